Background: an optimization exercise with open tools, aiming at small area, a short achievable clock period and few clock cycles per item. Do not read the settings as production practice. At most, simulation tests tie the RTL to the original design; equivalence was not proved. Runs are listed by start time; runs that overlapped did not see each other's results, and the first one shown may already differ from the original design. The series may have gaps, and a smaller design here may also do less where the tests do not look. No functional check of the RTL was part of runs 6 to 8.

==> flow/design.v <==
module irig_tce (
    input  wire        clk,
    input  wire        rst,
    input  wire        load,
    input  wire        tick,
    input  wire [1:0]  rc,           
    output wire        cmd_ready,
    input  wire        tbl_we,
    input  wire [6:0]  tbl_addr,
    input  wire [7:0]  tbl_wdata,
    input  wire        cfg_irig,
    input  wire        cfg_year,
    input  wire        cfg_ieee,
    input  wire        leap_ins,
    input  wire        leap_del,
    input  wire [6:0]  leap_tyear,
    input  wire [8:0]  leap_tday,
    input  wire [4:0]  leap_thour,
    input  wire [5:0]  leap_tmin,
    input  wire        leap_warn,
    input  wire [6:0]  start_year,
    input  wire [8:0]  start_day,
    input  wire [4:0]  start_hour,
    input  wire [5:0]  start_min,
    input  wire [5:0]  start_sec,
    input  wire        dst_req,
    input  wire        dst_active0,
    input  wire [6:0]  dst_tyear,
    input  wire [8:0]  dst_tday,
    input  wire [4:0]  dst_thour,
    input  wire [5:0]  dst_tmin,
    input  wire        cfg_off_sign,
    input  wire [3:0]  cfg_off_hours,
    input  wire        cfg_off_half,
    input  wire [3:0]  tq,
    input  wire [3:0]  dut1,
    input  wire [10:0] fsync,
    input  wire [10:0] fhour,
    output wire        pd_valid,
    input  wire        pd_ready,
    output reg  [9:0]  pd_dur,
    output reg  [10:0] pd_freq,
    output reg  [1:0]  pd_level,
    output reg         fault,
    output reg  [2:0]  fcause,
    output reg  [6:0]  findex,
    output reg  [6:0]  ct_year,
    output reg  [8:0]  ct_day,
    output reg  [4:0]  ct_hour,
    output reg  [5:0]  ct_min,
    output reg  [5:0]  ct_sec,
    output reg         dst_active,
    output reg         dst_pend,
    output reg         off_sign,
    output reg  [3:0]  off_hours,
    output reg         off_half
);
    localparam [1:0] LS_NORMAL = 2'd0, LS_DELETING = 2'd1,
                     LS_INSERTING = 2'd2, LS_ZAI = 2'd3;
    localparam [1:0] LVL_OFF = 2'd0, LVL_LOW = 2'd1, LVL_HIGH = 2'd2;
    localparam [1:0] K_ZERO = 2'd0, K_ONE = 2'd1, K_PI = 2'd2;
    localparam [6:0] IRIG_RC_BIT = 7'd42;
    localparam [2:0] FC_OP = 3'd1, FC_ARG = 3'd2, FC_FMT = 3'd3, FC_CUR = 3'd4;
    localparam [1:0] ST_IDLE = 2'd0, ST_EXTRA = 2'd1, ST_EXEC = 2'd2;
    reg [1:0]  state;
    reg [1:0]  sub;             
    reg [1:0]  rc_q;
    reg [1:0]  leap_state;
    reg [6:0]  dst_ty;
    reg [8:0]  dst_td;
    reg [4:0]  dst_th;
    reg [5:0]  dst_tm;
    reg [4:0]  cur;
    reg [6:0]  bit_idx;
    reg [7:0]  wwv_tbl  [0:63];   
    reg [7:0]  irig_tbl [0:49];   
    assign cmd_ready = (state == ST_IDLE);
    function [8:0] year_len;
        input [6:0] y;
        year_len = (y[1:0] == 2'b00) ? 9'd366 : 9'd365;
    endfunction
    reg  [1:0] ls1, adv_ls;
    reg  [5:0] adv_sec;
    reg  [6:0] adv_min;
    reg  [4:0] adv_hour;
    reg  [8:0] adv_day;
    reg  [6:0] adv_year;
    reg        adv_active, adv_pend, adv_extra;
    reg        adv_osign, adv_ohalf;
    reg  [3:0] adv_ohours;
    reg        dst_fire;
    wire leap_match = (ct_year == leap_tyear) && (ct_day == leap_tday) &&
                      (ct_hour == leap_thour) && (ct_min == leap_tmin);
    always @* begin
        ls1 = leap_state;
        if (leap_state == LS_NORMAL && leap_match) begin
            if (leap_del && ct_sec == 6'd58)
                ls1 = LS_DELETING;
            else if (leap_ins && ct_sec == 6'd59)
                ls1 = LS_INSERTING;
        end
        case (ls1)
            LS_NORMAL: begin
                adv_sec = (ct_sec >= 6'd59) ? ct_sec - 6'd59 : ct_sec + 6'd1;
                adv_ls  = LS_NORMAL;
            end
            LS_DELETING: begin
                adv_sec = 6'd0;
                adv_ls  = LS_NORMAL;
            end
            LS_INSERTING: begin
                adv_sec = 6'd60;
                adv_ls  = LS_ZAI;
            end
            default: begin
                adv_sec = 6'd0;
                adv_ls  = LS_NORMAL;
            end
        endcase
        adv_min    = {1'b0, ct_min};
        adv_hour   = ct_hour;
        adv_day    = ct_day;
        adv_year   = ct_year;
        adv_active = dst_active;
        adv_pend   = dst_pend;
        adv_osign  = off_sign;
        adv_ohours = off_hours;
        adv_ohalf  = off_half;
        adv_extra  = 1'b0;
        dst_fire   = 1'b0;
        if (adv_sec == 6'd0) begin
            adv_min = adv_min + 7'd1;
            if (adv_min >= 7'd60) begin
                adv_min  = 7'd0;
                adv_hour = adv_hour + 5'd1;
            end
            dst_fire = dst_pend && (ct_year == dst_ty) && (ct_day == dst_td) &&
                       (adv_hour == dst_th) && (adv_min[5:0] == dst_tm);
            if (dst_fire) begin
                if (!dst_active) begin
                    adv_hour   = adv_hour + 5'd1;
                    adv_active = 1'b1;
                    if (!off_sign) begin
                        if (off_hours == 4'd15) begin
                            adv_osign  = 1'b1;
                            adv_ohours = off_half ? 4'd7 : 4'd8;
                        end else begin
                            adv_osign  = 1'b0;
                            adv_ohours = off_hours + 4'd1;
                        end
                    end else begin
                        if (off_hours == 4'd0) begin
                            adv_osign  = 1'b0;
                            adv_ohours = off_half ? 4'd0 : 4'd1;
                        end else begin
                            adv_osign  = 1'b1;
                            adv_ohours = off_hours - 4'd1;
                        end
                    end
                end else begin
                    adv_hour   = adv_hour - 5'd1;
                    adv_active = 1'b0;
                    if (off_sign) begin
                        if (off_hours == 4'd15) begin
                            adv_osign  = 1'b0;
                            adv_ohours = off_half ? 4'd7 : 4'd8;
                        end else begin
                            adv_osign  = 1'b1;
                            adv_ohours = off_hours + 4'd1;
                        end
                    end else begin
                        if (off_hours == 4'd0) begin
                            adv_osign  = 1'b1;
                            adv_ohours = off_half ? 4'd0 : 4'd1;
                        end else begin
                            adv_osign  = 1'b0;
                            adv_ohours = off_hours - 4'd1;
                        end
                    end
                end
                adv_pend = 1'b0;
            end
        end
        if (adv_hour >= 5'd24) begin
            adv_hour = adv_hour - 5'd24;
            adv_day  = adv_day + 9'd1;
        end
        if (adv_day > year_len(ct_year)) begin
            adv_extra = leap_warn;
            adv_day   = 9'd1;
            adv_year  = (ct_year >= 7'd99) ? 7'd0 : ct_year + 7'd1;
        end
    end
    reg [6:0] pm_year;
    reg [8:0] pm_day;
    reg [4:0] pm_hour;
    reg [5:0] pm_min;
    reg [7:0] pm_ytmp;
    always @* begin
        pm_year = dst_ty;
        pm_day  = dst_td;
        pm_hour = dst_th;
        pm_min  = dst_tm;
        pm_ytmp = {1'b0, dst_ty} + 8'd99;
        if (dst_tm != 6'd0) begin
            pm_min = dst_tm - 6'd1;
        end else if (dst_th != 5'd0) begin
            pm_hour = dst_th - 5'd1;
            pm_min  = 6'd59;
        end else if (dst_td > 9'd1) begin
            pm_day  = dst_td - 9'd1;
            pm_hour = 5'd23;
            pm_min  = 6'd59;
        end else begin
            if (pm_ytmp >= 8'd200)
                pm_ytmp = pm_ytmp - 8'd200;
            else if (pm_ytmp >= 8'd100)
                pm_ytmp = pm_ytmp - 8'd100;
            pm_year = pm_ytmp[6:0];
            pm_day  = year_len(pm_ytmp[6:0]);
            pm_hour = 5'd23;
            pm_min  = 6'd59;
        end
    end
    wire leap_pending  = (leap_ins || leap_del) && leap_match;
    wire leap_polarity = leap_del && leap_match;
    wire dst_pending   = dst_pend && (ct_year == pm_year) && (ct_day == pm_day) &&
                         (ct_hour == pm_hour) && (ct_min == pm_min);
    wire [13:0] cf_data = cfg_ieee ?
        {tq, off_half, off_hours, off_sign, dst_active, dst_pending, leap_polarity, leap_pending} :
        14'd0;
    wire [3:0] yr_tens   = (ct_year / 10) % 10;
    wire [3:0] yr_units  = ct_year % 10;
    wire [3:0] day_hund  = (ct_day / 100) % 10;
    wire [3:0] day_tens  = (ct_day / 10) % 10;
    wire [3:0] day_units = ct_day % 10;
    wire [3:0] hr_tens   = (ct_hour / 10) % 10;
    wire [3:0] hr_units  = ct_hour % 10;
    wire [3:0] mn_tens   = (ct_min / 10) % 10;
    wire [3:0] mn_units  = ct_min % 10;
    wire [3:0] sc_tens   = (ct_sec / 10) % 10;
    wire [3:0] sc_units  = ct_sec % 10;
    wire [19:0] sbs = {14'd0, ct_sec} + 20'd60 * {13'd0, ct_min} + 20'd3600 * {15'd0, ct_hour};
    wire [3:0] iy_tens  = cfg_year ? yr_tens  : 4'd0;
    wire [3:0] iy_units = cfg_year ? yr_units : 4'd0;
    wire parity = cfg_ieee & (^cf_data ^ ^iy_tens ^ ^iy_units ^ ^day_hund ^ ^day_tens ^
                              ^day_units ^ ^hr_tens ^ ^hr_units ^ ^mn_tens ^ ^mn_units ^
                              ^sc_tens ^ ^sc_units);
    wire [19:0] cf_word = {5'd0, parity, cf_data};
    reg [2:0] frame_tbl;
    reg [6:0] frame_no;
    reg [3:0] frame_pos;
    always @* begin
        frame_no  = bit_idx / 10;
        frame_pos = bit_idx % 10;
        case (frame_no)
            7'd0:    frame_tbl = 3'd0;
            7'd6:    frame_tbl = 3'd2;
            7'd7:    frame_tbl = 3'd3;
            7'd8:    frame_tbl = 3'd2;
            7'd9:    frame_tbl = 3'd4;
            default: frame_tbl = 3'd1;
        endcase
    end
    wire [5:0] irig_addr = frame_tbl * 10 + frame_pos;
    wire [7:0] entry     = cfg_irig ? irig_tbl[irig_addr] : wwv_tbl[ct_sec];
    wire [3:0] op        = entry[7:4];
    wire [3:0] arg       = entry[3:0];
    wire op_is_dec  = (op == 4'd3) || (op == 4'd4) || (op == 4'd5) || (op == 4'd7);
    wire op_wwvonly = (op == 4'd1) || (op == 4'd7) || (op == 4'd8) || (op == 4'd9) ||
                      (op == 4'd10) || (op == 4'd11) || (op == 4'd12);
    wire f_op  = (op >= 4'd13);
    wire f_fmt = cfg_irig && op_wwvonly;
    wire f_arg = ((op == 4'd0) || (op == 4'd1)) && (arg >= 4'd3);
    wire f_cur = op_is_dec && (cur == 5'd0);
    reg        ex_fault;
    reg [2:0]  ex_cause;
    always @* begin
        ex_fault = 1'b1;
        if (f_op)
            ex_cause = FC_OP;
        else if (f_fmt)
            ex_cause = FC_FMT;
        else if (f_arg)
            ex_cause = FC_ARG;
        else if (f_cur)
            ex_cause = FC_CUR;
        else begin
            ex_cause = 3'd0;
            ex_fault = 1'b0;
        end
    end
    wire [4:0] eff_cur = op_is_dec ? cur - 5'd1 : cur;
    reg [3:0] digit;
    always @* begin
        digit = 4'd0;
        if (cfg_irig) begin
            case (eff_cur)
                5'd0:  digit = sbs[19:16];
                5'd1:  digit = sbs[15:12];
                5'd2:  digit = sbs[11:8];
                5'd3:  digit = sbs[7:4];
                5'd4:  digit = sbs[3:0];
                5'd5:  digit = cf_word[19:16];
                5'd6:  digit = cf_word[15:12];
                5'd7:  digit = cf_word[11:8];
                5'd8:  digit = cf_word[7:4];
                5'd9:  digit = cf_word[3:0];
                5'd10: digit = iy_tens;
                5'd11: digit = iy_units;
                5'd12: digit = 4'd0;
                5'd13: digit = day_hund;
                5'd14: digit = day_tens;
                5'd15: digit = day_units;
                5'd16: digit = hr_tens;
                5'd17: digit = hr_units;
                5'd18: digit = mn_tens;
                5'd19: digit = mn_units;
                5'd20: digit = sc_tens;
                5'd21: digit = sc_units;
                default: digit = 4'd0;
            endcase
        end else begin
            case (eff_cur)
                5'd0: digit = yr_tens;
                5'd1: digit = day_hund;
                5'd2: digit = day_tens;
                5'd3: digit = day_units;
                5'd4: digit = hr_tens;
                5'd5: digit = hr_units;
                5'd6: digit = mn_tens;
                5'd7: digit = mn_units;
                5'd8: digit = yr_units;
                default: digit = 4'd0;
            endcase
        end
    end
    reg [1:0] kind;
    reg       notick;
    reg       marker;
    always @* begin
        kind   = K_ZERO;
        notick = 1'b0;
        marker = 1'b0;
        case (op)
            4'd0:  kind = arg[1:0];
            4'd1:  begin kind = arg[1:0]; notick = 1'b1; end
            4'd2:  kind = ((digit & arg) != 4'd0) ? K_ONE : K_ZERO;
            4'd3:  kind = K_PI;
            4'd4:  kind = ((digit & arg) != 4'd0) ? K_ONE : K_ZERO;
            4'd5:  kind = K_ZERO;
            4'd6:  kind = K_PI;
            4'd7:  begin kind = K_PI; notick = 1'b1; end
            4'd8:  marker = 1'b1;
            4'd9:  kind = leap_warn ? K_ONE : K_ZERO;
            4'd10: kind = ((dut1 & arg) != 4'd0) ? K_ONE : K_ZERO;
            4'd11: kind = dst_active ? K_ONE : K_ZERO;
            4'd12: kind = dst_active ? K_ONE : K_ZERO;
            default: kind = K_ZERO;
        endcase
    end
    wire        rc_add = (rc_q == 2'd1);
    wire        rc_rem = (rc_q == 2'd2);
    reg  [9:0]  wwv_w;      
    reg  [9:0]  irig_m;     
    reg  [9:0]  wwv_quiet;
    reg  [9:0]  irig_space;
    reg  [9:0]  mark_quiet;
    reg  [1:0]  grp_last;   
    always @* begin
        case (kind)
            K_ONE:   begin wwv_w = 10'd570; irig_m = 10'd5; end
            K_PI:    begin wwv_w = 10'd770; irig_m = 10'd8; end
            default: begin wwv_w = 10'd170; irig_m = 10'd2; end
        endcase
        if (state == ST_EXTRA)
            wwv_w = 10'd170;
        wwv_quiet  = 10'd970 - wwv_w;
        mark_quiet = 10'd200;
        if (rc_add) begin
            wwv_quiet  = wwv_quiet + 10'd10;
            mark_quiet = mark_quiet + 10'd10;
        end else if (rc_rem) begin
            wwv_quiet  = wwv_quiet - 10'd10;
            mark_quiet = mark_quiet - 10'd10;
        end
        irig_space = 10'd10 - irig_m;
        if (bit_idx == IRIG_RC_BIT) begin
            if (rc_add)
                irig_space = irig_space + 10'd1;
            else if (rc_rem)
                irig_space = irig_space - 10'd1;
        end
        grp_last = 2'd3;
        pd_dur   = 10'd0;
        pd_freq  = 11'd0;
        pd_level = LVL_OFF;
        if (state == ST_EXEC && cfg_irig) begin
            grp_last = 2'd1;
            if (sub == 2'd0) begin
                pd_dur = irig_m;     pd_freq = 11'd1000; pd_level = LVL_HIGH;
            end else begin
                pd_dur = irig_space; pd_freq = 11'd1000; pd_level = LVL_LOW;
            end
        end else if (state == ST_EXEC && marker) begin
            grp_last = 2'd1;
            if (sub == 2'd0) begin
                pd_dur = 10'd800; pd_freq = (ct_min == 6'd0) ? fhour : fsync; pd_level = LVL_HIGH;
            end else begin
                pd_dur = mark_quiet; pd_freq = 11'd0; pd_level = LVL_OFF;
            end
        end else if (state == ST_EXEC && notick) begin
            grp_last = 2'd2;
            case (sub)
                2'd0:    begin pd_dur = 10'd30;    pd_freq = 11'd0;   pd_level = LVL_OFF; end
                2'd1:    begin pd_dur = wwv_w;     pd_freq = 11'd100; pd_level = LVL_LOW; end
                default: begin pd_dur = wwv_quiet; pd_freq = 11'd0;   pd_level = LVL_OFF; end
            endcase
        end else begin
            case (sub)
                2'd0:    begin pd_dur = 10'd5;     pd_freq = 11'd1000; pd_level = LVL_HIGH; end
                2'd1:    begin pd_dur = 10'd25;    pd_freq = 11'd0;    pd_level = LVL_OFF;  end
                2'd2:    begin pd_dur = wwv_w;     pd_freq = 11'd100;  pd_level = LVL_LOW;  end
                default: begin pd_dur = wwv_quiet; pd_freq = 11'd0;    pd_level = LVL_OFF;  end
            endcase
        end
    end
    assign pd_valid = (state == ST_EXTRA) || (state == ST_EXEC && !ex_fault);
    wire pd_fire   = pd_valid && pd_ready;
    wire grp_done  = pd_fire && (sub == grp_last);
    always @(posedge clk) begin
        if (tbl_we) begin
            if (tbl_addr < 7'd61)
                wwv_tbl[tbl_addr[5:0]] <= tbl_wdata;
            else if (tbl_addr >= 7'd64 && tbl_addr < 7'd114)
                irig_tbl[tbl_addr - 7'd64] <= tbl_wdata;
        end
    end
    always @(posedge clk) begin
        if (rst) begin
            state <= ST_IDLE;
            sub   <= 2'd0;
        end else begin
            case (state)
                ST_IDLE: begin
                    sub <= 2'd0;
                    if (load) begin
                        ct_year    <= start_year;
                        ct_day     <= start_day;
                        ct_hour    <= start_hour;
                        ct_min     <= start_min;
                        ct_sec     <= start_sec;
                        leap_state <= LS_NORMAL;
                        dst_active <= dst_active0;
                        dst_pend   <= dst_req;
                        dst_ty     <= dst_tyear;
                        dst_td     <= dst_tday;
                        dst_th     <= dst_thour;
                        dst_tm     <= dst_tmin;
                        off_sign   <= cfg_off_sign;
                        off_hours  <= cfg_off_hours;
                        off_half   <= cfg_off_half;
                        cur        <= cfg_irig ? 5'd21 : 5'd8;
                        bit_idx    <= 7'd0;
                        fault      <= 1'b0;
                        fcause     <= 3'd0;
                        findex     <= 7'd0;
                    end else if (tick && !fault) begin
                        rc_q       <= rc;
                        ct_year    <= adv_year;
                        ct_day     <= adv_day;
                        ct_hour    <= adv_hour;
                        ct_min     <= adv_min[5:0];
                        ct_sec     <= adv_sec;
                        leap_state <= adv_ls;
                        dst_active <= adv_active;
                        dst_pend   <= adv_pend;
                        off_sign   <= adv_osign;
                        off_hours  <= adv_ohours;
                        off_half   <= adv_ohalf;
                        bit_idx    <= 7'd0;
                        if (cfg_irig)
                            cur <= 5'd21;
                        else if (adv_sec == 6'd0)
                            cur <= 5'd8;
                        state <= adv_extra ? ST_EXTRA : ST_EXEC;
                    end
                end
                ST_EXTRA: begin
                    if (pd_fire) begin
                        if (sub == 2'd3) begin
                            sub   <= 2'd0;
                            state <= ST_EXEC;
                        end else begin
                            sub <= sub + 2'd1;
                        end
                    end
                end
                ST_EXEC: begin
                    if (ex_fault) begin
                        fault  <= 1'b1;
                        fcause <= ex_cause;
                        findex <= cfg_irig ? bit_idx : {1'b0, ct_sec};
                        state  <= ST_IDLE;
                    end else if (grp_done) begin
                        sub <= 2'd0;
                        if (op_is_dec)
                            cur <= cur - 5'd1;
                        if (cfg_irig && bit_idx != 7'd99) begin
                            bit_idx <= bit_idx + 7'd1;
                        end else begin
                            bit_idx <= 7'd0;
                            state   <= ST_IDLE;
                        end
                    end else if (pd_fire) begin
                        sub <= sub + 2'd1;
                    end
                end
                default: state <= ST_IDLE;
            endcase
        end
    end
endmodule
==> flow/run.sh <==
#!/bin/bash
# synth_recipe.tcl (not shown) runs the flow's synth.tcl, then flattens the netlist and writes it again
# the make line also repeats each setting of config.mk as NAME=value (left out here)
make -C /OpenROAD-flow-scripts/flow DESIGN_CONFIG=/design/flow/config.mk WORK_HOME=/design/flow/orfs CLKGATE_MAP_FILE= SYNTH_SCRIPT=/design/flow/synth_recipe.tcl finish
==> flow/config.mk <==
export PLATFORM = sky130hd
export DESIGN_NAME = irig_tce
export DESIGN_NICKNAME = irig_tce
export VERILOG_FILES = /design/flow/design.v
export SDC_FILE = /design/flow/constraint.sdc
export NUM_CORES = 4
export LEC_CHECK = 0
export CAP_MARGIN = 20
export CORE_MARGIN = 2
export CORE_UTILIZATION = 40
export PLACE_DENSITY = 0.6
export SLEW_MARGIN = 20
==> flow/constraint.sdc <==
create_clock -name core_clock -period 13.0 [get_ports {clk}]
set_input_delay 2.6000 -clock core_clock [delete_from_list [all_inputs] [get_ports {clk}]]
set_output_delay 2.6000 -clock core_clock [all_outputs]
set_load 0.01 [all_outputs]
==> impl_metrics.toml, run 1 <==
[clocking]
insertion_delay_ps = 730
clockRootBuffer = "sky130_fd_sc_hd__clkbuf_16"
cts_hold_repair.buffers = 0
tritoncts_clock_tree = "built"
clkTransAtPathRegs_ps = 60
cts_inserted_buffers = 107
htree_levels = 3
clockBufferDepth = 3
cts_num_sinks = 1016

[sta]
finalHoldViolCount = 0
final.min_clock_period_ps = 12680
clock-skew-final_ps = 62.8
setup_viol_count_final = 0
drv_slew = 0
final.period_utilization_pct = 97.6
worstMarginPinSlew_ps = 1070
clock.fmax_ghz = 0.0788
setup_repair_after_global_routing_missed_its_margin = "true"
timing.max_slew.rel_slack_pct = 28.8

[flow_run]
max_capacitance_violation_count = 0

[drt]
wl_um = 153000
drc = 0
drt.antenna.violating_nets = 0
num_vias = 34200
route.detailed.wl_per_inst_um = 26.1
post_drt_via_cell_ratio = 5.82
detailedRoute.firstPassIterationCount = 8
drt_iter0_drc = 3368

[layout]
nets = 4357
final_design_area_no_fill_um2 = 61100
layout_common_cells = "1006 x sky130_fd_sc_hd__edfxtp_1, 321 x sky130_fd_sc_hd__nor2_1, 274 x sky130_fd_sc_hd__mux4_2"
layout_commonest_cell = "sky130_fd_sc_hd__edfxtp_1"
final_cells = 5874
area_growth_syn_to_layout_pct = 16.9
final_core_utilization_pct = 47.1
drive_gt1_share_pct = 17.7

[placement]
placed_cells = 5643
portBuffers = 230
dp_hpwl_um = 105000
gp_congestion = 0.957
cell_area_after_placement_um2 = 56800

[setup_path]
critical_path.top_delay_family = "compound AO/OA/AOI/OAI gates"
timing.critical_path.from_type = "flip-flop"
biggest_fanout_along_the_worst_timing_path = 9
cpMaxStageDelayCell = "sky130_fd_sc_hd__fa_2"
worst_path_buffer_plus_inverter_count = 9
ff2ff_setup_slack_ps = 4440
crit_path_frequent_cell = "sky130_fd_sc_hd__buf_4"
critPathArrivalTime_ps = 10080
critical_path_required_ps = 10400
worstReg2RegStart = "bit_idx[4]"
worst_r2r_endpoint = "cur[2]"
setup.worst_path.end_class = "output port"
category_of_the_most_critical_setup_path = "reg -> out"
delay_contributed_by_the_slowest_stage_of_the_critical_path_ps = 730
r2r.worst_path.cells = 30

[die]
die_height_um = 366
core.rowCount = 132
top_level_ports = 231
die-area_um2 = 134000
initial_utilization_pct = 40.3
core_area_um2 = 130000
die_x_um = 366

[synthesis]
synth-warning-count = 1
synth-seq-area-share_pct = 58.1
synth-main-ff-cell = "sky130_fd_sc_hd__edfxtp_1"
synth_largest_area_cell = "sky130_fd_sc_hd__edfxtp_1"
synth_top_cell_area_share_pct = 57.8
ys_async_sr_fraction_pct = 0
netlist_area_um2 = 52300
syn_inst = 3751
synth_area_per_cell_um2 = 13.9
post_synth_main_area_contributors = "sky130_fd_sc_hd__edfxtp_1 58%, sky130_fd_sc_hd__mux4_2 12%, sky130_fd_sc_hd__ha_1 3.3%"
ys_ff_latch = 1016
ys_types = 122
synth-edff-count = 1006

[worst_hold_path]
hold_path_class = "reg -> reg"
hp-start = "state[0]"
min_to = "state[0]"
hold_depth = 2

[global_routing]
grt_overflow = 0
gr-usage-all-layers_pct = 22.5
grt_pass1_wl_um = 222000
vias_in_the_first_global_route = 33100
initial_antenna_violation_count = 12
grt_max_degree = 96

[run_status]
outcome = "finished clean"
==> synth_stat cells (14+ instances only) <==
| cell type | n |
|---|---|
| sky130_fd_sc_hd__edfxtp_1 | 1006 |
| sky130_fd_sc_hd__nor2_1 | 327 |
| sky130_fd_sc_hd__mux4_2 | 274 |
| sky130_fd_sc_hd__nand2_1 | 234 |
| sky130_fd_sc_hd__xnor2_1 | 163 |
| sky130_fd_sc_hd__a21oi_1 | 149 |
| sky130_fd_sc_hd__ha_1 | 140 |
| sky130_fd_sc_hd__o21ai_0 | 137 |
| sky130_fd_sc_hd__clkbuf_1 | 135 |
| sky130_fd_sc_hd__inv_1 | 128 |
| sky130_fd_sc_hd__nor3_1 | 79 |
| sky130_fd_sc_hd__nand3_1 | 70 |
| sky130_fd_sc_hd__xor2_1 | 56 |
| sky130_fd_sc_hd__mux2i_1 | 55 |
| sky130_fd_sc_hd__buf_2 | 38 |
| sky130_fd_sc_hd__o31ai_1 | 34 |
| sky130_fd_sc_hd__nand2b_1 | 33 |
| sky130_fd_sc_hd__a22oi_1 | 32 |
| sky130_fd_sc_hd__a31oi_1 | 32 |
| sky130_fd_sc_hd__nor2b_1 | 31 |
| sky130_fd_sc_hd__nor4_1 | 26 |
| sky130_fd_sc_hd__o22ai_1 | 26 |
| sky130_fd_sc_hd__buf_1 | 24 |
| sky130_fd_sc_hd__o211ai_1 | 24 |
| sky130_fd_sc_hd__and2_1 | 23 |
| sky130_fd_sc_hd__mux2_2 | 23 |
| sky130_fd_sc_hd__a21o_1 | 22 |
| sky130_fd_sc_hd__nand4_1 | 20 |
| sky130_fd_sc_hd__and3_1 | 18 |
| sky130_fd_sc_hd__o21a_1 | 18 |
| sky130_fd_sc_hd__fa_1 | 17 |
| sky130_fd_sc_hd__a211oi_1 | 15 |
| sky130_fd_sc_hd__or3_1 | 14 |
==> metrics by stage <==
stage	TNS (ps)	hold slack [ps]	setup WS, ps
2_1_floorplan	0	463	1500
5_1_grt	-126	548	-105
6_report	0	498	315
3_3_place_gp	0	483	145
3_5_place_dp	0	486	78.0
4_1_cts	0	504	0.989
==> kinds of logic (layout without fill, tap and decap cells) <==
| family | after synthesis | count (layout) | synth area share [%] |
|---|---|---|---|
| AO/OA/AOI/OAI | 697 | 697 | 9.27 |
| XOR/XNOR | 220 | 220 | 3.71 |
| adder cells (fa/ha/maj) | 160 | 160 | 4.06 |
| buffers and inverters | 352 | 707 | 2.78 |
| flip-flops | 1016 | 1016 | 58.1 |
| multiplexers | 354 | 355 | 13.4 |
| other | 1 | 26 | 0.00717 |
| AND/OR/NAND/NOR | 951 | 951 | 8.61 |
==> layer usage <==
| layer | share of wire [%] | global-route usage (%) | wire length, µm | vias up |
|---|---|---|---|---|
| met5 | 0.067 | 0 | 103 | - |
| met4 | 3.7 | 7.97 | 5740 | 16 |
| met3 | 7.0 | 3.76 | 10700 | 287 |
| met2 | 47 | 36.5 | 72700 | 1415 |
| met1 | 42 | 30.6 | 63900 | 17300 |
| li1 | - | - | - | 15200 |
==> tightest hold or removal path, stage by stage (launching register included) <==
cell and delay, ps:
sky130_fd_sc_hd__dfxtp_1 330, sky130_fd_sc_hd__nand3b_1 80, sky130_fd_sc_hd__nand2_1 50
==> worst max-delay path by stage <==
stage / start / cells after the start / slack [ps] / to
floorplan: bit_idx[0] / 43 / 1500 / pd_dur[5]
global placement: bit_idx[5] / 43 / 140 / pd_dur[5]
CTS: bit_idx[5] / 42 / 1 / pd_dur[4]
detailed placement: bit_idx[5] / 42 / 80 / pd_dur[5]
global route: bit_idx[4] / 42 / -100 / pd_dur[4]
finish: bit_idx[4] / 41 / 320 / pd_dur[4]
==> area by class of cell <==
type	count	area, µm²
inverters	138	518
well taps	1742	2180
flip-flops and latches	1016	30400
clock buffers	126	2790
repair buffers	376	3460
fillers	11300	68500
clock inverters	67	783
multi-input cells	2407	21000
diodes	2	5.00
==> registers in the layout, summed over array words and instances (netlist names), 7 cells and up, named ones only <==
| register | flops |
|---|---|
| ct_year | 7 |
| bit_idx | 7 |
| dst_ty | 7 |
| dst_td | 9 |
| irig_tbl | 400 |
| wwv_tbl | 512 |
| findex | 7 |
| ct_day | 9 |
==> what timing repair did <==
action                                  CTS  global route
endpoints found under the setup margin    8             9
pin swaps                                 5            21
cloned                                    1             1
setup buffers                             6            28
resized for setup                        19            57
Testbench counts, summed over its fixed seeds: cycles 43,302, items 40,182.
Power of run 1 is not shown: the default activity estimate is doubtful for this run.
==> inputs of run 2 (changes only) <==
==> flow/design.v (replaced) <==
module irig_tce (
    input  wire        clk,
    input  wire        rst,
    input  wire        load,
    input  wire        tick,
    input  wire [1:0]  rc,           
    output reg         cmd_ready,
    input  wire        tbl_we,
    input  wire [6:0]  tbl_addr,
    input  wire [7:0]  tbl_wdata,
    input  wire        cfg_irig,
    input  wire        cfg_year,
    input  wire        cfg_ieee,
    input  wire        leap_ins,
    input  wire        leap_del,
    input  wire [6:0]  leap_tyear,
    input  wire [8:0]  leap_tday,
    input  wire [4:0]  leap_thour,
    input  wire [5:0]  leap_tmin,
    input  wire        leap_warn,
    input  wire [6:0]  start_year,
    input  wire [8:0]  start_day,
    input  wire [4:0]  start_hour,
    input  wire [5:0]  start_min,
    input  wire [5:0]  start_sec,
    input  wire        dst_req,
    input  wire        dst_active0,
    input  wire [6:0]  dst_tyear,
    input  wire [8:0]  dst_tday,
    input  wire [4:0]  dst_thour,
    input  wire [5:0]  dst_tmin,
    input  wire        cfg_off_sign,
    input  wire [3:0]  cfg_off_hours,
    input  wire        cfg_off_half,
    input  wire [3:0]  tq,
    input  wire [3:0]  dut1,
    input  wire [10:0] fsync,
    input  wire [10:0] fhour,
    output reg         pd_valid,
    input  wire        pd_ready,
    output reg  [9:0]  pd_dur,
    output reg  [10:0] pd_freq,
    output reg  [1:0]  pd_level,
    output reg         fault,
    output reg  [2:0]  fcause,
    output reg  [6:0]  findex,
    output reg  [6:0]  ct_year,
    output reg  [8:0]  ct_day,
    output reg  [4:0]  ct_hour,
    output reg  [5:0]  ct_min,
    output reg  [5:0]  ct_sec,
    output reg         dst_active,
    output reg         dst_pend,
    output reg         off_sign,
    output reg  [3:0]  off_hours,
    output reg         off_half
);
    localparam [1:0] LVL_OFF = 2'd0, LVL_LOW = 2'd1, LVL_HIGH = 2'd2;
    localparam [1:0] K_ZERO = 2'd0, K_ONE = 2'd1, K_PI = 2'd2;
    localparam [1:0] G_TICK = 2'd0, G_NOTICK = 2'd1, G_MARK = 2'd2;
    localparam [1:0] ST_IDLE = 2'd0, ST_GRP = 2'd1, ST_BITS = 2'd2;
    function [5:0] enc;
        input [7:0] e;
        input       irig;
        reg   [3:0] op, a;
        begin
            op = e[7:4];
            a  = e[3:0];
            if (op >= 4'd13)
                enc = 6'h3B;
            else if (irig && (op == 4'd1 || op >= 4'd7))
                enc = 6'h3D;
            else begin
                case (op)
                    4'd0:  enc = (a >= 4'd3) ? 6'h3C : (a == 4'd0) ? 6'h00 :
                                 (a == 4'd1) ? 6'h30 : 6'h31;
                    4'd1:  enc = (a >= 4'd3) ? 6'h3C : (a == 4'd0) ? 6'h32 :
                                 (a == 4'd1) ? 6'h33 : 6'h34;
                    4'd2:  enc = {2'b00, a};
                    4'd3:  enc = 6'h35;
                    4'd4:  enc = {2'b01, a};
                    4'd5:  enc = 6'h10;
                    4'd6:  enc = 6'h36;
                    4'd7:  enc = 6'h37;
                    4'd8:  enc = 6'h38;
                    4'd9:  enc = 6'h39;
                    4'd10: enc = (a == 4'd0) ? 6'h00 : {2'b10, a};
                    default: enc = 6'h3A;
                endcase
            end
        end
    endfunction
    function cdec;               
        input [5:0] c;
        cdec = (c[5:4] == 2'b01) || (c == 6'h35) || (c == 6'h37);
    endfunction
    function [8:0] dcd;
        input [5:0] c;
        input [3:0] dg;
        input       curz;
        input [3:0] d1v;
        input       lw;
        input       act;
        reg   [3:0] m;
        reg         f;
        reg   [2:0] cs;
        reg   [1:0] k, ty;
        reg         dc;
        begin
            m  = c[3:0];
            f  = 1'b0;
            cs = 3'd0;
            k  = K_ZERO;
            ty = G_TICK;
            dc = 1'b0;
            case (c[5:4])
                2'd0: k = ((dg & m) != 4'd0) ? K_ONE : K_ZERO;
                2'd1: begin
                    dc = 1'b1;
                    k  = ((dg & m) != 4'd0) ? K_ONE : K_ZERO;
                end
                2'd2: k = ((d1v & m) != 4'd0) ? K_ONE : K_ZERO;
                default: begin
                    case (m)
                        4'd0:  k = K_ONE;
                        4'd1:  k = K_PI;
                        4'd2:  begin k = K_ZERO; ty = G_NOTICK; end
                        4'd3:  begin k = K_ONE;  ty = G_NOTICK; end
                        4'd4:  begin k = K_PI;   ty = G_NOTICK; end
                        4'd5:  begin k = K_PI;   dc = 1'b1; end
                        4'd6:  k = K_PI;
                        4'd7:  begin k = K_PI;   ty = G_NOTICK; dc = 1'b1; end
                        4'd8:  ty = G_MARK;
                        4'd9:  k = lw ? K_ONE : K_ZERO;
                        4'd10: k = act ? K_ONE : K_ZERO;
                        4'd12: begin f = 1'b1; cs = 3'd2; end
                        4'd13: begin f = 1'b1; cs = 3'd3; end
                        default: begin f = 1'b1; cs = 3'd1; end
                    endcase
                end
            endcase
            if (dc && curz) begin
                f  = 1'b1;
                cs = 3'd4;
            end
            dcd = {f, cs, k, dc, ty};
        end
    endfunction
    function [7:0] bcd7;         
        input [6:0] v;
        reg   [14:0] s;
        integer i;
        begin
            s = {8'd0, v};
            for (i = 0; i < 7; i = i + 1) begin
                if (s[10:7] >= 4'd5) s[10:7] = s[10:7] + 4'd3;
                if (s[14:11] >= 4'd5) s[14:11] = s[14:11] + 4'd3;
                s = s << 1;
            end
            bcd7 = s[14:7];
        end
    endfunction
    function [9:0] bcd9;         
        input [8:0] v;
        reg   [20:0] s;
        integer i;
        begin
            s = {12'd0, v};
            for (i = 0; i < 9; i = i + 1) begin
                if (s[12:9] >= 4'd5)  s[12:9]  = s[12:9]  + 4'd3;
                if (s[16:13] >= 4'd5) s[16:13] = s[16:13] + 4'd3;
                if (s[20:17] >= 4'd5) s[20:17] = s[20:17] + 4'd3;
                s = s << 1;
            end
            bcd9 = s[18:9];
        end
    endfunction
    function [3:0] inc10;
        input [3:0] v;
        inc10 = (v == 4'd9) ? 4'd0 : v + 4'd1;
    endfunction
    reg [5:0] wtab [0:60];
    reg [5:0] itab [0:49];
    always @(posedge clk) begin
        if (tbl_we) begin
            if (tbl_addr < 7'd61)
                wtab[tbl_addr[5:0]] <= enc(tbl_wdata, 1'b0);
            else if (tbl_addr >= 7'd64 && tbl_addr < 7'd114)
                itab[tbl_addr - 7'd64] <= enc(tbl_wdata, 1'b1);
        end
    end
    reg        zai;              
    reg [4:0]  cur;
    reg [1:0]  st;
    reg [1:0]  sub;
    reg        gx;               
    reg [1:0]  gtype, gkind;
    reg        gfsel, gfault;
    reg [2:0]  gcause;
    reg [1:0]  rc_q;
    reg [2:0]  settle;
    reg [6:0]  b;                
    reg        ph;               
    reg [3:0]  fpos, fframe;     
    reg [1:0]  kc;               
    reg [5:0]  e1;               
    reg [3:0]  d1;               
    reg [8:0]  k1;               
    reg        k1_fsel;          
    reg        lm_q, dfc_q, dpm_q;
    reg        arm_del_q, arm_ins_q, s59_q, m59_q, dge_q;
    reg [7:0]  by_q;             
    reg [9:0]  bd_q;             
    reg [7:0]  bh_q, bm_q, bs_q;
    reg [16:0] sbs_q;
    wire [8:0] ylen = (ct_year[1:0] == 2'b00) ? 9'd366 : 9'd365;
    always @(posedge clk) begin
        lm_q  <= (ct_year == leap_tyear) && (ct_day == leap_tday) &&
                 (ct_hour == leap_thour) && (ct_min == leap_tmin);
        dfc_q <= (ct_year == dst_tyear) && (ct_day == dst_tday) &&
                 ((ct_min != 6'd59 && ct_hour == dst_thour && ct_min + 6'd1 == dst_tmin) ||
                  (ct_min == 6'd59 && ct_hour + 5'd1 == dst_thour && dst_tmin == 6'd0));
        dpm_q <= (dst_tmin != 6'd0) ?
                     (ct_year == dst_tyear && ct_day == dst_tday && ct_hour == dst_thour &&
                      ct_min + 6'd1 == dst_tmin) :
                 (dst_thour != 5'd0) ?
                     (ct_year == dst_tyear && ct_day == dst_tday && ct_min == 6'd59 &&
                      ct_hour + 5'd1 == dst_thour) :
                 (dst_tday > 9'd1) ?
                     (ct_year == dst_tyear && ct_min == 6'd59 && ct_hour == 5'd23 &&
                      ct_day + 9'd1 == dst_tday) :
                     (ct_min == 6'd59 && ct_hour == 5'd23 && ct_day == ylen &&
                      ((dst_tyear == 7'd0 && ct_year == 7'd99) ||
                       (dst_tyear <= 7'd100 && ct_year + 7'd1 == dst_tyear) ||
                       (dst_tyear > 7'd100 && {1'b0, ct_year} + 8'd101 == {1'b0, dst_tyear})));
        arm_del_q <= !zai && leap_del && ct_sec == 6'd58 &&
                     (ct_year == leap_tyear) && (ct_day == leap_tday) &&
                     (ct_hour == leap_thour) && (ct_min == leap_tmin);
        arm_ins_q <= !zai && leap_ins && ct_sec == 6'd59 &&
                     (ct_year == leap_tyear) && (ct_day == leap_tday) &&
                     (ct_hour == leap_thour) && (ct_min == leap_tmin);
        s59_q <= (ct_sec == 6'd59);
        m59_q <= (ct_min == 6'd59);
        dge_q <= (ct_day >= ylen);
        by_q  <= bcd7(ct_year);
        bd_q  <= bcd9(ct_day);
        bh_q  <= bcd7({2'b00, ct_hour});
        bm_q  <= bcd7({1'b0, ct_min});
        bs_q  <= bcd7({1'b0, ct_sec});
        sbs_q <= {11'd0, ct_sec} + 17'd60 * {11'd0, ct_min} + 17'd3600 * {12'd0, ct_hour};
    end
    wire m59     = m59_q;
    wire ins_arm = arm_ins_q;
    wire wrap    = zai || arm_del_q || (!arm_ins_q && s59_q);
    wire [5:0] nsec = wrap ? 6'd0 : ins_arm ? 6'd60 : ct_sec + 6'd1;
    wire fire    = wrap && dst_pend && dfc_q;
    reg  [5:0] nmin;
    reg  [4:0] h1, h2, nhour;
    reg        hw, dw;
    reg  [8:0] dd, nday;
    reg  [6:0] nyear;
    reg        nact, npend, nosign, nohalf;
    reg  [3:0] nohours;
    always @* begin
        nmin = wrap ? (m59 ? 6'd0 : ct_min + 6'd1) : ct_min;
        h1   = (wrap && m59) ? ct_hour + 5'd1 : ct_hour;
        nact    = dst_active;
        npend   = dst_pend;
        nosign  = off_sign;
        nohours = off_hours;
        nohalf  = off_half;
        h2 = h1;
        if (fire) begin
            npend = 1'b0;
            nact  = !dst_active;
            if (!dst_active) begin
                h2 = h1 + 5'd1;
                if (!off_sign) begin
                    if (off_hours == 4'd15) begin
                        nosign  = 1'b1;
                        nohours = off_half ? 4'd7 : 4'd8;
                    end else
                        nohours = off_hours + 4'd1;
                end else begin
                    if (off_hours == 4'd0) begin
                        nosign  = 1'b0;
                        nohours = off_half ? 4'd0 : 4'd1;
                    end else
                        nohours = off_hours - 4'd1;
                end
            end else begin
                h2 = h1 - 5'd1;
                if (off_sign) begin
                    if (off_hours == 4'd15) begin
                        nosign  = 1'b0;
                        nohours = off_half ? 4'd7 : 4'd8;
                    end else
                        nohours = off_hours + 4'd1;
                end else begin
                    if (off_hours == 4'd0) begin
                        nosign  = 1'b1;
                        nohours = off_half ? 4'd0 : 4'd1;
                    end else
                        nohours = off_hours - 4'd1;
                end
            end
        end
        hw    = (h2 >= 5'd24);
        nhour = hw ? h2 - 5'd24 : h2;
        dd    = ct_day + {8'd0, hw};
        dw    = hw && dge_q;
        nday  = dw ? 9'd1 : dd;
        nyear = dw ? ((ct_year >= 7'd99) ? 7'd0 : ct_year + 7'd1) : ct_year;
    end
    reg  nextra;
    always @(posedge clk) nextra <= dw && leap_warn;
    wire [3:0] n_su = wrap ? 4'd0 : ins_arm ? 4'd0 : inc10(bs_q[3:0]);
    wire [3:0] n_st = wrap ? 4'd0 : ins_arm ? 4'd6 :
                      (bs_q[3:0] == 4'd9) ? bs_q[7:4] + 4'd1 : bs_q[7:4];
    wire [3:0] n_mu = wrap ? inc10(bm_q[3:0]) : bm_q[3:0];
    wire [3:0] n_yu = dw ? inc10(by_q[3:0]) : by_q[3:0];
    wire [3:0] iy_t = cfg_year ? by_q[7:4] : 4'd0;
    wire [3:0] iy_u = cfg_year ? by_q[3:0] : 4'd0;
    wire [13:0] cf_data = cfg_ieee ?
        {tq, off_half, off_hours, off_sign, dst_active, dst_pend && dpm_q,
         leap_del && lm_q, (leap_ins || leap_del) && lm_q} : 14'd0;
    reg [14:0] cf_q;
    always @(posedge clk)
        cf_q <= {cfg_ieee & (^cf_data ^ ^iy_t ^ ^iy_u ^ ^bd_q ^ ^bh_q ^ ^bm_q ^ ^bs_q), cf_data};
    function [3:0] wdig;         
        input [4:0] i;
        begin
            case (i)
                5'd0: wdig = by_q[7:4];
                5'd1: wdig = {2'b00, bd_q[9:8]};
                5'd2: wdig = bd_q[7:4];
                5'd3: wdig = bd_q[3:0];
                5'd4: wdig = bh_q[7:4];
                5'd5: wdig = bh_q[3:0];
                5'd6: wdig = bm_q[7:4];
                5'd7: wdig = bm_q[3:0];
                5'd8: wdig = by_q[3:0];
                default: wdig = 4'd0;
            endcase
        end
    endfunction
    function [3:0] idig;         
        input [4:0] i;
        begin
            case (i)
                5'd0:  idig = {3'd0, sbs_q[16]};
                5'd1:  idig = sbs_q[15:12];
                5'd2:  idig = sbs_q[11:8];
                5'd3:  idig = sbs_q[7:4];
                5'd4:  idig = sbs_q[3:0];
                5'd5:  idig = 4'd0;
                5'd6:  idig = {1'b0, cf_q[14:12]};
                5'd7:  idig = cf_q[11:8];
                5'd8:  idig = cf_q[7:4];
                5'd9:  idig = cf_q[3:0];
                5'd10: idig = iy_t;
                5'd11: idig = iy_u;
                5'd13: idig = {2'b00, bd_q[9:8]};
                5'd14: idig = bd_q[7:4];
                5'd15: idig = bd_q[3:0];
                5'd16: idig = bh_q[7:4];
                5'd17: idig = bh_q[3:0];
                5'd18: idig = bm_q[7:4];
                5'd19: idig = bm_q[3:0];
                5'd20: idig = bs_q[7:4];
                5'd21: idig = bs_q[3:0];
                default: idig = 4'd0;
            endcase
        end
    endfunction
    wire [4:0] cur_w  = wrap ? 5'd8 : cur;             
    wire       dec_w  = cdec(e1);
    wire       dec_i0 = cdec(itab[0]);
    reg  [2:0] ftab;
    always @* begin
        case (fframe)
            4'd0:    ftab = 3'd0;
            4'd6:    ftab = 3'd2;
            4'd7:    ftab = 3'd3;
            4'd8:    ftab = 3'd2;
            4'd9:    ftab = 3'd4;
            default: ftab = 3'd1;
        endcase
    end
    wire [5:0] faddr = {ftab, 3'b000} + {2'b00, ftab, 1'b0} + {2'b00, fpos};
    wire in_bits  = (st == ST_BITS);
    wire prime_e  = !cfg_irig || (st == ST_IDLE) || (in_bits && ((b == 7'd98 && ph) || b == 7'd99));
    wire prime_k  = !cfg_irig || (st == ST_IDLE) || (in_bits && b == 7'd99);
    wire        st_dec  = k1[2];
    wire [4:0]  cur_s   = cur - {4'd0, st_dec};
    wire [4:0]  eff_n   = cur_s - {4'd0, cdec(e1)};
    function [22:0] wdesc;       
        input [1:0]  ty;
        input [1:0]  kd;
        input [1:0]  sb;
        input [1:0]  rq;
        input [10:0] fm;
        reg   [9:0]  w, q;
        begin
            case (kd)
                K_ONE:   begin w = 10'd570; q = 10'd400; end
                K_PI:    begin w = 10'd770; q = 10'd200; end
                default: begin w = 10'd170; q = 10'd800; end
            endcase
            if (ty == G_MARK) q = 10'd200;
            if (rq == 2'd1)      q = q + 10'd10;
            else if (rq == 2'd2) q = q - 10'd10;
            case (ty)
                G_MARK:
                    wdesc = (sb == 2'd0) ? {10'd800, fm, LVL_HIGH} : {q, 11'd0, LVL_OFF};
                G_NOTICK:
                    wdesc = (sb == 2'd0) ? {10'd30, 11'd0, LVL_OFF} :
                            (sb == 2'd1) ? {w, 11'd100, LVL_LOW} : {q, 11'd0, LVL_OFF};
                default:
                    wdesc = (sb == 2'd0) ? {10'd5, 11'd1000, LVL_HIGH} :
                            (sb == 2'd1) ? {10'd25, 11'd0, LVL_OFF} :
                            (sb == 2'd2) ? {w, 11'd100, LVL_LOW} : {q, 11'd0, LVL_OFF};
            endcase
        end
    endfunction
    function [9:0] imark;
        input [1:0] kd;
        imark = (kd == K_ONE) ? 10'd5 : (kd == K_PI) ? 10'd8 : 10'd2;
    endfunction
    function [9:0] ispace;
        input [1:0] kd;
        input       b42;
        input [1:0] rq;
        reg   [9:0] s;
        begin
            s = (kd == K_ONE) ? 10'd5 : (kd == K_PI) ? 10'd2 : 10'd8;
            if (b42 && rq == 2'd1)      s = s + 10'd1;
            else if (b42 && rq == 2'd2) s = s - 10'd1;
            ispace = s;
        end
    endfunction
    function [1:0] glast;
        input [1:0] ty;
        glast = (ty == G_MARK) ? 2'd1 : (ty == G_NOTICK) ? 2'd2 : 2'd3;
    endfunction
    wire [10:0] fm_k1 = k1_fsel ? fhour : fsync;
    wire [10:0] fm_g  = gfsel ? fhour : fsync;
    wire accept_tick = cmd_ready && tick && !load && !fault;
    wire accept_load = cmd_ready && load;
    wire xfer        = pd_valid && pd_ready;
    reg [1:0] st_n;
    reg [2:0] settle_n;
    always @(posedge clk) begin
        if (prime_e) begin
            e1 <= cfg_irig ? itab[1] : wtab[nsec];
            d1 <= cfg_irig ? (dec_i0 ? n_st : n_su) :
                  (wrap ? (dec_w ? n_mu : n_yu) : wdig(cur_w - {4'd0, dec_w}));
        end
        if (prime_k) begin
            k1      <= cfg_irig ? dcd(itab[0], d1, 1'b0, dut1, leap_warn, nact) :
                                  dcd(e1, d1, cur_w == 5'd0, dut1, leap_warn, nact);
            k1_fsel <= (nmin == 6'd0);
        end
        st_n     = st;
        settle_n = (settle != 3'd0) ? settle - 3'd1 : 3'd0;
        if (rst) begin
            st_n     = ST_IDLE;
            settle_n = 3'd0;
            pd_valid <= 1'b0;
        end else if (accept_load) begin
            ct_year    <= start_year;
            ct_day     <= start_day;
            ct_hour    <= start_hour;
            ct_min     <= start_min;
            ct_sec     <= start_sec;
            zai        <= 1'b0;
            dst_active <= dst_active0;
            dst_pend   <= dst_req;
            off_sign   <= cfg_off_sign;
            off_hours  <= cfg_off_hours;
            off_half   <= cfg_off_half;
            cur        <= cfg_irig ? 5'd21 : 5'd8;
            fault      <= 1'b0;
            fcause     <= 3'd0;
            findex     <= 7'd0;
            settle_n   = 3'd4;
        end else if (accept_tick) begin
            ct_year    <= nyear;
            ct_day     <= nday;
            ct_hour    <= nhour;
            ct_min     <= nmin;
            ct_sec     <= nsec;
            zai        <= ins_arm;
            dst_active <= nact;
            dst_pend   <= npend;
            off_sign   <= nosign;
            off_hours  <= nohours;
            off_half   <= nohalf;
            rc_q       <= rc;
            settle_n   = 3'd4;
            gtype  <= k1[1:0];
            gkind  <= k1[4:3];
            gfsel  <= k1_fsel;
            gfault <= k1[8];
            gcause <= k1[7:5];
            if (nextra) begin
                gx       <= 1'b1;
                sub      <= 2'd0;
                pd_valid <= 1'b1;
                {pd_dur, pd_freq, pd_level} <= wdesc(G_TICK, K_ZERO, 2'd0, 2'd0, 11'd0);
                st_n = ST_GRP;
                if (cfg_irig)
                    cur <= 5'd21;
                else
                    cur <= cur_w - {4'd0, k1[2] && !k1[8]};
            end else if (k1[8]) begin
                fault  <= 1'b1;
                fcause <= k1[7:5];
                findex <= cfg_irig ? 7'd0 : {1'b0, nsec};
                cur    <= cfg_irig ? 5'd21 : cur_w;
            end else if (!cfg_irig) begin
                gx       <= 1'b0;
                sub      <= 2'd0;
                pd_valid <= 1'b1;
                {pd_dur, pd_freq, pd_level} <= wdesc(k1[1:0], 2'd0, 2'd0, 2'd0, fm_k1);
                cur      <= cur_w - {4'd0, k1[2]};
                st_n = ST_GRP;
            end else begin
                pd_valid <= 1'b1;
                {pd_dur, pd_freq, pd_level} <= {imark(k1[4:3]), 11'd1000, LVL_HIGH};
                kc     <= k1[4:3];
                cur    <= 5'd21 - {4'd0, k1[2]};
                b      <= 7'd0;
                ph     <= 1'b0;
                fpos   <= 4'd2;
                fframe <= 4'd0;
                case (5'd21 - {4'd0, k1[2]} - {4'd0, cdec(e1)})
                    5'd21:   d1 <= n_su;
                    5'd20:   d1 <= n_st;
                    default: d1 <= n_mu;
                endcase
                st_n = ST_BITS;
            end
        end else if (xfer) begin
            if (st == ST_GRP) begin
                if (sub == (gx ? 2'd3 : glast(gtype))) begin
                    if (gx && !cfg_irig) begin
                        gx  <= 1'b0;
                        sub <= 2'd0;
                        if (gfault) begin
                            fault    <= 1'b1;
                            fcause   <= gcause;
                            findex   <= {1'b0, ct_sec};
                            pd_valid <= 1'b0;
                            st_n = ST_IDLE;
                        end else
                            {pd_dur, pd_freq, pd_level} <= wdesc(gtype, gkind, 2'd0, rc_q, fm_g);
                    end else if (gx) begin
                        gx <= 1'b0;
                        if (k1[8]) begin
                            fault    <= 1'b1;
                            fcause   <= k1[7:5];
                            findex   <= 7'd0;
                            pd_valid <= 1'b0;
                            st_n = ST_IDLE;
                        end else begin
                            {pd_dur, pd_freq, pd_level} <= {imark(k1[4:3]), 11'd1000, LVL_HIGH};
                            kc     <= k1[4:3];
                            cur    <= cur_s;
                            b      <= 7'd0;
                            ph     <= 1'b0;
                            fpos   <= 4'd2;
                            fframe <= 4'd0;
                            d1     <= idig(eff_n);
                            st_n = ST_BITS;
                        end
                    end else begin
                        pd_valid <= 1'b0;
                        st_n = ST_IDLE;
                    end
                end else begin
                    sub <= sub + 2'd1;
                    if (gx)
                        {pd_dur, pd_freq, pd_level} <= wdesc(G_TICK, K_ZERO, sub + 2'd1, rc_q, fm_g);
                    else
                        {pd_dur, pd_freq, pd_level} <= wdesc(gtype, gkind, sub + 2'd1, rc_q, fm_g);
                end
            end else if (st == ST_BITS) begin
                if (!ph) begin
                    ph <= 1'b1;
                    {pd_dur, pd_freq, pd_level} <=
                        {ispace(kc, b == 7'd42, rc_q), 11'd1000, LVL_LOW};
                    if (!prime_k)
                        k1 <= dcd(e1, d1, cur == 5'd0, dut1, leap_warn, dst_active);
                    if (!prime_e)
                        e1 <= itab[faddr];
                    if (fpos == 4'd9) begin
                        fpos   <= 4'd0;
                        fframe <= fframe + 4'd1;
                    end else
                        fpos <= fpos + 4'd1;
                end else if (b == 7'd99) begin
                    pd_valid <= 1'b0;
                    st_n = ST_IDLE;
                end else if (k1[8]) begin
                    fault    <= 1'b1;
                    fcause   <= k1[7:5];
                    findex   <= b + 7'd1;
                    pd_valid <= 1'b0;
                    st_n = ST_IDLE;
                end else begin
                    ph <= 1'b0;
                    b  <= b + 7'd1;
                    {pd_dur, pd_freq, pd_level} <= {imark(k1[4:3]), 11'd1000, LVL_HIGH};
                    kc  <= k1[4:3];
                    cur <= cur_s;
                    if (!prime_e)
                        d1 <= idig(eff_n);
                end
            end
        end
        if (tbl_we && !rst)
            settle_n = 3'd4;
        st        <= st_n;
        settle    <= settle_n;
        cmd_ready <= (st_n == ST_IDLE) && (settle_n == 3'd0);
    end
endmodule
==> run 2 against run 1 <==
Compared with the run above: die area fell by 10%; clock skew fell by 34 ps; wire length fell by 14%; sequential share of layout area fell by 2.4 points; highest routed layer is now met4; clock-buffer cell count fell by 4; critical endpoint is now bd_q[2]; maximum frequency rose by 83%; design area fell by 12%; synthesized area fell by 11%; register-to-register slack improved by 1600 ps; still clean; global-route usage fell by 0.92 points; core utilization fell by 0.77 points; final cell count fell by 2.6%.
==> impl_metrics.toml, run 2 <==
[setup_path]
worstReg2RegStart = "ct_day[6]"
worst_path_buffer_plus_inverter_count = 4
biggest_fanout_along_the_worst_timing_path = 11
critical_path_required_ps = 13540
timing.critical_path.from_type = "flip-flop"
crit_path_frequent_cell = "sky130_fd_sc_hd__ha_1"
delay_contributed_by_the_slowest_stage_of_the_critical_path_ps = 640
cpMaxStageDelayCell = "sky130_fd_sc_hd__edfxtp_1"
ff2ff_setup_slack_ps = 6060
critical_path.top_delay_family = "adder cells"
startpoint = "ct_day[6]"
critical_path_depth = 30
category_of_the_most_critical_setup_path = "reg -> reg"
setup.worst_path.end_class = "flip-flop"
r2r.worst_path.cells = 30
critPathArrivalTime_ps = 7480

[synthesis]
synth-edff-count = 780
ys_ff_latch = 884
ys_types = 95
synth_area_per_cell_um2 = 11.8
synth_top_cell_area_share_pct = 50.0
netlist_area_um2 = 46800
post_synth_main_area_contributors = "sky130_fd_sc_hd__edfxtp_1 50%, sky130_fd_sc_hd__mux4_2 5.3%, sky130_fd_sc_hd__ha_1 4.8%"
synthTopCellsByCount = "780 x sky130_fd_sc_hd__edfxtp_1, 389 x sky130_fd_sc_hd__nand2_1, 309 x sky130_fd_sc_hd__nor2_1, 219 x sky130_fd_sc_hd__a21oi_1, 196 x sky130_fd_sc_hd__clkbuf_1"
syn_inst = 3977
synth-seq-area-share_pct = 54.5
synth-main-ff-cell = "sky130_fd_sc_hd__edfxtp_1"
synth-warning-count = 1
synth_most_common_cell = "sky130_fd_sc_hd__edfxtp_1"
ys_async_sr_fraction_pct = 0
synth_largest_area_cell = "sky130_fd_sc_hd__edfxtp_1"

[flow_run]
max_capacitance_violation_count = 0

[die]
die-area_um2 = 120000
top_level_ports = 231
die_x_um = 346
initial_utilization_pct = 40.3
die_height_um = 346
core_area_um2 = 116000
core.rowCount = 125

[clocking]
tritoncts_clock_tree = "built"
cts.repair_timing.setup_buffer_count = 0
clockBufferDepth = 3
cts_inserted_buffers = 97
clockRootBuffer = "sky130_fd_sc_hd__clkbuf_16"
cts_hold_repair.buffers = 0
insertion_delay_ps = 690
cts_num_sinks = 884
clkTransAtPathRegs_ps = 60
cts_resized = 0
htree_levels = 3

[layout]
n_antenna_cell = 0
final_design_area_no_fill_um2 = 53800
area_growth_syn_to_layout_pct = 15.0
multi_input_comb_area_um2 = 20000
final.fill_count = 10500
layout_commonest_cell = "sky130_fd_sc_hd__edfxtp_1"
final-seq-area_um2 = 25500
drive_gt1_share_pct = 9.62
largest_register_ff_count = 366
layout_common_cells = "780 x sky130_fd_sc_hd__edfxtp_1, 384 x sky130_fd_sc_hd__nand2_1, 306 x sky130_fd_sc_hd__nor2_1"
nets = 4470

[sta]
clock-skew-final_ps = 29.0
setup_viol_count_final = 0
final.min_clock_period_ps = 6940
drv_slew = 0
final.period_utilization_pct = 53.4
setup_total_negative_slack_ps = 0
setup_repair_after_global_routing_missed_its_margin = "false"
finalHoldViolCount = 0
timing.max_slew.rel_slack_pct = 22.5
worstMarginPinSlew_ps = 1160
clock.fmax_ghz = 0.144

[global_routing]
gr-usage-all-layers_pct = 21.6
vias_in_the_first_global_route = 32200
grt_pass1_wl_um = 200000
initial_antenna_violation_count = 0
grt_overflow = 0
grt_max_degree = 69

[drt]
drt.antenna.violating_nets = 0
drt_iter0_drc = 2985
wl_um = 132000
post_drt_via_cell_ratio = 5.77
drc = 0
detailedRoute.firstPassIterationCount = 6
num_vias = 33000
route.detailed.wl_per_inst_um = 23.0

[placement]
gp_congestion = 0.948
portBuffers = 230
dp_hpwl_um = 88900
cell_area_after_placement_um2 = 50700

[worst_hold_path]
hold_path_class = "reg -> reg"
hp-start = "settle[0]"
hold_depth = 1

[run_status]
outcome = "finished clean"
==> run 2: worst paths after layout <==
check	end
worst min-delay path	settle[0]
worst min register to register	settle[0]
worst max register to register	bd_q[2]
worst max-delay path	bd_q[2]
==> run 2: worst reg2reg max path: cells and delay by family (launching register included) <==
family,cells,cell delay (ps)
and+or+nand+nor,6,1050
DFF,1,640
adders and majority gates,7,1750
AOI/OAI and AO/OA,7,1420
xor gates and xnor gates,5,1440
buffers and inverters,4,350
muxes,1,130
==> run 2: logic make-up (layout without fill, tap and decap cells) <==
kind of cell | after synthesis | in the layout | share of synthesized area [%]
adders and majority gates | 197 | 197 | 5.55
DFF | 884 | 884 | 54.5
buffers and inverters | 381 | 604 | 3.14
muxes | 298 | 298 | 9.42
and+or+nand+nor | 1161 | 1161 | 11.5
AOI/OAI and AO/OA | 836 | 836 | 11.7
xor gates and xnor gates | 220 | 220 | 4.13
==> run 2: through the flow <==
step | hold WS [ps] | util, % | setup WS (ps) | std cells
2_1_floorplan | 430 | - | 6070 | 3977
3_3_place_gp | 467 | 43.6 | 6370 | 5543
3_5_place_dp | 466 | 43.7 | 6190 | 5545
4_1_cts | 481 | 46.4 | 6110 | 5724
5_1_grt | 509 | 46.4 | 5520 | 5724
6_report | 474 | 46.4 | 6060 | 5724
==> run 2: area by class of cell <==
cell class	count	share of cell area, %
clock buffers	122	4.80
repair buffers	288	5.08
clock inverters	57	1.03
inverters	137	0.955
multi-input cells	2712	37.2
flip-flops and latches	884	47.4
well taps	1524	3.54
==> run 2: routing by layer <==
layer / GRT usage [%] / vias up / share of wire [%] / routed length (µm)
li1: - / 15200 / - / -
met1: 30.3 / 16300 / 44 / 57700
met2: 35.1 / 1244 / 47 / 61900
met3: 2.91 / 200 / 6.7 / 8770
met4: 6.07 / 0 / 2.4 / 3220
met5: 0 / - / 0 / 0
Testbench counts for the RTL of run 2, summed over its fixed seeds: cycles 43,892, items 40,182.
Power of run 2 is not shown: the default activity estimate is doubtful for this run.
==> inputs of run 3 (changes only) <==
--- a/flow/design.v
+++ b/flow/design.v
@@ -61,2 +61,4 @@
     localparam [1:0] ST_IDLE = 2'd0, ST_GRP = 2'd1, ST_BITS = 2'd2;
+    localparam [3:0] D_T0 = 4'd0, D_T1 = 4'd1, D_N0 = 4'd2, D_W = 4'd3, D_Q = 4'd4,
+                     D_M0 = 4'd5, D_MQ = 4'd6, D_I1 = 4'd7, D_I2 = 4'd8;
     function [5:0] enc;
@@ -162,17 +164,2 @@
     endfunction
-    function [9:0] bcd9;         
-        input [8:0] v;
-        reg   [20:0] s;
-        integer i;
-        begin
-            s = {12'd0, v};
-            for (i = 0; i < 9; i = i + 1) begin
-                if (s[12:9] >= 4'd5)  s[12:9]  = s[12:9]  + 4'd3;
-                if (s[16:13] >= 4'd5) s[16:13] = s[16:13] + 4'd3;
-                if (s[20:17] >= 4'd5) s[20:17] = s[20:17] + 4'd3;
-                s = s << 1;
-            end
-            bcd9 = s[18:9];
-        end
-    endfunction
     function [3:0] inc10;
@@ -181,12 +168,3 @@
     endfunction
-    reg [5:0] wtab [0:60];
-    reg [5:0] itab [0:49];
-    always @(posedge clk) begin
-        if (tbl_we) begin
-            if (tbl_addr < 7'd61)
-                wtab[tbl_addr[5:0]] <= enc(tbl_wdata, 1'b0);
-            else if (tbl_addr >= 7'd64 && tbl_addr < 7'd114)
-                itab[tbl_addr - 7'd64] <= enc(tbl_wdata, 1'b1);
-        end
-    end
+    reg        irig;             
     reg        zai;              
@@ -203,4 +181,4 @@
     reg        ph;               
-    reg [3:0]  fpos, fframe;     
     reg [1:0]  kc;               
+    reg        chg;              
     reg [5:0]  e1;               
@@ -209,12 +187,70 @@
     reg        k1_fsel;          
+    reg  [365:0] wv;             
+    reg  [5:0]   wpos;           
+    reg  [59:0]  iv [0:4];       
+    reg          wr_busy, wr_w;
+    reg  [5:0]   wr_idx;
+    reg  [2:0]   wr_ring;
+    reg  [3:0]   wr_cnt;
+    reg  [5:0]   wr_code;
+    wire [6:0] ia = tbl_addr - 7'd64;
+    wire       w_ok = (tbl_addr < 7'd61);
+    wire       i_ok = (tbl_addr >= 7'd64) && (tbl_addr < 7'd114);
+    wire       wr_take = tbl_we && !wr_busy && (w_ok || i_ok);
+    reg        lv;               
+    reg  [2:0] ia_ring;
+    reg  [3:0] ia_idx;
+    always @* begin
+        if (ia[5:0] >= 6'd40)      begin ia_ring = 3'd4; ia_idx = ia[5:0] - 6'd40; end
+        else if (ia[5:0] >= 6'd30) begin ia_ring = 3'd3; ia_idx = ia[5:0] - 6'd30; end
+        else if (ia[5:0] >= 6'd20) begin ia_ring = 3'd2; ia_idx = ia[5:0] - 6'd20; end
+        else if (ia[5:0] >= 6'd10) begin ia_ring = 3'd1; ia_idx = ia[5:0] - 6'd10; end
+        else                       begin ia_ring = 3'd0; ia_idx = ia[3:0]; end
+    end
+    reg  [3:0] fpos, fframe;
+    reg  [2:0] ftab;
+    always @* begin
+        case (fframe)
+            4'd0:    ftab = 3'd0;
+            4'd6:    ftab = 3'd2;
+            4'd7:    ftab = 3'd3;
+            4'd8:    ftab = 3'd2;
+            4'd9:    ftab = 3'd4;
+            default: ftab = 3'd1;
+        endcase
+    end
+    wire f_rest = (fframe == 4'd0 && fpos <= 4'd2) || (fframe >= 4'd2 && fpos == 4'd0) ||
+                  (fframe >= 4'd10);
+    wire f_live = (fframe < 4'd10) && !(fframe == 4'd0 && fpos < 4'd2);
+    wire bit_fetch;              
+    wire f_step = (st == ST_BITS) ? bit_fetch : !f_rest;
+    wire [59:0] ring_f = iv[ftab];
+    wire [5:0]  e_f    = (ftab == 3'd0) ? ring_f[17:12] : ring_f[5:0];
     reg        lm_q, dfc_q, dpm_q;
     reg        arm_del_q, arm_ins_q, s59_q, m59_q, dge_q;
-    reg [7:0]  by_q;             
-    reg [9:0]  bd_q;             
-    reg [7:0]  bh_q, bm_q, bs_q;
-    reg [16:0] sbs_q;
+    reg [3:0]  yu_q, yt_q;
+    reg [2:0]  st_q, mt_q;
+    reg [3:0]  su_q, mu_q;
+    reg [1:0]  ht_q;
+    reg [3:0]  hu_q;
+    reg [1:0]  dh_q;
+    reg [6:0]  dr_q;             
+    reg [3:0]  dt_q, du_q;       
+    reg [11:0] sp_q;             
+    reg [12:0] sh_q;             
+    reg [16:0] sbs_q;            
     wire [8:0] ylen = (ct_year[1:0] == 2'b00) ? 9'd366 : 9'd365;
+    wire       lm   = (ct_year == leap_tyear) && (ct_day == leap_tday) &&
+                      (ct_hour == leap_thour) && (ct_min == leap_tmin);
+    wire [7:0] by = bcd7(ct_year);
+    wire [7:0] bm = bcd7({1'b0, ct_min});
+    wire [7:0] bs = bcd7({1'b0, ct_sec});
+    wire [7:0] dtu = bcd7(dr_q);
     always @(posedge clk) begin
-        lm_q  <= (ct_year == leap_tyear) && (ct_day == leap_tday) &&
-                 (ct_hour == leap_thour) && (ct_min == leap_tmin);
+        lm_q  <= lm;
+        arm_del_q <= !zai && leap_del && ct_sec == 6'd58 && lm;
+        arm_ins_q <= !zai && leap_ins && ct_sec == 6'd59 && lm;
+        s59_q <= (ct_sec == 6'd59);
+        m59_q <= (ct_min == 6'd59);
+        dge_q <= (ct_day >= ylen);
         dfc_q <= (ct_year == dst_tyear) && (ct_day == dst_tday) &&
@@ -235,17 +271,20 @@
                        (dst_tyear > 7'd100 && {1'b0, ct_year} + 8'd101 == {1'b0, dst_tyear})));
-        arm_del_q <= !zai && leap_del && ct_sec == 6'd58 &&
-                     (ct_year == leap_tyear) && (ct_day == leap_tday) &&
-                     (ct_hour == leap_thour) && (ct_min == leap_tmin);
-        arm_ins_q <= !zai && leap_ins && ct_sec == 6'd59 &&
-                     (ct_year == leap_tyear) && (ct_day == leap_tday) &&
-                     (ct_hour == leap_thour) && (ct_min == leap_tmin);
-        s59_q <= (ct_sec == 6'd59);
-        m59_q <= (ct_min == 6'd59);
-        dge_q <= (ct_day >= ylen);
-        by_q  <= bcd7(ct_year);
-        bd_q  <= bcd9(ct_day);
-        bh_q  <= bcd7({2'b00, ct_hour});
-        bm_q  <= bcd7({1'b0, ct_min});
-        bs_q  <= bcd7({1'b0, ct_sec});
-        sbs_q <= {11'd0, ct_sec} + 17'd60 * {11'd0, ct_min} + 17'd3600 * {12'd0, ct_hour};
+        yt_q <= by[7:4];
+        yu_q <= by[3:0];
+        mt_q <= bm[6:4];
+        mu_q <= bm[3:0];
+        st_q <= bs[6:4];
+        su_q <= bs[3:0];
+        ht_q <= (ct_hour >= 5'd20) ? 2'd2 : (ct_hour >= 5'd10) ? 2'd1 : 2'd0;
+        hu_q <= (ct_hour >= 5'd20) ? ct_hour - 5'd20 :
+                (ct_hour >= 5'd10) ? ct_hour - 5'd10 : ct_hour[3:0];
+        dh_q <= (ct_day >= 9'd300) ? 2'd3 : (ct_day >= 9'd200) ? 2'd2 :
+                (ct_day >= 9'd100) ? 2'd1 : 2'd0;
+        dr_q <= (ct_day >= 9'd300) ? ct_day - 9'd300 : (ct_day >= 9'd200) ? ct_day - 9'd200 :
+                (ct_day >= 9'd100) ? ct_day - 9'd100 : ct_day[6:0];
+        dt_q <= dtu[7:4];
+        du_q <= dtu[3:0];
+        sp_q <= {ct_min, 6'd0} - {4'd0, ct_min, 2'd0} + {6'd0, ct_sec};
+        sh_q <= {ct_hour, 8'd0} - {3'd0, ct_hour, 5'd0} + {8'd0, ct_hour};
+        sbs_q <= {sh_q, 4'd0} + {5'd0, sp_q};
     end
@@ -316,9 +355,9 @@
     always @(posedge clk) nextra <= dw && leap_warn;
-    wire [3:0] n_su = wrap ? 4'd0 : ins_arm ? 4'd0 : inc10(bs_q[3:0]);
+    wire [3:0] n_su = (wrap || ins_arm) ? 4'd0 : inc10(su_q);
     wire [3:0] n_st = wrap ? 4'd0 : ins_arm ? 4'd6 :
-                      (bs_q[3:0] == 4'd9) ? bs_q[7:4] + 4'd1 : bs_q[7:4];
-    wire [3:0] n_mu = wrap ? inc10(bm_q[3:0]) : bm_q[3:0];
-    wire [3:0] n_yu = dw ? inc10(by_q[3:0]) : by_q[3:0];
-    wire [3:0] iy_t = cfg_year ? by_q[7:4] : 4'd0;
-    wire [3:0] iy_u = cfg_year ? by_q[3:0] : 4'd0;
+                      (su_q == 4'd9) ? {1'b0, st_q} + 4'd1 : {1'b0, st_q};
+    wire [3:0] n_mu = wrap ? inc10(mu_q) : mu_q;
+    wire [3:0] n_yu = dw ? inc10(yu_q) : yu_q;
+    wire [3:0] iy_t = cfg_year ? yt_q : 4'd0;
+    wire [3:0] iy_u = cfg_year ? yu_q : 4'd0;
     wire [13:0] cf_data = cfg_ieee ?
@@ -328,3 +367,4 @@
     always @(posedge clk)
-        cf_q <= {cfg_ieee & (^cf_data ^ ^iy_t ^ ^iy_u ^ ^bd_q ^ ^bh_q ^ ^bm_q ^ ^bs_q), cf_data};
+        cf_q <= {cfg_ieee & (^cf_data ^ ^iy_t ^ ^iy_u ^ ^dh_q ^ ^dt_q ^ ^du_q ^ ^ht_q ^
+                             ^hu_q ^ ^mt_q ^ ^mu_q ^ ^st_q ^ ^su_q), cf_data};
     function [3:0] wdig;         
@@ -333,11 +373,11 @@
             case (i)
-                5'd0: wdig = by_q[7:4];
-                5'd1: wdig = {2'b00, bd_q[9:8]};
-                5'd2: wdig = bd_q[7:4];
-                5'd3: wdig = bd_q[3:0];
-                5'd4: wdig = bh_q[7:4];
-                5'd5: wdig = bh_q[3:0];
-                5'd6: wdig = bm_q[7:4];
-                5'd7: wdig = bm_q[3:0];
-                5'd8: wdig = by_q[3:0];
+                5'd0: wdig = yt_q;
+                5'd1: wdig = {2'b00, dh_q};
+                5'd2: wdig = dt_q;
+                5'd3: wdig = du_q;
+                5'd4: wdig = {2'b00, ht_q};
+                5'd5: wdig = hu_q;
+                5'd6: wdig = {1'b0, mt_q};
+                5'd7: wdig = mu_q;
+                5'd8: wdig = yu_q;
                 default: wdig = 4'd0;
@@ -355,3 +395,2 @@
                 5'd4:  idig = sbs_q[3:0];
-                5'd5:  idig = 4'd0;
                 5'd6:  idig = {1'b0, cf_q[14:12]};
@@ -362,11 +401,11 @@
                 5'd11: idig = iy_u;
-                5'd13: idig = {2'b00, bd_q[9:8]};
-                5'd14: idig = bd_q[7:4];
-                5'd15: idig = bd_q[3:0];
-                5'd16: idig = bh_q[7:4];
-                5'd17: idig = bh_q[3:0];
-                5'd18: idig = bm_q[7:4];
-                5'd19: idig = bm_q[3:0];
-                5'd20: idig = bs_q[7:4];
-                5'd21: idig = bs_q[3:0];
+                5'd13: idig = {2'b00, dh_q};
+                5'd14: idig = dt_q;
+                5'd15: idig = du_q;
+                5'd16: idig = {2'b00, ht_q};
+                5'd17: idig = hu_q;
+                5'd18: idig = {1'b0, mt_q};
+                5'd19: idig = mu_q;
+                5'd20: idig = {1'b0, st_q};
+                5'd21: idig = su_q;
                 default: idig = 4'd0;
@@ -375,49 +414,32 @@
     endfunction
-    wire [4:0] cur_w  = wrap ? 5'd8 : cur;             
-    wire       dec_w  = cdec(e1);
-    wire       dec_i0 = cdec(itab[0]);
-    reg  [2:0] ftab;
-    always @* begin
-        case (fframe)
-            4'd0:    ftab = 3'd0;
-            4'd6:    ftab = 3'd2;
-            4'd7:    ftab = 3'd3;
-            4'd8:    ftab = 3'd2;
-            4'd9:    ftab = 3'd4;
-            default: ftab = 3'd1;
-        endcase
-    end
-    wire [5:0] faddr = {ftab, 3'b000} + {2'b00, ftab, 1'b0} + {2'b00, fpos};
-    wire in_bits  = (st == ST_BITS);
-    wire prime_e  = !cfg_irig || (st == ST_IDLE) || (in_bits && ((b == 7'd98 && ph) || b == 7'd99));
-    wire prime_k  = !cfg_irig || (st == ST_IDLE) || (in_bits && b == 7'd99);
-    wire        st_dec  = k1[2];
-    wire [4:0]  cur_s   = cur - {4'd0, st_dec};
-    wire [4:0]  eff_n   = cur_s - {4'd0, cdec(e1)};
-    function [22:0] wdesc;       
-        input [1:0]  ty;
+    wire [5:0] wpos_m1 = (wpos == 6'd0) ? 6'd60 : wpos - 6'd1;
+    wire       w_at0   = (nsec == wpos);
+    wire       w_al    = w_at0 || (nsec == wpos_m1);
+    wire [5:0] e_w     = w_at0 ? wv[5:0] : wv[365:360];
+    function [22:0] desc;        
+        input [3:0]  id;
         input [1:0]  kd;
-        input [1:0]  sb;
         input [1:0]  rq;
+        input        b42;
         input [10:0] fm;
-        reg   [9:0]  w, q;
+        reg   [9:0]  w, q, m, s, a;
         begin
             case (kd)
-                K_ONE:   begin w = 10'd570; q = 10'd400; end
-                K_PI:    begin w = 10'd770; q = 10'd200; end
-                default: begin w = 10'd170; q = 10'd800; end
+                K_ONE:   begin w = 10'd570; q = 10'd400; m = 10'd5; s = 10'd5; end
+                K_PI:    begin w = 10'd770; q = 10'd200; m = 10'd8; s = 10'd2; end
+                default: begin w = 10'd170; q = 10'd800; m = 10'd2; s = 10'd8; end
             endcase
-            if (ty == G_MARK) q = 10'd200;
-            if (rq == 2'd1)      q = q + 10'd10;
-            else if (rq == 2'd2) q = q - 10'd10;
-            case (ty)
-                G_MARK:
-                    wdesc = (sb == 2'd0) ? {10'd800, fm, LVL_HIGH} : {q, 11'd0, LVL_OFF};
-                G_NOTICK:
-                    wdesc = (sb == 2'd0) ? {10'd30, 11'd0, LVL_OFF} :
-                            (sb == 2'd1) ? {w, 11'd100, LVL_LOW} : {q, 11'd0, LVL_OFF};
+            a = (rq == 2'd1) ? 10'd10 : (rq == 2'd2) ? 10'h3F6 : 10'd0;
+            case (id)
+                D_T0: desc = {10'd5, 11'd1000, LVL_HIGH};
+                D_T1: desc = {10'd25, 11'd0, LVL_OFF};
+                D_N0: desc = {10'd30, 11'd0, LVL_OFF};
+                D_W:  desc = {w, 11'd100, LVL_LOW};
+                D_Q:  desc = {q + a, 11'd0, LVL_OFF};
+                D_M0: desc = {10'd800, fm, LVL_HIGH};
+                D_MQ: desc = {10'd200 + a, 11'd0, LVL_OFF};
+                D_I1: desc = {m, 11'd1000, LVL_HIGH};
                 default:
-                    wdesc = (sb == 2'd0) ? {10'd5, 11'd1000, LVL_HIGH} :
-                            (sb == 2'd1) ? {10'd25, 11'd0, LVL_OFF} :
-                            (sb == 2'd2) ? {w, 11'd100, LVL_LOW} : {q, 11'd0, LVL_OFF};
+                    desc = {s + ((b42 && rq == 2'd1) ? 10'd1 : (b42 && rq == 2'd2) ? 10'h3FF : 10'd0),
+                            11'd1000, LVL_LOW};
             endcase
@@ -425,16 +447,15 @@
     endfunction
-    function [9:0] imark;
-        input [1:0] kd;
-        imark = (kd == K_ONE) ? 10'd5 : (kd == K_PI) ? 10'd8 : 10'd2;
-    endfunction
-    function [9:0] ispace;
-        input [1:0] kd;
-        input       b42;
-        input [1:0] rq;
-        reg   [9:0] s;
+    function [3:0] gfirst;
+        input [1:0] ty;
+        gfirst = (ty == G_MARK) ? D_M0 : (ty == G_NOTICK) ? D_N0 : D_T0;
+    endfunction
+    function [3:0] gnext;        
+        input [1:0] ty;
+        input [1:0] sb;
         begin
-            s = (kd == K_ONE) ? 10'd5 : (kd == K_PI) ? 10'd2 : 10'd8;
-            if (b42 && rq == 2'd1)      s = s + 10'd1;
-            else if (b42 && rq == 2'd2) s = s - 10'd1;
-            ispace = s;
+            case (ty)
+                G_MARK:   gnext = D_MQ;
+                G_NOTICK: gnext = (sb == 2'd1) ? D_W : D_Q;
+                default:  gnext = (sb == 2'd1) ? D_T1 : (sb == 2'd2) ? D_W : D_Q;
+            endcase
         end
@@ -445,4 +466,2 @@
     endfunction
-    wire [10:0] fm_k1 = k1_fsel ? fhour : fsync;
-    wire [10:0] fm_g  = gfsel ? fhour : fsync;
     wire accept_tick = cmd_ready && tick && !load && !fault;
@@ -450,17 +469,102 @@
     wire xfer        = pd_valid && pd_ready;
-    reg [1:0] st_n;
-    reg [2:0] settle_n;
+    assign bit_fetch = xfer && (st == ST_BITS) && !ph;
+    wire in_bits  = (st == ST_BITS);
+    wire prime_e  = !irig || (st == ST_IDLE) || (in_bits && ((b == 7'd98 && ph) || b == 7'd99));
+    wire prime_k  = !irig || (st == ST_IDLE) || (in_bits && b == 7'd99);
+    wire [5:0] r1_0 = iv[0][5:0];
+    wire [5:0] r1_1 = iv[0][11:6];
+    wire [4:0] cur_w = wrap ? 5'd8 : cur;        
+    wire [4:0] cur_s = cur - {4'd0, k1[2]};
+    wire [4:0] eff_n = cur_s - {4'd0, cdec(e1)};
+    reg        rot_w, sub_w;
+    reg [4:0]  rot_i, sub_i;
+    reg        spec_rot;         
+    integer    t;
+    always @* begin
+        rot_w = 1'b0;
+        sub_w = 1'b0;
+        if (wr_busy && wr_w) begin
+            rot_w = 1'b1;
+            sub_w = (wpos == wr_idx) || (wr_idx > 6'd60);
+        end else if (lv && !irig && !chg && !w_al)
+            rot_w = 1'b1;
+        else if (spec_rot && w_at0)
+            rot_w = 1'b1;
+        for (t = 0; t < 5; t = t + 1) begin
+            rot_i[t] = (f_step && f_live && ftab == t) ||
+                       (f_step && t == 0 && fframe == 4'd1 && fpos < 4'd2) ||
+                       (wr_busy && !wr_w && wr_ring == t);
+            sub_i[t] = wr_busy && !wr_w && wr_ring == t && wr_cnt == wr_idx[3:0];
+        end
+    end
     always @(posedge clk) begin
-        if (prime_e) begin
-            e1 <= cfg_irig ? itab[1] : wtab[nsec];
-            d1 <= cfg_irig ? (dec_i0 ? n_st : n_su) :
-                  (wrap ? (dec_w ? n_mu : n_yu) : wdig(cur_w - {4'd0, dec_w}));
-        end
-        if (prime_k) begin
-            k1      <= cfg_irig ? dcd(itab[0], d1, 1'b0, dut1, leap_warn, nact) :
-                                  dcd(e1, d1, cur_w == 5'd0, dut1, leap_warn, nact);
-            k1_fsel <= (nmin == 6'd0);
+        if (rot_w) begin
+            wv   <= {sub_w ? wr_code : wv[5:0], wv[365:6]};
+            wpos <= (wpos >= 6'd60) ? 6'd0 : wpos + 6'd1;
+        end
+        for (t = 0; t < 5; t = t + 1)
+            if (rot_i[t])
+                iv[t] <= {sub_i[t] ? wr_code : iv[t][5:0], iv[t][59:6]};
+        if (wr_busy) begin
+            if (wr_w) begin
+                if (sub_w) wr_busy <= 1'b0;
+            end else begin
+                wr_cnt <= wr_cnt + 4'd1;
+                if (wr_cnt >= 4'd9) wr_busy <= 1'b0;
+            end
+        end else if (wr_take) begin
+            wr_busy <= 1'b1;
+            wr_w    <= w_ok;
+            wr_idx  <= w_ok ? tbl_addr[5:0] : {2'b00, ia_idx};
+            wr_ring <= ia_ring;
+            wr_cnt  <= 4'd0;
+            wr_code <= enc(tbl_wdata, !w_ok);
+        end
+        fpos   <= fpos_n;
+        fframe <= fframe_n;
+    end
+    reg [3:0] fpos_n, fframe_n;
+    always @* begin
+        fpos_n   = fpos;
+        fframe_n = fframe;
+        if (f_step) begin
+            if (fpos >= 4'd9) begin
+                fpos_n   = 4'd0;
+                fframe_n = fframe + 4'd1;
+            end else
+                fpos_n = fpos + 4'd1;
+        end else if (st != ST_BITS) begin
+            fpos_n   = 4'd2;
+            fframe_n = 4'd0;
         end
+    end
+    wire f_rest_n = (fframe_n == 4'd0 && fpos_n <= 4'd2) || (fframe_n >= 4'd2 && fpos_n == 4'd0) ||
+                    (fframe_n >= 4'd10);
+    reg [1:0]  st_n;
+    reg [2:0]  settle_n;
+    reg        pd_ld;
+    reg [3:0]  pd_id;
+    reg [1:0]  pd_kd;
+    reg        pd_fs;
+    reg        k_ld, k_prime;
+    reg        d_ld;
+    reg [3:0]  d_val;
+    always @* begin
+        spec_rot = accept_tick && !rst && !irig;
+    end
+    always @(posedge clk) begin
+        chg <= 1'b0;
         st_n     = st;
         settle_n = (settle != 3'd0) ? settle - 3'd1 : 3'd0;
+        pd_ld    = 1'b0;
+        pd_id    = D_T0;
+        pd_kd    = K_ZERO;
+        pd_fs    = gfsel;
+        k_ld     = prime_k;
+        k_prime  = prime_k;
+        d_ld     = prime_e;
+        d_val    = irig ? (cdec(r1_0) ? n_st : n_su) :
+                   (wrap ? (cdec(e1) ? n_mu : n_yu) : wdig(cur_w - {4'd0, cdec(e1)}));
+        if (prime_e)
+            e1 <= irig ? r1_1 : e_w;
         if (rst) begin
@@ -469,3 +573,5 @@
             pd_valid <= 1'b0;
+            lv       <= 1'b0;
         end else if (accept_load) begin
+            lv         <= 1'b1;
             ct_year    <= start_year;
@@ -481,2 +587,3 @@
             off_half   <= cfg_off_half;
+            irig       <= cfg_irig;
             cur        <= cfg_irig ? 5'd21 : 5'd8;
@@ -485,2 +592,3 @@
             findex     <= 7'd0;
+            chg        <= 1'b1;
             settle_n   = 3'd4;
@@ -499,2 +607,3 @@
             rc_q       <= rc;
+            chg        <= 1'b1;
             settle_n   = 3'd4;
@@ -505,2 +614,6 @@
             gcause <= k1[7:5];
+            if (irig)
+                cur <= 5'd21;
+            else
+                cur <= cur_w - {4'd0, k1[2] && !k1[8]};
             if (nextra) begin
@@ -509,8 +622,5 @@
                 pd_valid <= 1'b1;
-                {pd_dur, pd_freq, pd_level} <= wdesc(G_TICK, K_ZERO, 2'd0, 2'd0, 11'd0);
-                st_n = ST_GRP;
-                if (cfg_irig)
-                    cur <= 5'd21;
-                else
-                    cur <= cur_w - {4'd0, k1[2] && !k1[8]};
+                pd_ld    = 1'b1;
+                pd_id    = D_T0;
+                st_n     = ST_GRP;
             end else if (k1[8]) begin
@@ -518,5 +628,4 @@
                 fcause <= k1[7:5];
-                findex <= cfg_irig ? 7'd0 : {1'b0, nsec};
-                cur    <= cfg_irig ? 5'd21 : cur_w;
-            end else if (!cfg_irig) begin
+                findex <= irig ? 7'd0 : {1'b0, nsec};
+            end else if (!irig) begin
                 gx       <= 1'b0;
@@ -524,20 +633,22 @@
                 pd_valid <= 1'b1;
-                {pd_dur, pd_freq, pd_level} <= wdesc(k1[1:0], 2'd0, 2'd0, 2'd0, fm_k1);
-                cur      <= cur_w - {4'd0, k1[2]};
-                st_n = ST_GRP;
+                pd_ld    = 1'b1;
+                pd_id    = gfirst(k1[1:0]);
+                pd_fs    = k1_fsel;
+                st_n     = ST_GRP;
             end else begin
                 pd_valid <= 1'b1;
-                {pd_dur, pd_freq, pd_level} <= {imark(k1[4:3]), 11'd1000, LVL_HIGH};
-                kc     <= k1[4:3];
-                cur    <= 5'd21 - {4'd0, k1[2]};
-                b      <= 7'd0;
-                ph     <= 1'b0;
-                fpos   <= 4'd2;
-                fframe <= 4'd0;
+                pd_ld    = 1'b1;
+                pd_id    = D_I1;
+                pd_kd    = k1[4:3];
+                kc       <= k1[4:3];
+                cur      <= 5'd21 - {4'd0, k1[2]};
+                b        <= 7'd0;
+                ph       <= 1'b0;
+                d_ld     = 1'b1;
                 case (5'd21 - {4'd0, k1[2]} - {4'd0, cdec(e1)})
-                    5'd21:   d1 <= n_su;
-                    5'd20:   d1 <= n_st;
-                    default: d1 <= n_mu;
+                    5'd21:   d_val = n_su;
+                    5'd20:   d_val = n_st;
+                    default: d_val = n_mu;
                 endcase
-                st_n = ST_BITS;
+                st_n     = ST_BITS;
             end
@@ -546,3 +657,3 @@
                 if (sub == (gx ? 2'd3 : glast(gtype))) begin
-                    if (gx && !cfg_irig) begin
+                    if (gx && !irig) begin
                         gx  <= 1'b0;
@@ -554,5 +665,7 @@
                             pd_valid <= 1'b0;
-                            st_n = ST_IDLE;
-                        end else
-                            {pd_dur, pd_freq, pd_level} <= wdesc(gtype, gkind, 2'd0, rc_q, fm_g);
+                            st_n     = ST_IDLE;
+                        end else begin
+                            pd_ld = 1'b1;
+                            pd_id = gfirst(gtype);
+                        end
                     end else if (gx) begin
@@ -564,5 +677,7 @@
                             pd_valid <= 1'b0;
-                            st_n = ST_IDLE;
+                            st_n     = ST_IDLE;
                         end else begin
-                            {pd_dur, pd_freq, pd_level} <= {imark(k1[4:3]), 11'd1000, LVL_HIGH};
+                            pd_ld  = 1'b1;
+                            pd_id  = D_I1;
+                            pd_kd  = k1[4:3];
                             kc     <= k1[4:3];
@@ -571,6 +686,5 @@
                             ph     <= 1'b0;
-                            fpos   <= 4'd2;
-                            fframe <= 4'd0;
-                            d1     <= idig(eff_n);
-                            st_n = ST_BITS;
+                            d_ld   = 1'b1;
+                            d_val  = idig(eff_n);
+                            st_n   = ST_BITS;
                         end
@@ -578,10 +692,9 @@
                         pd_valid <= 1'b0;
-                        st_n = ST_IDLE;
+                        st_n     = ST_IDLE;
                     end
                 end else begin
-                    sub <= sub + 2'd1;
-                    if (gx)
-                        {pd_dur, pd_freq, pd_level} <= wdesc(G_TICK, K_ZERO, sub + 2'd1, rc_q, fm_g);
-                    else
-                        {pd_dur, pd_freq, pd_level} <= wdesc(gtype, gkind, sub + 2'd1, rc_q, fm_g);
+                    sub   <= sub + 2'd1;
+                    pd_ld = 1'b1;
+                    pd_id = gx ? gnext(G_TICK, sub + 2'd1) : gnext(gtype, sub + 2'd1);
+                    pd_kd = gx ? K_ZERO : gkind;
                 end
@@ -589,17 +702,12 @@
                 if (!ph) begin
-                    ph <= 1'b1;
-                    {pd_dur, pd_freq, pd_level} <=
-                        {ispace(kc, b == 7'd42, rc_q), 11'd1000, LVL_LOW};
-                    if (!prime_k)
-                        k1 <= dcd(e1, d1, cur == 5'd0, dut1, leap_warn, dst_active);
+                    ph    <= 1'b1;
+                    pd_ld = 1'b1;
+                    pd_id = D_I2;
+                    pd_kd = kc;
+                    k_ld  = 1'b1;
                     if (!prime_e)
-                        e1 <= itab[faddr];
-                    if (fpos == 4'd9) begin
-                        fpos   <= 4'd0;
-                        fframe <= fframe + 4'd1;
-                    end else
-                        fpos <= fpos + 4'd1;
+                        e1 <= e_f;
                 end else if (b == 7'd99) begin
                     pd_valid <= 1'b0;
-                    st_n = ST_IDLE;
+                    st_n     = ST_IDLE;
                 end else if (k1[8]) begin
@@ -609,11 +717,15 @@
                     pd_valid <= 1'b0;
-                    st_n = ST_IDLE;
+                    st_n     = ST_IDLE;
                 end else begin
-                    ph <= 1'b0;
-                    b  <= b + 7'd1;
-                    {pd_dur, pd_freq, pd_level} <= {imark(k1[4:3]), 11'd1000, LVL_HIGH};
-                    kc  <= k1[4:3];
-                    cur <= cur_s;
-                    if (!prime_e)
-                        d1 <= idig(eff_n);
+                    ph    <= 1'b0;
+                    b     <= b + 7'd1;
+                    pd_ld = 1'b1;
+                    pd_id = D_I1;
+                    pd_kd = k1[4:3];
+                    kc    <= k1[4:3];
+                    cur   <= cur_s;
+                    if (!prime_e) begin
+                        d_ld  = 1'b1;
+                        d_val = idig(eff_n);
+                    end
                 end
@@ -621,7 +733,19 @@
         end
-        if (tbl_we && !rst)
-            settle_n = 3'd4;
+        if (pd_ld)
+            {pd_dur, pd_freq, pd_level} <= desc(pd_id, pd_kd, rc_q, b == 7'd42,
+                                                pd_fs ? fhour : fsync);
+        if (d_ld)
+            d1 <= d_val;
+        if (k_ld) begin
+            k1      <= k_prime ?
+                       (irig ? dcd(r1_0, d1, 1'b0, dut1, leap_warn, nact) :
+                               dcd(e1, d1, cur_w == 5'd0, dut1, leap_warn, nact)) :
+                       dcd(e1, d1, cur == 5'd0, dut1, leap_warn, dst_active);
+            k1_fsel <= (nmin == 6'd0);
+        end
+        if (rot_w || (rot_i != 5'd0) || wr_busy || wr_take)
+            if (settle_n < 3'd3) settle_n = 3'd3;
         st        <= st_n;
         settle    <= settle_n;
-        cmd_ready <= (st_n == ST_IDLE) && (settle_n == 3'd0);
+        cmd_ready <= (st_n == ST_IDLE) && (settle_n == 3'd0) && f_rest_n;
     end
==> run 3 against run 2 <==
Compared with the run above: sequential share of layout area up 8.0 points; final cell count shrank 15%; core utilization is 0.84 points higher; critical path depth fell by 15; clock skew rose by 34 ps; non-clock buffer count down 29; synthesized cell count is 20% lower; design area down 9.2%; largest cell class unchanged; worst hold slack worse by 150 ps; highest routed layer is now met5; critical path type is now in -> reg; first-iteration DRC count shrank 16%; flip-flop and latch count is 61 higher.
==> impl_metrics.toml, run 3 <==
[setup_path]
critPathArrivalTime_ps = 6830
setup.worst_path.end_class = "flip-flop"
category_of_the_most_critical_setup_path = "in -> reg"
biggest_fanout_along_the_worst_timing_path = 54
critical_path_required_ps = 13390
timing.critical_path.from_type = "input pin"

[die]
top_level_ports = 231
core.rowCount = 118
die_x_um = 327
die-area_um2 = 107000
initial_utilization_pct = 40.3
die_height_um = 327
core_area_um2 = 103000

[clocking]
cts.repair_timing.setup_buffer_count = 0
clockRootBuffer = "sky130_fd_sc_hd__clkbuf_16"
insertion_delay_ps = 700
cts_resized = 0
cts_hold_repair.buffers = 0
cts_inserted_buffers = 98
htree_levels = 3
cts_num_sinks = 945
tritoncts_clock_tree = "built"
clockBufferDepth = 3
clkTransAtPathRegs_ps = 60

[synthesis]
synth_most_common_cell = "sky130_fd_sc_hd__edfxtp_1"
synth-seq-area-share_pct = 64.9
synthTopCellsByCount = "812 x sky130_fd_sc_hd__edfxtp_1, 232 x sky130_fd_sc_hd__nor2_1, 220 x sky130_fd_sc_hd__nand2_1, 164 x sky130_fd_sc_hd__xnor2_1, 155 x sky130_fd_sc_hd__ha_1"
ys_async_sr_fraction_pct = 0
synth_area_per_cell_um2 = 13.0
synth_top_cell_area_share_pct = 58.5
post_synth_main_area_contributors = "sky130_fd_sc_hd__edfxtp_1 59%, sky130_fd_sc_hd__dfxtp_1 6.4%, sky130_fd_sc_hd__ha_1 4.7%"
netlist_area_um2 = 41700
synth_largest_area_cell = "sky130_fd_sc_hd__edfxtp_1"
syn_inst = 3198
synth-edff-count = 812
synth-main-ff-cell = "sky130_fd_sc_hd__edfxtp_1"
ys_types = 93
synth-warning-count = 2
ys_ff_latch = 945

[sta]
finalHoldViolCount = 0
setup_total_negative_slack_ps = 0
timing.max_slew.rel_slack_pct = 23.5
final.period_utilization_pct = 49.6
worstMarginPinSlew_ps = 1150
setup_repair_after_global_routing_missed_its_margin = "false"
clock.fmax_ghz = 0.155
clock-skew-final_ps = 63.4
setup_viol_count_final = 0
drv_slew = 0
final.min_clock_period_ps = 6450

[layout]
drive_gt1_share_pct = 8.20
area_growth_syn_to_layout_pct = 17.2
layout_common_cells = "812 x sky130_fd_sc_hd__edfxtp_1, 231 x sky130_fd_sc_hd__nor2_1, 230 x sky130_fd_sc_hd__clkdlybuf4s50_1"
largest_register_ff_count = 366
layout_commonest_cell = "sky130_fd_sc_hd__edfxtp_1"
nets = 3732

[placement]
portBuffers = 230
dp_hpwl_um = 68300
gp_congestion = 0.925

[global_routing]
grt_pass1_wl_um = 149000
grt.busiest_layer = "met2"
grt_overflow = 0
groute.layer.met1.usage_pct = 26.4
initial_antenna_violation_count = 7
gr-usage-all-layers_pct = 18.0
use_met3_pct = 3.76
grt_max_degree = 166
groute.layer.met2.usage_pct = 26.9
vias_in_the_first_global_route = 24900

[drt]
route.detailed.wl_per_inst_um = 20.2
detailedRoute.firstPassIterationCount = 8
drt.antenna.violating_nets = 0
post_drt_via_cell_ratio = 5.35
num_vias = 26100
drt_iter0_drc = 2521
drc = 0
wl_um = 98600

[flow_run]
max_capacitance_violation_count = 0

[run_status]
outcome = "finished clean"

[worst_hold_path]
hold_path_class = "reg -> reg"
==> run 3: routing by layer <==
metal	routed length (µm)	part of all wire (%)
met5	13	0.013
met4	2580	2.6
met3	6820	6.9
met2	42900	43
met1	46400	47
==> run 3: worst paths after layout <==
| path | depth (start not counted) | end | from | slack, ps |
|---|---|---|---|---|
| hold reg to reg | 0 | du_q[0] | dr_q[0] | 320 |
| hold / removal | 0 | du_q[0] | dr_q[0] | 320 |
| setup / recovery | 15 | flip-flop | load | 6550 |
| setup reg to reg | 11 | wv[108] | ct_sec[1] | 7350 |
==> run 3: worst max-delay path, cell delays in order <==
cell,delay [ps]
sky130_fd_sc_hd__clkdlybuf4s50_1,560
sky130_fd_sc_hd__and2_2,270
sky130_fd_sc_hd__buf_4,310
sky130_fd_sc_hd__nor2_1,480
sky130_fd_sc_hd__o21ai_1,330
sky130_fd_sc_hd__a21oi_2,590
sky130_fd_sc_hd__and2_1,360
sky130_fd_sc_hd__nand2_1,120
sky130_fd_sc_hd__and2_1,220
sky130_fd_sc_hd__ha_1,280
sky130_fd_sc_hd__a21o_1,160
sky130_fd_sc_hd__a21oi_1,160
sky130_fd_sc_hd__xor2_1,180
sky130_fd_sc_hd__xnor2_1,130
sky130_fd_sc_hd__nor2_1,50
==> run 3: per-stage QoR <==
stage               cells  hold slack (ps)  worst slack [ps]  area [µm²]  util, %
finish               4885              325              6550       48900     47.2
global route         4882              333              6270       48900     47.2
CTS                  4882              325              6620       48900     47.2
detailed placement   4699              312              5950       45500     43.9
global placement     4699              312              5950       45500     43.9
floorplan            3198              310              1260       41700        -
==> run 3: cell families after synthesis <==
family / synth area share (%)
flops: 64.9
simple gates: 10.2
compound gates: 9.41
buf+inv: 2.49
xor+xnor: 5.14
fa+ha+maj: 4.85
mux: 3.07
==> run 3: cell type report <==
cell class                      count  area, µm²
Fill cell                        9060      54600
Sequential cell                   945      27000
Multi-Input combinational cell   1985      13700
Timing Repair Buffer              259       2530
Clock buffer                      110       2520
Tap cell                         1380       1730
Clock inverter                     73        851
Inverter                          130        488
Antenna cell                        3       7.51
Testbench counts for the RTL of run 3, summed over its fixed seeds: cycles 44,021, items 40,182.
Power of run 3 is not shown: the default activity estimate is doubtful for this run.
==> inputs of run 4 (changes only) <==
--- a/flow/design.v
+++ b/flow/design.v
@@ -478,16 +478,15 @@
     wire [4:0] eff_n = cur_s - {4'd0, cdec(e1)};
+    reg        need_al;          
+    reg  [5:0] rot_cnt;
+    reg        spec_q;           
+    wire [6:0] al_d0 = {1'b0, nsec} - {1'b0, wpos};
+    wire [6:0] al_d1 = al_d0[6] ? al_d0 + 7'd61 : al_d0;
+    wire [5:0] al_dist  = (al_d1 == 7'd60) ? 6'd0 : al_d1[5:0];
+    wire       al_go = need_al && lv && !irig && !chg && !wr_busy;
     reg        rot_w, sub_w;
     reg [4:0]  rot_i, sub_i;
-    reg        spec_rot;         
     integer    t;
     always @* begin
-        rot_w = 1'b0;
-        sub_w = 1'b0;
-        if (wr_busy && wr_w) begin
-            rot_w = 1'b1;
-            sub_w = (wpos == wr_idx) || (wr_idx > 6'd60);
-        end else if (lv && !irig && !chg && !w_al)
-            rot_w = 1'b1;
-        else if (spec_rot && w_at0)
-            rot_w = 1'b1;
+        sub_w = wr_busy && wr_w && ((wpos == wr_idx) || (wr_idx > 6'd60));
+        rot_w = (wr_busy && wr_w) || (rot_cnt != 6'd0) || spec_q;
         for (t = 0; t < 5; t = t + 1) begin
@@ -522,2 +521,11 @@
         end
+        spec_q <= accept_tick && !irig && w_at0;
+        if (al_go)
+            rot_cnt <= al_dist;
+        else if (rot_cnt != 6'd0)
+            rot_cnt <= rot_cnt - 6'd1;
+        if (accept_load || accept_tick || (wr_busy && sub_w))
+            need_al <= 1'b1;
+        else if (al_go)
+            need_al <= 1'b0;
         fpos   <= fpos_n;
@@ -542,32 +550,162 @@
                     (fframe_n >= 4'd10);
-    reg [1:0]  st_n;
-    reg [2:0]  settle_n;
-    reg        pd_ld;
-    reg [3:0]  pd_id;
-    reg [1:0]  pd_kd;
-    reg        pd_fs;
-    reg        k_ld, k_prime;
-    reg        d_ld;
-    reg [3:0]  d_val;
+    reg [22:0] t_pd;
+    reg        t_valid, t_fault;
+    reg [1:0]  t_st;
+    reg [4:0]  t_cur;
+    reg [3:0]  t_d;
     always @* begin
-        spec_rot = accept_tick && !rst && !irig;
+        t_fault = 1'b0;
+        t_st    = ST_GRP;
+        t_valid = 1'b1;
+        t_pd    = {10'd5, 11'd1000, LVL_HIGH};
+        if (nextra) begin
+            t_pd = {10'd5, 11'd1000, LVL_HIGH};
+        end else if (k1[8]) begin
+            t_valid = 1'b0;
+            t_fault = 1'b1;
+            t_st    = ST_IDLE;
+        end else if (!irig) begin
+            case (k1[1:0])
+                G_MARK:   t_pd = {10'd800, k1_fsel ? fhour : fsync, LVL_HIGH};
+                G_NOTICK: t_pd = {10'd30, 11'd0, LVL_OFF};
+                default:  t_pd = {10'd5, 11'd1000, LVL_HIGH};
+            endcase
+        end else begin
+            t_st = ST_BITS;
+            t_pd = desc(D_I1, k1[4:3], 2'd0, 1'b0, 11'd0);
+        end
+        if (irig)
+            t_cur = (nextra || k1[8]) ? 5'd21 : 5'd21 - {4'd0, k1[2]};
+        else
+            t_cur = cur_w - {4'd0, k1[2] && !k1[8]};
+        case (5'd21 - {4'd0, k1[2]} - {4'd0, cdec(e1)})
+            5'd21:   t_d = n_su;
+            5'd20:   t_d = n_st;
+            default: t_d = n_mu;
+        endcase
     end
-    always @(posedge clk) begin
-        chg <= 1'b0;
-        st_n     = st;
+    wire t_bits = irig && !nextra && !k1[8];        
+    reg [3:0]  x_id;
+    reg [1:0]  x_kd;
+    reg        x_fs;
+    reg        x_valid, x_fault, x_gx0, x_bits0, x_l1, x_l2, x_subinc;
+    reg [1:0]  x_st;
+    reg [2:0]  x_cause;
+    reg [6:0]  x_findex;
+    always @* begin
+        x_id     = D_T0;
+        x_kd     = K_ZERO;
+        x_fs     = gfsel;
+        x_valid  = 1'b1;
+        x_fault  = 1'b0;
+        x_cause  = k1[7:5];
+        x_findex = 7'd0;
+        x_st     = st;
+        x_gx0    = 1'b0;            
+        x_bits0  = 1'b0;            
+        x_l1     = 1'b0;            
+        x_l2     = 1'b0;            
+        x_subinc = 1'b0;
+        if (st == ST_GRP) begin
+            if (sub == (gx ? 2'd3 : glast(gtype))) begin
+                if (gx && !irig) begin
+                    x_gx0 = 1'b1;
+                    if (gfault) begin
+                        x_valid  = 1'b0;
+                        x_fault  = 1'b1;
+                        x_cause  = gcause;
+                        x_findex = {1'b0, ct_sec};
+                        x_st     = ST_IDLE;
+                    end else
+                        x_id = gfirst(gtype);
+                end else if (gx) begin
+                    x_gx0 = 1'b1;
+                    if (k1[8]) begin
+                        x_valid = 1'b0;
+                        x_fault = 1'b1;
+                        x_st    = ST_IDLE;
+                    end else begin
+                        x_id    = D_I1;
+                        x_kd    = k1[4:3];
+                        x_bits0 = 1'b1;
+                        x_st    = ST_BITS;
+                    end
+                end else begin
+                    x_valid = 1'b0;
+                    x_st    = ST_IDLE;
+                end
+            end else begin
+                x_subinc = 1'b1;
+                x_id     = gx ? gnext(G_TICK, sub + 2'd1) : gnext(gtype, sub + 2'd1);
+                x_kd     = gx ? K_ZERO : gkind;
+            end
+        end else begin
+            if (!ph) begin
+                x_l2 = 1'b1;
+                x_id = D_I2;
+                x_kd = kc;
+            end else if (b == 7'd99) begin
+                x_valid = 1'b0;
+                x_st    = ST_IDLE;
+            end else if (k1[8]) begin
+                x_valid  = 1'b0;
+                x_fault  = 1'b1;
+                x_findex = b + 7'd1;
+                x_st     = ST_IDLE;
+            end else begin
+                x_l1 = 1'b1;
+                x_id = D_I1;
+                x_kd = k1[4:3];
+            end
+        end
+    end
+    wire [22:0] x_pd = desc(x_id, x_kd, rc_q, b == 7'd42, x_fs ? fhour : fsync);
+    wire [3:0] p_d = irig ? (cdec(r1_0) ? n_st : n_su) :
+                     (wrap ? (cdec(e1) ? n_mu : n_yu) : wdig(cur_w - {4'd0, cdec(e1)}));
+    wire [8:0] k_in  = dcd(e1, d1, cur == 5'd0, dut1, leap_warn, dst_active);
+    wire [8:0] k_pr  = irig ? dcd(r1_0, d1, 1'b0, dut1, leap_warn, nact) :
+                              dcd(e1, d1, cur_w == 5'd0, dut1, leap_warn, nact);
+    reg [2:0] settle_n;
+    reg [1:0] st_n;
+    always @* begin
         settle_n = (settle != 3'd0) ? settle - 3'd1 : 3'd0;
-        pd_ld    = 1'b0;
-        pd_id    = D_T0;
-        pd_kd    = K_ZERO;
-        pd_fs    = gfsel;
-        k_ld     = prime_k;
-        k_prime  = prime_k;
-        d_ld     = prime_e;
-        d_val    = irig ? (cdec(r1_0) ? n_st : n_su) :
-                   (wrap ? (cdec(e1) ? n_mu : n_yu) : wdig(cur_w - {4'd0, cdec(e1)}));
+        st_n     = st;
+        if (rst) begin
+            settle_n = 3'd0;
+            st_n     = ST_IDLE;
+        end else if (accept_load) begin
+            settle_n = 3'd4;
+        end else if (accept_tick) begin
+            settle_n = 3'd4;
+            st_n     = t_st;
+        end else if (xfer)
+            st_n = x_st;
+        if (rot_w || (rot_i != 5'd0) || wr_busy || wr_take || spec_q)
+            if (settle_n < 3'd3) settle_n = 3'd3;
+        if ((need_al && lv && !irig) || rot_cnt != 6'd0)
+            if (settle_n == 3'd0) settle_n = 3'd1;
+    end
+    always @(posedge clk) begin
+        chg       <= !rst && (accept_load || accept_tick);
+        st        <= st_n;
+        settle    <= settle_n;
+        cmd_ready <= (st_n == ST_IDLE) && (settle_n == 3'd0) && f_rest_n;
         if (prime_e)
             e1 <= irig ? r1_1 : e_w;
+        else if (xfer && x_l2)
+            e1 <= e_f;
+        if (!rst && accept_tick && t_bits)
+            d1 <= t_d;
+        else if (!rst && xfer && (x_l1 || x_bits0) && !prime_e)
+            d1 <= idig(eff_n);
+        else if (prime_e)
+            d1 <= p_d;
+        if (prime_k) begin
+            k1      <= k_pr;
+            k1_fsel <= (nmin == 6'd0);
+        end else if (xfer && x_l2)
+            k1 <= k_in;
+        if (accept_tick || xfer)
+            {pd_dur, pd_freq, pd_level} <= accept_tick ? t_pd : x_pd;
         if (rst) begin
-            st_n     = ST_IDLE;
-            settle_n = 3'd0;
             pd_valid <= 1'b0;
@@ -592,4 +730,2 @@
             findex     <= 7'd0;
-            chg        <= 1'b1;
-            settle_n   = 3'd4;
         end else if (accept_tick) begin
@@ -607,21 +743,15 @@
             rc_q       <= rc;
-            chg        <= 1'b1;
-            settle_n   = 3'd4;
-            gtype  <= k1[1:0];
-            gkind  <= k1[4:3];
-            gfsel  <= k1_fsel;
-            gfault <= k1[8];
-            gcause <= k1[7:5];
-            if (irig)
-                cur <= 5'd21;
-            else
-                cur <= cur_w - {4'd0, k1[2] && !k1[8]};
-            if (nextra) begin
-                gx       <= 1'b1;
-                sub      <= 2'd0;
-                pd_valid <= 1'b1;
-                pd_ld    = 1'b1;
-                pd_id    = D_T0;
-                st_n     = ST_GRP;
-            end else if (k1[8]) begin
+            gtype    <= k1[1:0];
+            gkind    <= k1[4:3];
+            gfsel    <= k1_fsel;
+            gfault   <= k1[8];
+            gcause   <= k1[7:5];
+            gx       <= nextra;
+            sub      <= 2'd0;
+            pd_valid <= t_valid;
+            cur      <= t_cur;
+            kc       <= k1[4:3];
+            b        <= 7'd0;
+            ph       <= 1'b0;
+            if (t_fault && !nextra) begin
                 fault  <= 1'b1;
@@ -629,123 +759,28 @@
                 findex <= irig ? 7'd0 : {1'b0, nsec};
-            end else if (!irig) begin
-                gx       <= 1'b0;
-                sub      <= 2'd0;
-                pd_valid <= 1'b1;
-                pd_ld    = 1'b1;
-                pd_id    = gfirst(k1[1:0]);
-                pd_fs    = k1_fsel;
-                st_n     = ST_GRP;
-            end else begin
-                pd_valid <= 1'b1;
-                pd_ld    = 1'b1;
-                pd_id    = D_I1;
-                pd_kd    = k1[4:3];
-                kc       <= k1[4:3];
-                cur      <= 5'd21 - {4'd0, k1[2]};
-                b        <= 7'd0;
-                ph       <= 1'b0;
-                d_ld     = 1'b1;
-                case (5'd21 - {4'd0, k1[2]} - {4'd0, cdec(e1)})
-                    5'd21:   d_val = n_su;
-                    5'd20:   d_val = n_st;
-                    default: d_val = n_mu;
-                endcase
-                st_n     = ST_BITS;
             end
         end else if (xfer) begin
-            if (st == ST_GRP) begin
-                if (sub == (gx ? 2'd3 : glast(gtype))) begin
-                    if (gx && !irig) begin
-                        gx  <= 1'b0;
-                        sub <= 2'd0;
-                        if (gfault) begin
-                            fault    <= 1'b1;
-                            fcause   <= gcause;
-                            findex   <= {1'b0, ct_sec};
-                            pd_valid <= 1'b0;
-                            st_n     = ST_IDLE;
-                        end else begin
-                            pd_ld = 1'b1;
-                            pd_id = gfirst(gtype);
-                        end
-                    end else if (gx) begin
-                        gx <= 1'b0;
-                        if (k1[8]) begin
-                            fault    <= 1'b1;
-                            fcause   <= k1[7:5];
-                            findex   <= 7'd0;
-                            pd_valid <= 1'b0;
-                            st_n     = ST_IDLE;
-                        end else begin
-                            pd_ld  = 1'b1;
-                            pd_id  = D_I1;
-                            pd_kd  = k1[4:3];
-                            kc     <= k1[4:3];
-                            cur    <= cur_s;
-                            b      <= 7'd0;
-                            ph     <= 1'b0;
-                            d_ld   = 1'b1;
-                            d_val  = idig(eff_n);
-                            st_n   = ST_BITS;
-                        end
-                    end else begin
-                        pd_valid <= 1'b0;
-                        st_n     = ST_IDLE;
-                    end
-                end else begin
-                    sub   <= sub + 2'd1;
-                    pd_ld = 1'b1;
-                    pd_id = gx ? gnext(G_TICK, sub + 2'd1) : gnext(gtype, sub + 2'd1);
-                    pd_kd = gx ? K_ZERO : gkind;
-                end
-            end else if (st == ST_BITS) begin
-                if (!ph) begin
-                    ph    <= 1'b1;
-                    pd_ld = 1'b1;
-                    pd_id = D_I2;
-                    pd_kd = kc;
-                    k_ld  = 1'b1;
-                    if (!prime_e)
-                        e1 <= e_f;
-                end else if (b == 7'd99) begin
-                    pd_valid <= 1'b0;
-                    st_n     = ST_IDLE;
-                end else if (k1[8]) begin
-                    fault    <= 1'b1;
-                    fcause   <= k1[7:5];
-                    findex   <= b + 7'd1;
-                    pd_valid <= 1'b0;
-                    st_n     = ST_IDLE;
-                end else begin
-                    ph    <= 1'b0;
-                    b     <= b + 7'd1;
-                    pd_ld = 1'b1;
-                    pd_id = D_I1;
-                    pd_kd = k1[4:3];
-                    kc    <= k1[4:3];
-                    cur   <= cur_s;
-                    if (!prime_e) begin
-                        d_ld  = 1'b1;
-                        d_val = idig(eff_n);
-                    end
-                end
+            pd_valid <= x_valid;
+            if (x_fault) begin
+                fault  <= 1'b1;
+                fcause <= x_cause;
+                findex <= x_findex;
             end
+            if (x_gx0) begin
+                gx  <= 1'b0;
+                sub <= 2'd0;
+            end
+            if (x_subinc)
+                sub <= sub + 2'd1;
+            if (x_bits0 || x_l1) begin
+                kc  <= k1[4:3];
+                cur <= cur_s;
+                ph  <= 1'b0;
+            end
+            if (x_bits0)
+                b <= 7'd0;
+            if (x_l1)
+                b <= b + 7'd1;
+            if (x_l2)
+                ph <= 1'b1;
         end
-        if (pd_ld)
-            {pd_dur, pd_freq, pd_level} <= desc(pd_id, pd_kd, rc_q, b == 7'd42,
-                                                pd_fs ? fhour : fsync);
-        if (d_ld)
-            d1 <= d_val;
-        if (k_ld) begin
-            k1      <= k_prime ?
-                       (irig ? dcd(r1_0, d1, 1'b0, dut1, leap_warn, nact) :
-                               dcd(e1, d1, cur_w == 5'd0, dut1, leap_warn, nact)) :
-                       dcd(e1, d1, cur == 5'd0, dut1, leap_warn, dst_active);
-            k1_fsel <= (nmin == 6'd0);
-        end
-        if (rot_w || (rot_i != 5'd0) || wr_busy || wr_take)
-            if (settle_n < 3'd3) settle_n = 3'd3;
-        st        <= st_n;
-        settle    <= settle_n;
-        cmd_ready <= (st_n == ST_IDLE) && (settle_n == 3'd0) && f_rest_n;
     end
==> run 4 against run 3 <==
Compared with the run above: still clean on timing, DRC and antenna; critical path depth fell by 8; synthesized cell count rose by 1.4%; wire length rose by 2.6%; die area rose by 1.9%; synthesized area rose by 1.9%; flip-flop and latch count rose by 8.
==> impl_metrics.toml, run 4 <==
[run_status]
outcome = "finished clean"

[clocking]
clockBufferDepth = 3
cts_num_sinks = 953
cts_resized = 0
cts_inserted_buffers = 98
cts_hold_repair.buffers = 0
clkTransAtPathRegs_ps = 70
htree_levels = 3
cts.repair_timing.setup_buffer_count = 0
insertion_delay_ps = 690
clockRootBuffer = "sky130_fd_sc_hd__clkbuf_16"
tritoncts_clock_tree = "built"

[synthesis]
synth_largest_area_cell = "sky130_fd_sc_hd__edfxtp_1"
ys_types = 101
syn_inst = 3242
post_synth_main_area_contributors = "sky130_fd_sc_hd__edfxtp_1 58%, sky130_fd_sc_hd__dfxtp_1 6.1%, sky130_fd_sc_hd__ha_1 4.7%"
synth-seq-area-share_pct = 64.4
synth-edff-count = 824
synth-main-ff-cell = "sky130_fd_sc_hd__edfxtp_1"
netlist_area_um2 = 42500
synth-warning-count = 2
synth_area_per_cell_um2 = 13.1
synth_most_common_cell = "sky130_fd_sc_hd__edfxtp_1"
synthTopCellsByCount = "824 x sky130_fd_sc_hd__edfxtp_1, 227 x sky130_fd_sc_hd__nand2_1, 209 x sky130_fd_sc_hd__nor2_1, 162 x sky130_fd_sc_hd__xnor2_1, 161 x sky130_fd_sc_hd__ha_1"
ys_ff_latch = 953
synth_top_cell_area_share_pct = 58.3
ys_async_sr_fraction_pct = 0

[die]
die_x_um = 330
initial_utilization_pct = 40.3
top_level_ports = 231
core.rowCount = 119
die_height_um = 330
core_area_um2 = 105000
die-area_um2 = 109000

[sta]
clock-skew-final_ps = 43.6
finalHoldViolCount = 0
timing.max_slew.rel_slack_pct = 26.5
worstMarginPinSlew_ps = 1100
setup_viol_count_final = 0
final.min_clock_period_ps = 5160
clock.fmax_ghz = 0.194
final.period_utilization_pct = 39.7
drv_slew = 0
setup_total_negative_slack_ps = 0
setup_repair_after_global_routing_missed_its_margin = "false"

[drt]
wl_um = 101000
drt.antenna.violating_nets = 0
detailedRoute.firstPassIterationCount = 6
num_vias = 26400
drc = 0
route.detailed.wl_per_inst_um = 20.5
drt_iter0_drc = 2501
post_drt_via_cell_ratio = 5.35

[placement]
dp_hpwl_um = 70900
gp_congestion = 0.907
portBuffers = 230

[global_routing]
vias_in_the_first_global_route = 25300
grt_max_degree = 200
grt_overflow = 0
grt_pass1_wl_um = 154000
gr-usage-all-layers_pct = 18.4
initial_antenna_violation_count = 9

[setup_path]
setup.worst_path.end_class = "flip-flop"
timing.critical_path.from_type = "input pin"
critical_path.top_delay_family = "simple AND/OR/NAND/NOR gates"
cpMaxStageDelayCell = "sky130_fd_sc_hd__nor2_2"
critPathArrivalTime_ps = 5580
category_of_the_most_critical_setup_path = "in -> reg"
path_cells = "clkdlybuf4s50_1 > nor2_2 > inv_1 > nor3_1 > a2111oi_0 > o31a_1 > a221o_1"
worst_path_buffer_plus_inverter_count = 2
biggest_fanout_along_the_worst_timing_path = 17
critical_path_required_ps = 13420
delay_contributed_by_the_slowest_stage_of_the_critical_path_ps = 920

[flow_run]
max_capacitance_violation_count = 0

[layout]
area_growth_syn_to_layout_pct = 16.6
largest_register_ff_count = 366
nets = 3779
drive_gt1_share_pct = 8.26
layout_common_cells = "824 x sky130_fd_sc_hd__edfxtp_1, 230 x sky130_fd_sc_hd__clkdlybuf4s50_1, 224 x sky130_fd_sc_hd__nand2_1"
layout_commonest_cell = "sky130_fd_sc_hd__edfxtp_1"

[worst_hold_path]
hold_path_class = "reg -> reg"
run 4: cell families after synthesis:
| logic type | Yosys count | synth area share, % |
|---|---|---|
| AO/OA/AOI/OAI | 626 | 9.78 |
| XOR/XNOR | 246 | 5.20 |
| adder cells (fa/ha/maj) | 166 | 4.98 |
| buffers and inverters | 280 | 2.62 |
| flip-flops | 953 | 64.4 |
| multiplexers | 125 | 3.23 |
| AND/OR/NAND/NOR | 846 | 9.84 |
run 4: worst register-to-register path: stages, from the launching register on:
cell and delay [ps]:
sky130_fd_sc_hd__dfxtp_1 420, sky130_fd_sc_hd__and2b_1 510, sky130_fd_sc_hd__nor2_1 140, sky130_fd_sc_hd__nand2_1 150
sky130_fd_sc_hd__ha_1 440, sky130_fd_sc_hd__ha_1 470, sky130_fd_sc_hd__nor3b_1 460, sky130_fd_sc_hd__xor2_1 210
sky130_fd_sc_hd__a21oi_1 390, sky130_fd_sc_hd__a21oi_1 100, sky130_fd_sc_hd__or3_1 440, sky130_fd_sc_hd__o41a_1 400
sky130_fd_sc_hd__o211ai_1 110, sky130_fd_sc_hd__a221o_1 190
run 4: path summary, 6_finish.rpt:
| path | cells after the start | to | start | slack, ps |
|---|---|---|---|---|
| worst max-delay path | 7 | d1[2] | rst | 7840 |
| worst min-delay path | 0 | du_q[0] | dr_q[0] | 330 |
| worst max register to register | 13 | d1[2] | arm_ins_q | 8430 |
| worst min register to register | 0 | du_q[0] | dr_q[0] | 330 |
run 4: metrics by stage:
| step | util [%] | instances | worst slack (ps) | instance area [µm²] | hold WS [ps] |
|---|---|---|---|---|---|
| 2_1_floorplan | - | 3242 | 3210 | 42500 | 310 |
| 4_1_cts | 47.0 | 4927 | 7950 | 49500 | 327 |
| 3_3_place_gp | 43.9 | 4749 | 7350 | 46200 | 312 |
| 6_report | 47.0 | 4929 | 7840 | 49500 | 326 |
| 3_5_place_dp | 43.9 | 4750 | 7230 | 46200 | 315 |
| 5_1_grt | 47.0 | 4929 | 7740 | 49500 | 332 |
run 4: area by class of cell:
| class | count | area [µm²] |
|---|---|---|
| antenna | 2 | 5.00 |
| clock buffer | 129 | 2690 |
| clock inverter | 48 | 549 |
| fill | 9218 | 55800 |
| inverter | 133 | 499 |
| multi-input combinational | 2009 | 14100 |
| sequential | 953 | 27300 |
| tap | 1391 | 1740 |
| timing repair buffer | 264 | 2570 |
run 4: per-layer routing:
| metal | part of all wire (%) | global-route usage (%) | up-vias | wire (µm) |
|---|---|---|---|---|
| li1 | - | - | 12500 | - |
| met4 | 2.8 | 5.42 | 8 | 2820 |
| met5 | 0.054 | 0 | - | 55 |
| met2 | 45 | 28.4 | 766 | 45300 |
| met3 | 6.6 | 3.72 | 176 | 6630 |
| met1 | 46 | 26.4 | 12900 | 46400 |
Testbench counts for the RTL of run 4, summed over its fixed seeds: cycles 44,066, items 40,182.
Power of run 4 is not shown: the default activity estimate is doubtful for this run.
==> inputs of run 5 (changes only) <==
==> flow/flow/run.sh (new file) <==
#!/bin/bash
set -e
cat >> config.mk <<'EOC'
export SETUP_SLACK_MARGIN = 9.2
export TNS_END_PERCENT = 100
EOC
bash standard.sh > flow_standard.log 2>&1
==> flow/standard.sh (new file) <==
#!/bin/bash
# synth_recipe.tcl (not shown) runs the flow's synth.tcl, then flattens the netlist and writes it again
# the make line also repeats each setting of config.mk as NAME=value (left out here)
make -C /OpenROAD-flow-scripts/flow DESIGN_CONFIG=/design/flow/config.mk WORK_HOME=/design/flow/orfs CLKGATE_MAP_FILE= SYNTH_SCRIPT=/design/flow/synth_recipe.tcl "${@:-finish}"
--- a/flow/config.mk
+++ b/flow/config.mk
@@ -12 +12,3 @@
 export SLEW_MARGIN = 20
+export SETUP_SLACK_MARGIN = 9.2
+export TNS_END_PERCENT = 100
removed: flow/run.sh
==> run 5 against run 4 <==
Compared with the run above: flip-flop and latch count unchanged; design area rose by 5.2%; sequential share of layout area decreased by 2.7 points; critical path depth decreased by 6; core utilization increased by 2.4 points; clock-buffer cell count down 3; maximum frequency rose by 28%; global-route usage increased by 1.1 points; critical path type is now reg -> out; critical endpoint is now ct_sec[5].
==> impl_metrics.toml, run 5 <==
[drt]
wl_um = 109000
drt.antenna.violating_nets = 0
post_drt_via_cell_ratio = 5.42
drc = 0
num_vias = 27600
drt_iter0_drc = 2473
detailedRoute.firstPassIterationCount = 6
route.detailed.wl_per_inst_um = 21.4

[layout]
nets = 3935
drive_gt1_share_pct = 19.7
largest_register_ff_count = 366
layout_common_cells = "824 x sky130_fd_sc_hd__edfxtp_1, 217 x sky130_fd_sc_hd__nand2_1, 191 x sky130_fd_sc_hd__nor2_1"
final_design_area_no_fill_um2 = 52100
area_growth_syn_to_layout_pct = 22.6
layout_commonest_cell = "sky130_fd_sc_hd__edfxtp_1"

[synthesis]
netlist_area_um2 = 42500
syn_inst = 3242
synth_area_per_cell_um2 = 13.1
ys_types = 101
synth-warning-count = 2
synth-seq-area-share_pct = 64.4
ys_async_sr_fraction_pct = 0
synth_largest_area_cell = "sky130_fd_sc_hd__edfxtp_1"
synth_most_common_cell = "sky130_fd_sc_hd__edfxtp_1"
ys_ff_latch = 953
synth-main-ff-cell = "sky130_fd_sc_hd__edfxtp_1"
synth_top_cell_area_share_pct = 58.3
post_synth_main_area_contributors = "sky130_fd_sc_hd__edfxtp_1 58%, sky130_fd_sc_hd__dfxtp_1 6.1%, sky130_fd_sc_hd__ha_1 4.7%"
synth-edff-count = 824
synthTopCellsByCount = "824 x sky130_fd_sc_hd__edfxtp_1, 227 x sky130_fd_sc_hd__nand2_1, 209 x sky130_fd_sc_hd__nor2_1, 162 x sky130_fd_sc_hd__xnor2_1, 161 x sky130_fd_sc_hd__ha_1"

[clocking]
cts_num_sinks = 953
clockBufferDepth = 3
cts_inserted_buffers = 100
cts_hold_repair.buffers = 0
htree_levels = 3
clockRootBuffer = "sky130_fd_sc_hd__clkbuf_16"
insertion_delay_ps = 680
clkTransAtPathRegs_ps = 60
tritoncts_clock_tree = "built"

[setup_path]
biggest_fanout_along_the_worst_timing_path = 2
category_of_the_most_critical_setup_path = "reg -> out"
cpMaxStageDelayCell = "sky130_fd_sc_hd__edfxtp_1"
critical_path.top_delay_family = "flip-flops"
ff2ff_setup_slack_ps = 9140
path_cells = "buf_2"
critical_path_required_ps = 10400
setup.worst_path.end_class = "output port"
timing.critical_path.from_type = "flip-flop"
worst_path_buffer_plus_inverter_count = 1
critPathArrivalTime_ps = 1440
delay_contributed_by_the_slowest_stage_of_the_critical_path_ps = 560

[sta]
clock-skew-final_ps = 35.5
drv_slew = 0
finalHoldViolCount = 0
setup_total_negative_slack_ps = 0
clock.fmax_ghz = 0.248
setup_repair_after_global_routing_missed_its_margin = "true"
worstMarginPinSlew_ps = 1050
final.min_clock_period_ps = 4040
setup_viol_count_final = 0
timing.max_slew.rel_slack_pct = 29.6
final.period_utilization_pct = 31.0

[global_routing]
grt.busiest_layer = "met2"
grt_overflow = 0
gr-usage-all-layers_pct = 19.5
vias_in_the_first_global_route = 26200
grt_pass1_wl_um = 162000
groute.layer.met2.usage_pct = 29.9
initial_antenna_violation_count = 13
groute.layer.met1.usage_pct = 27.4
grt_max_degree = 231
use_met3_pct = 4.58

[die]
core.rowCount = 119
top_level_ports = 231
die_x_um = 330
die-area_um2 = 109000
die_height_um = 330
initial_utilization_pct = 40.3
core_area_um2 = 105000

[worst_hold_path]
hold_path_class = "reg -> reg"

[placement]
dp_hpwl_um = 70700
cell_area_after_placement_um2 = 46500
portBuffers = 230
gp_congestion = 0.925

[flow_run]
max_capacitance_violation_count = 0

[run_status]
outcome = "finished clean"
-- run 5: changes by cell type in the layout (fill, tap and decap cells not counted), sizes merged, moves of 3 or more --
cell           delta
dlygate4sd2       +9
dlymetal6s2s      +9
diode             +3
bufbuf            +3
clkinvlp          +6
clkbuf            +4
clkdlybuf4s50   -107
buf             +232
clkinv            +6
-- run 5: logic make-up (layout without fill, tap and decap cells) --
group / after synthesis / count (layout) / share of synthesized area, %
and+or+nand+nor: 846 / 847 / 9.84
xor gates and xnor gates: 246 / 246 / 5.20
muxes: 125 / 125 / 3.23
DFF: 953 / 953 / 64.4
AOI/OAI and AO/OA: 626 / 626 / 9.78
other: 0 / 5 / 0
adders and majority gates: 166 / 166 / 4.98
buffers and inverters: 280 / 734 / 2.62
-- run 5: per-layer routing --
metal	wire, µm	vias up
met5	115	-
met2	49400	929
met1	48300	13600
met4	3170	16
li1	-	12800
met3	7780	238
-- run 5: area by class of cell --
type	instances	area [µm²]
tap	1391	1740
clock inverter	58	543
antenna	5	12.5
multi-input combinational	2010	15400
fill	8993	53200
sequential	953	27300
timing repair buffer	417	3810
clock buffer	126	2700
inverter	133	526
-- run 5: metrics by stage --
stage               hold WS (ps)  cells  setup slack [ps]  util [%]
floorplan                    310   3242              8340         -
CTS                          329   5026              8950      48.4
finish                       328   5093              8960      49.4
detailed placement           316   4740              7100      44.1
global route                 341   5092              8940      49.4
global placement             312   4740              7160      44.1
-- run 5: worst paths after layout --
| kind | endpoint | depth (start not counted) | startpoint |
|---|---|---|---|
| min | sbs_q[2] | 0 | sp_q[2] |
| max | ct_sec[5] | 1 | ct_sec[5] |
| min reg2reg | sbs_q[2] | 0 | sp_q[2] |
| max reg2reg | d1[2] | 15 | ct_hour[0] |
-- run 5: repair_timing --
item	in CTS	in global routing
pin swaps	38	67
resized for setup	518	146
gates cloned	8	0
endpoints found under the setup margin	554	353
setup buffers	94	61
Power of run 5 is not shown: the default activity estimate is doubtful for this run.
==> inputs of run 6 (changes only) <==
--- a/flow/design.v
+++ b/flow/design.v
@@ -229,8 +229,3 @@
     reg        lm_q, dfc_q, dpm_q;
-    reg        arm_del_q, arm_ins_q, s59_q, m59_q, dge_q;
-    reg [3:0]  yu_q, yt_q;
-    reg [2:0]  st_q, mt_q;
-    reg [3:0]  su_q, mu_q;
-    reg [1:0]  ht_q;
-    reg [3:0]  hu_q;
+    reg        arm_del_q, arm_ins_q, s59_q, m59_q, dge_q, h22_q, h23_q;
     reg [1:0]  dh_q;
@@ -239,3 +234,2 @@
     reg [11:0] sp_q;             
-    reg [12:0] sh_q;             
     reg [16:0] sbs_q;            
@@ -248,2 +242,25 @@
     wire [7:0] dtu = bcd7(dr_q);
+    wire [3:0] yt_q = by[7:4];
+    wire [3:0] yu_q = by[3:0];
+    wire [2:0] mt_q = bm[6:4];
+    wire [3:0] mu_q = bm[3:0];
+    wire [2:0] st_q = bs[6:4];
+    wire [3:0] su_q = bs[3:0];
+    wire [1:0] ht_q = (ct_hour >= 5'd20) ? 2'd2 : (ct_hour >= 5'd10) ? 2'd1 : 2'd0;
+    wire [3:0] hu_q = (ct_hour >= 5'd20) ? ct_hour[3:0] - 4'd4 :
+                      (ct_hour >= 5'd10) ? ct_hour[3:0] - 4'd10 : ct_hour[3:0];
+    reg  [12:0] h225;
+    always @* begin
+        case (ct_hour)
+            5'd0: h225 = 13'd0;     5'd1: h225 = 13'd225;   5'd2: h225 = 13'd450;
+            5'd3: h225 = 13'd675;   5'd4: h225 = 13'd900;   5'd5: h225 = 13'd1125;
+            5'd6: h225 = 13'd1350;  5'd7: h225 = 13'd1575;  5'd8: h225 = 13'd1800;
+            5'd9: h225 = 13'd2025;  5'd10: h225 = 13'd2250; 5'd11: h225 = 13'd2475;
+            5'd12: h225 = 13'd2700; 5'd13: h225 = 13'd2925; 5'd14: h225 = 13'd3150;
+            5'd15: h225 = 13'd3375; 5'd16: h225 = 13'd3600; 5'd17: h225 = 13'd3825;
+            5'd18: h225 = 13'd4050; 5'd19: h225 = 13'd4275; 5'd20: h225 = 13'd4500;
+            5'd21: h225 = 13'd4725; 5'd22: h225 = 13'd4950; 5'd23: h225 = 13'd5175;
+            default: h225 = 13'd0;
+        endcase
+    end
     always @(posedge clk) begin
@@ -254,2 +271,4 @@
         m59_q <= (ct_min == 6'd59);
+        h22_q <= (ct_hour >= 5'd22);
+        h23_q <= (ct_hour == 5'd23);
         dge_q <= (ct_day >= ylen);
@@ -271,11 +290,2 @@
                        (dst_tyear > 7'd100 && {1'b0, ct_year} + 8'd101 == {1'b0, dst_tyear})));
-        yt_q <= by[7:4];
-        yu_q <= by[3:0];
-        mt_q <= bm[6:4];
-        mu_q <= bm[3:0];
-        st_q <= bs[6:4];
-        su_q <= bs[3:0];
-        ht_q <= (ct_hour >= 5'd20) ? 2'd2 : (ct_hour >= 5'd10) ? 2'd1 : 2'd0;
-        hu_q <= (ct_hour >= 5'd20) ? ct_hour - 5'd20 :
-                (ct_hour >= 5'd10) ? ct_hour - 5'd10 : ct_hour[3:0];
         dh_q <= (ct_day >= 9'd300) ? 2'd3 : (ct_day >= 9'd200) ? 2'd2 :
@@ -287,4 +297,3 @@
         sp_q <= {ct_min, 6'd0} - {4'd0, ct_min, 2'd0} + {6'd0, ct_sec};
-        sh_q <= {ct_hour, 8'd0} - {3'd0, ct_hour, 5'd0} + {8'd0, ct_hour};
-        sbs_q <= {sh_q, 4'd0} + {5'd0, sp_q};
+        sbs_q <= {h225, 4'd0} + {5'd0, sp_q};
     end
@@ -304,3 +313,2 @@
         nmin = wrap ? (m59 ? 6'd0 : ct_min + 6'd1) : ct_min;
-        h1   = (wrap && m59) ? ct_hour + 5'd1 : ct_hour;
         nact    = dst_active;
@@ -310,3 +318,2 @@
         nohalf  = off_half;
-        h2 = h1;
         if (fire) begin
@@ -315,3 +322,2 @@
             if (!dst_active) begin
-                h2 = h1 + 5'd1;
                 if (!off_sign) begin
@@ -330,3 +336,2 @@
             end else begin
-                h2 = h1 - 5'd1;
                 if (off_sign) begin
@@ -346,5 +351,11 @@
         end
-        hw    = (h2 >= 5'd24);
-        nhour = hw ? h2 - 5'd24 : h2;
-        dd    = ct_day + {8'd0, hw};
+        case ({wrap && m59, fire, fire && dst_active})
+            3'b100:         begin h2 = ct_hour + 5'd1; hw = h23_q; end
+            3'b010:         begin h2 = ct_hour + 5'd1; hw = h23_q; end
+            3'b110:         begin h2 = ct_hour + 5'd2; hw = h22_q; end
+            3'b011:         begin h2 = ct_hour - 5'd1; hw = 1'b0; end
+            default:        begin h2 = ct_hour;        hw = 1'b0; end
+        endcase
+        nhour = hw ? {4'd0, h23_q && !(h2 == 5'd24)} : h2;
+        dd    = hw ? ct_day + 9'd1 : ct_day;
         dw    = hw && dge_q;
@@ -365,6 +376,7 @@
          leap_del && lm_q, (leap_ins || leap_del) && lm_q} : 14'd0;
-    reg [14:0] cf_q;
+    reg        par_q;
     always @(posedge clk)
-        cf_q <= {cfg_ieee & (^cf_data ^ ^iy_t ^ ^iy_u ^ ^dh_q ^ ^dt_q ^ ^du_q ^ ^ht_q ^
-                             ^hu_q ^ ^mt_q ^ ^mu_q ^ ^st_q ^ ^su_q), cf_data};
+        par_q <= cfg_ieee & (^cf_data ^ ^iy_t ^ ^iy_u ^ ^dh_q ^ ^dt_q ^ ^du_q ^ ^ht_q ^
+                             ^hu_q ^ ^mt_q ^ ^mu_q ^ ^st_q ^ ^su_q);
+    wire [14:0] cf_q = {par_q, cf_data};
     function [3:0] wdig;         
@@ -424,10 +436,30 @@
         input [10:0] fm;
-        reg   [9:0]  w, q, m, s, a;
+        reg   [9:0]  w, q, m, s, mq;
         begin
             case (kd)
-                K_ONE:   begin w = 10'd570; q = 10'd400; m = 10'd5; s = 10'd5; end
-                K_PI:    begin w = 10'd770; q = 10'd200; m = 10'd8; s = 10'd2; end
-                default: begin w = 10'd170; q = 10'd800; m = 10'd2; s = 10'd8; end
+                K_ONE:   begin w = 10'd570; m = 10'd5; end
+                K_PI:    begin w = 10'd770; m = 10'd8; end
+                default: begin w = 10'd170; m = 10'd2; end
+            endcase
+            case ({kd, rq})
+                4'b0001: q = 10'd810;  4'b0010: q = 10'd790;
+                4'b0101: q = 10'd410;  4'b0110: q = 10'd390;
+                4'b1001: q = 10'd210;  4'b1010: q = 10'd190;
+                4'b0100, 4'b0111: q = 10'd400;
+                4'b1000, 4'b1011: q = 10'd200;
+                default: q = 10'd800;
+            endcase
+            case (rq)
+                2'd1:    mq = 10'd210;
+                2'd2:    mq = 10'd190;
+                default: mq = 10'd200;
+            endcase
+            case ({kd, b42 && rq == 2'd1, b42 && rq == 2'd2})
+                4'b0010: s = 10'd9;  4'b0001: s = 10'd7;
+                4'b0110: s = 10'd6;  4'b0101: s = 10'd4;
+                4'b1010: s = 10'd3;  4'b1001: s = 10'd1;
+                4'b0100, 4'b0111: s = 10'd5;
+                4'b1000, 4'b1011: s = 10'd2;
+                default: s = 10'd8;
             endcase
-            a = (rq == 2'd1) ? 10'd10 : (rq == 2'd2) ? 10'h3F6 : 10'd0;
             case (id)
@@ -437,9 +469,7 @@
                 D_W:  desc = {w, 11'd100, LVL_LOW};
-                D_Q:  desc = {q + a, 11'd0, LVL_OFF};
+                D_Q:  desc = {q, 11'd0, LVL_OFF};
                 D_M0: desc = {10'd800, fm, LVL_HIGH};
-                D_MQ: desc = {10'd200 + a, 11'd0, LVL_OFF};
+                D_MQ: desc = {mq, 11'd0, LVL_OFF};
                 D_I1: desc = {m, 11'd1000, LVL_HIGH};
-                default:
-                    desc = {s + ((b42 && rq == 2'd1) ? 10'd1 : (b42 && rq == 2'd2) ? 10'h3FF : 10'd0),
-                            11'd1000, LVL_LOW};
+                default: desc = {s, 11'd1000, LVL_LOW};
             endcase
@@ -688,3 +718,3 @@
     always @(posedge clk) begin
-        chg       <= !rst && (accept_load || accept_tick);
+        chg       <= accept_load || accept_tick;
         st        <= st_n;
@@ -696,5 +726,5 @@
             e1 <= e_f;
-        if (!rst && accept_tick && t_bits)
+        if (accept_tick && t_bits)
             d1 <= t_d;
-        else if (!rst && xfer && (x_l1 || x_bits0) && !prime_e)
+        else if (xfer && (x_l1 || x_bits0) && !prime_e)
             d1 <= idig(eff_n);
@@ -709,7 +739,13 @@
             {pd_dur, pd_freq, pd_level} <= accept_tick ? t_pd : x_pd;
-        if (rst) begin
+        if (rst)
             pd_valid <= 1'b0;
-            lv       <= 1'b0;
-        end else if (accept_load) begin
-            lv         <= 1'b1;
+        else if (accept_tick)
+            pd_valid <= t_valid;
+        else if (xfer)
+            pd_valid <= x_valid;
+        if (rst)
+            lv <= 1'b0;
+        else if (accept_load)
+            lv <= 1'b1;
+        if (accept_load) begin
             ct_year    <= start_year;
@@ -750,3 +786,2 @@
             sub      <= 2'd0;
-            pd_valid <= t_valid;
             cur      <= t_cur;
@@ -761,3 +796,2 @@
         end else if (xfer) begin
-            pd_valid <= x_valid;
             if (x_fault) begin
--- a/flow/flow/run.sh
+++ b/flow/flow/run.sh
@@ -5,2 +5,5 @@
 export TNS_END_PERCENT = 100
+export BUFFER_PORTS_ARGS = -buffer_cell sky130_fd_sc_hd__buf_1
+export CTS_BUF_LIST = sky130_fd_sc_hd__clkbuf_8
+export CTS_CLUSTER_SIZE = 30
 EOC
--- a/flow/config.mk
+++ b/flow/config.mk
@@ -14 +14,4 @@
 export TNS_END_PERCENT = 100
+export BUFFER_PORTS_ARGS = -buffer_cell sky130_fd_sc_hd__buf_1
+export CTS_BUF_LIST = sky130_fd_sc_hd__clkbuf_8
+export CTS_CLUSTER_SIZE = 30
==> run 6 against run 5 <==
Compared with the run above: global-route usage increased by 0.97 points; final cell count increased by 4.0%; still clean on timing, DRC and antenna; critical path type is now reg -> reg; design area decreased by 2.0%.
==> impl_metrics.toml, run 6 <==
[die]
die_x_um = 328
core.rowCount = 119
core_area_um2 = 105000
initial_utilization_pct = 40.2
top_level_ports = 231
die_height_um = 328
die-area_um2 = 108000

[sta]
final.min_clock_period_ps = 5580
setup_viol_count_final = 0
clock.fmax_ghz = 0.179
setup_repair_after_global_routing_missed_its_margin = "true"
drv_slew = 0
worst_slack_ps = 7420
worstMarginPinSlew_ps = 1130
clock-skew-final_ps = 49.5
finalHoldViolCount = 0
setup_total_negative_slack_ps = 0
final.period_utilization_pct = 42.9
timing.max_slew.rel_slack_pct = 24.9

[layout]
area_growth_syn_to_layout_pct = 21.1
layout_common_cells = "812 x sky130_fd_sc_hd__edfxtp_1, 239 x sky130_fd_sc_hd__nor2_1, 231 x sky130_fd_sc_hd__nand2_1"
nets = 4104
drive_gt1_share_pct = 20.9
largest_register_ff_count = 366
final.fill_count = 9392
layout_commonest_cell = "sky130_fd_sc_hd__edfxtp_1"

[run_status]
outcome = "finished clean"

[setup_path]
setup.worst_path.end_class = "flip-flop"
critical_path.top_delay_family = "compound AO/OA/AOI/OAI gates"
critPathArrivalTime_ps = 6340
critical_path_required_ps = 13760
cpMaxStageDelayCell = "sky130_fd_sc_hd__edfxtp_1"
category_of_the_most_critical_setup_path = "reg -> reg"
timing.critical_path.from_type = "flip-flop"
crit_path_frequent_cell = "sky130_fd_sc_hd__xnor2_1"
delay_contributed_by_the_slowest_stage_of_the_critical_path_ps = 500
biggest_fanout_along_the_worst_timing_path = 4
worst_path_buffer_plus_inverter_count = 3

[clocking]
clockBufferDepth = 3
insertion_delay_ps = 840
htree_levels = 4
tritoncts_clock_tree = "built"
clkTransAtPathRegs_ps = 60
clockRootBuffer = "sky130_fd_sc_hd__clkbuf_8"
cts_inserted_buffers = 149
cts_num_sinks = 914

[drt]
route.detailed.wl_per_inst_um = 21.5
detailedRoute.firstPassIterationCount = 6
drt_iter0_drc = 2693
drc = 0
drt.antenna.violating_nets = 0
post_drt_via_cell_ratio = 5.38
wl_um = 114000
num_vias = 28500

[worst_hold_path]
hold_path_class = "reg -> reg"

[global_routing]
grt_overflow = 0
vias_in_the_first_global_route = 27400
grt_max_degree = 171
gr-usage-all-layers_pct = 20.5
grt_pass1_wl_um = 168000
initial_antenna_violation_count = 9

[synthesis]
synth-main-ff-cell = "sky130_fd_sc_hd__edfxtp_1"
ys_ff_latch = 914
syn_inst = 3334
synth_top_cell_area_share_pct = 57.9
synth-warning-count = 2
ys_async_sr_fraction_pct = 0
post_synth_main_area_contributors = "sky130_fd_sc_hd__edfxtp_1 58%, sky130_fd_sc_hd__ha_1 4.9%, sky130_fd_sc_hd__dfxtp_1 4.8%"
synth-edff-count = 812
synth_largest_area_cell = "sky130_fd_sc_hd__edfxtp_1"
synth_area_per_cell_um2 = 12.6
synthTopCellsByCount = "812 x sky130_fd_sc_hd__edfxtp_1, 255 x sky130_fd_sc_hd__nor2_1, 245 x sky130_fd_sc_hd__nand2_1, 170 x sky130_fd_sc_hd__a21oi_1, 165 x sky130_fd_sc_hd__ha_1"
ys_types = 99
synth-seq-area-share_pct = 62.7
netlist_area_um2 = 42100
synth_most_common_cell = "sky130_fd_sc_hd__edfxtp_1"

[placement]
dp_hpwl_um = 76200
portBuffers = 230
gp_congestion = 0.948
place_ws_ps = 6730

[flow_run]
max_capacitance_violation_count = 0
[run 6: final timing paths]
kind                   to  depth (start not counted)  slack (ps)  startpoint
hold reg to reg   du_q[0]                          0         320     dr_q[0]
hold / removal    du_q[0]                          0         320     dr_q[0]
setup / recovery    par_q                         28        7420   ct_min[4]
setup reg to reg    par_q                         28        7420   ct_min[4]
[run 6: routing by layer]
layer	wire (µm)	part of all wire, %	vias up	GRT usage [%]
met1	49300	43	14000	26.9
met4	4610	4.0	14	9.08
li1	-	-	13400	-
met5	87	0.076	-	0
met3	6390	5.6	238	4.35
met2	53500	47	823	32.7
[run 6: final cells by class]
class | instances | area (µm²) | share of cell area [%]
multi-input cells | 2141 | 16200 | 31.8
well taps | 1391 | 1740 | 3.41
clock buffers | 156 | 2150 | 4.21
diodes | 4 | 10.0 | 0.0196
clock inverters | 115 | 727 | 1.43
repair buffers | 430 | 3060 | 5.99
flip-flops and latches | 914 | 26500 | 51.9
inverters | 147 | 626 | 1.23
[run 6: worst reg2reg max path, delay by kind of cell (launching register included)]
| family | cells | cell delay [ps] |
|---|---|---|
| and+or+nand+nor | 3 | 510 |
| adders and majority gates | 5 | 1020 |
| DFF | 1 | 500 |
| xor gates and xnor gates | 9 | 1360 |
| buffers and inverters | 3 | 270 |
| muxes | 1 | 340 |
| AOI/OAI and AO/OA | 7 | 1510 |
[run 6: cell families (layout without fill, tap and decap cells)]
| group | count (synthesis) | in the layout | share of synthesized area, % |
|---|---|---|---|
| xor gates and xnor gates | 224 | 224 | 4.78 |
| muxes | 121 | 121 | 3.08 |
| adders and majority gates | 167 | 167 | 5.00 |
| buffers and inverters | 281 | 848 | 2.56 |
| other | 0 | 4 | 0 |
| and+or+nand+nor | 923 | 924 | 10.6 |
| DFF | 914 | 914 | 62.7 |
| AOI/OAI and AO/OA | 704 | 705 | 11.2 |
[run 6: what timing repair did]
item                       4_1_cts  5_1_grt
pin swaps                       53       33
gates resized for setup        254      124
hold buffers                     0        0
cloned                           3        3
setup buffers                  120       48
setup endpoints to repair      486      384
[run 6: stage by stage]
stage | hold WS (ps) | cells | instance area [µm²] | util, %
final | 322 | 5298 | 51000 | 48.7
after global routing | 335 | 5297 | 51000 | 48.7
after CTS | 322 | 5243 | 50200 | 47.9
after detailed placement | 312 | 4849 | 45400 | 43.3
after global placement | 312 | 4849 | 45400 | 43.3
after floorplan | 310 | 3334 | 43200 | -
Power of run 6 is not shown: the default activity estimate is doubtful for this run.
==> inputs of run 7 (changes only) <==
==> flow/flow/run.sh (replaced) <==
#!/bin/bash

# Each tool's full output is in flow_standard.log and in orfs/logs/.
set -e
cat >> config.mk <<'EOC'
export SETUP_SLACK_MARGIN = 9.2
export TNS_END_PERCENT = 100
export BUFFER_PORTS_ARGS = -buffer_cell sky130_fd_sc_hd__buf_1
EOC
bash standard.sh > flow_standard.log 2>&1
--- a/flow/config.mk
+++ b/flow/config.mk
@@ -15,3 +15 @@
 export BUFFER_PORTS_ARGS = -buffer_cell sky130_fd_sc_hd__buf_1
-export CTS_BUF_LIST = sky130_fd_sc_hd__clkbuf_8
-export CTS_CLUSTER_SIZE = 30
==> run 7 against run 6 <==
Compared with the run above: first-iteration DRC count rose by 1.2%; final cell count fell by 1.2%; worst hold slack improved by 3.4 ps; synthesized area did not move; flip-flop and latch count did not move.
==> impl_metrics.toml, run 7 <==
[sta]
clock.fmax_ghz = 0.179
setup_viol_count_final = 0
setup_total_negative_slack_ps = 0
final.period_utilization_pct = 43.0
timing.max_slew.rel_slack_pct = 26.5
finalHoldViolCount = 0
worstMarginPinSlew_ps = 1100
drv_slew = 0
clock-skew-final_ps = 36.8
final.min_clock_period_ps = 5590
setup_repair_after_global_routing_missed_its_margin = "true"

[setup_path]
critical_path_required_ps = 13590
critical_path.top_delay_family = "compound AO/OA/AOI/OAI gates"
cpMaxStageDelayCell = "sky130_fd_sc_hd__edfxtp_1"
biggest_fanout_along_the_worst_timing_path = 4
crit_path_frequent_cell = "sky130_fd_sc_hd__xnor2_1"
worst_path_buffer_plus_inverter_count = 3
worst_r2r_endpoint = "par_q"
critical_path_depth = 28
critPathArrivalTime_ps = 6180
worstReg2RegStart = "ct_min[4]"
timing.critical_path.from_type = "flip-flop"
r2r.worst_path.cells = 28
setup.worst_path.end_class = "flip-flop"
startpoint = "ct_min[4]"
delay_contributed_by_the_slowest_stage_of_the_critical_path_ps = 500
ff2ff_setup_slack_ps = 7410
category_of_the_most_critical_setup_path = "reg -> reg"
endpoint = "par_q"

[drt]
post_drt_via_cell_ratio = 5.45
route.detailed.wl_per_inst_um = 22.0
drt_iter0_drc = 2725
num_vias = 28500
wl_um = 115000
detailedRoute.firstPassIterationCount = 6
drc = 0
drt.antenna.violating_nets = 0

[placement]
portBuffers = 230
dp_hpwl_um = 76200
gp_congestion = 0.948

[synthesis]
synth-edff-count = 812
post_synth_main_area_contributors = "sky130_fd_sc_hd__edfxtp_1 58%, sky130_fd_sc_hd__ha_1 4.9%, sky130_fd_sc_hd__dfxtp_1 4.8%"
netlist_area_um2 = 42100
ys_types = 99
synth_largest_area_cell = "sky130_fd_sc_hd__edfxtp_1"
synthTopCellsByCount = "812 x sky130_fd_sc_hd__edfxtp_1, 255 x sky130_fd_sc_hd__nor2_1, 245 x sky130_fd_sc_hd__nand2_1, 170 x sky130_fd_sc_hd__a21oi_1, 165 x sky130_fd_sc_hd__ha_1"
synth-seq-area-share_pct = 62.7
synth-warning-count = 2
ys_ff_latch = 914
synth-main-ff-cell = "sky130_fd_sc_hd__edfxtp_1"
synth_area_per_cell_um2 = 12.6
synth_top_cell_area_share_pct = 57.9
syn_inst = 3334
synth_most_common_cell = "sky130_fd_sc_hd__edfxtp_1"
ys_async_sr_fraction_pct = 0

[clocking]
htree_levels = 3
insertion_delay_ps = 670
cts_num_sinks = 914
clkTransAtPathRegs_ps = 60
clockBufferDepth = 3
clockRootBuffer = "sky130_fd_sc_hd__clkbuf_16"
cts_inserted_buffers = 93
tritoncts_clock_tree = "built"

[layout]
area_growth_syn_to_layout_pct = 23.2
largest_register_ff_count = 366
drive_gt1_share_pct = 21.3
layout_common_cells = "812 x sky130_fd_sc_hd__edfxtp_1, 237 x sky130_fd_sc_hd__nor2_1, 233 x sky130_fd_sc_hd__nand2_1"
final_core_utilization_pct = 49.5
layout_commonest_cell = "sky130_fd_sc_hd__edfxtp_1"
nets = 4084

[worst_hold_path]
hold_path_class = "reg -> reg"
hp-start = "sp_q[2]"

[die]
die_height_um = 328
top_level_ports = 231
core.rowCount = 119
core_area_um2 = 105000
initial_utilization_pct = 40.2
die_x_um = 328
die-area_um2 = 108000

[global_routing]
gr-usage-all-layers_pct = 20.6
grt_pass1_wl_um = 168000
grt_overflow = 0
vias_in_the_first_global_route = 27000
initial_antenna_violation_count = 9
grt_max_degree = 171

[run_status]
outcome = "finished clean"

[flow_run]
max_capacitance_violation_count = 0
==> run 7: cell count changes in the layout (fill, tap and decap cells not counted), moves of 5 or more <==
| cell | delta |
|---|---|
| sky130_fd_sc_hd__buf_12 | +8 |
| sky130_fd_sc_hd__buf_2 | +5 |
| sky130_fd_sc_hd__buf_4 | +10 |
| sky130_fd_sc_hd__buf_6 | +9 |
| sky130_fd_sc_hd__clkbuf_1 | +21 |
| sky130_fd_sc_hd__clkbuf_16 | +100 |
| sky130_fd_sc_hd__clkbuf_2 | -5 |
| sky130_fd_sc_hd__clkbuf_8 | -153 |
| sky130_fd_sc_hd__clkinv_1 | -19 |
| sky130_fd_sc_hd__clkinv_2 | +5 |
| sky130_fd_sc_hd__clkinvlp_4 | +5 |
| sky130_fd_sc_hd__inv_1 | -57 |
| sky130_fd_sc_hd__inv_12 | -7 |
==> run 7: logic make-up after synthesis <==
logic type | synth area share [%]
XOR/XNOR | 4.78
multiplexers | 3.08
adder cells (fa/ha/maj) | 5.00
AO/OA/AOI/OAI | 11.2
flip-flops | 62.7
AND/OR/NAND/NOR | 10.6
buffers and inverters | 2.56
==> run 7: final cells by class <==
type | instances | area, µm²
fill | 9231 | 52900
sequential | 914 | 26500
multi-input combinational | 2141 | 16300
timing repair buffer | 466 | 3670
clock buffer | 118 | 2470
tap | 1391 | 1740
inverter | 147 | 646
clock inverter | 54 | 569
antenna | 1 | 2.50
==> run 7: how the worst min path moves through the flow <==
stage	slack [ps]	cells after the start	endpoint
3_5_place_dp	310	0	du_q[0]
5_1_grt	340	0	sbs_q[1]
6_report	330	0	sbs_q[2]
4_1_cts	330	0	sbs_q[2]
2_1_floorplan	310	0	du_q[0]
3_3_place_gp	310	0	sbs_q[2]
==> run 7: per-stage QoR <==
stage	hold WS, ps	cell area [µm²]	std cells	setup WS, ps
final	326	51900	5232	7410
after global routing	335	51900	5231	7130
after CTS	326	50700	5170	7500
after detailed placement	312	45400	4849	6730
after global placement	312	45400	4849	6770
after floorplan	310	43200	3334	7120
==> run 7: repair_timing <==
action / in CTS / in global routing
pin swaps: 60 / 49
hold buffers: 0 / 0
resized for setup: 275 / 143
setup buffers: 142 / 47
cloned: 7 / 14
endpoints found under the setup margin: 522 / 428
==> run 7: routing by layer <==
metal  routed length (µm)  vias to the layer above  global-route usage (%)  part of all wire, %
li1                     -                    13400                       -                    -
met1                50300                    14100                    27.5                   44
met2                54200                      860                    33.4                   47
met3                 6280                      232                    3.09                  5.4
met4                 4420                       12                    8.78                  3.8
met5                   73                        -                       0                0.063
Power of run 7 is not shown: the default activity estimate is doubtful for this run.
==> inputs of run 8 (changes only) <==
--- a/flow/design.v
+++ b/flow/design.v
@@ -185,2 +185,3 @@
     reg [3:0]  d1;               
+    reg [3:0]  d1b;              
     reg [8:0]  k1;               
@@ -203,7 +204,55 @@
     always @* begin
-        if (ia[5:0] >= 6'd40)      begin ia_ring = 3'd4; ia_idx = ia[5:0] - 6'd40; end
-        else if (ia[5:0] >= 6'd30) begin ia_ring = 3'd3; ia_idx = ia[5:0] - 6'd30; end
-        else if (ia[5:0] >= 6'd20) begin ia_ring = 3'd2; ia_idx = ia[5:0] - 6'd20; end
-        else if (ia[5:0] >= 6'd10) begin ia_ring = 3'd1; ia_idx = ia[5:0] - 6'd10; end
-        else                       begin ia_ring = 3'd0; ia_idx = ia[3:0]; end
+        case (tbl_addr)
+            7'd64: begin ia_ring = 3'd0; ia_idx = 4'd0; end
+            7'd65: begin ia_ring = 3'd0; ia_idx = 4'd1; end
+            7'd66: begin ia_ring = 3'd0; ia_idx = 4'd2; end
+            7'd67: begin ia_ring = 3'd0; ia_idx = 4'd3; end
+            7'd68: begin ia_ring = 3'd0; ia_idx = 4'd4; end
+            7'd69: begin ia_ring = 3'd0; ia_idx = 4'd5; end
+            7'd70: begin ia_ring = 3'd0; ia_idx = 4'd6; end
+            7'd71: begin ia_ring = 3'd0; ia_idx = 4'd7; end
+            7'd72: begin ia_ring = 3'd0; ia_idx = 4'd8; end
+            7'd73: begin ia_ring = 3'd0; ia_idx = 4'd9; end
+            7'd74: begin ia_ring = 3'd1; ia_idx = 4'd0; end
+            7'd75: begin ia_ring = 3'd1; ia_idx = 4'd1; end
+            7'd76: begin ia_ring = 3'd1; ia_idx = 4'd2; end
+            7'd77: begin ia_ring = 3'd1; ia_idx = 4'd3; end
+            7'd78: begin ia_ring = 3'd1; ia_idx = 4'd4; end
+            7'd79: begin ia_ring = 3'd1; ia_idx = 4'd5; end
+            7'd80: begin ia_ring = 3'd1; ia_idx = 4'd6; end
+            7'd81: begin ia_ring = 3'd1; ia_idx = 4'd7; end
+            7'd82: begin ia_ring = 3'd1; ia_idx = 4'd8; end
+            7'd83: begin ia_ring = 3'd1; ia_idx = 4'd9; end
+            7'd84: begin ia_ring = 3'd2; ia_idx = 4'd0; end
+            7'd85: begin ia_ring = 3'd2; ia_idx = 4'd1; end
+            7'd86: begin ia_ring = 3'd2; ia_idx = 4'd2; end
+            7'd87: begin ia_ring = 3'd2; ia_idx = 4'd3; end
+            7'd88: begin ia_ring = 3'd2; ia_idx = 4'd4; end
+            7'd89: begin ia_ring = 3'd2; ia_idx = 4'd5; end
+            7'd90: begin ia_ring = 3'd2; ia_idx = 4'd6; end
+            7'd91: begin ia_ring = 3'd2; ia_idx = 4'd7; end
+            7'd92: begin ia_ring = 3'd2; ia_idx = 4'd8; end
+            7'd93: begin ia_ring = 3'd2; ia_idx = 4'd9; end
+            7'd94: begin ia_ring = 3'd3; ia_idx = 4'd0; end
+            7'd95: begin ia_ring = 3'd3; ia_idx = 4'd1; end
+            7'd96: begin ia_ring = 3'd3; ia_idx = 4'd2; end
+            7'd97: begin ia_ring = 3'd3; ia_idx = 4'd3; end
+            7'd98: begin ia_ring = 3'd3; ia_idx = 4'd4; end
+            7'd99: begin ia_ring = 3'd3; ia_idx = 4'd5; end
+            7'd100: begin ia_ring = 3'd3; ia_idx = 4'd6; end
+            7'd101: begin ia_ring = 3'd3; ia_idx = 4'd7; end
+            7'd102: begin ia_ring = 3'd3; ia_idx = 4'd8; end
+            7'd103: begin ia_ring = 3'd3; ia_idx = 4'd9; end
+            7'd104: begin ia_ring = 3'd4; ia_idx = 4'd0; end
+            7'd105: begin ia_ring = 3'd4; ia_idx = 4'd1; end
+            7'd106: begin ia_ring = 3'd4; ia_idx = 4'd2; end
+            7'd107: begin ia_ring = 3'd4; ia_idx = 4'd3; end
+            7'd108: begin ia_ring = 3'd4; ia_idx = 4'd4; end
+            7'd109: begin ia_ring = 3'd4; ia_idx = 4'd5; end
+            7'd110: begin ia_ring = 3'd4; ia_idx = 4'd6; end
+            7'd111: begin ia_ring = 3'd4; ia_idx = 4'd7; end
+            7'd112: begin ia_ring = 3'd4; ia_idx = 4'd8; end
+            7'd113: begin ia_ring = 3'd4; ia_idx = 4'd9; end
+            default: begin ia_ring = 3'd0; ia_idx = 4'd0; end
+        endcase
     end
@@ -242,11 +291,16 @@
     wire [7:0] dtu = bcd7(dr_q);
-    wire [3:0] yt_q = by[7:4];
-    wire [3:0] yu_q = by[3:0];
-    wire [2:0] mt_q = bm[6:4];
-    wire [3:0] mu_q = bm[3:0];
-    wire [2:0] st_q = bs[6:4];
-    wire [3:0] su_q = bs[3:0];
-    wire [1:0] ht_q = (ct_hour >= 5'd20) ? 2'd2 : (ct_hour >= 5'd10) ? 2'd1 : 2'd0;
-    wire [3:0] hu_q = (ct_hour >= 5'd20) ? ct_hour[3:0] - 4'd4 :
-                      (ct_hour >= 5'd10) ? ct_hour[3:0] - 4'd10 : ct_hour[3:0];
+    reg  [3:0] yt_q, yu_q, mu_q, su_q, hu_q;
+    reg  [2:0] mt_q, st_q;
+    reg  [1:0] ht_q;
+    always @(posedge clk) begin
+        yt_q <= by[7:4];
+        yu_q <= by[3:0];
+        mt_q <= bm[6:4];
+        mu_q <= bm[3:0];
+        st_q <= bs[6:4];
+        su_q <= bs[3:0];
+        ht_q <= (ct_hour >= 5'd20) ? 2'd2 : (ct_hour >= 5'd10) ? 2'd1 : 2'd0;
+        hu_q <= (ct_hour >= 5'd20) ? ct_hour[3:0] - 4'd4 :
+                (ct_hour >= 5'd10) ? ct_hour[3:0] - 4'd10 : ct_hour[3:0];
+    end
     reg  [12:0] h225;
@@ -692,7 +746,7 @@
     wire [22:0] x_pd = desc(x_id, x_kd, rc_q, b == 7'd42, x_fs ? fhour : fsync);
-    wire [3:0] p_d = irig ? (cdec(r1_0) ? n_st : n_su) :
-                     (wrap ? (cdec(e1) ? n_mu : n_yu) : wdig(cur_w - {4'd0, cdec(e1)}));
+    wire [3:0] p_d  = irig ? (cdec(r1_0) ? n_st : n_su) : (wrap ? n_yu : wdig(cur_w));
+    wire [3:0] p_db = wrap ? n_mu : wdig(cur_w - 5'd1);
     wire [8:0] k_in  = dcd(e1, d1, cur == 5'd0, dut1, leap_warn, dst_active);
     wire [8:0] k_pr  = irig ? dcd(r1_0, d1, 1'b0, dut1, leap_warn, nact) :
-                              dcd(e1, d1, cur_w == 5'd0, dut1, leap_warn, nact);
+                              dcd(e1, cdec(e1) ? d1b : d1, cur_w == 5'd0, dut1, leap_warn, nact);
     reg [2:0] settle_n;
@@ -706,5 +760,5 @@
         end else if (accept_load) begin
-            settle_n = 3'd4;
+            settle_n = 3'd3;
         end else if (accept_tick) begin
-            settle_n = 3'd4;
+            settle_n = 3'd3;
             st_n     = t_st;
@@ -713,3 +767,3 @@
         if (rot_w || (rot_i != 5'd0) || wr_busy || wr_take || spec_q)
-            if (settle_n < 3'd3) settle_n = 3'd3;
+            if (settle_n < 3'd2) settle_n = 3'd2;
         if ((need_al && lv && !irig) || rot_cnt != 6'd0)
@@ -732,2 +786,3 @@
             d1 <= p_d;
+        d1b <= p_db;
         if (prime_k) begin
==> flow/flow/run.sh (replaced) <==
#!/bin/bash
set -e
cat >> config.mk <<'EOC'
export SETUP_SLACK_MARGIN = 9.2
export TNS_END_PERCENT = 100
EOC
bash standard.sh > flow_standard.log 2>&1
--- a/flow/config.mk
+++ b/flow/config.mk
@@ -14,2 +14 @@
 export TNS_END_PERCENT = 100
-export BUFFER_PORTS_ARGS = -buffer_cell sky130_fd_sc_hd__buf_1
==> run 8 against run 7 <==
Compared with the run above: flip-flop and latch count increased by 31; register-to-register slack improved by 1800 ps; still clean; via count decreased by 1.8%; design area increased by 0.41%; clock skew increased by 13 ps; wire length decreased by 4.6%; maximum frequency increased by 39%; synthesized area increased by 0.37%; worst hold slack improved by 0.94 ps; final cell count decreased by 1.8%; setup slack improved by 1600 ps.
==> impl_metrics.toml, run 8 <==
[run_status]
outcome = "finished clean"

[setup_path]
critPathArrivalTime_ps = 1420
setup.worst_path.end_class = "output port"
category_of_the_most_critical_setup_path = "reg -> out"
critical_path.top_delay_family = "flip-flops"
path_cells = "buf_8 > buf_6"
worst_path_buffer_plus_inverter_count = 2
cpMaxStageDelayCell = "sky130_fd_sc_hd__edfxtp_1"
biggest_fanout_along_the_worst_timing_path = 2
timing.critical_path.from_type = "flip-flop"
critical_path_required_ps = 10400
delay_contributed_by_the_slowest_stage_of_the_critical_path_ps = 440

[sta]
final.period_utilization_pct = 30.9
worstMarginPinSlew_ps = 1030
clock.fmax_ghz = 0.249
setup_repair_after_global_routing_missed_its_margin = "true"
timing.max_slew.rel_slack_pct = 31.0
setup_viol_count_final = 0
setup_total_negative_slack_ps = 0
drv_slew = 0
final.min_clock_period_ps = 4020
clock-skew-final_ps = 49.9
finalHoldViolCount = 0

[drt]
post_drt_via_cell_ratio = 5.45
route.detailed.wl_per_inst_um = 21.4
wl_um = 110000
drc = 0
drt.antenna.violating_nets = 0
num_vias = 28000
detailedRoute.firstPassIterationCount = 6
drt_iter0_drc = 2835

[synthesis]
synth-warning-count = 2
ys_async_sr_fraction_pct = 0
synth_area_per_cell_um2 = 12.9
post_synth_main_area_contributors = "sky130_fd_sc_hd__edfxtp_1 58%, sky130_fd_sc_hd__dfxtp_1 6.3%, sky130_fd_sc_hd__ha_1 4.6%"
synth_largest_area_cell = "sky130_fd_sc_hd__edfxtp_1"
ys_ff_latch = 945
synth_top_cell_area_share_pct = 57.7
synth-seq-area-share_pct = 64.0
synth-main-ff-cell = "sky130_fd_sc_hd__edfxtp_1"
ys_types = 97
synth_most_common_cell = "sky130_fd_sc_hd__edfxtp_1"
synth-edff-count = 812
netlist_area_um2 = 42300
synthTopCellsByCount = "812 x sky130_fd_sc_hd__edfxtp_1, 223 x sky130_fd_sc_hd__nor2_1, 220 x sky130_fd_sc_hd__nand2_1, 185 x sky130_fd_sc_hd__a21oi_1, 157 x sky130_fd_sc_hd__ha_1"
syn_inst = 3279

[flow_run]
max_capacitance_violation_count = 0

[worst_hold_path]
hold_path_class = "reg -> reg"

[clocking]
clkTransAtPathRegs_ps = 60
tritoncts_clock_tree = "built"
clockBufferDepth = 3
cts_num_sinks = 945
htree_levels = 3
cts_inserted_buffers = 99
insertion_delay_ps = 700
clockRootBuffer = "sky130_fd_sc_hd__clkbuf_16"

[layout]
layout_common_cells = "812 x sky130_fd_sc_hd__edfxtp_1, 209 x sky130_fd_sc_hd__nor2_1, 209 x sky130_fd_sc_hd__nand2_1"
layout_commonest_cell = "sky130_fd_sc_hd__edfxtp_1"
area_growth_syn_to_layout_pct = 23.2
nets = 3972
drive_gt1_share_pct = 19.5
final_design_area_no_fill_um2 = 52100
largest_register_ff_count = 366
final.fill_count = 9242

[placement]
cell_area_after_placement_um2 = 46500
dp_hpwl_um = 70900
portBuffers = 230
gp_congestion = 0.904

[die]
core_area_um2 = 105000
top_level_ports = 231
initial_utilization_pct = 40.2
die_height_um = 329
die-area_um2 = 108000
die_x_um = 329
core.rowCount = 119

[global_routing]
grt_overflow = 0
grt_pass1_wl_um = 162000
vias_in_the_first_global_route = 26500
gr-usage-all-layers_pct = 19.6
grt_max_degree = 178
initial_antenna_violation_count = 3
run 8: cell types whose count changed after synthesis, sizes merged, moves of 14 or more:
cell / previous run / this run
o211ai: 37 / 11
a21oi: 174 / 190
mux2i: 54 / 83
dfxtp: 102 / 133
a211oi: 21 / 42
nand2: 245 / 220
a22oi: 31 / 13
nor2: 255 / 225
nor2b: 43 / 29
run 8: what timing repair did:
action                     4_1_cts  5_1_grt
setup buffers                   96       54
setup endpoints to repair      685      503
resized for setup              544      140
pin swaps                       32       53
cloned                           7        5
hold buffers                     0        0
run 8: through the flow:
step                cells  worst slack (ps)  hold WS (ps)  utilization, %
floorplan            3279              8300           310               -
global placement     4786              7080           312            44.2
detailed placement   4786              7050           312            44.2
CTS                  5077              8940           325            48.6
global route         5138              8940           335            49.6
finish               5139              8980           327            49.6
run 8: layer usage:
layer | part of all wire, % | global-route usage, % | up-vias
met5 | 0 | 0 | -
met4 | 3.4 | 6.64 | 0
met3 | 6.2 | 3.08 | 221
met2 | 46 | 30.3 | 926
met1 | 45 | 28.1 | 13800
li1 | - | - | 13000
run 8: cell type report:
type,count,area [µm²],area share [%]
sequential,945,27100,52.0
multi-input combinational,2059,15400,29.6
timing repair buffer,407,3630,6.97
clock buffer,115,2630,5.05
tap,1391,1740,3.34
clock inverter,73,898,1.72
inverter,143,637,1.22
timing repair inverter,4,50.0,0.0961
antenna,2,5.00,0.00961
run 8: worst paths after layout:
check               to  depth (start not counted)  slack (ps)      start
max reg2reg    h225[8]                         18        9170      s59_q
max          ct_sec[4]                          2        8980  ct_sec[4]
min reg2reg    du_q[0]                          0         330    dr_q[0]
min            du_q[0]                          0         330    dr_q[0]
run 8: logic make-up (layout without fill, tap and decap cells):
family | count (synthesis) | in the layout | share of synthesized area (%)
DFF | 945 | 945 | 64.0
and+or+nand+nor | 855 | 858 | 10.1
AOI/OAI and AO/OA | 679 | 679 | 10.5
buffers and inverters | 278 | 742 | 2.54
xor gates and xnor gates | 222 | 222 | 4.65
adders and majority gates | 159 | 159 | 4.74
muxes | 141 | 141 | 3.51
other | 0 | 2 | 0
run 8: worst register-to-register path, stage by stage (launching register included):
cell,delay (ps)
sky130_fd_sc_hd__dfxtp_1,450
sky130_fd_sc_hd__nor2b_2,320
sky130_fd_sc_hd__nor2_4,80
sky130_fd_sc_hd__buf_12,160
sky130_fd_sc_hd__nor2_2,200
sky130_fd_sc_hd__ha_1,230
sky130_fd_sc_hd__nand2b_1,180
sky130_fd_sc_hd__a22oi_2,100
sky130_fd_sc_hd__buf_4,190
sky130_fd_sc_hd__o22ai_1,460
sky130_fd_sc_hd__inv_1,170
sky130_fd_sc_hd__a31oi_4,250
sky130_fd_sc_hd__mux2i_4,120
sky130_fd_sc_hd__buf_4,150
sky130_fd_sc_hd__buf_6,100
sky130_fd_sc_hd__buf_4,130
sky130_fd_sc_hd__ha_2,170
sky130_fd_sc_hd__o22ai_2,130
sky130_fd_sc_hd__a2bb2oi_1,160
Power of run 8 is not shown: the default activity estimate is doubtful for this run.
==> inputs of run 9 (changes only) <==
--- a/flow/design.v
+++ b/flow/design.v
@@ -150,2 +150,15 @@
     endfunction
+    function [3:0] add3;         
+        input [3:0] d;
+        begin
+            case (d)
+                4'd5:    add3 = 4'd8;
+                4'd6:    add3 = 4'd9;
+                4'd7:    add3 = 4'd10;
+                4'd8:    add3 = 4'd11;
+                4'd9:    add3 = 4'd12;
+                default: add3 = d;
+            endcase
+        end
+    endfunction
     function [7:0] bcd7;         
@@ -157,4 +170,4 @@
             for (i = 0; i < 7; i = i + 1) begin
-                if (s[10:7] >= 4'd5) s[10:7] = s[10:7] + 4'd3;
-                if (s[14:11] >= 4'd5) s[14:11] = s[14:11] + 4'd3;
+                s[10:7]  = add3(s[10:7]);
+                s[14:11] = add3(s[14:11]);
                 s = s << 1;
@@ -346,4 +359,4 @@
                 (ct_day >= 9'd100) ? 2'd1 : 2'd0;
-        dr_q <= (ct_day >= 9'd300) ? ct_day - 9'd300 : (ct_day >= 9'd200) ? ct_day - 9'd200 :
-                (ct_day >= 9'd100) ? ct_day - 9'd100 : ct_day[6:0];
+        dr_q <= ct_day - ((ct_day >= 9'd300) ? 9'd300 : (ct_day >= 9'd200) ? 9'd200 :
+                          (ct_day >= 9'd100) ? 9'd100 : 9'd0);
         dt_q <= dtu[7:4];
--- a/flow/flow/run.sh
+++ b/flow/flow/run.sh
@@ -5,2 +5,4 @@
 export TNS_END_PERCENT = 100
+export BUFFER_PORTS_ARGS = -buffer_cell sky130_fd_sc_hd__buf_1
+export CTS_ARGS = -sink_clustering_enable -repair_clock_nets -sink_clustering_size 20 -sink_clustering_max_diameter 120 -buf_list sky130_fd_sc_hd__clkbuf_16 -dont_use_dummy_load
 EOC
--- a/flow/config.mk
+++ b/flow/config.mk
@@ -14 +14,3 @@
 export TNS_END_PERCENT = 100
+export BUFFER_PORTS_ARGS = -buffer_cell sky130_fd_sc_hd__buf_1
+export CTS_ARGS = -sink_clustering_enable -repair_clock_nets -sink_clustering_size 20 -sink_clustering_max_diameter 120 -buf_list sky130_fd_sc_hd__clkbuf_16 -dont_use_dummy_load
==> run 9 against run 8 <==
Compared with the run above: still clean on timing, DRC and antenna; synthesized area fell by 0.67%; register-to-register slack improved by 130 ps; die area shrank 0.67%; clock-buffer cell count fell by 62; critical path depth did not move; setup slack better by 64 ps; design area down 7.6%; global-route usage is 0.78 points lower; worst hold slack better by 6.2 ps; non-clock buffer count decreased by 2; wire length fell by 4.4%; flip-flop and latch count unchanged; critical path type unchanged; highest routed layer is now met5.
==> impl_metrics.toml, run 9 <==
[run_status]
outcome = "finished clean"

[setup_path]
biggest_fanout_along_the_worst_timing_path = 2
delay_contributed_by_the_slowest_stage_of_the_critical_path_ps = 440
timing.critical_path.from_type = "flip-flop"
worstReg2RegStart = "ct_sec[3]"
setup.worst_path.end_class = "output port"
critPathArrivalTime_ps = 1350
category_of_the_most_critical_setup_path = "reg -> out"
critical_path_required_ps = 10400
path_cells = "buf_12 > buf_6"
cpMaxStageDelayCell = "sky130_fd_sc_hd__edfxtp_1"
startpoint = "ct_year[4]"

[global_routing]
gr-usage-all-layers_pct = 18.8
grt_max_degree = 152
vias_in_the_first_global_route = 25800
initial_antenna_violation_count = 2
grt_pass1_wl_um = 157000
grt_overflow = 0

[sta]
timing.max_slew.rel_slack_pct = 23.4
worstMarginPinSlew_ps = 1140
setup_repair_after_global_routing_missed_its_margin = "true"
clock-skew-final_ps = 57.8
drv_slew = 0
setup_viol_count_final = 0
final.period_utilization_pct = 30.4
setup_total_negative_slack_ps = 0
final.min_clock_period_ps = 3950
finalHoldViolCount = 0
clock.fmax_ghz = 0.253

[clocking]
cts_num_sinks = 945
cts_inserted_buffers = 53
cts_hold_repair.buffers = 0
clkTransAtPathRegs_ps = 90
clockRootBuffer = "sky130_fd_sc_hd__clkbuf_16"
insertion_delay_ps = 650
tritoncts_clock_tree = "built"
htree_levels = 2
clockBufferDepth = 3

[synthesis]
synth-warning-count = 2
synth-seq-area-share_pct = 64.4
ys_types = 98
ys_async_sr_fraction_pct = 0
netlist_area_um2 = 42000
synthTopCellsByCount = "812 x sky130_fd_sc_hd__edfxtp_1, 288 x sky130_fd_sc_hd__nand2_1, 261 x sky130_fd_sc_hd__nor2_1, 175 x sky130_fd_sc_hd__o21ai_0, 162 x sky130_fd_sc_hd__a21oi_1"
synth_largest_area_cell = "sky130_fd_sc_hd__edfxtp_1"
syn_inst = 3341
synth_most_common_cell = "sky130_fd_sc_hd__edfxtp_1"
post_synth_main_area_contributors = "sky130_fd_sc_hd__edfxtp_1 58%, sky130_fd_sc_hd__dfxtp_1 6.3%, sky130_fd_sc_hd__ha_1 3.4%"
synth-main-ff-cell = "sky130_fd_sc_hd__edfxtp_1"
synth_area_per_cell_um2 = 12.6
synth-edff-count = 812
ys_ff_latch = 945
synth_top_cell_area_share_pct = 58.1

[drt]
num_vias = 27600
drt_iter0_drc = 2855
wl_um = 105000
route.detailed.wl_per_inst_um = 21.0
post_drt_via_cell_ratio = 5.50
drt.antenna.violating_nets = 0
detailedRoute.firstPassIterationCount = 6
drc = 0

[die]
core_area_um2 = 104000
initial_utilization_pct = 40.5
die_x_um = 328
die-area_um2 = 108000
top_level_ports = 231
core.rowCount = 118
die_height_um = 328

[layout]
drive_gt1_share_pct = 14.0
n_antenna_cell = 0
layout_commonest_cell = "sky130_fd_sc_hd__edfxtp_1"
area_growth_syn_to_layout_pct = 14.7
final.fill_count = 9305
layout_common_cells = "812 x sky130_fd_sc_hd__edfxtp_1, 277 x sky130_fd_sc_hd__nand2_1, 250 x sky130_fd_sc_hd__nor2_1"
nets = 3915
largest_register_ff_count = 366

[placement]
gp_congestion = 0.934
portBuffers = 230
dp_hpwl_um = 69600

[worst_hold_path]
hp-start = "dr_q[0]"
hold_path_class = "reg -> reg"

[flow_run]
max_capacitance_violation_count = 0
## run 9: changes by cell type in the layout (fill, tap and decap cells not counted), sizes merged, moves of 20 or more
| cell | before | now |
|---|---|---|
| a21oi | 190 | 165 |
| buf | 260 | 353 |
| clkbuf | 123 | 99 |
| clkdlybuf4s50 | 104 | 0 |
| clkinv | 54 | 3 |
| dlymetal6s2s | 24 | 0 |
| ha | 157 | 114 |
| inv | 142 | 122 |
| mux2i | 83 | 53 |
| nand2 | 222 | 289 |
| nor2 | 225 | 262 |
| o21ai | 156 | 184 |
## run 9: cell families after synthesis
logic type,share of synthesized area [%]
adders and majority gates,3.56
AOI/OAI and AO/OA,11.2
xor gates and xnor gates,4.71
muxes,2.82
DFF,64.4
buffers and inverters,2.74
and+or+nand+nor,10.6
## run 9: path summary, 6_finish.rpt
path	slack (ps)	to	depth (start not counted)
setup / recovery	9050	ct_year[4]	2
hold / removal	330	du_q[0]	0
setup reg to reg	9300	rot_cnt[4]	16
hold reg to reg	330	du_q[0]	0
## run 9: metal layers
layer  vias to the layer above  track usage, %  share of wire (%)
met4                         2            4.65                2.6
met1                     13500            28.2                 47
met5                         -               0             0.0076
met2                       972            27.8                 43
li1                      13000               -                  -
met3                       164            3.74                7.8
## run 9: layout make-up
| type | instances | area, µm² | share of cell area, % |
|---|---|---|---|
| flip-flops and latches | 945 | 27100 | 56.2 |
| multi-input cells | 2114 | 14600 | 30.3 |
| repair buffers | 405 | 2920 | 6.06 |
| well taps | 1380 | 1730 | 3.59 |
| clock buffers | 53 | 1330 | 2.75 |
| inverters | 124 | 518 | 1.08 |
| repair inverters | 1 | 8.76 | 0.0182 |
## run 9: timing repair
action / in CTS / in global routing
pin swaps: 27 / 27
endpoints found under the hold margin: 0 / 0
endpoints found under the setup margin: 522 / 241
setup buffers: 84 / 50
gates resized for setup: 155 / 105
cloned: 11 / 6
## run 9: per-stage QoR
stage	cells	instance area [µm²]	utilization (%)	hold WS (ps)	worst slack, ps
finish	5022	48200	46.4	333	9050
global route	5022	48200	46.4	336	8980
CTS	4966	47300	45.6	333	9000
detailed placement	4818	44500	42.9	315	7450
global placement	4818	44500	42.9	313	7450
floorplan	3341	42500	-	310	7200
## run 9: worst max-delay path, delay by kind of cell, from the launching register on
family | cells | cell delay, ps
flops | 1 | 440
buf+inv | 2 | 270
Testbench counts for the RTL of run 9, summed over its fixed seeds: cycles 43,832, items 40,182.
Power of run 9 is not shown: the default activity estimate is doubtful for this run.
==> inputs of run 10 (changes only) <==
==> flow/flow/run.sh (replaced) <==
#!/bin/bash
set -e
cat >> config.mk <<'EOC'
export SETUP_SLACK_MARGIN = 9.05
export TNS_END_PERCENT = 100
export BUFFER_PORTS_ARGS = -buffer_cell sky130_fd_sc_hd__buf_1
export CTS_ARGS = -sink_clustering_enable -repair_clock_nets -sink_clustering_size 24 -sink_clustering_max_diameter 100 -buf_list sky130_fd_sc_hd__clkbuf_16 -dont_use_dummy_load
EOC
bash standard.sh > flow_standard.log 2>&1
--- a/flow/config.mk
+++ b/flow/config.mk
@@ -12,5 +12,5 @@
 export SLEW_MARGIN = 20
-export SETUP_SLACK_MARGIN = 9.2
+export SETUP_SLACK_MARGIN = 9.05
 export TNS_END_PERCENT = 100
 export BUFFER_PORTS_ARGS = -buffer_cell sky130_fd_sc_hd__buf_1
-export CTS_ARGS = -sink_clustering_enable -repair_clock_nets -sink_clustering_size 20 -sink_clustering_max_diameter 120 -buf_list sky130_fd_sc_hd__clkbuf_16 -dont_use_dummy_load
+export CTS_ARGS = -sink_clustering_enable -repair_clock_nets -sink_clustering_size 24 -sink_clustering_max_diameter 100 -buf_list sky130_fd_sc_hd__clkbuf_16 -dont_use_dummy_load
==> run 10 against run 9 <==
Compared with the run above: setup slack worse by 24 ps; design area is 1.8% lower; maximum frequency decreased by 0.61%; worst hold slack worse by 55 ps; flip-flop and latch count stayed put; highest routed layer is now met4; synthesized area unchanged; clock-buffer cell count decreased by 3; critical path type unchanged; register-to-register slack got worse by 160 ps; first-iteration DRC count is 2.0% higher.
==> impl_metrics.toml, run 10 <==
[clocking]
htree_levels = 2
cts_num_sinks = 945
clkTransAtPathRegs_ps = 100
clockRootBuffer = "sky130_fd_sc_hd__clkbuf_16"
clockBufferDepth = 3
tritoncts_clock_tree = "built"
cts_inserted_buffers = 50
cts_hold_repair.buffers = 0
insertion_delay_ps = 680

[global_routing]
grt_overflow = 0
vias_in_the_first_global_route = 25700
grt_pass1_wl_um = 158000
grt_max_degree = 201
gr-usage-all-layers_pct = 19.0
initial_antenna_violation_count = 5

[sta]
clock.fmax_ghz = 0.251
setup_viol_count_final = 0
drv_slew = 0
final.min_clock_period_ps = 3980
final.period_utilization_pct = 30.6
setup_repair_after_global_routing_missed_its_margin = "true"
worstMarginPinSlew_ps = 1120
clock-skew-final_ps = 116
timing.max_slew.rel_slack_pct = 25.3
setup_total_negative_slack_ps = 0
finalHoldViolCount = 0

[placement]
dp_hpwl_um = 71400
portBuffers = 230
gp_congestion = 0.950
placed_cells = 4820

[drt]
post_drt_via_cell_ratio = 5.56
detailedRoute.firstPassIterationCount = 7
drc = 0
drt_iter0_drc = 2912
route.detailed.wl_per_inst_um = 21.2
num_vias = 27700
drt.antenna.violating_nets = 0
wl_um = 106000

[layout]
largest_register_ff_count = 366
final_cells = 4979
layout_commonest_cell = "sky130_fd_sc_hd__edfxtp_1"
n_antenna_cell = 0
multi_input_comb_area_um2 = 14400
final.fill_count = 9519
layout_common_cells = "812 x sky130_fd_sc_hd__edfxtp_1, 282 x sky130_fd_sc_hd__nand2_1, 253 x sky130_fd_sc_hd__nor2_1"
drive_gt1_share_pct = 10.8
area_growth_syn_to_layout_pct = 12.6
nets = 3872
final-seq-area_um2 = 27100

[synthesis]
synth-edff-count = 812
synth_top_cell_area_share_pct = 58.1
synth_largest_area_cell = "sky130_fd_sc_hd__edfxtp_1"
post_synth_main_area_contributors = "sky130_fd_sc_hd__edfxtp_1 58%, sky130_fd_sc_hd__dfxtp_1 6.3%, sky130_fd_sc_hd__ha_1 3.4%"
synthTopCellsByCount = "812 x sky130_fd_sc_hd__edfxtp_1, 288 x sky130_fd_sc_hd__nand2_1, 261 x sky130_fd_sc_hd__nor2_1, 175 x sky130_fd_sc_hd__o21ai_0, 162 x sky130_fd_sc_hd__a21oi_1"
netlist_area_um2 = 42000
ys_types = 98
synth-seq-area-share_pct = 64.4
syn_inst = 3341
synth-main-ff-cell = "sky130_fd_sc_hd__edfxtp_1"
ys_ff_latch = 945
synth_area_per_cell_um2 = 12.6
ys_async_sr_fraction_pct = 0
synth_most_common_cell = "sky130_fd_sc_hd__edfxtp_1"
synth-warning-count = 2

[setup_path]
setup.worst_path.end_class = "output port"
cpMaxStageDelayCell = "sky130_fd_sc_hd__edfxtp_1"
delay_contributed_by_the_slowest_stage_of_the_critical_path_ps = 520
timing.critical_path.from_type = "flip-flop"
biggest_fanout_along_the_worst_timing_path = 2
critical_path_required_ps = 10400
category_of_the_most_critical_setup_path = "reg -> out"
critical_path.top_delay_family = "flip-flops"
critPathArrivalTime_ps = 1380
worst_path_buffer_plus_inverter_count = 1
path_cells = "clkbuf_2"

[die]
initial_utilization_pct = 40.5
die-area_um2 = 108000
die_x_um = 328
core.rowCount = 118
die_height_um = 328
top_level_ports = 231
core_area_um2 = 104000

[worst_hold_path]
hold_path_class = "reg -> reg"

[flow_run]
max_capacitance_violation_count = 0

[run_status]
outcome = "finished clean"
==> run 10: metrics by stage <==
stage	instance area, µm²	utilization [%]	hold WS (ps)	setup slack, ps
6_report	47300	45.5	278	9020
5_1_grt	47300	45.5	276	8940
4_1_cts	46800	45.1	282	8970
3_5_place_dp	44500	42.8	313	7190
3_3_place_gp	44500	42.8	311	7340
2_1_floorplan	42300	-	310	7200
==> run 10: logic make-up (layout without fill, tap and decap cells) <==
| group | count (synthesis) | count (layout) | share of synthesized area [%] |
|---|---|---|---|
| buffers and inverters | 283 | 540 | 2.74 |
| flip-flops | 945 | 945 | 64.4 |
| AO/OA/AOI/OAI | 717 | 717 | 11.2 |
| multiplexers | 110 | 110 | 2.82 |
| adder cells (fa/ha/maj) | 118 | 118 | 3.56 |
| AND/OR/NAND/NOR | 946 | 947 | 10.6 |
| XOR/XNOR | 222 | 222 | 4.71 |
==> run 10: final timing paths <==
check	startpoint	endpoint	slack (ps)	depth (start not counted)
min	sp_q[1]	sbs_q[1]	280	0
max reg2reg	arm_del_q	h225[9]	9140	15
min reg2reg	sp_q[1]	sbs_q[1]	280	0
max	ct_day[5]	ct_day[5]	9020	1
==> run 10: per-layer routing <==
metal / up-vias / routed length, µm / track usage, %
met1: 13600 / 49400 / 28.5
met3: 136 / 7300 / 2.90
li1: 12900 / - / -
met5: - / 0 / 0
met4: 0 / 2600 / 5.11
met2: 1002 / 46300 / 28.5
==> run 10: final cells by class <==
cell class | count | area share [%]
Inverter | 124 | 1.05
Multi-Input combinational cell | 2114 | 30.5
Tap cell | 1380 | 3.65
Sequential cell | 945 | 57.2
Timing Repair Buffer | 366 | 4.92
Clock buffer | 50 | 2.65
==> run 10: timing repair <==
item,CTS,global route
setup endpoints to repair,526,170
cloned,7,3
pin swaps,14,19
resized for setup,105,47
setup buffers,66,33
Power of run 10 is not shown: the default activity estimate is doubtful for this run.
==> inputs of run 11 (changes only) <==
--- a/flow/config.mk
+++ b/flow/config.mk
@@ -9,4 +9,4 @@
 export CORE_MARGIN = 2
-export CORE_UTILIZATION = 40
-export PLACE_DENSITY = 0.6
+export CORE_UTILIZATION = 60
+export PLACE_DENSITY = 0.75
 export SLEW_MARGIN = 20
==> run 11 against run 10 <==
Compared with the run above: clock-buffer cell count fell by 4; critical path depth did not move; first-iteration DRC count rose by 16%; worst hold slack improved by 57 ps; non-clock buffer count did not move; core utilization rose by 22 points; still clean on timing, DRC and antenna; die area fell by 33%; synthesized area did not move; wire length fell by 2.3%; global-route usage rose by 8.7 points; clock skew fell by 53 ps; maximum frequency fell by 3.7%.
==> impl_metrics.toml, run 11 <==
[setup_path]
biggest_fanout_along_the_worst_timing_path = 11
ff2ff_setup_slack_ps = 8970
path_cells = "buf_1"
timing.critical_path.from_type = "flip-flop"
critPathArrivalTime_ps = 1530
critical_path_depth = 1
worst_r2r_endpoint = "h225[9]"
critical_path.top_delay_family = "flip-flops"
worst_path_buffer_plus_inverter_count = 1
critical_path_required_ps = 10400
worstReg2RegStart = "dst_pend"
setup.worst_path.end_class = "output port"
delay_contributed_by_the_slowest_stage_of_the_critical_path_ps = 720
r2r.worst_path.cells = 15
cpMaxStageDelayCell = "sky130_fd_sc_hd__edfxtp_1"
category_of_the_most_critical_setup_path = "reg -> out"

[synthesis]
netlist_area_um2 = 42000
synth-main-ff-cell = "sky130_fd_sc_hd__edfxtp_1"
synth_area_per_cell_um2 = 12.6
synth-warning-count = 2
synth_top_cell_area_share_pct = 58.1
synth_largest_area_cell = "sky130_fd_sc_hd__edfxtp_1"
synthTopCellsByCount = "812 x sky130_fd_sc_hd__edfxtp_1, 288 x sky130_fd_sc_hd__nand2_1, 261 x sky130_fd_sc_hd__nor2_1, 175 x sky130_fd_sc_hd__o21ai_0, 162 x sky130_fd_sc_hd__a21oi_1"
synth-xor-area-share_pct = 4.71
synth-seq-area-share_pct = 64.4
ys_types = 98
ys_ff_latch = 945
post_synth_and_or_nand_nor_area_fraction_pct = 10.6
synth_most_common_cell = "sky130_fd_sc_hd__edfxtp_1"
synth-compound-area-share_pct = 11.2
syn_inst = 3341
synth-edff-count = 812
synth_fa_ha_area_share_pct = 3.56
ys_async_sr_fraction_pct = 0
largest_family_of_logic_cells_by_synthesized_area = "compound AO/OA/AOI/OAI gates"
synth_mux_area_share_pct = 2.82
post_synth_main_area_contributors = "sky130_fd_sc_hd__edfxtp_1 58%, sky130_fd_sc_hd__dfxtp_1 6.3%, sky130_fd_sc_hd__ha_1 3.4%"

[die]
die_x_um = 269
die_height_um = 269
core_area_um2 = 68900
die-area_um2 = 72100
initial_utilization_pct = 60.9
top_level_ports = 231
core.rowCount = 96

[sta]
worstMarginPinSlew_ps = 1080
setup_repair_after_global_routing_missed_its_margin = "true"
setup_total_negative_slack_ps = 0
clock.fmax_ghz = 0.242
timing.max_slew.rel_slack_pct = 27.8
drv_slew = 0
final.min_clock_period_ps = 4130
clock-skew-final_ps = 62.8
setup_viol_count_final = 0
finalHoldViolCount = 0
final.period_utilization_pct = 31.8

[clocking]
cts_num_sinks = 945
htree_levels = 2
cts_inserted_buffers = 46
clockBufferDepth = 3
clkTransAtPathRegs_ps = 90
clockRootBuffer = "sky130_fd_sc_hd__clkbuf_16"
insertion_delay_ps = 640
cts_hold_repair.buffers = 0
tritoncts_clock_tree = "built"

[layout]
largest_register_ff_count = 366
layout_commonest_cell = "sky130_fd_sc_hd__edfxtp_1"
layout_common_cells = "812 x sky130_fd_sc_hd__edfxtp_1, 281 x sky130_fd_sc_hd__nand2_1, 253 x sky130_fd_sc_hd__nor2_1"
drive_gt1_share_pct = 10.9
area_growth_syn_to_layout_pct = 11.1
nets = 3868
final.fill_count = 4951

[placement]
gp_congestion = 0.983
dp_hpwl_um = 68800
portBuffers = 230

[global_routing]
gr-usage-all-layers_pct = 27.7
grt_pass1_wl_um = 153000
vias_in_the_first_global_route = 26400
initial_antenna_violation_count = 4
grt_overflow = 0
grt_max_degree = 101

[worst_hold_path]
hp-start = "sp_q[1]"
hold_depth = 0
hold_path_class = "reg -> reg"
min_to = "sbs_q[1]"

[flow_run]
max_capacitance_violation_count = 0

[drt]
num_vias = 28200
route.detailed.wl_per_inst_um = 22.8
post_drt_via_cell_ratio = 6.24
wl_um = 103000
drc = 0
detailedRoute.firstPassIterationCount = 8
drt.antenna.violating_nets = 0
drt_iter0_drc = 3383

[run_status]
outcome = "finished clean"
## run 11: layer usage
metal | vias to the layer above | share of wire (%) | GRT usage, %
met1 | 13800 | 43 | 40.9
li1 | 12800 | - | -
met2 | 1340 | 45 | 43.0
met5 | - | 0.0078 | 0
met3 | 224 | 8.1 | 3.51
met4 | 2 | 3.4 | 9.01
## run 11: repair_timing
action                     in CTS  in global routing
pin swaps                      12                 32
setup endpoints to repair     454                305
cloned                          4                  4
gates resized for setup        96                 72
setup buffers                  68                 35
## run 11: kinds of logic (layout without fill, tap and decap cells)
group / Yosys count / in the layout
multiplexers: 110 / 110
AND/OR/NAND/NOR: 946 / 947
buffers and inverters: 283 / 536
adder cells (fa/ha/maj): 118 / 118
XOR/XNOR: 222 / 222
AO/OA/AOI/OAI: 717 / 717
flip-flops: 945 / 945
other: 0 / 2
## run 11: how the worst max path moves through the flow
stage	endpoint	slack (ps)	start
2_1_floorplan	iv[4][0]	7200	pd_ready
3_3_place_gp	h225[9]	7530	load
3_5_place_dp	h225[9]	7330	load
4_1_cts	h225[9]	8820	load
5_1_grt	ct_hour[2]	8820	ct_hour[2]
6_report	ct_hour[2]	8870	ct_hour[2]
## run 11: stage by stage
stage	area [µm²]	hold slack [ps]	util (%)	std cells	worst slack (ps)
after floorplan	42300	310	-	3341	7200
after global placement	43900	315	63.6	4368	7530
after detailed placement	43900	318	63.6	4368	7330
after CTS	46000	334	66.7	4486	8820
after global routing	46600	338	67.6	4526	8820
final	46600	334	67.6	4528	8870
## run 11: cell type report
cell class / count / area [µm²] / share of cell area [%]
Multi-Input combinational cell: 2114 / 14500 / 31.0
Timing Repair Buffer: 366 / 2280 / 4.89
Antenna cell: 2 / 5.00 / 0.0107
Tap cell: 931 / 1160 / 2.50
Sequential cell: 945 / 27000 / 58.0
Inverter: 124 / 504 / 1.08
Clock buffer: 46 / 1150 / 2.47
Power of run 11 is not shown: the default activity estimate is doubtful for this run.
==> inputs of run 12 (changes only) <==
--- a/flow/flow/run.sh
+++ b/flow/flow/run.sh
@@ -3,3 +3,3 @@
 cat >> config.mk <<'EOC'
-export SETUP_SLACK_MARGIN = 9.05
+export SETUP_SLACK_MARGIN = 9.15
 export TNS_END_PERCENT = 100
--- a/flow/config.mk
+++ b/flow/config.mk
@@ -9,6 +9,6 @@
 export CORE_MARGIN = 2
-export CORE_UTILIZATION = 60
-export PLACE_DENSITY = 0.75
+export CORE_UTILIZATION = 40
+export PLACE_DENSITY = 0.5
 export SLEW_MARGIN = 20
-export SETUP_SLACK_MARGIN = 9.05
+export SETUP_SLACK_MARGIN = 9.15
 export TNS_END_PERCENT = 100
==> run 12 against run 11 <==
Compared with the run above: synthesized cell count stayed put; global-route usage is 6.9 points lower; register-to-register slack better by 250 ps; die area is 49% higher; clock skew is 8.4 ps higher; core utilization is 22 points lower; critical path depth is 1 higher; design area is 2.6% higher; worst hold slack worse by 2.9 ps; via count is 0.67% lower; final cell count is 11% higher; first-iteration DRC count is 18% lower.
==> impl_metrics.toml, run 12 <==
[clocking]
cts_num_sinks = 945
insertion_delay_ps = 670
clkTransAtPathRegs_ps = 70
htree_levels = 2
tritoncts_clock_tree = "built"
clockBufferDepth = 3
cts_inserted_buffers = 51
clockRootBuffer = "sky130_fd_sc_hd__clkbuf_16"
cts_hold_repair.buffers = 0

[drt]
drc = 0
wl_um = 114000
route.detailed.wl_per_inst_um = 22.8
post_drt_via_cell_ratio = 5.60
num_vias = 28100
detailedRoute.firstPassIterationCount = 8
uppermost_layer_routed = "met5"
drt.antenna.violating_nets = 0
drt_iter0_drc = 2759
routed-wl-met2_um = 53100
met3_length_um = 6000
route.layer.met1.wl_um = 50600

[layout]
nets = 3903
final.fill_count = 9325
final-seq-area_um2 = 27100
area_growth_syn_to_layout_pct = 13.9
multi_input_comb_area_um2 = 14700
largest_register_ff_count = 366
drive_gt1_share_pct = 13.2
layout_common_cells = "812 x sky130_fd_sc_hd__edfxtp_1, 275 x sky130_fd_sc_hd__nand2_1, 246 x sky130_fd_sc_hd__nor2_1"
layout_commonest_cell = "sky130_fd_sc_hd__edfxtp_1"

[die]
core.rowCount = 118
die_x_um = 328
core_area_um2 = 104000
top_level_ports = 231
die-area_um2 = 108000
initial_utilization_pct = 40.5
die_height_um = 328

[global_routing]
grt_pass1_wl_um = 171000
grt_overflow = 0
gr-usage-all-layers_pct = 20.8
grt_max_degree = 206
initial_antenna_violation_count = 4
vias_in_the_first_global_route = 27300

[sta]
clock-skew-final_ps = 71.2
setup_total_negative_slack_ps = 0
finalHoldViolCount = 0
setup_viol_count_final = 0
final.min_clock_period_ps = 4040
worstMarginPinSlew_ps = 1180
final.period_utilization_pct = 31.1
clock.fmax_ghz = 0.248
timing.max_slew.rel_slack_pct = 20.5
drv_slew = 0
setup_repair_after_global_routing_missed_its_margin = "true"

[synthesis]
ys_async_sr_fraction_pct = 0
synth-main-ff-cell = "sky130_fd_sc_hd__edfxtp_1"
synth_most_common_cell = "sky130_fd_sc_hd__edfxtp_1"
ys_ff_latch = 945
synth-seq-area-share_pct = 64.4
synth_top_cell_area_share_pct = 58.1
synthTopCellsByCount = "812 x sky130_fd_sc_hd__edfxtp_1, 288 x sky130_fd_sc_hd__nand2_1, 261 x sky130_fd_sc_hd__nor2_1, 175 x sky130_fd_sc_hd__o21ai_0, 162 x sky130_fd_sc_hd__a21oi_1"
synth_largest_area_cell = "sky130_fd_sc_hd__edfxtp_1"
syn_inst = 3341
synth-warning-count = 2
synth-edff-count = 812
ys_types = 98
synth_area_per_cell_um2 = 12.6
netlist_area_um2 = 42000
post_synth_main_area_contributors = "sky130_fd_sc_hd__edfxtp_1 58%, sky130_fd_sc_hd__dfxtp_1 6.3%, sky130_fd_sc_hd__ha_1 3.4%"

[setup_path]
path_cells = "buf_12 > buf_6"
setup.worst_path.end_class = "output port"
critical_path.top_delay_family = "flip-flops"
critPathArrivalTime_ps = 1440
worst_path_buffer_plus_inverter_count = 2
timing.critical_path.from_type = "flip-flop"
critical_path_required_ps = 10400
cpMaxStageDelayCell = "sky130_fd_sc_hd__edfxtp_1"
biggest_fanout_along_the_worst_timing_path = 2
delay_contributed_by_the_slowest_stage_of_the_critical_path_ps = 530
category_of_the_most_critical_setup_path = "reg -> out"

[placement]
portBuffers = 230
dp_hpwl_um = 76400
gp_congestion = 0.952

[flow_run]
max_capacitance_violation_count = 0

[worst_hold_path]
hold_path_class = "reg -> reg"

[run_status]
outcome = "finished clean"
[run 12: cell count changes in the layout (fill, tap and decap cells not counted), moves of 5 or more]
| cell | delta |
|---|---|
| sky130_fd_sc_hd__buf_1 | -18 |
| sky130_fd_sc_hd__buf_12 | +6 |
| sky130_fd_sc_hd__nor2_2 | +6 |
| sky130_fd_sc_hd__nor2_1 | -7 |
| sky130_fd_sc_hd__nand2_1 | -6 |
| sky130_fd_sc_hd__dfxtp_1 | -5 |
| sky130_fd_sc_hd__buf_4 | +19 |
| sky130_fd_sc_hd__clkbuf_2 | +14 |
[run 12: kinds of logic (layout without fill, tap and decap cells)]
group | Yosys count | after routing | share of synthesized area [%]
AOI/OAI and AO/OA | 717 | 717 | 11.2
xor gates and xnor gates | 222 | 222 | 4.71
adders and majority gates | 118 | 118 | 3.56
buffers and inverters | 283 | 569 | 2.74
DFF | 945 | 945 | 64.4
muxes | 110 | 110 | 2.82
other | 0 | 1 | 0
and+or+nand+nor | 946 | 949 | 10.6
[run 12: area by class of cell]
type                       count  area share [%]
timing repair buffer         392            5.38
multi-input combinational   2116            30.7
timing repair inverter         2          0.0366
sequential                   945            56.6
inverter                     124            1.08
tap                         1380            3.61
antenna                        1         0.00523
clock buffer                  51            2.67
[run 12: metal layers]
| metal | vias to the layer above | global-route usage (%) |
|---|---|---|
| li1 | 13000 | - |
| met3 | 210 | 2.71 |
| met5 | - | 0 |
| met1 | 14000 | 28.9 |
| met4 | 2 | 8.20 |
| met2 | 920 | 33.1 |
[run 12: worst paths after layout]
| path | startpoint | end | slack (ps) | cells after the start |
|---|---|---|---|---|
| hold reg to reg | sp_q[1] | sbs_q[1] | 330 | 0 |
| hold / removal | sp_q[1] | sbs_q[1] | 330 | 0 |
| setup reg to reg | dst_pend | h225[8] | 9220 | 17 |
| setup / recovery | ct_sec[1] | ct_sec[1] | 8960 | 2 |
[run 12: repair_timing]
item / CTS / global route
gates resized for setup: 142 / 104
pin swaps: 21 / 35
setup buffers: 102 / 29
gates cloned: 9 / 0
endpoints found under the setup margin: 535 / 328
[run 12: metrics by stage]
step	std cells	setup WS [ps]	util, %	instance area, µm²	hold slack, ps
detailed placement	4819	7030	42.9	44500	313
CTS	4981	8930	45.5	47200	330
finish	5011	8960	46.1	47800	331
global route	5010	8950	46.1	47800	332
global placement	4819	7090	42.9	44500	313
floorplan	3341	7200	-	42400	310
Power of run 12 is not shown: the default activity estimate is doubtful for this run.
==> inputs of run 13 (changes only) <==
==> flow/flow/run.sh (replaced) <==
#!/bin/bash
set -e
cat >> config.mk <<'EOC'
export SETUP_SLACK_MARGIN = 9.05
export TNS_END_PERCENT = 100
export BUFFER_PORTS_ARGS = -buffer_cell sky130_fd_sc_hd__buf_1
export CTS_ARGS = -sink_clustering_enable -repair_clock_nets -sink_clustering_size 24 -sink_clustering_max_diameter 100 -buf_list "sky130_fd_sc_hd__clkbuf_8 sky130_fd_sc_hd__clkbuf_16" -dont_use_dummy_load
EOC
bash standard.sh > flow_standard.log 2>&1
==> flow/config.mk (replaced) <==
export PLATFORM = sky130hd
export DESIGN_NAME = irig_tce
export DESIGN_NICKNAME = irig_tce
export VERILOG_FILES = /design/flow/design.v
export SDC_FILE = /design/flow/constraint.sdc
export NUM_CORES = 4
export LEC_CHECK = 0
export CAP_MARGIN = 20
export CORE_MARGIN = 2
export CORE_UTILIZATION = 40
export PLACE_DENSITY = 0.6
export SLEW_MARGIN = 20
export SETUP_SLACK_MARGIN = 9.05
export TNS_END_PERCENT = 100
export BUFFER_PORTS_ARGS = -buffer_cell sky130_fd_sc_hd__buf_1
export CTS_ARGS = -sink_clustering_enable -repair_clock_nets -sink_clustering_size 24 -sink_clustering_max_diameter 100 -buf_list "sky130_fd_sc_hd__clkbuf_8 sky130_fd_sc_hd__clkbuf_16" -dont_use_dummy_load
==> run 13 against run 12 <==
Compared with the run above: via count down 1.4%; setup slack gained 59 ps; largest cell class unchanged; final cell count is 0.64% lower; clock skew grew 45 ps; maximum frequency grew 1.5%; die area unchanged; still clean on timing, DRC and antenna; sequential share of layout area is 0.67 points higher; core utilization decreased by 0.55 points; non-clock buffer count shrank 26.
==> impl_metrics.toml, run 13 <==
[run_status]
outcome = "finished clean"

[synthesis]
ys_async_sr_fraction_pct = 0
synthTopCellsByCount = "812 x sky130_fd_sc_hd__edfxtp_1, 288 x sky130_fd_sc_hd__nand2_1, 261 x sky130_fd_sc_hd__nor2_1, 175 x sky130_fd_sc_hd__o21ai_0, 162 x sky130_fd_sc_hd__a21oi_1"
synth_largest_area_cell = "sky130_fd_sc_hd__edfxtp_1"
synth-warning-count = 2
post_synth_main_area_contributors = "sky130_fd_sc_hd__edfxtp_1 58%, sky130_fd_sc_hd__dfxtp_1 6.3%, sky130_fd_sc_hd__ha_1 3.4%"
synth-xor-area-share_pct = 4.71
syn_inst = 3341
synth_mux_area_share_pct = 2.82
synth-compound-area-share_pct = 11.2
netlist_area_um2 = 42000
synth-main-ff-cell = "sky130_fd_sc_hd__edfxtp_1"
ys_ff_latch = 945
synth-edff-count = 812
ys_types = 98
largest_family_of_logic_cells_by_synthesized_area = "compound AO/OA/AOI/OAI gates"
synth-seq-area-share_pct = 64.4
synth_area_per_cell_um2 = 12.6
synth_fa_ha_area_share_pct = 3.56
synth_most_common_cell = "sky130_fd_sc_hd__edfxtp_1"
post_synth_and_or_nand_nor_area_fraction_pct = 10.6
synth_top_cell_area_share_pct = 58.1

[clocking]
clockBufferDepth = 3
cts_inserted_buffers = 50
clkTransAtPathRegs_ps = 100
cts_hold_repair.buffers = 0
cts_num_sinks = 945
clockRootBuffer = "sky130_fd_sc_hd__clkbuf_16"
insertion_delay_ps = 680
tritoncts_clock_tree = "built"
htree_levels = 2

[drt]
num_vias = 27700
post_drt_via_cell_ratio = 5.56
route.detailed.wl_per_inst_um = 21.2
drc = 0
wl_um = 106000
drt_iter0_drc = 2912
detailedRoute.firstPassIterationCount = 7
drt.antenna.violating_nets = 0

[setup_path]
delay_contributed_by_the_slowest_stage_of_the_critical_path_ps = 520
critical_path_depth = 1
cpMaxStageDelayCell = "sky130_fd_sc_hd__edfxtp_1"
critical_path.top_delay_family = "flip-flops"
ff2ff_setup_slack_ps = 9140
worst_path_buffer_plus_inverter_count = 1
timing.critical_path.from_type = "flip-flop"
worstReg2RegStart = "arm_del_q"
r2r.worst_path.cells = 15
setup.worst_path.end_class = "output port"
path_cells = "clkbuf_2"
critPathArrivalTime_ps = 1380
biggest_fanout_along_the_worst_timing_path = 2
worst_r2r_endpoint = "h225[9]"
endpoint = "ct_day[5]"
startpoint = "ct_day[5]"
critical_path_required_ps = 10400
category_of_the_most_critical_setup_path = "reg -> out"

[global_routing]
grt_pass1_wl_um = 158000
vias_in_the_first_global_route = 25700
grt_overflow = 0
gr-usage-all-layers_pct = 19.0
initial_antenna_violation_count = 5
grt_max_degree = 201

[sta]
worstMarginPinSlew_ps = 1120
timing.max_slew.rel_slack_pct = 25.3
setup_viol_count_final = 0
drv_slew = 0
setup_repair_after_global_routing_missed_its_margin = "true"
clock.fmax_ghz = 0.251
final.min_clock_period_ps = 3980
final.period_utilization_pct = 30.6
finalHoldViolCount = 0
setup_total_negative_slack_ps = 0
clock-skew-final_ps = 116

[layout]
n_antenna_cell = 0
layout_common_cells = "812 x sky130_fd_sc_hd__edfxtp_1, 282 x sky130_fd_sc_hd__nand2_1, 253 x sky130_fd_sc_hd__nor2_1"
area_growth_syn_to_layout_pct = 12.6
largest_register_ff_count = 366
nets = 3872
layout_commonest_cell = "sky130_fd_sc_hd__edfxtp_1"
drive_gt1_share_pct = 10.8

[die]
die-area_um2 = 108000
core_area_um2 = 104000
die_x_um = 328
top_level_ports = 231
core.rowCount = 118
initial_utilization_pct = 40.5
die_height_um = 328

[flow_run]
max_capacitance_violation_count = 0

[placement]
portBuffers = 230
gp_congestion = 0.950
dp_hpwl_um = 71400

[worst_hold_path]
hold_path_class = "reg -> reg"
[run 13: layout make-up]
type / count / area, µm²
fillers: 9519 / 56500
flip-flops and latches: 945 / 27100
multi-input cells: 2114 / 14400
repair buffers: 366 / 2330
well taps: 1380 / 1730
clock buffers: 50 / 1250
inverters: 124 / 497
[run 13: metrics by stage]
stage	std cells	util (%)	cell area, µm²	hold slack (ps)	setup slack, ps
finish	4979	45.5	47300	278	9020
detailed placement	4820	42.8	44500	313	7190
CTS	4943	45.1	46800	282	8970
floorplan	3341	-	42300	310	7200
global placement	4820	42.8	44500	311	7340
global route	4979	45.5	47300	276	8940
[run 13: kinds of logic after synthesis]
group | Yosys count
AND/OR/NAND/NOR | 946
buffers and inverters | 283
XOR/XNOR | 222
flip-flops | 945
multiplexers | 110
AO/OA/AOI/OAI | 717
adder cells (fa/ha/maj) | 118
[run 13: per-layer routing]
metal	GRT usage, %	vias to the layer above	share of wire [%]
met5	0	-	0
met4	5.11	0	2.5
met3	2.90	136	6.9
met2	28.5	1002	44
met1	28.5	13600	47
li1	-	12900	-
[run 13: what timing repair did]
action / CTS / global route
resized for setup: 105 / 47
cloned: 7 / 3
endpoints found under the setup margin: 526 / 170
setup buffers: 66 / 33
pin swaps: 14 / 19
[run 13: worst min path at each step]
stage | start | endpoint | slack [ps] | cells after the start
2_1_floorplan | dr_q[0] | du_q[0] | 310 | 0
3_3_place_gp | sp_q[1] | sbs_q[1] | 310 | 0
3_5_place_dp | dr_q[0] | du_q[0] | 310 | 0
4_1_cts | sp_q[1] | sbs_q[1] | 280 | 0
5_1_grt | sp_q[1] | sbs_q[1] | 280 | 0
6_report | sp_q[1] | sbs_q[1] | 280 | 0
Power of run 13 is not shown: the default activity estimate is doubtful for this run.
==> inputs of run 14 (changes only) <==
==> flow/flow/run.sh (replaced) <==
#!/bin/bash
set -e
cat >> config.mk <<'EOC'
export SETUP_SLACK_MARGIN = 9.05
export TNS_END_PERCENT = 100
export BUFFER_PORTS_ARGS = -buffer_cell sky130_fd_sc_hd__buf_1
export CTS_ARGS = -sink_clustering_enable -repair_clock_nets -sink_clustering_size 28 -sink_clustering_max_diameter 110 -buf_list sky130_fd_sc_hd__clkbuf_16 -dont_use_dummy_load
EOC
bash standard.sh > flow_standard.log 2>&1
--- a/flow/config.mk
+++ b/flow/config.mk
@@ -15,2 +15,2 @@
 export BUFFER_PORTS_ARGS = -buffer_cell sky130_fd_sc_hd__buf_1
-export CTS_ARGS = -sink_clustering_enable -repair_clock_nets -sink_clustering_size 24 -sink_clustering_max_diameter 100 -buf_list "sky130_fd_sc_hd__clkbuf_8 sky130_fd_sc_hd__clkbuf_16" -dont_use_dummy_load
+export CTS_ARGS = -sink_clustering_enable -repair_clock_nets -sink_clustering_size 28 -sink_clustering_max_diameter 110 -buf_list sky130_fd_sc_hd__clkbuf_16 -dont_use_dummy_load
==> run 14 against run 13 <==
Compared with the run above: die area unchanged; clock-buffer cell count decreased by 7; maximum frequency is 0.26% higher; critical path type is now in -> reg; critical endpoint is now cmd_ready.
==> impl_metrics.toml, run 14 <==
[run_status]
outcome = "finished clean"

[layout]
n_antenna_cell = 0
layout_common_cells = "812 x sky130_fd_sc_hd__edfxtp_1, 282 x sky130_fd_sc_hd__nand2_1, 251 x sky130_fd_sc_hd__nor2_1"
largest_register_ff_count = 366
layout_commonest_cell = "sky130_fd_sc_hd__edfxtp_1"
area_growth_syn_to_layout_pct = 12.2
drive_gt1_share_pct = 10.9
nets = 3867

[drt]
wl_um = 106000
drt.antenna.violating_nets = 0
drt_iter0_drc = 2708
routed-wl-met2_um = 46500
post_drt_via_cell_ratio = 5.54
num_vias = 27600
drc = 0
detailedRoute.firstPassIterationCount = 7
met3_length_um = 7560
uppermost_layer_routed = "met4"
route.detailed.wl_per_inst_um = 21.3
route.layer.met1.wl_um = 49200

[synthesis]
synth_largest_area_cell = "sky130_fd_sc_hd__edfxtp_1"
synth_area_per_cell_um2 = 12.6
post_synth_main_area_contributors = "sky130_fd_sc_hd__edfxtp_1 58%, sky130_fd_sc_hd__dfxtp_1 6.3%, sky130_fd_sc_hd__ha_1 3.4%"
ys_ff_latch = 945
synth-warning-count = 2
ys_async_sr_fraction_pct = 0
synth-edff-count = 812
synthTopCellsByCount = "812 x sky130_fd_sc_hd__edfxtp_1, 288 x sky130_fd_sc_hd__nand2_1, 261 x sky130_fd_sc_hd__nor2_1, 175 x sky130_fd_sc_hd__o21ai_0, 162 x sky130_fd_sc_hd__a21oi_1"
ys_types = 98
synth-main-ff-cell = "sky130_fd_sc_hd__edfxtp_1"
synth-seq-area-share_pct = 64.4
synth_most_common_cell = "sky130_fd_sc_hd__edfxtp_1"
synth_top_cell_area_share_pct = 58.1
syn_inst = 3341
netlist_area_um2 = 42000

[sta]
final.min_clock_period_ps = 3970
drv_slew = 0
clock-skew-final_ps = 112
setup_total_negative_slack_ps = 0
setup_repair_after_global_routing_missed_its_margin = "true"
finalHoldViolCount = 0
worstMarginPinSlew_ps = 1030
setup_viol_count_final = 0
final.period_utilization_pct = 30.5
timing.max_slew.rel_slack_pct = 31.1
clock.fmax_ghz = 0.252

[placement]
dp_hpwl_um = 71400
portBuffers = 230
gp_congestion = 0.950

[global_routing]
grt_max_degree = 201
gr-usage-all-layers_pct = 19.0
grt_pass1_wl_um = 158000
vias_in_the_first_global_route = 25700
initial_antenna_violation_count = 5
grt_overflow = 0

[setup_path]
critical_path.top_delay_family = "simple AND/OR/NAND/NOR gates"
path_cells = "buf_12 > inv_12 > ha_4 > a21oi_2 > nand4b_1 > nor2_4 > o21ai_4 > or3_4 > o21bai_4 > nor4b_2 > and3_1"
worst_r2r_endpoint = "d1[3]"
worst_path_buffer_plus_inverter_count = 2
ff2ff_setup_slack_ps = 9180
worstReg2RegStart = "arm_ins_q"
biggest_fanout_along_the_worst_timing_path = 5
cpMaxStageDelayCell = "sky130_fd_sc_hd__or3_4"
delay_contributed_by_the_slowest_stage_of_the_critical_path_ps = 440
setup.worst_path.end_class = "flip-flop"
critical_path_required_ps = 13570
timing.critical_path.from_type = "input pin"
r2r.worst_path.cells = 12
category_of_the_most_critical_setup_path = "in -> reg"
critPathArrivalTime_ps = 4540

[clocking]
insertion_delay_ps = 660
cts_inserted_buffers = 43
htree_levels = 2
tritoncts_clock_tree = "built"
cts_hold_repair.buffers = 0
clockBufferDepth = 3
cts_num_sinks = 945
clockRootBuffer = "sky130_fd_sc_hd__clkbuf_16"
clkTransAtPathRegs_ps = 100

[worst_hold_path]
hold_path_class = "reg -> reg"
hold_depth = 0
hp-start = "sp_q[1]"
min_to = "sbs_q[1]"

[die]
initial_utilization_pct = 40.5
core.rowCount = 118
die-area_um2 = 108000
die_x_um = 328
core_area_um2 = 104000
top_level_ports = 231
die_height_um = 328

[flow_run]
max_capacitance_violation_count = 0
-- run 14: cell families after synthesis --
family	synth area share, %
AOI/OAI and AO/OA	11.2
buffers and inverters	2.74
xor gates and xnor gates	4.71
adders and majority gates	3.56
and+or+nand+nor	10.6
muxes	2.82
DFF	64.4
-- run 14: routing by layer --
layer | GRT usage (%) | up-vias
met4 | 5.22 | 0
met5 | 0 | -
met2 | 28.6 | 1057
met3 | 2.72 | 138
li1 | - | 12900
met1 | 28.7 | 13500
-- run 14: final cells by class --
type	count	area [µm²]
tap	1380	1730
fill	9533	56700
clock buffer	43	1080
sequential	945	27100
multi-input combinational	2114	14400
inverter	124	494
timing repair buffer	368	2330
-- run 14: worst reg2reg max path: stages, from the launching register on --
cell,delay (ps)
sky130_fd_sc_hd__dfxtp_2,400
sky130_fd_sc_hd__nand2b_1,330
sky130_fd_sc_hd__a21oi_4,400
sky130_fd_sc_hd__ha_2,370
sky130_fd_sc_hd__nand2_1,70
sky130_fd_sc_hd__nor4_1,170
sky130_fd_sc_hd__a31o_2,200
sky130_fd_sc_hd__and3_1,770
sky130_fd_sc_hd__nand2_1,240
sky130_fd_sc_hd__mux2i_1,210
sky130_fd_sc_hd__a21oi_1,100
sky130_fd_sc_hd__o32ai_1,290
sky130_fd_sc_hd__o21ai_2,100
-- run 14: worst max path at each step --
stage | slack [ps] | startpoint | endpoint | depth (start not counted)
4_1_cts | 8990 | ct_day[5] | ct_day[5] | 1
5_1_grt | 8950 | tbl_addr[1] | cmd_ready | 11
3_3_place_gp | 7340 | load | pd_freq[1] | 10
3_5_place_dp | 7190 | load | pd_freq[0] | 10
6_report | 9030 | tbl_addr[1] | cmd_ready | 11
2_1_floorplan | 7200 | pd_ready | iv[4][0] | 5
-- run 14: timing repair --
action,in CTS,in global routing
setup endpoints to repair,524,261
pin swaps,13,17
gates resized for setup,104,61
cloned,7,1
setup buffers,69,34
-- run 14: through the flow --
step                area (µm²)  hold WS [ps]  util [%]  setup slack, ps  cells
CTS                      46700           297      45.0             8990   4939
finish                   47100           300      45.4             9030   4974
global route             47100           303      45.4             8950   4974
global placement         44500           311      42.8             7340   4820
floorplan                42300           310         -             7200   3341
detailed placement       44500           313      42.8             7190   4820
Power of run 14 is not shown: the default activity estimate is doubtful for this run.

afterwards: timing with drivers on the ports:
In the flow no input, the clock included, has a driving cell. The finished layouts below were timed again as built, in two steps. Step 1 (the two cells are an assumption about what drives the block):
set clk [get_ports {clk}]
set_driving_cell -lib_cell sky130_fd_sc_hd__clkbuf_16 $clk
set_driving_cell -lib_cell sky130_fd_sc_hd__buf_2 [delete_from_list [all_inputs] $clk]
Step 2 adds t to the input delays and takes it off the output delays; t is the mean of the earliest and latest rising clock arrival at the registers after step 1. Input paths then give back, and output paths get back, about the clock's delay inside the block. a / b / c = ideal ports / drivers / drivers and shift; a / b = the first two.
| run | shift t [ns] | setup slack, ns | cell pins on the clock port's net |
|---|---|---|---|
| run 1 | 0.773 | 0.315 / 0.242 / 0.683 | 1 |
| run 2 | 0.750 | 6.056 / 6.056 / 6.056 | 1 |
| run 3 | 0.730 | 6.554 / 6.578 / 5.847 | 1 |
| run 4 | 0.728 | 7.836 / 7.851 / 7.123 | 1 |
| run 5 | 0.734 | 8.964 / 8.894 / 8.412 | 1 |
| run 6 | 0.873 | 7.418 / 7.418 / 7.418 | 1 |
| run 7 | 0.728 | 7.415 / 7.415 / 7.415 | 1 |
| run 8 | 0.741 | 8.981 / 8.914 / 8.361 | 1 |
| run 9 | 0.693 | 9.045 / 8.976 / 8.384 | 1 |
| run 10 | 0.686 | 9.021 / 8.954 / 8.348 | 1 |
| run 11 | 0.668 | 8.866 / 8.803 / 8.240 | 1 |
| run 12 | 0.698 | 8.961 / 8.897 / 8.336 | 1 |
| run 13 | 0.686 | 9.021 / 8.954 / 8.348 | 1 |
| run 14 | 0.671 | 9.031 / 8.970 / 8.379 | 1 |
After both steps every run listed still meets setup and hold. For run 4, which loses most, drivers alone change the setup slack by +0.015 ns; drivers and shift together by -0.713 ns.
